From an optimization exercise on the open Yosys and OpenROAD flow, aimed at small area, a short achievable clock period and few clock cycles per item; shortcuts taken in it are not production practice.
At most, simulation tests tie the RTL to the original design; equivalence was not proved.
Runs are listed by start time; runs that overlapped did not see each other's results, and the first one shown may already differ from the original design.
The series may have gaps, and a smaller design here may also do less where the tests do not look.
The RTL of runs 6 to 8 was laid out without a check of its function.
Power figures rest on the tool's default switching activity, not on a simulated workload.

==> flow/config.mk <==
export PLATFORM = sky130hd
export DESIGN_NAME = crc_frame_engine
export DESIGN_NICKNAME = crc_frame_engine
export VERILOG_FILES = /design/flow/design.v
export SDC_FILE = /design/flow/constraint.sdc
export NUM_CORES = 4
export LEC_CHECK = 0
export CAP_MARGIN = 20
export CORE_MARGIN = 2
export CORE_UTILIZATION = 40
export SLEW_MARGIN = 20
==> flow/constraint.sdc <==
create_clock -name core_clock -period 6.0 [get_ports {clk}]
set_input_delay 1.2000 -clock core_clock [delete_from_list [all_inputs] [get_ports {clk}]]
set_output_delay 1.2000 -clock core_clock [all_outputs]
set_load 0.01 [all_outputs]
==> flow/design.v <==
module crc_frame_engine (
    input  wire        clk,
    input  wire        rst,         
    input  wire        req_valid,
    output wire        req_ready,
    input  wire        req_write,
    input  wire [6:0]  req_addr,    
    input  wire [1:0]  req_size,    
    input  wire [31:0] req_wdata,
    output reg         rsp_valid,
    output reg         rsp_err,     
    output wire [31:0] rsp_rdata
);
    function [15:0] crc_step;
        input [15:0] c_in;
        input [7:0]  b;
        reg   [15:0] c;
        integer      i;
        begin
            c = c_in ^ {b, 8'h00};
            for (i = 0; i < 8; i = i + 1)
                c = c[15] ? ({c[14:0], 1'b0} ^ 16'h1021) : {c[14:0], 1'b0};
            crc_step = c;
        end
    endfunction
    localparam [2:0] PRES_NONE     = 3'd0,
                     PRES_OK       = 3'd1,
                     PRES_SHORT    = 3'd2,
                     PRES_BADSTART = 3'd3,
                     PRES_CRCERR   = 3'd4;
    localparam [3:0] OP_NOP       = 4'h0,
                     OP_CRC_INIT  = 4'h1,
                     OP_CRC_BYTE  = 4'h2,
                     OP_CRC_RANGE = 4'h3,
                     OP_BUF_CLEAR = 4'h4,
                     OP_BUF_PUSH  = 4'h5,
                     OP_PARSE     = 4'h6;
    localparam [3:0] RS_ZERO   = 4'd0,
                     RS_STATUS = 4'd1,
                     RS_CRC    = 4'd2,
                     RS_COUNT  = 4'd3,
                     RS_BUF0   = 4'd4,    
                     RS_DIST   = 4'd8,
                     RS_MAG    = 4'd9,
                     RS_AMB    = 4'd10,
                     RS_PREC   = 4'd11,
                     RS_FCRC   = 4'd12,
                     RS_CF0    = 4'd13,
                     RS_CF2    = 4'd14;
    reg [15:0]  crc;
    reg [7:0]   bytes [0:14];   
    reg [3:0]   count;
    reg [15:0]  run_crc;        
    reg [2:0]   pres;
    reg         cmd_err;
    reg         ovf;
    reg         smp_v;          
    reg [15:0]  dist_mm;
    reg [15:0]  magnitude;
    reg [7:0]   mag_exp;
    reg [7:0]   ambient;
    reg [15:0]  precision;
    reg         fcrc_v;         
    reg [15:0]  calc_crc;
    reg [15:0]  recv_crc;
    reg         busy;
    reg [3:0]   idx;
    reg [3:0]   remaining;
    reg         src_rom;
    reg [3:0]   rsel;
    assign req_ready = !busy;
    wire accept = req_valid && !busy;
    wire bus_ok = (req_size == 2'd2) && (req_addr[1:0] == 2'b00);
    wire do_wr  = accept && bus_ok && req_write;
    wire [31:0] w       = req_wdata;
    wire [3:0]  cmd_op  = w[3:0];
    wire [7:0]  cmd_a   = w[15:8];
    wire [7:0]  cmd_len = w[23:16];
    wire        cmd_src = w[4];
    wire hi_zero  = (w[31:24] == 8'd0);
    wire len_zero = (cmd_len == 8'd0);
    wire mid_zero = (w[7:5] == 3'd0);
    reg cmd_legal;
    always @(*) begin
        case (cmd_op)
            OP_NOP, OP_CRC_INIT, OP_BUF_CLEAR, OP_PARSE:
                cmd_legal = hi_zero && len_zero && (cmd_a == 8'd0) && mid_zero && !cmd_src;
            OP_CRC_BYTE, OP_BUF_PUSH:
                cmd_legal = hi_zero && len_zero && mid_zero && !cmd_src;
            OP_CRC_RANGE:
                cmd_legal = hi_zero && mid_zero;
            default:
                cmd_legal = 1'b0;
        endcase
    end
    wire do_cmd = do_wr && (req_addr[6:2] == 5'h00);
    wire cmd_ok = do_cmd && cmd_legal;
    wire [8:0] range_end   = {1'b0, cmd_a} + {1'b0, cmd_len};
    wire [8:0] range_limit = cmd_src ? 9'd10 : {5'd0, count};
    wire       range_ok    = (range_end <= range_limit);
    wire op_init  = cmd_ok && (cmd_op == OP_CRC_INIT);
    wire op_byte  = cmd_ok && (cmd_op == OP_CRC_BYTE);
    wire op_range = cmd_ok && (cmd_op == OP_CRC_RANGE);
    wire op_clear = cmd_ok && (cmd_op == OP_BUF_CLEAR);
    wire op_push  = cmd_ok && (cmd_op == OP_BUF_PUSH);
    wire op_parse = cmd_ok && (cmd_op == OP_PARSE);
    wire count_full = (count == 4'd15);
    wire push_ok    = op_push && !count_full;
    wire [119:0] buf_flat;
    genvar gi;
    generate
        for (gi = 0; gi < 15; gi = gi + 1) begin : g_buf
            assign buf_flat[8*gi +: 8] = (count > gi) ? bytes[gi] : 8'h00;
        end
    endgenerate
    wire [3:0] walk_sel = src_rom ? ((idx[3:2] == 2'd0) ? RS_CF0 :
                                     (idx[3:2] == 2'd2) ? RS_CF2 : RS_ZERO)
                                  : {2'b01, idx[3:2]};
    wire [3:0] msel = busy ? walk_sel : rsel;
    reg [31:0] read_value;
    always @(*) begin
        case (msel)
            RS_STATUS: read_value = {26'd0, ovf, cmd_err, 1'b0, pres};
            RS_CRC:    read_value = {16'd0, crc};
            RS_COUNT:  read_value = {28'd0, count};
            4'd4:      read_value = buf_flat[31:0];
            4'd5:      read_value = buf_flat[63:32];
            4'd6:      read_value = buf_flat[95:64];
            4'd7:      read_value = {8'd0, buf_flat[119:96]};
            RS_DIST:   read_value = smp_v ? {16'd0, dist_mm} : 32'd0;
            RS_MAG:    read_value = smp_v ? {8'd0, mag_exp, magnitude} : 32'd0;
            RS_AMB:    read_value = smp_v ? {24'd0, ambient} : 32'd0;
            RS_PREC:   read_value = smp_v ? {16'd0, precision} : 32'd0;
            RS_FCRC:   read_value = fcrc_v ? {recv_crc, calc_crc} : 32'd0;
            RS_CF0:    read_value = 32'h0000240A;
            RS_CF2:    read_value = 32'h0000720F;
            default:   read_value = 32'd0;
        endcase
    end
    assign rsp_rdata = read_value;
    reg [3:0] rsel_d;
    always @(*) begin
        case (req_addr[6:2])
            5'h01:   rsel_d = RS_STATUS;
            5'h02:   rsel_d = RS_CRC;
            5'h03:   rsel_d = RS_COUNT;
            5'h04:   rsel_d = 4'd4;
            5'h05:   rsel_d = 4'd5;
            5'h06:   rsel_d = 4'd6;
            5'h07:   rsel_d = 4'd7;
            5'h08:   rsel_d = RS_DIST;
            5'h09:   rsel_d = RS_MAG;
            5'h0A:   rsel_d = RS_AMB;
            5'h0B:   rsel_d = RS_PREC;
            5'h0C:   rsel_d = RS_FCRC;
            5'h10:   rsel_d = RS_CF0;
            5'h12:   rsel_d = RS_CF2;
            default: rsel_d = RS_ZERO;
        endcase
    end
    wire [1:0] bsel      = idx[1:0];
    wire [7:0] walk_byte = read_value[8*bsel +: 8];
    wire [15:0] crc_next = crc_step(crc, busy ? walk_byte : cmd_a);
    wire [15:0] run_next = crc_step(run_crc, cmd_a);
    wire        run_step = (count >= 4'd2) && (count <= 4'd12);
    wire [15:0] frame_recv = {bytes[13], bytes[14]};
    wire        frame_ok   = (run_crc == frame_recv);
    integer k;
    always @(posedge clk) begin
        for (k = 0; k < 15; k = k + 1)
            if (push_ok && count == k)
                bytes[k] <= cmd_a;
        if (accept) begin
            rsel    <= rsel_d;
            rsp_err <= !bus_ok;
        end
        if (op_range) begin
            idx       <= cmd_a[3:0];
            remaining <= cmd_len[3:0];
            src_rom   <= cmd_src;
        end else if (busy) begin
            idx       <= idx + 4'd1;
            remaining <= remaining - 4'd1;
        end
        if (op_parse && count_full && bytes[0] == 8'h0A) begin
            calc_crc <= run_crc;
            recv_crc <= frame_recv;
            if (frame_ok) begin
                dist_mm   <= {bytes[5],  bytes[6]};
                magnitude <= {bytes[7],  bytes[8]};
                mag_exp   <= bytes[9];
                ambient   <= bytes[10];
                precision <= {bytes[11], bytes[12]};
            end
        end
        if (rst) begin
            crc       <= 16'hFFFF;
            count     <= 4'd0;
            run_crc   <= 16'hFFFF;
            pres      <= PRES_NONE;
            cmd_err   <= 1'b0;
            ovf       <= 1'b0;
            smp_v     <= 1'b0;
            fcrc_v    <= 1'b0;
            busy      <= 1'b0;
            rsp_valid <= 1'b0;
        end else begin
            rsp_valid <= accept && !(op_range && range_ok && !len_zero);
            if (busy) begin
                crc <= crc_next;
                if (remaining == 4'd1) begin
                    busy      <= 1'b0;
                    rsp_valid <= 1'b1;
                end
            end
            if (do_cmd && !cmd_legal)
                cmd_err <= 1'b1;
            if (op_init)
                crc <= 16'hFFFF;
            if (op_byte)
                crc <= crc_next;
            if (op_range) begin
                if (!range_ok)
                    cmd_err <= 1'b1;
                else begin
                    crc <= 16'hFFFF;
                    if (!len_zero)
                        busy <= 1'b1;
                end
            end
            if (op_clear) begin
                count   <= 4'd0;
                run_crc <= 16'hFFFF;
            end
            if (op_push) begin
                if (count_full)
                    ovf <= 1'b1;
                else begin
                    count <= count + 4'd1;
                    if (run_step)
                        run_crc <= run_next;
                end
            end
            if (op_parse) begin
                if (!count_full)
                    pres <= PRES_SHORT;
                else if (bytes[0] != 8'h0A)
                    pres <= PRES_BADSTART;
                else begin
                    fcrc_v <= 1'b1;
                    if (frame_ok) begin
                        pres  <= PRES_OK;
                        smp_v <= 1'b1;
                    end else
                        pres <= PRES_CRCERR;
                end
            end
            if (do_wr && req_addr[6:2] == 5'h01) begin  
                if (w[4]) cmd_err <= 1'b0;
                if (w[5]) ovf     <= 1'b0;
            end
            if (do_wr && req_addr[6:2] == 5'h02)
                crc <= w[15:0];
        end
    end
endmodule
==> flow/run.sh <==
#!/bin/bash
# synth_recipe.tcl (not shown) runs the flow's synth.tcl, then flattens the netlist and writes it again
# the make line also repeats each setting of config.mk as NAME=value (left out here)
make -C /OpenROAD-flow-scripts/flow DESIGN_CONFIG=/design/flow/config.mk WORK_HOME=/design/flow/orfs CLKGATE_MAP_FILE= SYNTH_SCRIPT=/design/flow/synth_recipe.tcl finish
==> results of run 1 <==
cell type report:
| type | count | area share, % |
|---|---|---|
| sequential | 275 | 49.21 |
| multi-input combinational | 784 | 33.84 |
| timing repair buffer | 117 | 6.907 |
| clock buffer | 35 | 4.849 |
| tap | 448 | 3.532 |
| clock inverter | 21 | 1.175 |
| inverter | 20 | 0.4731 |
| antenna | 1 | 0.01577 |
cells in the mapped netlist (all sizes together) (14+ instances only):
master  number  area share, %
a211oi      15           0.97
clkbuf      38            1.1
buf         25            1.2
nand4       20           0.93
nor2b       16           0.74
inv         20           0.56
and2        15           0.71
o22ai       20           0.93
and3        18           0.84
nand2b      15           0.70
xnor2       29            2.2
edfxtp     230             51
nor3        50            1.9
nor4        14           0.65
dfxtp       45            6.7
a21oi       41            1.5
ha          20            1.9
nand3       54            2.0
nor2        68            1.9
a22oi       27            1.5
nand2       77            2.1
a32oi       16            1.1
o21ai       36            1.3
a32o        16            1.2
xor2        42            2.8
registers in the layout, indices dropped and copies added, names as in the netlist, 3 cells and up:
name,flops
pres,3
run_crc,16
calc_crc,16
recv_crc,16
precision,16
mag_exp,8
idx,4
bytes,120
count,4
crc,16
ambient,8
dist_mm,16
rsel,4
remaining,4
magnitude,16
power by group:
part	internal [mW]	total, mW	switching (mW)
Clock	1.04	1.82	0.777
Combinational	0.103	0.260	0.157
Sequential	2.06	2.06	0.00771
final timing paths:
check,to,depth (start not counted)
max,rsp_rdata[12],6
min,precision[12],0
max reg2reg,crc[8],10
min reg2reg,precision[12],0
cells by family after synthesis:
| logic type | Yosys count | synth area share (%) |
|---|---|---|
| AND/OR/NAND/NOR | 413 | 16.57 |
| XOR/XNOR | 71 | 5.005 |
| buffers and inverters | 83 | 2.776 |
| flip-flops | 275 | 57.94 |
| AO/OA/AOI/OAI | 268 | 14.87 |
| multiplexers | 11 | 0.8357 |
| adder cells (fa/ha/maj) | 21 | 2.006 |
per-stage QoR:
stage               std cells  hold slack (ns)  setup WS (ns)
detailed placement       1644           0.4332          1.242
floorplan                1142           0.4174         0.9163
CTS                      1700           0.4475         0.6342
global placement         1642           0.4327          1.281
global route             1700           0.4628         0.3803
finish                   1701           0.4465         0.5292
per-layer routing:
metal / vias to the layer above / GRT usage (%) / share of wire (%)
met5: - / 0 / 0.018
met4: 2 / 10.78 / 4.2
met3: 116 / 7.355 / 12
met2: 757 / 42.28 / 43
met1: 5424 / 39.74 / 40
li1: 4646 / - / -
worst max-delay path, stage by stage, from the launching register on:
cell             delay [ns]
dfxtp_2                0.81
and3b_1                0.45
o21a_1                 0.46
and2_1                 0.88
a221oi_1               0.24
nand4_1                0.26
clkdlybuf4s50_1        0.59
==> key figures, run 1 <==
Outcome
  – Status: timing/DRC/antenna clean

STA
  – Fin crit period: 5.471 ns
  – RSZ-0062 raised after global routing: no
  – Final period utilization: 91.18%
  – Skew final: 0.02793 ns
  – Hold Fails Final Rpt: 0
  – Peak Freq: 0.1828 GHz
  – Tightest Pin Transition: 1.030 ns
  – Slew Limit Fails: 0
  – # setup viols final: 0
  – Slew HR: 31.35%
  – Setup_tns: 0 ns

CTS
  – Clock tree sinks: 275
  – Root Buffer: clkbuf_16
  – Worst-Skew Late Latency: 0.58 ns
  – Post-CTS setup buffer count: 0
  – Hold-fix buffers, CTS: 0
  – CTS tree: done
  – PostCTS Resize Cnt: 0
  – Num CTS Buffers: 30
  – Clk slew on worst S/H paths: 0.06 ns
  – CTS H-tree lvls: 1
  – Max clock buf depth: 3

Synth
  – Synth warnings: 2
  – Sequential area share after synthesis: 57.94%
  – Post-Syn Area per Cell: 11.80 sq um
  – Post-synth EDFFs: 230
  – Yosys reg bits: 275
  – Ys async rst share: 0%
  – Synth Flop Type: edfxtp_1
  – Synthesized cell area: 13470 sq um
  – Synth cell types: 91
  – Net count after synthesis: 1208
  – Post-Syn Instances: 1142

GRT
  – Total global routing overflow: 0
  – Vias in the first global route: 10415
  – First-pass GRT wire length: 72880 um
  – Largest net degree at the start of global routing: 66
  – GRT Overall Usage: 28.36%
  – Initial antenna violation count: 2

Hold path
  – Worst hold start: bytes[11][4]
  – Hold Path Class: reg2reg

Detailed routing
  – Drt via density: 6.434
  – Via count: 10945
  – DR pass1 iterations: 8
  – DRT iter0 DRCs: 1674
  – DRC viols: 0
  – Routed WL per cell: 29.67 um
  – Routed WL: 50470 um
  – Detail Route Antenna Nets: 0

Finish
  – Nets: 1294
  – # fillers: 3054
  – Multi-input logic area: 5370 sq um
  – Design area: 15870 sq um
  – Area Growth Syn to Fin: 17.77%
  – Share of layout cells above drive strength 1: 9.984%
  – Sequential cell area: 7809 sq um
  – Commonest non-fill, non-tap cells in the layout: edfxtp_1 (230), clkdlybuf4s50_1 (79), nand2_1 (77)
  – Core Util, Final: 47.56%
  – Most common cell after layout, fill and taps aside: edfxtp_1

Power
  – VDD IR-drop max: 0.0002339 V
  – Power Density: 261.1 nW/um^2
  – Leak: 5.261 nW
  – Tot Pwr: 4.143 mW

Die
  – Core area: 33360 sq um
  – # rows: 67
  – Full die area: 35170 sq um
  – Height of the die: 187.5 um
  – Initial core utilization: 40.38%
  – Die width: 187.5 um
  – I/O Pins: 80

Worst setup path
  – Setup crit end kind: output pin
  – Required @ worst endpoint: 4.80 ns
  – Critical path launch point type: flop
  – CP Max Fanout: 38
  – Worst r2r src: busy
  – Crit. Startpoint: busy
  – Critical path class: reg2out
  – R2R Setup Slk: 1.20 ns
  – Crit path DAT: 4.27 ns

Job
  – Max cap viols: 0

Place
  – Dpl hpwl: 36940 um
  – IO Port Bufs: 79
  – DP Area: 14910 sq um
  – RD Place Congestion: 1.008
Testbench counts, summed over its fixed seeds: cycles 10,991, transactions 10,424.
==> run 2, diff against run 1 <==
==> flow/design.v (replaced) <==
module crc_frame_engine (
    input  wire        clk,
    input  wire        rst,         
    input  wire        req_valid,
    output wire        req_ready,
    input  wire        req_write,
    input  wire [6:0]  req_addr,    
    input  wire [1:0]  req_size,    
    input  wire [31:0] req_wdata,
    output reg         rsp_valid,
    output reg         rsp_err,     
    output reg  [31:0] rsp_rdata
);
    function [15:0] crc_step;
        input [15:0] c_in;
        input [7:0]  b;
        reg   [15:0] c;
        integer      i;
        begin
            c = c_in ^ {b, 8'h00};
            for (i = 0; i < 8; i = i + 1)
                c = c[15] ? ({c[14:0], 1'b0} ^ 16'h1021) : {c[14:0], 1'b0};
            crc_step = c;
        end
    endfunction
    localparam [2:0] PRES_NONE     = 3'd0,
                     PRES_OK       = 3'd1,
                     PRES_SHORT    = 3'd2,
                     PRES_BADSTART = 3'd3,
                     PRES_CRCERR   = 3'd4;
    localparam [3:0] OP_NOP       = 4'h0,
                     OP_CRC_INIT  = 4'h1,
                     OP_CRC_BYTE  = 4'h2,
                     OP_CRC_RANGE = 4'h3,
                     OP_BUF_CLEAR = 4'h4,
                     OP_BUF_PUSH  = 4'h5,
                     OP_PARSE     = 4'h6;
    localparam [3:0] RS_ZERO   = 4'd0,
                     RS_STATUS = 4'd1,
                     RS_CRC    = 4'd2,
                     RS_COUNT  = 4'd3,
                     RS_BUF0   = 4'd4,    
                     RS_DIST   = 4'd8,
                     RS_MAG    = 4'd9,
                     RS_AMB    = 4'd10,
                     RS_PREC   = 4'd11,
                     RS_FCRC   = 4'd12,
                     RS_CF0    = 4'd13,
                     RS_CF2    = 4'd14;
    function [3:0] walk_sel;
        input       rom;
        input [1:0] word;
        begin
            if (rom)
                walk_sel = (word == 2'd0) ? RS_CF0 : (word == 2'd2) ? RS_CF2 : RS_ZERO;
            else
                walk_sel = {2'b01, word};
        end
    endfunction
    reg [15:0]  crc;
    reg [7:0]   bytes [0:14];   
    reg [3:0]   count;
    reg [15:0]  run_crc;        
    reg         start_ok;       
    reg         frame_match;    
    reg [2:0]   pres;
    reg         cmd_err;
    reg         ovf;
    reg         smp_v;          
    reg [15:0]  dist_mm;
    reg [15:0]  magnitude;
    reg [7:0]   mag_exp;
    reg [7:0]   ambient;
    reg [15:0]  precision;
    reg         fcrc_v;         
    reg [15:0]  calc_crc;
    reg [15:0]  recv_crc;
    reg         busy;
    reg [3:0]   fidx;           
    reg [1:0]   blo;            
    reg [3:0]   wend;           
    reg         wsrc;           
    reg         q_valid;
    reg         q_err;          
    reg         q_wr;           
    reg         q_cmd;          
    reg         q_stat;         
    reg         q_crcw;         
    reg         q_rng;          
    reg [3:0]   q_rsel;         
    reg [15:0]  q_w;            
    reg         q_hz;           
    reg         q_lz;           
    reg         q_rbad;         
    reg [3:0]   q_rend;         
    wire accept = req_valid && req_ready;
    wire bus_ok = (req_size == 2'd2) && (req_addr[1:0] == 2'b00);
    reg [3:0] rsel_d;
    always @(*) begin
        case (req_addr[6:2])
            5'h01:   rsel_d = RS_STATUS;
            5'h02:   rsel_d = RS_CRC;
            5'h03:   rsel_d = RS_COUNT;
            5'h04:   rsel_d = 4'd4;
            5'h05:   rsel_d = 4'd5;
            5'h06:   rsel_d = 4'd6;
            5'h07:   rsel_d = 4'd7;
            5'h08:   rsel_d = RS_DIST;
            5'h09:   rsel_d = RS_MAG;
            5'h0A:   rsel_d = RS_AMB;
            5'h0B:   rsel_d = RS_PREC;
            5'h0C:   rsel_d = RS_FCRC;
            5'h10:   rsel_d = RS_CF0;
            5'h12:   rsel_d = RS_CF2;
            default: rsel_d = RS_ZERO;
        endcase
    end
    wire [4:0] rsum = {1'b0, req_wdata[11:8]} + {1'b0, req_wdata[19:16]};
    always @(posedge clk) begin
        q_valid <= accept && !rst;
        q_err   <= !bus_ok;
        q_wr    <= bus_ok && req_write;
        q_cmd   <= (req_addr[6:2] == 5'h00);
        q_stat  <= (req_addr[6:2] == 5'h01);
        q_crcw  <= (req_addr[6:2] == 5'h02);
        q_rng   <= bus_ok && req_write && (req_addr[6:2] == 5'h00) &&
                   (req_wdata[3:0] == OP_CRC_RANGE);
        q_rsel  <= req_write ? walk_sel(req_wdata[4], req_wdata[11:10]) : rsel_d;
        q_w     <= req_wdata[15:0];
        q_hz    <= (req_wdata[31:24] == 8'd0);
        q_lz    <= (req_wdata[23:16] == 8'd0);
        q_rbad  <= (req_wdata[15:12] != 4'd0) || (req_wdata[23:20] != 4'd0) || rsum[4];
        q_rend  <= rsum[3:0];
    end
    assign req_ready = !busy && !(q_valid && q_rng);
    wire [3:0]  cmd_op  = q_w[3:0];
    wire [7:0]  cmd_a   = q_w[15:8];
    wire        cmd_src = q_w[4];
    wire        mid_zero = (q_w[7:5] == 3'd0);
    reg cmd_legal;
    always @(*) begin
        case (cmd_op)
            OP_NOP, OP_CRC_INIT, OP_BUF_CLEAR, OP_PARSE:
                cmd_legal = q_hz && q_lz && (cmd_a == 8'd0) && mid_zero && !cmd_src;
            OP_CRC_BYTE, OP_BUF_PUSH:
                cmd_legal = q_hz && q_lz && mid_zero && !cmd_src;
            OP_CRC_RANGE:
                cmd_legal = q_hz && mid_zero;
            default:
                cmd_legal = 1'b0;
        endcase
    end
    wire do_wr  = q_valid && q_wr;
    wire do_cmd = do_wr && q_cmd;
    wire cmd_ok = do_cmd && cmd_legal;
    wire [3:0] range_limit = cmd_src ? 4'd10 : count;
    wire       range_ok    = !q_rbad && (q_rend <= range_limit);
    wire op_init  = cmd_ok && (cmd_op == OP_CRC_INIT);
    wire op_byte  = cmd_ok && (cmd_op == OP_CRC_BYTE);
    wire op_range = cmd_ok && (cmd_op == OP_CRC_RANGE);
    wire op_clear = cmd_ok && (cmd_op == OP_BUF_CLEAR);
    wire op_push  = cmd_ok && (cmd_op == OP_BUF_PUSH);
    wire op_parse = cmd_ok && (cmd_op == OP_PARSE);
    wire walk_go  = op_range && range_ok && !q_lz;
    wire count_full = (count == 4'd15);
    wire push_ok    = op_push && !count_full;
    wire [119:0] buf_flat;
    genvar gi;
    generate
        for (gi = 0; gi < 15; gi = gi + 1) begin : g_buf
            assign buf_flat[8*gi +: 8] = (count > gi) ? bytes[gi] : 8'h00;
        end
    endgenerate
    wire [3:0] msel = busy ? walk_sel(wsrc, fidx[3:2]) : q_rsel;
    reg [31:0] read_value;
    always @(*) begin
        case (msel)
            RS_STATUS: read_value = {26'd0, ovf, cmd_err, 1'b0, pres};
            RS_CRC:    read_value = {16'd0, crc};
            RS_COUNT:  read_value = {28'd0, count};
            4'd4:      read_value = buf_flat[31:0];
            4'd5:      read_value = buf_flat[63:32];
            4'd6:      read_value = buf_flat[95:64];
            4'd7:      read_value = {8'd0, buf_flat[119:96]};
            RS_DIST:   read_value = smp_v ? {16'd0, dist_mm} : 32'd0;
            RS_MAG:    read_value = smp_v ? {8'd0, mag_exp, magnitude} : 32'd0;
            RS_AMB:    read_value = smp_v ? {24'd0, ambient} : 32'd0;
            RS_PREC:   read_value = smp_v ? {16'd0, precision} : 32'd0;
            RS_FCRC:   read_value = fcrc_v ? {recv_crc, calc_crc} : 32'd0;
            RS_CF0:    read_value = 32'h0000240A;
            RS_CF2:    read_value = 32'h0000720F;
            default:   read_value = 32'd0;
        endcase
    end
    wire [7:0]  walk_byte = rsp_rdata[8*blo +: 8];
    wire [15:0] crc_next  = crc_step(crc, busy ? walk_byte : cmd_a);
    wire [15:0] run_next = crc_step(run_crc, cmd_a);
    wire        run_step = (count >= 4'd2) && (count <= 4'd12);
    integer k;
    always @(posedge clk) begin
        rsp_rdata <= read_value;
        for (k = 0; k < 15; k = k + 1)
            if (push_ok && count == k)
                bytes[k] <= cmd_a;
        if (push_ok && count == 4'd0)
            start_ok <= (cmd_a == 8'h0A);
        if (push_ok && count == 4'd14)
            frame_match <= (run_crc == {bytes[13], cmd_a});
        if (busy) begin
            fidx <= fidx + 4'd1;
            blo  <= fidx[1:0];
        end else begin
            fidx <= cmd_a[3:0] + 4'd1;
            blo  <= cmd_a[1:0];
            wend <= q_rend;
            wsrc <= cmd_src;
        end
        if (op_parse && count_full && start_ok) begin
            calc_crc <= run_crc;
            recv_crc <= {bytes[13], bytes[14]};
            if (frame_match) begin
                dist_mm   <= {bytes[5],  bytes[6]};
                magnitude <= {bytes[7],  bytes[8]};
                mag_exp   <= bytes[9];
                ambient   <= bytes[10];
                precision <= {bytes[11], bytes[12]};
            end
        end
        if (rst) begin
            crc       <= 16'hFFFF;
            count     <= 4'd0;
            run_crc   <= 16'hFFFF;
            pres      <= PRES_NONE;
            cmd_err   <= 1'b0;
            ovf       <= 1'b0;
            smp_v     <= 1'b0;
            fcrc_v    <= 1'b0;
            busy      <= 1'b0;
            rsp_valid <= 1'b0;
            rsp_err   <= 1'b0;
        end else begin
            rsp_valid <= q_valid && !walk_go;
            rsp_err   <= q_err && !busy;
            if (busy) begin
                crc <= crc_next;
                if (fidx == wend) begin
                    busy      <= 1'b0;
                    rsp_valid <= 1'b1;
                end
            end
            if (do_cmd && !cmd_legal)
                cmd_err <= 1'b1;
            if (op_init)
                crc <= 16'hFFFF;
            if (op_byte)
                crc <= crc_next;
            if (op_range) begin
                if (!range_ok)
                    cmd_err <= 1'b1;
                else begin
                    crc <= 16'hFFFF;
                    if (!q_lz)
                        busy <= 1'b1;
                end
            end
            if (op_clear) begin
                count   <= 4'd0;
                run_crc <= 16'hFFFF;
            end
            if (op_push) begin
                if (count_full)
                    ovf <= 1'b1;
                else begin
                    count <= count + 4'd1;
                    if (run_step)
                        run_crc <= run_next;
                end
            end
            if (op_parse) begin
                if (!count_full)
                    pres <= PRES_SHORT;
                else if (!start_ok)
                    pres <= PRES_BADSTART;
                else begin
                    fcrc_v <= 1'b1;
                    if (frame_match) begin
                        pres  <= PRES_OK;
                        smp_v <= 1'b1;
                    end else
                        pres <= PRES_CRCERR;
                end
            end
            if (do_wr && q_stat) begin  
                if (q_w[4]) cmd_err <= 1'b0;
                if (q_w[5]) ovf     <= 1'b0;
            end
            if (do_wr && q_crcw)
                crc <= q_w;
        end
    end
endmodule
==> key figures, run 2 <==
Outcome
  – Status: timing/DRC/antenna clean

CTS
  – CTS tree: done
  – Worst-Skew Late Latency: 0.52 ns (-0.06 ns)
  – Root Buffer: clkbuf_16
  – Hold-fix buffers, CTS: 0 (unchanged)
  – Post-CTS setup buffer count: 0 (unchanged)
  – PostCTS Resize Cnt: 0 (unchanged)
  – CTS H-tree lvls: 2 (+1)
  – Num CTS Buffers: 36 (+20%)
  – Clock tree sinks: 341 (+24%)
  – Max clock buf depth: 3 (unchanged)
  – Clk slew on worst S/H paths: 0.06 ns (about the same)

Power
  – VDD IR-drop max: 0.0002047 V (-12%)
  – Leak: 5.455 nW (+3.7%)
  – Psw: 1.082 mW (+15%)
  – P_int: 3.847 mW (+20%)
  – Sw Share: 21.95% (-0.77 points)
  – Power Density: 302.9 nW/um^2 (+16%)
  – Comb power frac: 5.5% (-0.8 points)
  – Clock power share: 42.7% (-1.2 points)
  – Register share of total power: 51.8% (+2.0 points)

STA
  – Peak Freq: 0.2635 GHz (+44%)
  – Final period utilization: 63.26% (-28 points)
  – Setup_tns: 0 ns (unchanged)
  – Slew Limit Fails: 0 (unchanged)
  – Fin crit period: 3.796 ns (-1.675 ns)
  – Post-route setup slack: 2.204 ns (+1.675 ns)
  – # setup viols final: 0 (unchanged)
  – Slew HR: 24.07% (-7.3 points)
  – RSZ-0062 raised after global routing: no
  – Skew final: 0.01829 ns (-0.009634 ns)
  – Hold Fails Final Rpt: 0 (unchanged)
  – Tightest Pin Transition: 1.139 ns (+0.1093 ns)

Worst setup path
  – Critical path launch point type: flop
  – Critical path class: reg2reg
  – Worst path slowest cell: dfxtp_1
  – R2R Setup Slk: 2.20 ns (+1.00 ns)
  – CP Max Fanout: 36 (-5.3%)
  – Critical-path cell list: nor4_1 -> nand3_1 -> a21o_4 -> nor4_4 -> buf_4 -> and2_2 -> buf_4
  – Most common cell type on the critical path: buf_4
  – Required @ worst endpoint: 6.18 ns (+1.38 ns)
  – Critical path's largest stage delay: 0.62 ns (-0.26 ns)
  – Crit path DAT: 3.98 ns (-0.29 ns)
  – Setup crit end kind: flop

Synth
  – Post-Syn Instances: 1027 (-10%)
  – Synthesized cell area: 13700 sq um (+1.7%)
  – Synth top cells by count: edfxtp_1 (223), dfxtp_1 (118), nor2_1 (95), nand2_1 (51), xnor2_1 (50)
  – Most common cell in the netlist: edfxtp_1
  – Post-Syn Area per Cell: 13.34 sq um (+13%)
  – Yosys reg bits: 341 (+24%)
  – Synth Flop Type: edfxtp_1
  – Ys async rst share: 0% (unchanged)
  – Net count after synthesis: 1086 (-10%)
  – Synth area leaders: edfxtp_1 (49%), dfxtp_1 (17%), a222oi_1 (3.4%), xnor2_1 (3.2%), nor2_1 (2.6%)
  – Sequential area share after synthesis: 66.11% (+8.2 points)
  – Cell taking the most area after synthesis: edfxtp_1
  – Post-synth top area share: 48.87% (-2.4 points)
  – Post-synth EDFFs: 223 (-3.0%)
  – Synth warnings: 2 (unchanged)
  – Synth cell types: 72 (-21%)

Finish
  – Max reg flops: 120 (unchanged)
  – Commonest non-fill, non-tap cells in the layout: edfxtp_1 (223), dfxtp_1 (118), nor2_1 (94)
  – Biggest regs: bytes (120), rsp_rdata (32)
  – Nets: 1191 (-8.0%)
  – # fillers: 2944 (-3.6%)
  – Most flops, register: bytes
  – Share of layout cells above drive strength 1: 10.03% (+0.042 points)
  – Most common cell after layout, fill and taps aside: edfxtp_1
  – Area Growth Syn to Fin: 18.77%

Place
  – IO Port Bufs: 79 (unchanged)
  – Dpl hpwl: 28030 um (-24%)
  – RD Place Congestion: 0.9105 (-9.6%)
  – Worst slack, placed: 2.130 ns (+0.8884 ns)

Detailed routing
  – Drt via density: 5.810 (-9.7%)
  – Via count: 9342 (-15%)
  – DR pass1 iterations: 9 (+1)
  – Routed WL: 39860 um (-21%)
  – DRT iter0 DRCs: 1193 (-29%)
  – Routed WL per cell: 24.79 um (-16%)
  – Detail Route Antenna Nets: 0 (unchanged)
  – DRC viols: 0 (unchanged)

Die
  – # rows: 67 (unchanged)
  – Initial core utilization: 40.76% (+0.38 points)
  – Height of the die: 189.1 um (+0.82%)
  – Core area: 33620 sq um (+0.75%)
  – I/O Pins: 80 (unchanged)
  – Die width: 189.1 um (+0.82%)
  – Full die area: 35750 sq um (+1.7%)

Job
  – Max cap viols: 0 (unchanged)

GRT
  – Initial antenna violation count: 3 (+1)
  – Total global routing overflow: 0 (unchanged)
  – Vias in the first global route: 9061 (-13%)
  – Largest net degree at the start of global routing: 45 (-32%)
  – First-pass GRT wire length: 58840 um (-19%)
  – GRT Overall Usage: 22.32% (-6.0 points)

Hold path
  – Hold Path Class: reg2reg
==> run 2: power by group through the flow <==
stage	Clock, mW	Sequential, mW	Combinational, mW
after floorplan	0	2.59	0.143
after global placement	0	2.60	0.265
after detailed placement	0	2.60	0.265
after CTS	2.13	2.55	0.267
after global routing	2.23	2.56	0.290
final	2.11	2.55	0.269
==> run 2: critical path, delay by kind of cell, from the launching register on <==
| kind | cells | cell delay, ns |
|---|---|---|
| and+or+nand+nor | 4 | 1.56 |
| AOI/OAI and AO/OA | 1 | 0.34 |
| buffers and inverters | 2 | 0.91 |
| DFF | 1 | 0.62 |
==> run 2: cell families (layout without fill, tap and decap cells) <==
family	after synthesis	in the layout	synth area share, %
flops	341	341	66.11
other cells	0	3	0
simple gates	274	274	9.954
buf+inv	64	194	1.890
fa+ha+maj	14	14	1.333
xor+xnor	76	76	4.858
compound gates	235	235	13.53
mux	23	23	2.319
==> run 2: final cells by class <==
cell class	count	area, sq um	share of cell area [%]
diodes	3	7.507	0.04613
multi-input cells	622	4449	27.34
inverters	24	90.09	0.5535
repair buffers	107	1001	6.151
clock buffers	48	997.2	6.127
flip-flops and latches	341	9059	55.66
clock inverters	15	110.1	0.6766
well taps	448	560.5	3.444
==> run 2: metal layers <==
metal / global-route usage (%) / up-vias / part of all wire [%]
met2: 35.12 / 468 / 46
met4: 7.933 / 2 / 3.0
li1: - / 4199 / -
met3: 4.968 / 74 / 8.5
met1: 30.45 / 4599 / 42
met5: 0 / - / 0.033
==> run 2: path summary, 6_finish.rpt <==
path,end,depth (start not counted),start
setup / recovery,magnitude[4],7,q_w[10]
hold / removal,rsp_err,1,q_err
setup reg to reg,magnitude[4],7,q_w[10]
hold reg to reg,rsp_err,1,q_err
==> run 2: stage by stage <==
stage	util, %	cell area, sq um	instances	power, mW	hold WS (ns)
finish	48.41	16270	1608	4.929	0.4236
detailed placement	45.01	15130	1542	2.868	0.4129
floorplan	-	13700	1027	2.735	0.4057
global placement	44.98	15120	1541	2.866	0.4092
CTS	48.30	16240	1605	4.954	0.4273
global route	48.39	16270	1605	5.078	0.4449
Testbench counts for the RTL of run 2, summed over its fixed seeds: cycles 11,055, transactions 10,424.
==> run 3, diff against run 2 <==
==> flow/design.v: back to that of run 1 <==
--- a/flow/config.mk
+++ b/flow/config.mk
@@ -5,7 +5,9 @@
 export SDC_FILE = /design/flow/constraint.sdc
 export NUM_CORES = 4
 export LEC_CHECK = 0
+export ABC_CLOCK_PERIOD_IN_PS = 3000
 export CAP_MARGIN = 20
 export CORE_MARGIN = 2
 export CORE_UTILIZATION = 40
+export SETUP_SLACK_MARGIN = 2.5
 export SLEW_MARGIN = 20
==> key figures, run 3 <==
Worst setup path
  – CP Max Fanout: 6 (-83%)
  – Critical path class: reg2out
  – Critical path's largest stage delay: 0.54 ns (-0.08 ns)
  – Crit path DAT: 2.88 ns (-1.10 ns)
  – Critical path launch point type: flop
  – Worst r2r src: rsel[0]
  – Worst path top cell family by delay: buffers and inverters
  – RR Endpoint: crc[13]
  – Required @ worst endpoint: 4.80 ns (-1.38 ns)
  – Critical-path cell list: buf_4 -> nand2b_4 -> o41ai_4 -> buf_4 -> buf_8 -> buf_6 -> a32o_2 -> a2111oi_4 -> nand3b_1 -> buf_2
  – Worst Reg2Reg Path Length in Cells: 18 (+11)
  – Setup crit end kind: output pin
  – R2R Setup Slk: 2.10 ns (-0.10 ns)
  – Most common cell type on the critical path: buf_4
  – Worst path slowest cell: edfxtp_1
  – CP bufs+invs: 5 (+3)

Hold path
  – Worst hold start: bytes[6][3]
  – Hold Path Class: reg2reg
  – Hold depth: 0 (-1)
  – WHS Endpoint: dist_mm[3]

Detailed routing
  – Detail Route Antenna Nets: 0 (unchanged)
  – Routed WL per cell: 28.16 um (+14%)
  – Routed WL: 52660 um (+32%)
  – DR pass1 iterations: 6 (-3)
  – Drt via density: 6.225 (+7.1%)
  – Via count: 11640 (+25%)
  – DRC viols: 0 (unchanged)
  – DRT iter0 DRCs: 1347 (+13%)

Power
  – Power Density: 227.8 nW/um^2 (-25%)
  – Leak: 6.671 nW (+22%)
  – Tot Pwr: 4.248 mW (-14%)
  – VDD IR-drop max: 0.0002019 V (-1.3%)

Synth
  – Post-Syn Area per Cell: 11.80 sq um (-12%)
  – Most common cell in the netlist: edfxtp_1
  – Synth area leaders: edfxtp_1 (51%), dfxtp_1 (6.7%), xor2_1 (2.6%), nand2_1 (2.1%), nand3_1 (2.0%)
  – Synth cell types: 91 (+26%)
  – Post-synth EDFFs: 230 (+3.1%)
  – Synth warnings: 2 (unchanged)
  – Post-synth top area share: 51.26% (+2.4 points)
  – Synth top cells by count: edfxtp_1 (230), nand2_1 (77), nor2_1 (68), nand3_1 (54), nor3_1 (50)
  – Yosys reg bits: 275 (-19%)
  – Net count after synthesis: 1208 (+11%)
  – Cell taking the most area after synthesis: edfxtp_1
  – Post-Syn Instances: 1142 (+11%)
  – Synthesized cell area: 13470 sq um (-1.7%)
  – Synth Flop Type: edfxtp_1
  – Ys async rst share: 0% (unchanged)
  – Sequential area share after synthesis: 57.94% (-8.2 points)

STA
  – Hold Fails Final Rpt: 0 (unchanged)
  – # setup viols final: 0 (unchanged)
  – Setup_tns: 0 ns (unchanged)
  – Tightest Pin Transition: 1.003 ns (-0.1361 ns)
  – Slew Limit Fails: 0 (unchanged)
  – Peak Freq: 0.2452 GHz (-6.9%)
  – Slew HR: 32.93% (+8.9 points)
  – RSZ-0062 raised after global routing: yes
  – Fin crit period: 4.078 ns (+0.2827 ns)
  – Final period utilization: 67.97% (+4.7 points)
  – Skew final: 0.02307 ns (+0.004776 ns)

Finish
  – Diodes inserted: 0 (-3)
  – Share of layout cells above drive strength 1: 34.11% (+24 points)
  – Most common cell after layout, fill and taps aside: edfxtp_1
  – Most flops, register: bytes
  – Max reg flops: 120 (unchanged)
  – Area Growth Syn to Fin: 38.41%
  – Commonest non-fill, non-tap cells in the layout: edfxtp_1 (230), buf_4 (134), nand2_1 (72)
  – Nets: 1464 (+23%)

CTS
  – Hold-fix buffers, CTS: 0 (unchanged)
  – Worst-Skew Late Latency: 0.57 ns (+0.05 ns)
  – CTS tree: done
  – Clock tree sinks: 275 (-19%)
  – CTS H-tree lvls: 1 (-1)
  – Root Buffer: clkbuf_16
  – Clk slew on worst S/H paths: 0.06 ns (about the same)
  – Num CTS Buffers: 30 (-17%)
  – Max clock buf depth: 3 (unchanged)

Job
  – Max cap viols: 0 (unchanged)

GRT
  – Vias in the first global route: 11081 (+22%)
  – Total global routing overflow: 0 (unchanged)
  – GRT Overall Usage: 28.95% (+6.6 points)
  – Initial antenna violation count: 0 (-3)
  – Largest net degree at the start of global routing: 66 (+47%)
  – First-pass GRT wire length: 74840 um (+27%)

Die
  – Height of the die: 187.5 um (-0.82%)
  – # rows: 67 (unchanged)
  – Die width: 187.5 um (-0.82%)
  – I/O Pins: 80 (unchanged)
  – Full die area: 35170 sq um (-1.6%)
  – Core area: 33360 sq um (-0.75%)
  – Initial core utilization: 40.38% (-0.38 points)

Place
  – IO Port Bufs: 79 (unchanged)
  – Dpl hpwl: 35200 um (+26%)
  – RD Place Congestion: 0.9368 (+2.9%)

Outcome
  – Status: timing/DRC/antenna clean
==> run 3: changes by cell type after synthesis, moves of 19 or more <==
cell,before,now
a222oi_1,47,4
dfxtp_1,118,45
nor2_1,95,68
xnor2_1,50,24
nand2_1,51,77
nand3_1,12,54
o22ai_1,1,20
==> run 3: per-layer routing <==
layer	share of wire, %	wire (um)	global-route usage, %	vias up
li1	-	-	-	4984
met1	40	21030	39.56	5761
met2	45	23590	44.90	755
met3	10	5434	5.690	140
met4	4.9	2602	12.81	0
met5	0	0	0	-
==> run 3: per-stage QoR <==
step / instances / utilization, % / hold WS (ns) / instance area (sq um) / setup WS [ns]
after floorplan: 1142 / - / 0.4174 / 13600 / 1.424
after CTS: 1820 / 53.26 / 0.4376 / 17770 / 1.943
after global routing: 1870 / 55.90 / 0.4403 / 18650 / 1.875
final: 1870 / 55.90 / 0.4359 / 18650 / 1.922
after detailed placement: 1650 / 45.08 / 0.4228 / 15040 / 1.304
after global placement: 1650 / 45.08 / 0.4255 / 15040 / 1.346
==> run 3: where the power goes <==
group / internal [mW] / switching [mW]
sequential: 2.06 / 0.00396
clock: 1.05 / 0.784
combinational: 0.158 / 0.193
total: 3.27 / 0.981
==> run 3: area by class of cell <==
| type | instances | area, sq um |
|---|---|---|
| well taps | 448 | 560.5 |
| clock inverters | 15 | 153.9 |
| fillers | 2805 | 14720 |
| inverters | 20 | 77.57 |
| clock buffers | 41 | 823.3 |
| repair buffers | 286 | 2664 |
| flip-flops and latches | 275 | 7815 |
| multi-input cells | 785 | 6555 |
==> run 3: worst max-delay path by stage <==
| stage | start | to | slack [ns] | cells past startpoint |
|---|---|---|---|---|
| global placement | req_wdata[8] | crc[13] | 1.35 | 13 |
| floorplan | req_size[0] | ambient[0] | 1.42 | 6 |
| detailed placement | req_wdata[8] | crc[7] | 1.30 | 13 |
| finish | rsel[2] | rsp_rdata[1] | 1.92 | 10 |
| global route | rsel[3] | rsp_rdata[15] | 1.87 | 8 |
| CTS | rsel[2] | rsp_rdata[15] | 1.94 | 7 |
==> run 3: cell families after synthesis <==
kind of cell	count (synthesis)	synth area share, %
XOR/XNOR	71	5.005
multiplexers	11	0.8357
adder cells (fa/ha/maj)	21	2.006
AO/OA/AOI/OAI	268	14.87
buffers and inverters	83	2.776
AND/OR/NAND/NOR	413	16.57
flip-flops	275	57.94
==> run 3: what timing repair did <==
action                                  in CTS  in global routing
endpoints found under the setup margin     223                187
cloned                                       3                  1
setup buffers                              111                 49
pin swaps                                   68                 64
resized for setup                          343                105
Testbench counts for the RTL of run 3, summed over its fixed seeds: cycles 10,991, transactions 10,424.
==> run 4, diff against run 3 <==
==> flow/design.v (replaced) <==
module crc_frame_engine (
    input  wire        clk,
    input  wire        rst,         
    input  wire        req_valid,
    output wire        req_ready,
    input  wire        req_write,
    input  wire [6:0]  req_addr,    
    input  wire [1:0]  req_size,    
    input  wire [31:0] req_wdata,
    output reg         rsp_valid,
    output reg         rsp_err,     
    output reg  [31:0] rsp_rdata
);
    function [15:0] crc_step;
        input [15:0] c_in;
        input [7:0]  b;
        reg   [15:0] c;
        integer      i;
        begin
            c = c_in ^ {b, 8'h00};
            for (i = 0; i < 8; i = i + 1)
                c = c[15] ? ({c[14:0], 1'b0} ^ 16'h1021) : {c[14:0], 1'b0};
            crc_step = c;
        end
    endfunction
    localparam [2:0] PRES_NONE     = 3'd0,
                     PRES_OK       = 3'd1,
                     PRES_SHORT    = 3'd2,
                     PRES_BADSTART = 3'd3,
                     PRES_CRCERR   = 3'd4;
    localparam [3:0] OP_NOP       = 4'h0,
                     OP_CRC_INIT  = 4'h1,
                     OP_CRC_BYTE  = 4'h2,
                     OP_CRC_RANGE = 4'h3,
                     OP_BUF_CLEAR = 4'h4,
                     OP_BUF_PUSH  = 4'h5,
                     OP_PARSE     = 4'h6;
    localparam [3:0] RS_ZERO   = 4'd0,
                     RS_STATUS = 4'd1,
                     RS_CRC    = 4'd2,
                     RS_COUNT  = 4'd3,
                     RS_BUF0   = 4'd4,    
                     RS_DIST   = 4'd8,
                     RS_MAG    = 4'd9,
                     RS_AMB    = 4'd10,
                     RS_PREC   = 4'd11,
                     RS_FCRC   = 4'd12,
                     RS_CF0    = 4'd13,
                     RS_CF2    = 4'd14;
    function [3:0] walk_sel;
        input       rom;
        input [1:0] word;
        begin
            if (rom)
                walk_sel = (word == 2'd0) ? RS_CF0 : (word == 2'd2) ? RS_CF2 : RS_ZERO;
            else
                walk_sel = {2'b01, word};
        end
    endfunction
    reg [15:0]  crc;
    reg [7:0]   bytes [0:14];   
    reg [3:0]   count;
    reg [15:0]  run_crc;        
    reg         start_ok;       
    reg         frame_match;    
    reg [2:0]   pres;
    reg         cmd_err;
    reg         ovf;
    reg         smp_v;          
    reg [15:0]  dist_mm;
    reg [15:0]  magnitude;
    reg [7:0]   mag_exp;
    reg [7:0]   ambient;
    reg [15:0]  precision;
    reg         fcrc_v;         
    reg [15:0]  calc_crc;
    reg [15:0]  recv_crc;
    reg         busy;
    reg [3:0]   fidx;           
    reg [1:0]   blo;            
    reg [3:0]   wend;           
    reg         wsrc;           
    reg         ready_q;
    reg         q_valid;
    reg         q_err;          
    reg         q_init, q_byte, q_range, q_clear, q_push, q_parse;
    reg         q_bad;          
    reg         q_stat;         
    reg         q_crcw;         
    reg         q_rng;          
    reg [3:0]   q_rsel;         
    reg [15:0]  q_w;            
    reg         q_lz;           
    reg         q_rbad;         
    reg [3:0]   q_rend;         
    assign req_ready = ready_q;
    wire accept = req_valid && ready_q;
    wire bus_ok = (req_size == 2'd2) && (req_addr[1:0] == 2'b00);
    wire in_wr  = accept && bus_ok && req_write;
    wire in_cmd = in_wr && (req_addr[6:2] == 5'h00);
    wire [31:0] w = req_wdata;
    wire [3:0]  in_op = w[3:0];
    wire hi_zero  = (w[31:24] == 8'd0);
    wire len_zero = (w[23:16] == 8'd0);
    wire a_zero   = (w[15:8] == 8'd0);
    wire mid_zero = (w[7:5] == 3'd0);
    reg in_legal;
    always @(*) begin
        case (in_op)
            OP_NOP, OP_CRC_INIT, OP_BUF_CLEAR, OP_PARSE:
                in_legal = hi_zero && len_zero && a_zero && mid_zero && !w[4];
            OP_CRC_BYTE, OP_BUF_PUSH:
                in_legal = hi_zero && len_zero && mid_zero && !w[4];
            OP_CRC_RANGE:
                in_legal = hi_zero && mid_zero;
            default:
                in_legal = 1'b0;
        endcase
    end
    wire in_ok = in_cmd && in_legal;
    reg [3:0] rsel_d;
    always @(*) begin
        case (req_addr[6:2])
            5'h01:   rsel_d = RS_STATUS;
            5'h02:   rsel_d = RS_CRC;
            5'h03:   rsel_d = RS_COUNT;
            5'h04:   rsel_d = 4'd4;
            5'h05:   rsel_d = 4'd5;
            5'h06:   rsel_d = 4'd6;
            5'h07:   rsel_d = 4'd7;
            5'h08:   rsel_d = RS_DIST;
            5'h09:   rsel_d = RS_MAG;
            5'h0A:   rsel_d = RS_AMB;
            5'h0B:   rsel_d = RS_PREC;
            5'h0C:   rsel_d = RS_FCRC;
            5'h10:   rsel_d = RS_CF0;
            5'h12:   rsel_d = RS_CF2;
            default: rsel_d = RS_ZERO;
        endcase
    end
    wire [4:0] rsum = {1'b0, w[11:8]} + {1'b0, w[19:16]};
    wire       in_rng = in_cmd && (in_op == OP_CRC_RANGE);
    wire [7:0]  cmd_a   = q_w[15:8];
    wire        cmd_src = q_w[4];
    wire [3:0] range_limit = cmd_src ? 4'd10 : count;
    wire       range_ok    = !q_rbad && (q_rend <= range_limit);
    wire       walk_go     = q_range && range_ok && !q_lz;
    wire       walk_done   = busy && (fidx == wend);
    wire count_full = (count == 4'd15);
    wire push_ok    = q_push && !count_full;
    wire [119:0] buf_flat;
    genvar gi;
    generate
        for (gi = 0; gi < 15; gi = gi + 1) begin : g_buf
            assign buf_flat[8*gi +: 8] = (count > gi) ? bytes[gi] : 8'h00;
        end
    endgenerate
    reg [31:0] read_value;
    always @(*) begin
        case (q_rsel)
            RS_STATUS: read_value = {26'd0, ovf, cmd_err, 1'b0, pres};
            RS_CRC:    read_value = {16'd0, crc};
            RS_COUNT:  read_value = {28'd0, count};
            4'd4:      read_value = buf_flat[31:0];
            4'd5:      read_value = buf_flat[63:32];
            4'd6:      read_value = buf_flat[95:64];
            4'd7:      read_value = {8'd0, buf_flat[119:96]};
            RS_DIST:   read_value = smp_v ? {16'd0, dist_mm} : 32'd0;
            RS_MAG:    read_value = smp_v ? {8'd0, mag_exp, magnitude} : 32'd0;
            RS_AMB:    read_value = smp_v ? {24'd0, ambient} : 32'd0;
            RS_PREC:   read_value = smp_v ? {16'd0, precision} : 32'd0;
            RS_FCRC:   read_value = fcrc_v ? {recv_crc, calc_crc} : 32'd0;
            RS_CF0:    read_value = 32'h0000240A;
            RS_CF2:    read_value = 32'h0000720F;
            default:   read_value = 32'd0;
        endcase
    end
    wire [7:0]  walk_byte = rsp_rdata[8*blo +: 8];
    wire [15:0] crc_next  = crc_step(crc, busy ? walk_byte : cmd_a);
    wire [15:0] run_next = crc_step(run_crc, cmd_a);
    wire        run_step = (count >= 4'd2) && (count <= 4'd12);
    wire [3:0] fidx_inc = fidx + 4'd1;
    wire [3:0] a_inc    = cmd_a[3:0] + 4'd1;
    integer k;
    always @(posedge clk) begin
        q_valid <= accept && !rst;
        q_err   <= !bus_ok;
        q_init  <= in_ok && (in_op == OP_CRC_INIT);
        q_byte  <= in_ok && (in_op == OP_CRC_BYTE);
        q_range <= in_ok && (in_op == OP_CRC_RANGE);
        q_clear <= in_ok && (in_op == OP_BUF_CLEAR);
        q_push  <= in_ok && (in_op == OP_BUF_PUSH);
        q_parse <= in_ok && (in_op == OP_PARSE);
        q_bad   <= in_cmd && !in_legal;
        q_stat  <= in_wr && (req_addr[6:2] == 5'h01);
        q_crcw  <= in_wr && (req_addr[6:2] == 5'h02);
        q_rng   <= in_rng;
        q_w     <= w[15:0];
        q_lz    <= len_zero;
        q_rbad  <= (w[15:12] != 4'd0) || (w[23:20] != 4'd0) || rsum[4];
        q_rend  <= rsum[3:0];
        if (busy)
            q_rsel <= walk_sel(wsrc, fidx_inc[3:2]);
        else if (q_valid && q_rng)
            q_rsel <= walk_sel(cmd_src, a_inc[3:2]);
        else
            q_rsel <= req_write ? walk_sel(w[4], w[11:10]) : rsel_d;
        rsp_rdata <= read_value;
        for (k = 0; k < 15; k = k + 1)
            if (push_ok && count == k)
                bytes[k] <= cmd_a;
        if (push_ok && count == 4'd0)
            start_ok <= (cmd_a == 8'h0A);
        if (push_ok && count == 4'd14)
            frame_match <= (run_crc == {bytes[13], cmd_a});
        if (busy) begin
            fidx <= fidx_inc;
            blo  <= fidx[1:0];
        end else begin
            fidx <= a_inc;
            blo  <= cmd_a[1:0];
            wend <= q_rend;
            wsrc <= cmd_src;
        end
        if (q_parse && count_full && start_ok) begin
            calc_crc <= run_crc;
            recv_crc <= {bytes[13], bytes[14]};
            if (frame_match) begin
                dist_mm   <= {bytes[5],  bytes[6]};
                magnitude <= {bytes[7],  bytes[8]};
                mag_exp   <= bytes[9];
                ambient   <= bytes[10];
                precision <= {bytes[11], bytes[12]};
            end
        end
        if (rst) begin
            ready_q   <= 1'b1;
            crc       <= 16'hFFFF;
            count     <= 4'd0;
            run_crc   <= 16'hFFFF;
            pres      <= PRES_NONE;
            cmd_err   <= 1'b0;
            ovf       <= 1'b0;
            smp_v     <= 1'b0;
            fcrc_v    <= 1'b0;
            busy      <= 1'b0;
            rsp_valid <= 1'b0;
            rsp_err   <= 1'b0;
        end else begin
            ready_q   <= !(accept && in_rng) && !walk_go && !(busy && !walk_done);
            rsp_valid <= (q_valid && !walk_go) || walk_done;
            rsp_err   <= q_err && !busy;
            if (busy) begin
                crc <= crc_next;
                if (walk_done)
                    busy <= 1'b0;
            end
            if (q_bad)
                cmd_err <= 1'b1;
            if (q_init)
                crc <= 16'hFFFF;
            if (q_byte)
                crc <= crc_next;
            if (q_range) begin
                if (!range_ok)
                    cmd_err <= 1'b1;
                else begin
                    crc <= 16'hFFFF;
                    if (!q_lz)
                        busy <= 1'b1;
                end
            end
            if (q_clear) begin
                count   <= 4'd0;
                run_crc <= 16'hFFFF;
            end
            if (q_push) begin
                if (count_full)
                    ovf <= 1'b1;
                else begin
                    count <= count + 4'd1;
                    if (run_step)
                        run_crc <= run_next;
                end
            end
            if (q_parse) begin
                if (!count_full)
                    pres <= PRES_SHORT;
                else if (!start_ok)
                    pres <= PRES_BADSTART;
                else begin
                    fcrc_v <= 1'b1;
                    if (frame_match) begin
                        pres  <= PRES_OK;
                        smp_v <= 1'b1;
                    end else
                        pres <= PRES_CRCERR;
                end
            end
            if (q_stat) begin  
                if (q_w[4]) cmd_err <= 1'b0;
                if (q_w[5]) ovf     <= 1'b0;
            end
            if (q_crcw)
                crc <= q_w;
        end
    end
endmodule
--- a/flow/config.mk
+++ b/flow/config.mk
@@ -5,9 +5,9 @@
 export SDC_FILE = /design/flow/constraint.sdc
 export NUM_CORES = 4
 export LEC_CHECK = 0
-export ABC_CLOCK_PERIOD_IN_PS = 3000
+export ABC_CLOCK_PERIOD_IN_PS = 2000
 export CAP_MARGIN = 20
 export CORE_MARGIN = 2
 export CORE_UTILIZATION = 40
-export SETUP_SLACK_MARGIN = 2.5
+export SETUP_SLACK_MARGIN = 4.0
 export SLEW_MARGIN = 20
==> key figures, run 4 <==
Finish
  – Area Growth Syn to Fin: 30.83%
  – Most common cell after layout, fill and taps aside: edfxtp_1
  – Nets: 1282 (-12%)
  – Most flops, register: bytes
  – Biggest regs: bytes (120), rsp_rdata (32)
  – Multi-input logic area: 5279 sq um (-19%)
  – Diodes inserted: 0 (unchanged)
  – Post-layout instance count excluding filler cells: 1704 (-8.9%)
  – Sequential cell area: 9239 sq um (+18%)
  – Share of layout cells above drive strength 1: 31.95% (-2.2 points)
  – Max reg flops: 120 (unchanged)
  – # fillers: 2876 (+2.5%)
  – Commonest non-fill, non-tap cells in the layout: edfxtp_1 (223), dfxtp_1 (81), nor2_1 (77)

Job
  – Max cap viols: 0 (unchanged)

Worst setup path
  – Critical-path cell list: buf_6 -> or4b_4 -> nand4bb_4 -> nor3_4 -> nand3_2 -> or3b_4 -> nor2_1
  – Critical path's largest stage delay: 0.54 ns (about the same)
  – RR Endpoint: crc[6]
  – Worst path slowest cell: or4b_4
  – Critical path class: in2reg
  – Critical path launch point type: primary input
  – Worst r2r src: blo[0]
  – Worst path top cell family by delay: simple AND/OR/NAND/NOR gates
  – Crit path DAT: 2.82 ns (-0.06 ns)
  – Required @ worst endpoint: 6.46 ns (+1.66 ns)
  – Worst Reg2Reg Path Length in Cells: 7 (-11)
  – CP bufs+invs: 1 (-4)
  – CP Max Fanout: 2 (-4)
  – Crit. Startpoint: req_addr[1]
  – R2R Setup Slk: 3.76 ns (+1.66 ns)
  – Setup crit end kind: flop

GRT
  – Total global routing overflow: 0 (unchanged)
  – Vias in the first global route: 9298 (-16%)
  – Largest net degree at the start of global routing: 26 (-61%)
  – GRT Overall Usage: 22.69% (-6.3 points)
  – First-pass GRT wire length: 59860 um (-20%)
  – Initial antenna violation count: 0 (unchanged)

CTS
  – Clock tree sinks: 346 (+26%)
  – Worst-Skew Late Latency: 0.54 ns (-0.03 ns)
  – CTS H-tree lvls: 2 (+1)
  – CTS tree: done
  – Num CTS Buffers: 37 (+23%)
  – Root Buffer: clkbuf_16
  – Clk slew on worst S/H paths: 0.06 ns (about the same)
  – Max clock buf depth: 3 (unchanged)

Synth
  – Cell taking the most area after synthesis: edfxtp_1
  – Mux cell area share after synthesis: 3.918% (+3.1 points)
  – Synth warnings: 2 (unchanged)
  – Synth area leaders: edfxtp_1 (48%), dfxtp_1 (18%), xnor2_1 (3.0%), nor2_1 (2.7%), a222oi_1 (2.5%)
  – Area fraction in compound gates after synthesis: 10.55% (-4.3 points)
  – Sequential area share after synthesis: 66.08% (+8.1 points)
  – Synth Flop Type: edfxtp_1
  – Synthesized cell area: 13860 sq um (+2.9%)
  – Post-Syn Instances: 1048 (-8.2%)
  – Post-synthesis simple-gate area fraction: 10.44% (-6.1 points)
  – XOR/XNOR Fraction of Synth Area: 5.597% (+0.59 points)
  – Yosys reg bits: 346 (+26%)
  – Synth top cells by count: edfxtp_1 (223), dfxtp_1 (123), nor2_1 (98), nand2_1 (68), xnor2_1 (48)
  – Adder-cell share of the synthesized area: 1.589% (-0.42 points)
  – Most common cell in the netlist: edfxtp_1
  – Synth cell types: 67 (-26%)
  – Largest family of logic cells by synthesized area: compound AO/OA/AOI/OAI gates
  – Post-synth top area share: 48.32% (-2.9 points)
  – Net count after synthesis: 1110 (-8.1%)
  – Post-Syn Area per Cell: 13.22 sq um (+12%)
  – Post-synth EDFFs: 223 (-3.0%)
  – Ys async rst share: 0% (unchanged)

Power
  – Psw: 1.154 mW (+18%)
  – Sw Share: 21.98% (-1.1 points)
  – Clock power share: 44.4% (+1.2 points)
  – P_int: 4.097 mW (+25%)
  – Leak: 6.441 nW (-3.5%)
  – Power Density: 289.6 nW/um^2 (+27%)
  – VDD IR-drop max: 0.0002203 V (+9.1%)
  – Comb power frac: 6.6% (-1.7 points)
  – Register share of total power: 49.0% (+0.5 points)

Hold path
  – Worst hold start: bytes[5][1]
  – WHS Endpoint: dist_mm[9]
  – Hold depth: 0 (unchanged)
  – Hold Path Class: reg2reg

STA
  – Setup_tns: 0 ns (unchanged)
  – Peak Freq: 0.4232 GHz (+73%)
  – # setup viols final: 0 (unchanged)
  – Final period utilization: 39.38% (-29 points)
  – Skew final: 0.02225 ns (-0.0008196 ns)
  – RSZ-0062 raised after global routing: yes
  – Tightest Pin Transition: 0.9415 ns (-0.06144 ns)
  – Slew Limit Fails: 0 (unchanged)
  – Slew HR: 37.00% (+4.1 points)
  – Hold Fails Final Rpt: 0 (unchanged)
  – Fin crit period: 2.363 ns (-1.716 ns)

Die
  – Initial core utilization: 40.32% (-0.064 points)
  – I/O Pins: 80 (unchanged)
  – Height of the die: 190.1 um (+1.4%)
  – # rows: 68 (+1.5%)
  – Die width: 190.1 um (+1.4%)
  – Full die area: 36150 sq um (+2.8%)
  – Core area: 34370 sq um (+3.0%)

Place
  – RD Place Congestion: 0.8937 (-4.6%)
  – IO Port Bufs: 79 (unchanged)
  – Placed cells: 1551 (-6.0%)
  – Dpl hpwl: 26460 um (-25%)

Detailed routing
  – DR pass1 iterations: 9 (+3)
  – DRT iter0 DRCs: 1114 (-17%)
  – Detail Route Antenna Nets: 0 (unchanged)
  – Routed WL per cell: 24.38 um (-13%)
  – Routed WL: 41540 um (-21%)
  – Via count: 9744 (-16%)
  – DRC viols: 0 (unchanged)
  – Drt via density: 5.718 (-8.1%)

Outcome
  – Status: timing/DRC/antenna clean
-- run 4: worst max path at each step --
stage | to | cells after the start
after floorplan | q_byte | 6
after global placement | q_byte | 7
after detailed placement | q_parse | 7
after CTS | q_parse | 7
after global routing | q_byte | 7
final | q_byte | 7
-- run 4: final cells by class --
type	instances	share of cell area, %
multi-input cells	645	29.11
well taps	455	3.140
inverters	18	0.4485
clock inverters	19	1.201
repair inverters	1	0.04140
clock buffers	49	5.686
flip-flops and latches	346	50.95
repair buffers	171	9.419
-- run 4: repair_timing --
action / 4_1_cts / 5_1_grt
setup buffers: 52 / 25
setup endpoints to repair: 320 / 267
gates resized for setup: 444 / 82
pin swaps: 48 / 37
gates cloned: 8 / 0
hold buffers: 0 / 0
-- run 4: per-stage QoR --
stage	setup slack [ns]	instance area, sq um	power [mW]	hold WS (ns)	utilization [%]
floorplan	3.293	13970	2.778	0.4064	-
global placement	2.487	15230	2.902	0.4278	44.32
detailed placement	2.391	15240	2.903	0.4320	44.33
CTS	3.565	17660	5.248	0.4412	51.38
global route	3.566	18130	5.399	0.4525	52.75
finish	3.637	18130	5.252	0.4411	52.75
-- run 4: kinds of logic (layout without fill, tap and decap cells) --
| group | count (synthesis) | count (layout) |
|---|---|---|
| AOI/OAI and AO/OA | 205 | 206 |
| DFF | 346 | 346 |
| buffers and inverters | 63 | 258 |
| adders and majority gates | 17 | 17 |
| muxes | 35 | 35 |
| xor gates and xnor gates | 80 | 80 |
| and+or+nand+nor | 302 | 307 |
-- run 4: per-layer routing --
metal | vias up | global-route usage (%) | share of wire [%]
met2 | 513 | 35.32 | 46
li1 | 4351 | - | -
met1 | 4788 | 30.31 | 40
met3 | 92 | 5.239 | 9.1
met4 | 0 | 10.23 | 4.3
met5 | - | 0 | 0
-- run 4: power by group through the flow --
stage	Sequential [mW]	Clock, mW	Combinational [mW]
CTS	2.57	2.35	0.322
global placement	2.63	0	0.274
floorplan	2.62	0	0.155
global route	2.58	2.45	0.367
finish	2.58	2.33	0.346
detailed placement	2.63	0	0.276
Testbench counts for the RTL of run 4, summed over its fixed seeds: cycles 11,055, transactions 10,424.
==> run 5, diff against run 4 <==
--- a/flow/config.mk
+++ b/flow/config.mk
@@ -5,9 +5,9 @@
 export SDC_FILE = /design/flow/constraint.sdc
 export NUM_CORES = 4
 export LEC_CHECK = 0
-export ABC_CLOCK_PERIOD_IN_PS = 2000
+export ABC_CLOCK_PERIOD_IN_PS = 2500
 export CAP_MARGIN = 20
 export CORE_MARGIN = 2
 export CORE_UTILIZATION = 40
-export SETUP_SLACK_MARGIN = 4.0
+export SETUP_SLACK_MARGIN = 3.5
 export SLEW_MARGIN = 20
==> key figures, run 5 <==
Die
  – # rows: 68 (unchanged)
  – Initial core utilization: 40.32% (unchanged)
  – I/O Pins: 80 (unchanged)
  – Height of the die: 190.1 um (unchanged)
  – Core area: 34370 sq um (unchanged)
  – Die width: 190.1 um (unchanged)
  – Full die area: 36150 sq um (unchanged)

Finish
  – Commonest non-fill, non-tap cells in the layout: edfxtp_1 (223), dfxtp_1 (116), nor2_1 (88)
  – Core Util, Final: 48.89% (-3.9 points)
  – Design area: 16800 sq um (-7.3%)
  – Nets: 1225 (-4.4%)
  – Most common cell after layout, fill and taps aside: edfxtp_1
  – Post-layout instance count excluding filler cells: 1647 (-3.3%)
  – Most flops, register: bytes
  – Share of layout cells above drive strength 1: 15.60% (-16 points)
  – Area Growth Syn to Fin: 21.24%
  – # fillers: 2998 (+4.2%)
  – Diodes inserted: 0 (unchanged)
  – Biggest regs: bytes (120), rsp_rdata (32)
  – Max reg flops: 120 (unchanged)

STA
  – Slew Limit Fails: 0 (unchanged)
  – Hold Fails Final Rpt: 0 (unchanged)
  – Fin Hold WS: 0.4381 ns (-0.002921 ns)
  – Setup_tns: 0 ns (unchanged)
  – Tightest Pin Transition: 1.015 ns (+0.07388 ns)
  – Fin crit period: 2.443 ns (+0.08028 ns)
  – Slew HR: 32.06% (-4.9 points)
  – Peak Freq: 0.4093 GHz (-3.3%)
  – RSZ-0062 raised after global routing: no
  – Skew final: 0.01912 ns (-0.003128 ns)
  – Final period utilization: 40.72% (+1.3 points)
  – Post-route setup slack: 3.557 ns (-0.08028 ns)
  – # setup viols final: 0 (unchanged)

Detailed routing
  – Detail Route Antenna Nets: 0 (unchanged)
  – DR pass1 iterations: 8 (-1)
  – Routed WL per cell: 23.76 um (-2.5%)
  – Via count: 9359 (-4.0%)
  – Drt via density: 5.682 (-0.63%)
  – Routed WL: 39130 um (-5.8%)
  – DRC viols: 0 (unchanged)
  – DRT iter0 DRCs: 1153 (+3.5%)

Worst setup path
  – Setup crit end kind: flop
  – Crit path DAT: 2.84 ns (+0.02 ns)
  – Critical path class: in2reg
  – Required @ worst endpoint: 6.40 ns (-0.06 ns)
  – Critical path launch point type: primary input
  – CP Max Fanout: 2 (unchanged)

Power
  – Comb power frac: 5.4% (-1.2 points)
  – Sw Share: 21.77% (-0.21 points)
  – Leak: 6.035 nW (-6.3%)
  – VDD IR-drop max: 0.0001812 V (-18%)
  – Register share of total power: 50.3% (+1.3 points)
  – Clock power share: 44.3% (about the same)
  – Power Density: 305.2 nW/um^2 (+5.4%)
  – Tot Pwr: 5.128 mW (-2.4%)
  – P_int: 4.012 mW (-2.1%)
  – Psw: 1.116 mW (-3.3%)

GRT
  – Total global routing overflow: 0 (unchanged)
  – First-pass GRT wire length: 58150 um (-2.9%)
  – GRT Overall Usage: 21.84% (-0.85 points)
  – Met1 Use GR: 30.13% (-0.18 points)
  – Met2 Usage GRT: 34.64% (-0.67 points)
  – GR met3 Demand/Resource: 3.985% (-1.3 points)
  – Largest net degree at the start of global routing: 41 (+58%)
  – Vias in the first global route: 9099 (-2.1%)
  – GRT Max-Usage Layer: met2
  – Initial antenna violation count: 0 (unchanged)

Hold path
  – Hold Path Class: reg2reg

Outcome
  – Status: timing/DRC/antenna clean

CTS
  – Worst-Skew Late Latency: 0.54 ns (about the same)
  – CTS H-tree lvls: 2 (unchanged)
  – Clock tree sinks: 346 (unchanged)
  – Max clock buf depth: 3 (unchanged)
  – Hold-fix buffers, CTS: 0 (unchanged)
  – Root Buffer: clkbuf_16
  – Num CTS Buffers: 37 (unchanged)
  – Clk slew on worst S/H paths: 0.06 ns (about the same)
  – CTS tree: done

Synth
  – Post-synth EDFFs: 223 (unchanged)
  – Synth warnings: 2 (unchanged)
  – Cell taking the most area after synthesis: edfxtp_1
  – Synth top cells by count: edfxtp_1 (223), dfxtp_1 (123), nor2_1 (98), nand2_1 (68), xnor2_1 (48)
  – Sequential area share after synthesis: 66.08% (unchanged)
  – Ys async rst share: 0% (unchanged)
  – Synthesized cell area: 13860 sq um (unchanged)
  – Post-Syn Area per Cell: 13.22 sq um (unchanged)
  – Synth cell types: 67 (unchanged)
  – Synth area leaders: edfxtp_1 (48%), dfxtp_1 (18%), xnor2_1 (3.0%), nor2_1 (2.7%), a222oi_1 (2.5%)
  – Most common cell in the netlist: edfxtp_1
  – Net count after synthesis: 1110 (unchanged)
  – Post-synth top area share: 48.32% (unchanged)
  – Yosys reg bits: 346 (unchanged)
  – Post-Syn Instances: 1048 (unchanged)
  – Synth Flop Type: edfxtp_1

Job
  – Max cap viols: 0 (unchanged)

Place
  – RD Place Congestion: 0.8798 (-1.6%)
  – Dpl hpwl: 26550 um (+0.37%)
  – Worst slack, placed: 2.402 ns (+0.01050 ns)
  – DP Area: 15190 sq um (-0.29%)
  – IO Port Bufs: 79 (unchanged)
  – Placed cells: 1553 (+0.13%)
-- run 5: cell counts after synthesis --
Identical to the previous run, type by type.
-- run 5: cell type report --
cell class                      instances  area, sq um  area share, %
Clock buffer                           48         1027          6.113
Clock inverter                         20        195.2          1.162
Inverter                               18        72.57         0.4319
Multi-Input combinational cell        640         4717          28.07
Sequential cell                       346         9173          54.59
Tap cell                              455        569.3          3.388
Timing Repair Buffer                  119         1045          6.217
Timing Repair inverter                  1        5.005        0.02978
-- run 5: power groups by stage --
stage	sequential, mW	clock, mW	combinational, mW
after CTS	2.58	2.31	0.275
final	2.58	2.27	0.278
after global placement	2.63	0	0.270
after floorplan	2.62	0	0.152
after detailed placement	2.63	0	0.272
after global routing	2.58	2.41	0.301
-- run 5: kinds of logic (layout without fill, tap and decap cells) --
group / count (synthesis) / in the layout / synth area share, %
flops: 346 / 346 / 66.08
buf+inv: 63 / 206 / 1.824
mux: 35 / 35 / 3.918
fa+ha+maj: 17 / 17 / 1.589
compound gates: 205 / 205 / 10.55
xor+xnor: 80 / 80 / 5.597
simple gates: 302 / 303 / 10.44
-- run 5: timing repair --
action,4_1_cts,5_1_grt
setup buffers,18,6
setup endpoints to repair,207,103
pin swaps,17,13
gates cloned,2,0
resized for setup,118,30
-- run 5: worst max-delay path: stages --
cell and delay [ns]:
dlygate4sd2_1 0.26, nor4_4 0.32, a221oi_2 0.13, nor4bb_4 0.33, buf_4 0.16, buf_4 0.09, buf_4 0.09, buf_4 0.09
a21o_1 0.08, a21boi_0 0.09
-- run 5: worst paths after layout --
path | endpoint | start | cells past startpoint | slack, ns
max | q_bad | req_wdata[15] | 10 | 3.56
max reg2reg | precision[0] | count[3] | 5 | 3.58
min reg2reg | dist_mm[9] | bytes[5][1] | 0 | 0.44
min | dist_mm[9] | bytes[5][1] | 0 | 0.44
-- run 5: metal layers --
layer	part of all wire, %	vias to the layer above
met5	0	-
met4	3.6	0
met3	7.9	79
met2	46	418
met1	42	4632
li1	-	4230
==> run 6, diff against run 5 <==
--- a/flow/design.v
+++ b/flow/design.v
@@ -62,7 +62,8 @@
     reg [3:0]   count;
     reg [15:0]  run_crc;        
     reg         start_ok;       
-    reg         frame_match;    
+    reg         p_chk;          
+    reg         p_good;         
     reg [2:0]   pres;
     reg         cmd_err;
     reg         ovf;
@@ -84,7 +85,10 @@
     reg         q_valid;
     reg         q_err;          
     reg         q_init, q_byte, q_range, q_clear, q_push, q_parse;
-    reg         q_bad;          
+    reg         q_cmdv;         
+    reg         q_hlz;          
+    reg         q_hz;           
+    reg         q_az;           
     reg         q_stat;         
     reg         q_crcw;         
     reg         q_rng;          
@@ -100,24 +104,9 @@
     wire in_cmd = in_wr && (req_addr[6:2] == 5'h00);
     wire [31:0] w = req_wdata;
     wire [3:0]  in_op = w[3:0];
-    wire hi_zero  = (w[31:24] == 8'd0);
     wire len_zero = (w[23:16] == 8'd0);
-    wire a_zero   = (w[15:8] == 8'd0);
     wire mid_zero = (w[7:5] == 3'd0);
-    reg in_legal;
-    always @(*) begin
-        case (in_op)
-            OP_NOP, OP_CRC_INIT, OP_BUF_CLEAR, OP_PARSE:
-                in_legal = hi_zero && len_zero && a_zero && mid_zero && !w[4];
-            OP_CRC_BYTE, OP_BUF_PUSH:
-                in_legal = hi_zero && len_zero && mid_zero && !w[4];
-            OP_CRC_RANGE:
-                in_legal = hi_zero && mid_zero;
-            default:
-                in_legal = 1'b0;
-        endcase
-    end
-    wire in_ok = in_cmd && in_legal;
+    wire in_lo    = in_cmd && mid_zero && !w[4];
     reg [3:0] rsel_d;
     always @(*) begin
         case (req_addr[6:2])
@@ -142,12 +131,21 @@
     wire       in_rng = in_cmd && (in_op == OP_CRC_RANGE);
     wire [7:0]  cmd_a   = q_w[15:8];
     wire        cmd_src = q_w[4];
+    wire op_init  = q_init  && q_hlz && q_az;
+    wire op_byte  = q_byte  && q_hlz;
+    wire op_range = q_range && q_hz;
+    wire op_clear = q_clear && q_hlz && q_az;
+    wire op_push  = q_push  && q_hlz;
+    wire op_parse = q_parse && q_hlz && q_az;
+    wire op_nop   = q_hlz && q_az && q_w[7:0] == 8'h00;
+    wire op_bad   = q_cmdv && !(op_init || op_byte || op_range || op_clear ||
+                                op_push || op_parse || op_nop);
     wire [3:0] range_limit = cmd_src ? 4'd10 : count;
     wire       range_ok    = !q_rbad && (q_rend <= range_limit);
-    wire       walk_go     = q_range && range_ok && !q_lz;
+    wire       walk_go     = op_range && range_ok && !q_lz;
     wire       walk_done   = busy && (fidx == wend);
     wire count_full = (count == 4'd15);
-    wire push_ok    = q_push && !count_full;
+    wire push_ok    = op_push && !count_full;
     wire [119:0] buf_flat;
     genvar gi;
     generate
@@ -185,13 +183,16 @@
     always @(posedge clk) begin
         q_valid <= accept && !rst;
         q_err   <= !bus_ok;
-        q_init  <= in_ok && (in_op == OP_CRC_INIT);
-        q_byte  <= in_ok && (in_op == OP_CRC_BYTE);
-        q_range <= in_ok && (in_op == OP_CRC_RANGE);
-        q_clear <= in_ok && (in_op == OP_BUF_CLEAR);
-        q_push  <= in_ok && (in_op == OP_BUF_PUSH);
-        q_parse <= in_ok && (in_op == OP_PARSE);
-        q_bad   <= in_cmd && !in_legal;
+        q_init  <= in_lo && (in_op == OP_CRC_INIT);
+        q_byte  <= in_lo && (in_op == OP_CRC_BYTE);
+        q_range <= in_cmd && (w[7:5] == 3'd0) && (in_op == OP_CRC_RANGE);
+        q_clear <= in_lo && (in_op == OP_BUF_CLEAR);
+        q_push  <= in_lo && (in_op == OP_BUF_PUSH);
+        q_parse <= in_lo && (in_op == OP_PARSE);
+        q_cmdv  <= in_cmd;
+        q_hlz   <= (w[31:16] == 16'd0);
+        q_hz    <= (w[31:24] == 8'd0);
+        q_az    <= (w[15:8] == 8'd0);
         q_stat  <= in_wr && (req_addr[6:2] == 5'h01);
         q_crcw  <= in_wr && (req_addr[6:2] == 5'h02);
         q_rng   <= in_rng;
@@ -211,8 +212,6 @@
                 bytes[k] <= cmd_a;
         if (push_ok && count == 4'd0)
             start_ok <= (cmd_a == 8'h0A);
-        if (push_ok && count == 4'd14)
-            frame_match <= (run_crc == {bytes[13], cmd_a});
         if (busy) begin
             fidx <= fidx_inc;
             blo  <= fidx[1:0];
@@ -222,10 +221,10 @@
             wend <= q_rend;
             wsrc <= cmd_src;
         end
-        if (q_parse && count_full && start_ok) begin
+        if (op_parse && p_chk) begin
             calc_crc <= run_crc;
             recv_crc <= {bytes[13], bytes[14]};
-            if (frame_match) begin
+            if (p_good) begin
                 dist_mm   <= {bytes[5],  bytes[6]};
                 magnitude <= {bytes[7],  bytes[8]};
                 mag_exp   <= bytes[9];
@@ -243,6 +242,8 @@
             ovf       <= 1'b0;
             smp_v     <= 1'b0;
             fcrc_v    <= 1'b0;
+            p_chk     <= 1'b0;
+            p_good    <= 1'b0;
             busy      <= 1'b0;
             rsp_valid <= 1'b0;
             rsp_err   <= 1'b0;
@@ -255,13 +256,13 @@
                 if (walk_done)
                     busy <= 1'b0;
             end
-            if (q_bad)
+            if (op_bad)
                 cmd_err <= 1'b1;
-            if (q_init)
+            if (op_init)
                 crc <= 16'hFFFF;
-            if (q_byte)
+            if (op_byte)
                 crc <= crc_next;
-            if (q_range) begin
+            if (op_range) begin
                 if (!range_ok)
                     cmd_err <= 1'b1;
                 else begin
@@ -270,27 +271,33 @@
                         busy <= 1'b1;
                 end
             end
-            if (q_clear) begin
+            if (op_clear) begin
                 count   <= 4'd0;
                 run_crc <= 16'hFFFF;
+                p_chk   <= 1'b0;
+                p_good  <= 1'b0;
             end
-            if (q_push) begin
+            if (op_push) begin
                 if (count_full)
                     ovf <= 1'b1;
                 else begin
                     count <= count + 4'd1;
                     if (run_step)
                         run_crc <= run_next;
+                    if (count == 4'd14) begin
+                        p_chk  <= start_ok;
+                        p_good <= start_ok && (run_crc == {bytes[13], cmd_a});
+                    end
                 end
             end
-            if (q_parse) begin
+            if (op_parse) begin
                 if (!count_full)
                     pres <= PRES_SHORT;
-                else if (!start_ok)
+                else if (!p_chk)
                     pres <= PRES_BADSTART;
                 else begin
                     fcrc_v <= 1'b1;
-                    if (frame_match) begin
+                    if (p_good) begin
                         pres  <= PRES_OK;
                         smp_v <= 1'b1;
                     end else
--- a/flow/config.mk
+++ b/flow/config.mk
@@ -9,5 +9,7 @@
 export CAP_MARGIN = 20
 export CORE_MARGIN = 2
 export CORE_UTILIZATION = 40
-export SETUP_SLACK_MARGIN = 3.5
+export CTS_CLUSTER_DIAMETER = 100
+export CTS_CLUSTER_SIZE = 25
+export SETUP_SLACK_MARGIN = 3.6
 export SLEW_MARGIN = 20
==> key figures, run 6 <==
Synth
  – Synth warnings: 2 (unchanged)
  – Post-Syn Instances: 1118 (+6.7%)
  – Yosys reg bits: 350 (+1.2%)
  – Post-synth EDFFs: 222 (-0.45%)
  – Synth top cells by count: edfxtp_1 (222), dfxtp_1 (128), a21oi_1 (72), nor2_1 (72), xnor2_1 (51)
  – Synth cell types: 68 (+1.5%)
  – Ys async rst share: 0% (unchanged)
  – Net count after synthesis: 1180 (+6.3%)
  – Synth area leaders: edfxtp_1 (46%), dfxtp_1 (18%), xnor2_1 (3.1%), a21oi_1 (2.5%), a22oi_1 (2.3%)
  – Cell taking the most area after synthesis: edfxtp_1
  – Synthesized cell area: 14430 sq um (+4.1%)
  – Sequential area share after synthesis: 63.98% (-2.1 points)
  – Synth Flop Type: edfxtp_1
  – Most common cell in the netlist: edfxtp_1
  – Post-synth top area share: 46.21% (-2.1 points)
  – Post-Syn Area per Cell: 12.90 sq um (-2.4%)

Detailed routing
  – Routed WL per cell: 25.12 um (+5.7%)
  – DRC viols: 0 (unchanged)
  – DRT iter0 DRCs: 1299 (+13%)
  – Detail Route Antenna Nets: 0 (unchanged)
  – Via count: 10017 (+7.0%)
  – DR pass1 iterations: 9 (+1)
  – Drt via density: 5.963 (+4.9%)
  – Routed WL: 42210 um (+7.9%)

Worst setup path
  – Critical path depth: 7 (-3)
  – Most common cell type on the critical path: buf_6
  – Setup crit end kind: flop
  – Crit path DAT: 2.90 ns (+0.06 ns)
  – Worst path top cell family by delay: simple AND/OR/NAND/NOR gates
  – Critical-path cell list: buf_6 -> or4b_4 -> or4_4 -> nor3_4 -> buf_6 -> nand2_2 -> nor4b_2
  – Required @ worst endpoint: 6.43 ns (+0.03 ns)
  – Worst Reg2Reg Path Length in Cells: 7 (+2)
  – Critical path class: in2reg
  – CP Max Fanout: 2 (unchanged)
  – Worst path slowest cell: or4b_4
  – Critical path launch point type: primary input
  – Critical path's largest stage delay: 0.52 ns (+0.19 ns)
  – CP bufs+invs: 2 (-3)

STA
  – Final period utilization: 41.17% (+0.46 points)
  – Hold Fails Final Rpt: 0 (unchanged)
  – # setup viols final: 0 (unchanged)
  – Tightest Pin Transition: 0.9498 ns (-0.06551 ns)
  – Skew final: 0.01919 ns (+0.00007040 ns)
  – Setup_tns: 0 ns (unchanged)
  – Slew HR: 36.68% (+4.6 points)
  – Slew Limit Fails: 0 (unchanged)
  – RSZ-0062 raised after global routing: yes
  – Fin crit period: 2.470 ns (+0.02747 ns)
  – Peak Freq: 0.4048 GHz (-1.1%)

GRT
  – First-pass GRT wire length: 62240 um (+7.0%)
  – Initial antenna violation count: 0 (unchanged)
  – Total global routing overflow: 0 (unchanged)
  – Vias in the first global route: 9553 (+5.0%)
  – GRT Overall Usage: 21.80% (-0.036 points)
  – Largest net degree at the start of global routing: 65 (+59%)

Place
  – Dpl hpwl: 29110 um (+9.6%)
  – RD Place Congestion: 0.9161 (+4.1%)
  – IO Port Bufs: 79 (unchanged)

Finish
  – # fillers: 3201 (+6.8%)
  – Biggest regs: bytes (120), rsp_rdata (32)
  – Area Growth Syn to Fin: 16.23%
  – Most common cell after layout, fill and taps aside: edfxtp_1
  – Nets: 1271 (+3.8%)
  – Sequential cell area: 9293 sq um (+1.3%)
  – Share of layout cells above drive strength 1: 16.08% (+0.47 points)
  – Diodes inserted: 0 (unchanged)
  – Multi-input logic area: 5154 sq um (+9.3%)
  – Max reg flops: 120 (unchanged)
  – Commonest non-fill, non-tap cells in the layout: edfxtp_1 (222), dfxtp_1 (101), nor2_1 (70)
  – Most flops, register: bytes

Power
  – Comb power frac: 7.7% (+2.3 points)
  – Register share of total power: 61.7% (+11 points)
  – Leak: 5.636 nW (-6.6%)
  – Clock power share: 30.6% (-14 points)
  – VDD IR-drop max: 0.0001896 V (+4.6%)
  – Psw: 0.9644 mW (-14%)
  – Sw Share: 22.88% (+1.1 points)
  – P_int: 3.251 mW (-19%)
  – Power Density: 251.4 nW/um^2 (-18%)
  – Tot Pwr: 4.215 mW (-18%)

CTS
  – Num CTS Buffers: 17 (-54%)
  – CTS tree: done
  – Clk slew on worst S/H paths: 0.10 ns (+0.04 ns)
  – Clock tree sinks: 350 (+1.2%)
  – Root Buffer: clkbuf_16
  – Max clock buf depth: 3 (unchanged)
  – CTS H-tree lvls: 1 (-1)
  – Hold-fix buffers, CTS: 0 (unchanged)
  – Worst-Skew Late Latency: 0.54 ns (about the same)

Die
  – Initial core utilization: 40.56% (+0.23 points)
  – Full die area: 37600 sq um (+4.0%)
  – Height of the die: 193.9 um (+2.0%)
  – I/O Pins: 80 (unchanged)
  – Die width: 193.9 um (+2.0%)
  – # rows: 69 (+1.5%)
  – Core area: 35570 sq um (+3.5%)

Hold path
  – Hold Path Class: reg2reg
  – Hold depth: 0 (unchanged)

Outcome
  – Status: timing/DRC/antenna clean

Job
  – Max cap viols: 0 (unchanged)
[run 6: cell type report]
class,count,area share [%]
flip-flops and latches,350,55.43
multi-input cells,692,30.74
repair buffers,131,7.134
well taps,461,3.440
clock buffers,28,2.784
inverters,17,0.4254
clock inverters,1,0.05224
[run 6: cells by family (layout without fill, tap and decap cells)]
group           count (synthesis)  count (layout)  share of synthesized area [%]
xor+xnor                       72              72                          4.476
flops                         350             350                          63.98
compound gates                267             267                          12.78
mux                            36              36                          3.955
buf+inv                        76             177                          2.142
fa+ha+maj                      17              17                          1.527
simple gates                  300             300                          11.15
[run 6: path summary, 6_finish.rpt]
path / end / startpoint / slack, ns
setup / recovery: q_byte / req_addr[0] / 3.53
setup reg to reg: crc[8] / blo[0] / 3.57
hold / removal: magnitude[1] / bytes[8][1] / 0.45
hold reg to reg: magnitude[1] / bytes[8][1] / 0.45
[run 6: stage by stage]
| step | util, % | std cells | hold slack (ns) | setup slack, ns | instance area [sq um] |
|---|---|---|---|---|---|
| detailed placement | 44.32 | 1623 | 0.4345 | 2.647 | 15770 |
| global placement | 44.32 | 1623 | 0.4335 | 2.683 | 15770 |
| floorplan | - | 1118 | 0.4082 | 3.201 | 14450 |
| CTS | 46.37 | 1663 | 0.4567 | 3.394 | 16490 |
| finish | 47.14 | 1680 | 0.4533 | 3.530 | 16770 |
| global route | 47.14 | 1680 | 0.4731 | 3.468 | 16770 |
[run 6: repair_timing]
action | 4_1_cts | 5_1_grt
gates cloned | 0 | 1
pin swaps | 11 | 11
gates resized for setup | 126 | 54
setup buffers | 11 | 16
setup endpoints to repair | 165 | 81
[run 6: power groups by stage]
stage	Clock [mW]	Combinational, mW	Sequential, mW
floorplan	0	0.165	2.65
global placement	0	0.290	2.66
detailed placement	0	0.294	2.66
CTS	1.30	0.301	2.60
global route	1.39	0.347	2.60
finish	1.29	0.323	2.60
[run 6: per-layer routing]
metal	vias to the layer above	part of all wire [%]	global-route usage, %
met4	0	3.1	6.425
li1	4479	-	-
met1	4962	43	31.36
met5	-	0	0
met2	502	46	34.79
met3	74	7.8	2.644
==> run 7, diff against run 6 <==
--- a/flow/config.mk
+++ b/flow/config.mk
@@ -11,5 +11,5 @@
 export CORE_UTILIZATION = 40
 export CTS_CLUSTER_DIAMETER = 100
 export CTS_CLUSTER_SIZE = 25
-export SETUP_SLACK_MARGIN = 3.6
+export SETUP_SLACK_MARGIN = 3.8
 export SLEW_MARGIN = 20
==> key figures, run 7 <==
Outcome
  – Status: timing/DRC/antenna clean

Detailed routing
  – DRC viols: 0 (unchanged)
  – DR pass1 iterations: 8 (-1)
  – Drt via density: 5.908 (-0.91%)
  – Routed WL: 42700 um (+1.2%)
  – Via count: 10168 (+1.5%)
  – Detail Route Antenna Nets: 0 (unchanged)
  – DRT iter0 DRCs: 1042 (-20%)
  – Routed WL per cell: 24.81 um (-1.2%)

Synth
  – Net count after synthesis: 1180 (unchanged)
  – Sequential area share after synthesis: 63.98% (unchanged)
  – Synth top cells by count: edfxtp_1 (222), dfxtp_1 (128), a21oi_1 (72), nor2_1 (72), xnor2_1 (51)
  – Most common cell in the netlist: edfxtp_1
  – Synthesized cell area: 14430 sq um (unchanged)
  – Synth Flop Type: edfxtp_1
  – Ys async rst share: 0% (unchanged)
  – Synth area leaders: edfxtp_1 (46%), dfxtp_1 (18%), xnor2_1 (3.1%), a21oi_1 (2.5%), a22oi_1 (2.3%)
  – Synth warnings: 2 (unchanged)
  – Post-synth top area share: 46.21% (unchanged)
  – Cell taking the most area after synthesis: edfxtp_1
  – Post-Syn Area per Cell: 12.90 sq um (unchanged)
  – Post-Syn Instances: 1118 (unchanged)
  – Synth cell types: 68 (unchanged)
  – Post-synth EDFFs: 222 (unchanged)
  – Yosys reg bits: 350 (unchanged)

Worst setup path
  – Critical path launch point type: primary input
  – Setup crit end kind: flop
  – Crit path DAT: 2.87 ns (-0.03 ns)
  – CP Max Fanout: 3 (+1)
  – Critical path class: in2reg
  – Required @ worst endpoint: 6.40 ns (-0.03 ns)

STA
  – Fin crit period: 2.466 ns (-0.004050 ns)
  – Hold Fails Final Rpt: 0 (unchanged)
  – Peak Freq: 0.4055 GHz (+0.16%)
  – # setup viols final: 0 (unchanged)
  – Tightest Pin Transition: 0.9176 ns (-0.03218 ns)
  – Slew HR: 38.60% (+1.9 points)
  – Skew final: 0.01015 ns (-0.009043 ns)
  – Final period utilization: 41.11% (-0.067 points)
  – RSZ-0062 raised after global routing: yes
  – Setup_tns: 0 ns (unchanged)
  – Slew Limit Fails: 0 (unchanged)

Power
  – Leak: 5.879 nW (+4.3%)
  – VDD IR-drop max: 0.0001359 V (-28%)
  – Power Density: 242.2 nW/um^2 (-3.7%)

GRT
  – Initial antenna violation count: 1 (+1)
  – Largest net degree at the start of global routing: 65 (unchanged)
  – Total global routing overflow: 0 (unchanged)
  – First-pass GRT wire length: 62980 um (+1.2%)
  – Vias in the first global route: 9852 (+3.1%)
  – GRT Overall Usage: 22.12% (+0.32 points)

CTS
  – CTS H-tree lvls: 1 (unchanged)
  – Clk slew on worst S/H paths: 0.09 ns (about the same)
  – Clock tree sinks: 350 (unchanged)
  – Root Buffer: clkbuf_16
  – Num CTS Buffers: 17 (unchanged)
  – Hold-fix buffers, CTS: 0 (unchanged)
  – Max clock buf depth: 3 (unchanged)
  – Worst-Skew Late Latency: 0.51 ns (-0.03 ns)
  – CTS tree: done

Place
  – IO Port Bufs: 79 (unchanged)
  – Dpl hpwl: 29030 um (-0.24%)
  – RD Place Congestion: 0.9289 (+1.4%)

Die
  – Die width: 193.9 um (unchanged)
  – Height of the die: 193.9 um (unchanged)
  – Initial core utilization: 40.56% (unchanged)
  – Full die area: 37600 sq um (unchanged)
  – Core area: 35570 sq um (unchanged)
  – # rows: 69 (unchanged)
  – I/O Pins: 80 (unchanged)

Finish
  – Nets: 1312 (+3.2%)
  – Area Growth Syn to Fin: 20.78%
  – Core Util, Final: 48.98% (+1.8 points)
  – Share of layout cells above drive strength 1: 26.11% (+10 points)
  – Max reg flops: 120 (unchanged)
  – Commonest non-fill, non-tap cells in the layout: edfxtp_1 (222), dfxtp_1 (83), buf_4 (77)
  – Biggest regs: bytes (120), rsp_rdata (32)
  – Diodes inserted: 0 (unchanged)
  – Most common cell after layout, fill and taps aside: edfxtp_1
  – Most flops, register: bytes

Hold path
  – Hold Path Class: reg2reg

Job
  – Max cap viols: 0 (unchanged)
==> run 7: cell counts after synthesis <==
Identical to the previous run, type by type.
==> run 7: area by class of cell <==
class	count	area [sq um]
flip-flops and latches	350	9330
inverters	17	78.83
well taps	461	576.8
clock buffers	29	470.5
repair buffers	170	1579
multi-input cells	694	5388
fillers	3161	18150
==> run 7: worst paths after layout <==
check,cells after the start,end,from,slack [ns]
setup / recovery,7,ready_q,req_addr[0],3.53
hold / removal,0,wend[0],q_rend[0],0.44
setup reg to reg,7,crc[15],blo[0],3.59
hold reg to reg,0,wend[0],q_rend[0],0.44
==> run 7: metrics by stage <==
step	worst slack, ns	area, sq um	power (mW)	cells	hold slack (ns)
2_1_floorplan	3.201	14480	2.814	1118	0.4082
3_3_place_gp	2.694	15770	2.943	1621	0.4167
3_5_place_dp	2.637	15770	2.948	1621	0.4188
4_1_cts	3.397	16970	4.204	1701	0.4414
5_1_grt	3.508	17420	4.359	1721	0.4518
6_report	3.534	17420	4.220	1721	0.4372
==> run 7: power by group <==
group / switching, mW / internal (mW) / total, mW
Sequential: 0.0301 / 2.57 / 2.60
Combinational: 0.190 / 0.162 / 0.352
Clock: 0.729 / 0.542 / 1.27
Total: 0.948 / 3.27 / 4.22
==> run 7: cells by family after synthesis <==
family,synth area share [%]
AO/OA/AOI/OAI,12.78
XOR/XNOR,4.476
adder cells (fa/ha/maj),1.527
buffers and inverters,2.142
flip-flops,63.98
multiplexers,3.955
AND/OR/NAND/NOR,11.15
==> run 7: critical path: stages <==
cell     delay, ns
buf_6         0.09
or4b_4        0.52
or4_4         0.45
nor3_4        0.18
and4b_1       0.26
buf_4         0.13
a21oi_2       0.05
==> run 7: per-layer routing <==
layer | share of wire (%) | up-vias | track usage (%)
li1 | - | 4554 | -
met1 | 41 | 5058 | 30.92
met2 | 48 | 487 | 36.56
met3 | 8.4 | 67 | 3.027
met4 | 2.6 | 2 | 5.556
met5 | 0.030 | - | 0
==> run 7: repair_timing <==
item	4_1_cts	5_1_grt
setup buffers	48	19
pin swaps	28	24
gates resized for setup	318	70
setup endpoints to repair	201	194
cloned	3	1
==> run 8, diff against run 7 <==
--- a/flow/config.mk
+++ b/flow/config.mk
@@ -5,11 +5,11 @@
 export SDC_FILE = /design/flow/constraint.sdc
 export NUM_CORES = 4
 export LEC_CHECK = 0
-export ABC_CLOCK_PERIOD_IN_PS = 2500
+export ABC_AREA = 1
 export CAP_MARGIN = 20
 export CORE_MARGIN = 2
 export CORE_UTILIZATION = 40
 export CTS_CLUSTER_DIAMETER = 100
 export CTS_CLUSTER_SIZE = 25
-export SETUP_SLACK_MARGIN = 3.8
+export SETUP_SLACK_MARGIN = 3.5
 export SLEW_MARGIN = 20
==> key figures, run 8 <==
Outcome
  – Status: timing/DRC/antenna clean

Synth
  – Post-synth top area share: 45.15% (-1.1 points)
  – Synth area leaders: edfxtp_1 (45%), dfxtp_1 (17%), nand2_1 (8.4%), nand3_1 (4.6%), inv_1 (3.3%)
  – Mux cell area share after synthesis: 0% (-4.0 points)
  – Post-synthesis simple-gate area fraction: 18.86% (+7.7 points)
  – Sequential area share after synthesis: 62.51% (-1.5 points)
  – Net count after synthesis: 1506 (+28%)
  – Post-synth EDFFs: 222 (unchanged)
  – Synthesized cell area: 14760 sq um (+2.4%)
  – XOR/XNOR Fraction of Synth Area: 1.898% (-2.6 points)
  – Ys async rst share: 0% (unchanged)
  – Synth top cells by count: nand2_1 (332), edfxtp_1 (222), nand3_1 (135), inv_1 (130), dfxtp_1 (128)
  – Largest family of logic cells by synthesized area: simple AND/OR/NAND/NOR gates
  – Adder-cell share of the synthesized area: 1.492% (-0.035 points)
  – Cell taking the most area after synthesis: edfxtp_1
  – Post-Syn Instances: 1444 (+29%)
  – Area fraction in compound gates after synthesis: 10.15% (-2.6 points)
  – Synth warnings: 2 (unchanged)
  – Most common cell in the netlist: nand2_1
  – Synth Flop Type: edfxtp_1
  – Yosys reg bits: 350 (unchanged)
  – Synth cell types: 56 (-18%)
  – Post-Syn Area per Cell: 10.22 sq um (-21%)

STA
  – Fin Hold WS: 0.4381 ns (+0.0008640 ns)
  – Skew final: 0.03035 ns (+0.02020 ns)
  – # setup viols final: 0 (unchanged)
  – Fin crit period: 2.455 ns (-0.01166 ns)
  – Slew Limit Fails: 0 (unchanged)
  – Hold Fails Final Rpt: 0 (unchanged)
  – RSZ-0062 raised after global routing: yes
  – Slew HR: 33.83% (-4.8 points)
  – Setup_tns: 0 ns (unchanged)
  – Final period utilization: 40.91% (-0.19 points)
  – Peak Freq: 0.4074 GHz (+0.47%)
  – Tightest Pin Transition: 0.9914 ns (+0.07377 ns)

Detailed routing
  – Drt via density: 5.539 (-6.3%)
  – Routed WL per cell: 22.38 um (-9.8%)
  – DRC viols: 0 (unchanged)
  – Via count: 11116 (+9.3%)
  – DRT iter0 DRCs: 1116 (+7.1%)
  – DR pass1 iterations: 5 (-3)
  – Routed WL: 44920 um (+5.2%)
  – Detail Route Antenna Nets: 0 (unchanged)

Finish
  – Area Growth Syn to Fin: 13.33%
  – Most common cell after layout, fill and taps aside: nand2_1
  – Biggest regs: bytes (120), rsp_rdata (32)
  – Design area: 16730 sq um (-4.0%)
  – Diodes inserted: 0 (unchanged)
  – # fillers: 3414 (+8.0%)
  – Post-layout instance count excluding filler cells: 2007 (+17%)
  – Share of layout cells above drive strength 1: 8.187% (-18 points)
  – Nets: 1589 (+21%)
  – Most flops, register: bytes
  – Commonest non-fill, non-tap cells in the layout: nand2_1 (329), edfxtp_1 (222), nand3_1 (135)
  – Max reg flops: 120 (unchanged)

Worst setup path
  – Critical path's largest stage delay: 0.48 ns (-0.04 ns)
  – Setup crit end kind: flop
  – Critical path class: reg2reg
  – Crit path DAT: 2.63 ns (-0.24 ns)
  – Required @ worst endpoint: 6.18 ns (-0.22 ns)
  – CP Max Fanout: 14 (+11)
  – Critical path launch point type: flop
  – Most common cell type on the critical path: inv_1
  – Critical-path cell list: ha_1 -> inv_1 -> nor2_4 -> inv_2 -> nand2_2 -> inv_1 -> nand2_1 -> nor2_2
  – Worst path slowest cell: nor2_2
  – Worst r2r src: count[0]
  – Crit. Startpoint: count[0]

Die
  – I/O Pins: 80 (unchanged)
  – Core area: 36520 sq um (+2.7%)
  – Initial core utilization: 40.42% (-0.13 points)
  – # rows: 70 (+1.4%)
  – Die width: 196.1 um (+1.1%)
  – Full die area: 38460 sq um (+2.3%)
  – Height of the die: 196.1 um (+1.1%)

Power
  – Tot Pwr: 4.244 mW (+0.58%)
  – P_int: 3.255 mW (-0.50%)
  – Comb power frac: 6.3% (-2.0 points)
  – Psw: 0.9892 mW (+4.3%)
  – Power Density: 253.7 nW/um^2 (+4.7%)
  – Sw Share: 23.31% (+0.83 points)
  – Leak: 6.533 nW (+11%)
  – Register share of total power: 61.4% (about the same)
  – Clock power share: 32.4% (+2.3 points)
  – VDD IR-drop max: 0.0001592 V (+17%)

GRT
  – GRT Overall Usage: 23.02% (+0.89 points)
  – Vias in the first global route: 10636 (+8.0%)
  – GR met3 Demand/Resource: 2.493% (-0.53 points)
  – Initial antenna violation count: 0 (-1)
  – Total global routing overflow: 0 (unchanged)
  – Met1 Use GR: 32.70% (+1.8 points)
  – First-pass GRT wire length: 66300 um (+5.3%)
  – Met2 Usage GRT: 37.05% (+0.49 points)
  – GRT Max-Usage Layer: met2
  – Largest net degree at the start of global routing: 66 (+1.5%)

Place
  – RD Place Congestion: 0.9132 (-1.7%)
  – IO Port Bufs: 79 (unchanged)
  – DP Area: 16110 sq um (+2.1%)
  – Placed cells: 1973 (+22%)
  – Dpl hpwl: 32260 um (+11%)

CTS
  – Hold-fix buffers, CTS: 0 (unchanged)
  – Clock tree sinks: 350 (unchanged)
  – CTS H-tree lvls: 1 (unchanged)
  – Worst-Skew Late Latency: 0.55 ns (+0.04 ns)
  – Num CTS Buffers: 18 (+1)
  – Clk slew on worst S/H paths: 0.10 ns (about the same)
  – CTS tree: done
  – Max clock buf depth: 3 (unchanged)
  – Root Buffer: clkbuf_16

Job
  – Max cap viols: 0 (unchanged)

Hold path
  – Hold Path Class: reg2reg
  – Worst hold start: q_err
## run 8: cell count changes after synthesis, moves of 16 or more
cell	before	now
xnor2_1	51	24
nor3_1	31	13
a22oi_1	45	16
nand3_1	23	135
nand2_1	48	332
nor2_1	72	88
clkbuf_1	46	9
inv_1	17	130
a222oi_1	30	0
## run 8: routing by layer
metal / routed length, um / up-vias
met3: 3108 / 56
met2: 20780 / 428
li1: - / 5211
met5: 0 / -
met1: 19710 / 5421
met4: 1320 / 0
## run 8: through the flow
step	setup slack, ns	utilization (%)
finish	3.545	45.81
global route	3.458	45.81
CTS	3.284	45.61
detailed placement	3.071	44.10
global placement	3.121	44.08
floorplan	3.466	-
## run 8: final cells by class
cell class                 instances  area (sq um)  share of cell area [%]
multi-input combinational        912          4893                   29.25
timing repair buffer              98         893.4                   5.339
tap                              468         585.6                   3.500
inverter                         147         561.8                   3.358
clock buffer                      29         491.7                   2.939
sequential                       350          9258                   55.33
clock inverter                     3         48.80                  0.2916
## run 8: critical path: cells and delay by family, from the launching register on
family / cells / cell delay, ns
simple gates: 4 / 1.04
flops: 1 / 0.39
buf+inv: 3 / 0.41
fa+ha+maj: 1 / 0.25
## run 8: final timing paths
path / depth (start not counted) / slack (ns) / endpoint
worst max register to register: 8 / 3.55 / bytes[5][4]
worst min-delay path: 2 / 0.44 / rsp_err
worst max-delay path: 8 / 3.55 / bytes[5][4]
worst min register to register: 2 / 0.44 / rsp_err
## run 8: cell families after synthesis
group           after synthesis
simple gates                636
flops                       350
compound gates              227
buf+inv                     182
xor+xnor                     32
fa+ha+maj                    17
## run 8: power groups by stage
stage               clock network, mW  logic [mW]  registers (mW)
floorplan                           0       0.140            2.65
global placement                    0       0.260            2.66
detailed placement                  0       0.264            2.66
CTS                              1.39       0.261            2.60
global route                     1.48       0.290            2.61
finish                           1.37       0.266            2.60
## run 8: timing repair
item | CTS | global route
resized for setup | 61 | 16
pin swaps | 0 | 2
setup buffers | 0 | 2
endpoints found under the setup margin | 126 | 84
==> run 9, diff against run 8 <==
==> flow/design.v (replaced) <==
module crc_frame_engine (
    input  wire        clk,
    input  wire        rst,         
    input  wire        req_valid,
    output wire        req_ready,
    input  wire        req_write,
    input  wire [6:0]  req_addr,    
    input  wire [1:0]  req_size,    
    input  wire [31:0] req_wdata,
    output reg         rsp_valid,
    output reg         rsp_err,     
    output reg  [31:0] rsp_rdata
);
    function [15:0] crc_step;
        input [15:0] c_in;
        input [7:0]  b;
        reg   [15:0] c;
        integer      i;
        begin
            c = c_in ^ {b, 8'h00};
            for (i = 0; i < 8; i = i + 1)
                c = c[15] ? ({c[14:0], 1'b0} ^ 16'h1021) : {c[14:0], 1'b0};
            crc_step = c;
        end
    endfunction
    localparam [2:0] PRES_NONE     = 3'd0,
                     PRES_OK       = 3'd1,
                     PRES_SHORT    = 3'd2,
                     PRES_BADSTART = 3'd3,
                     PRES_CRCERR   = 3'd4;
    localparam integer S_STATUS = 0,
                       S_CRC    = 1,
                       S_COUNT  = 2,
                       S_BUF0   = 3,    
                       S_DIST   = 7,
                       S_MAG    = 8,
                       S_AMB    = 9,
                       S_PREC   = 10,
                       S_FCRC   = 11,
                       S_CF0    = 12,
                       S_CF2    = 13,
                       NSEL     = 14;
    function [NSEL-1:0] walk_sel;
        input       rom;
        input [1:0] word;
        begin
            walk_sel = {NSEL{1'b0}};
            if (rom) begin
                if (word == 2'd0) walk_sel[S_CF0] = 1'b1;
                if (word == 2'd2) walk_sel[S_CF2] = 1'b1;
            end else
                walk_sel[S_BUF0 + word] = 1'b1;
        end
    endfunction
    function [NSEL-1:0] addr_sel;
        input [4:0] a;
        begin
            addr_sel = {NSEL{1'b0}};
            case (a)
                5'h01: addr_sel[S_STATUS] = 1'b1;
                5'h02: addr_sel[S_CRC]    = 1'b1;
                5'h03: addr_sel[S_COUNT]  = 1'b1;
                5'h04: addr_sel[S_BUF0]   = 1'b1;
                5'h05: addr_sel[S_BUF0+1] = 1'b1;
                5'h06: addr_sel[S_BUF0+2] = 1'b1;
                5'h07: addr_sel[S_BUF0+3] = 1'b1;
                5'h08: addr_sel[S_DIST]   = 1'b1;
                5'h09: addr_sel[S_MAG]    = 1'b1;
                5'h0A: addr_sel[S_AMB]    = 1'b1;
                5'h0B: addr_sel[S_PREC]   = 1'b1;
                5'h0C: addr_sel[S_FCRC]   = 1'b1;
                5'h10: addr_sel[S_CF0]    = 1'b1;
                5'h12: addr_sel[S_CF2]    = 1'b1;
                default: ;
            endcase
        end
    endfunction
    reg [15:0]  crc;
    reg [7:0]   bytes [0:14];   
    reg [3:0]   count;
    reg [15:0]  run_crc;        
    reg         start_ok;       
    reg         p_chk;          
    reg         p_good;         
    reg [2:0]   pres;
    reg         cmd_err;
    reg         ovf;
    reg         smp_v;          
    reg [15:0]  dist_mm;
    reg [15:0]  magnitude;
    reg [7:0]   mag_exp;
    reg [7:0]   ambient;
    reg [15:0]  precision;
    reg         fcrc_v;         
    reg [15:0]  calc_crc;
    reg [15:0]  recv_crc;
    reg         busy;
    reg [3:0]   fidx;           
    reg [3:0]   blo;            
    reg [3:0]   wend;           
    reg         wsrc;           
    reg         ready_q;
    reg         q_valid;        
    reg         q_err;          
    reg         q_pv;           
    reg         q_cmdw;         
    reg         q_nop, q_init, q_byte, q_range, q_clear, q_push, q_parse;
    reg         q_hlz;          
    reg         q_hz;           
    reg         q_az;           
    reg         q_stat;         
    reg         q_crcw;         
    reg         q_rng;          
    reg [NSEL-1:0] q_rsel;      
    reg [15:0]  q_w;            
    reg         q_lz;           
    reg         q_rbad;         
    reg [3:0]   q_rend;         
    assign req_ready = ready_q;
    wire [31:0] w      = req_wdata;
    wire        accept = req_valid && ready_q;
    wire        bus_ok = (req_size == 2'd2) && (req_addr[1:0] == 2'b00);
    wire        in_cmd = req_write && (req_addr[6:2] == 5'h00);
    wire        in_rng = in_cmd && (w[3:0] == 4'h3);
    wire [4:0]  rsum   = {1'b0, w[11:8]} + {1'b0, w[19:16]};
    wire [7:0]  cmd_a   = q_w[15:8];
    wire        cmd_src = q_w[4];
    wire lg_init  = q_init  && q_hlz && q_az;
    wire lg_byte  = q_byte  && q_hlz;
    wire lg_range = q_range && q_hz;
    wire lg_clear = q_clear && q_hlz && q_az;
    wire lg_push  = q_push  && q_hlz;
    wire lg_parse = q_parse && q_hlz && q_az;
    wire lg_nop   = q_nop   && q_hlz && q_az;
    wire op_init  = q_pv && lg_init;
    wire op_byte  = q_pv && lg_byte;
    wire op_range = q_pv && lg_range;
    wire op_clear = q_pv && lg_clear;
    wire op_push  = q_pv && lg_push;
    wire op_parse = q_pv && lg_parse;
    wire op_bad   = q_pv && q_cmdw && !(lg_init || lg_byte || lg_range || lg_clear ||
                                        lg_push || lg_parse || lg_nop);
    wire op_stat  = q_pv && q_stat;
    wire op_crcw  = q_pv && q_crcw;
    wire [3:0] range_limit = cmd_src ? 4'd10 : count;
    wire       range_ok    = !q_rbad && (q_rend <= range_limit);
    wire       walk_go     = op_range && range_ok && !q_lz;
    wire       walk_done   = busy && (fidx == wend);
    wire count_full = (count == 4'd15);
    wire push_ok    = op_push && !count_full;
    wire [119:0] buf_flat;
    genvar gi;
    generate
        for (gi = 0; gi < 15; gi = gi + 1) begin : g_buf
            assign buf_flat[8*gi +: 8] = (count > gi) ? bytes[gi] : 8'h00;
        end
    endgenerate
    wire [31:0] read_value =
          ({32{q_rsel[S_STATUS]}} & {26'd0, ovf, cmd_err, 1'b0, pres})
        | ({32{q_rsel[S_CRC]}}    & {16'd0, crc})
        | ({32{q_rsel[S_COUNT]}}  & {28'd0, count})
        | ({32{q_rsel[S_BUF0]}}   & buf_flat[31:0])
        | ({32{q_rsel[S_BUF0+1]}} & buf_flat[63:32])
        | ({32{q_rsel[S_BUF0+2]}} & buf_flat[95:64])
        | ({32{q_rsel[S_BUF0+3]}} & {8'd0, buf_flat[119:96]})
        | ({32{q_rsel[S_DIST] && smp_v}} & {16'd0, dist_mm})
        | ({32{q_rsel[S_MAG]  && smp_v}} & {8'd0, mag_exp, magnitude})
        | ({32{q_rsel[S_AMB]  && smp_v}} & {24'd0, ambient})
        | ({32{q_rsel[S_PREC] && smp_v}} & {16'd0, precision})
        | ({32{q_rsel[S_FCRC] && fcrc_v}} & {recv_crc, calc_crc})
        | ({32{q_rsel[S_CF0]}}    & 32'h0000240A)
        | ({32{q_rsel[S_CF2]}}    & 32'h0000720F);
    wire [7:0]  walk_byte = ({8{blo[0]}} & rsp_rdata[7:0])   | ({8{blo[1]}} & rsp_rdata[15:8])
                          | ({8{blo[2]}} & rsp_rdata[23:16]) | ({8{blo[3]}} & rsp_rdata[31:24]);
    wire [15:0] crc_walk  = crc_step(crc, walk_byte);
    wire [15:0] crc_byte  = crc_step(crc, cmd_a);
    wire [15:0] run_next = crc_step(run_crc, cmd_a);
    wire        run_step = (count >= 4'd2) && (count <= 4'd12);
    wire [3:0] fidx_inc = fidx + 4'd1;
    wire [3:0] a_inc    = cmd_a[3:0] + 4'd1;
    integer k;
    always @(posedge clk) begin
        q_valid <= accept && !rst;
        q_err   <= !bus_ok;
        q_pv    <= accept && bus_ok && !rst;
        q_cmdw  <= in_cmd;
        q_nop   <= in_cmd && (w[7:0] == 8'h00);
        q_init  <= in_cmd && (w[7:0] == 8'h01);
        q_byte  <= in_cmd && (w[7:0] == 8'h02);
        q_range <= in_cmd && (w[7:5] == 3'd0) && (w[3:0] == 4'h3);
        q_clear <= in_cmd && (w[7:0] == 8'h04);
        q_push  <= in_cmd && (w[7:0] == 8'h05);
        q_parse <= in_cmd && (w[7:0] == 8'h06);
        q_stat  <= req_write && (req_addr[6:2] == 5'h01);
        q_crcw  <= req_write && (req_addr[6:2] == 5'h02);
        q_hlz   <= (w[31:16] == 16'd0);
        q_hz    <= (w[31:24] == 8'd0);
        q_az    <= (w[15:8] == 8'd0);
        q_rng   <= accept && in_rng;
        q_w     <= w[15:0];
        q_lz    <= (w[23:16] == 8'd0);
        q_rbad  <= (w[15:12] != 4'd0) || (w[23:20] != 4'd0) || rsum[4];
        q_rend  <= rsum[3:0];
        if (busy)
            q_rsel <= walk_sel(wsrc, fidx_inc[3:2]);
        else if (q_rng)
            q_rsel <= walk_sel(cmd_src, a_inc[3:2]);
        else if (req_write)
            q_rsel <= walk_sel(w[4], w[11:10]);
        else
            q_rsel <= addr_sel(req_addr[6:2]);
        rsp_rdata <= read_value;
        for (k = 0; k < 15; k = k + 1)
            if (push_ok && count == k)
                bytes[k] <= cmd_a;
        if (push_ok && count == 4'd0)
            start_ok <= (cmd_a == 8'h0A);
        if (busy) begin
            fidx <= fidx_inc;
            blo  <= 4'b0001 << fidx[1:0];
        end else begin
            fidx <= a_inc;
            blo  <= 4'b0001 << cmd_a[1:0];
            wend <= q_rend;
            wsrc <= cmd_src;
        end
        if (op_parse && p_chk) begin
            calc_crc <= run_crc;
            recv_crc <= {bytes[13], bytes[14]};
            if (p_good) begin
                dist_mm   <= {bytes[5],  bytes[6]};
                magnitude <= {bytes[7],  bytes[8]};
                mag_exp   <= bytes[9];
                ambient   <= bytes[10];
                precision <= {bytes[11], bytes[12]};
            end
        end
        if (rst) begin
            ready_q   <= 1'b1;
            crc       <= 16'hFFFF;
            count     <= 4'd0;
            run_crc   <= 16'hFFFF;
            pres      <= PRES_NONE;
            cmd_err   <= 1'b0;
            ovf       <= 1'b0;
            smp_v     <= 1'b0;
            fcrc_v    <= 1'b0;
            p_chk     <= 1'b0;
            p_good    <= 1'b0;
            busy      <= 1'b0;
            rsp_valid <= 1'b0;
            rsp_err   <= 1'b0;
        end else begin
            ready_q   <= !(accept && in_rng) && !walk_go && !(busy && !walk_done);
            rsp_valid <= (q_valid && !walk_go) || walk_done;
            rsp_err   <= q_err && !busy;
            if (busy) begin
                crc <= crc_walk;
                if (walk_done)
                    busy <= 1'b0;
            end
            if (op_bad)
                cmd_err <= 1'b1;
            if (op_init)
                crc <= 16'hFFFF;
            if (op_byte)
                crc <= crc_byte;
            if (op_range) begin
                if (!range_ok)
                    cmd_err <= 1'b1;
                else begin
                    crc <= 16'hFFFF;
                    if (!q_lz)
                        busy <= 1'b1;
                end
            end
            if (op_clear) begin
                count   <= 4'd0;
                run_crc <= 16'hFFFF;
                p_chk   <= 1'b0;
                p_good  <= 1'b0;
            end
            if (op_push) begin
                if (count_full)
                    ovf <= 1'b1;
                else begin
                    count <= count + 4'd1;
                    if (run_step)
                        run_crc <= run_next;
                    if (count == 4'd14) begin
                        p_chk  <= start_ok;
                        p_good <= start_ok && (run_crc == {bytes[13], cmd_a});
                    end
                end
            end
            if (op_parse) begin
                if (!count_full)
                    pres <= PRES_SHORT;
                else if (!p_chk)
                    pres <= PRES_BADSTART;
                else begin
                    fcrc_v <= 1'b1;
                    if (p_good) begin
                        pres  <= PRES_OK;
                        smp_v <= 1'b1;
                    end else
                        pres <= PRES_CRCERR;
                end
            end
            if (op_stat) begin  
                if (q_w[4]) cmd_err <= 1'b0;
                if (q_w[5]) ovf     <= 1'b0;
            end
            if (op_crcw)
                crc <= q_w;
        end
    end
endmodule
--- a/flow/config.mk
+++ b/flow/config.mk
@@ -5,11 +5,11 @@
 export SDC_FILE = /design/flow/constraint.sdc
 export NUM_CORES = 4
 export LEC_CHECK = 0
-export ABC_AREA = 1
+export ABC_CLOCK_PERIOD_IN_PS = 2500
 export CAP_MARGIN = 20
 export CORE_MARGIN = 2
 export CORE_UTILIZATION = 40
 export CTS_CLUSTER_DIAMETER = 100
 export CTS_CLUSTER_SIZE = 25
-export SETUP_SLACK_MARGIN = 3.5
+export SETUP_SLACK_MARGIN = 3.6
 export SLEW_MARGIN = 20
==> key figures, run 9 <==
Die
  – Height of the die: 194.1 um (-1.0%)
  – Full die area: 37670 sq um (-2.1%)
  – Die width: 194.1 um (-1.0%)
  – I/O Pins: 80 (unchanged)
  – Core area: 35570 sq um (-2.6%)
  – Initial core utilization: 40.63% (+0.20 points)
  – # rows: 69 (-1.4%)

Synth
  – Synth warnings: 2 (unchanged)
  – Cell taking the most area after synthesis: edfxtp_1
  – Synth top cells by count: edfxtp_1 (222), dfxtp_1 (142), nand2_1 (91), nor2_1 (82), a21oi_1 (67)
  – Synthesized cell area: 14450 sq um (-2.1%)
  – Synth cell types: 72 (+29%)
  – Most common cell in the netlist: edfxtp_1
  – Post-synth top area share: 46.13% (+0.98 points)
  – Ys async rst share: 0% (unchanged)
  – Post-Syn Instances: 1128 (-22%)
  – Yosys reg bits: 364 (+4.0%)
  – Synth area leaders: edfxtp_1 (46%), dfxtp_1 (20%), xnor2_1 (3.5%), nand2_1 (2.4%), a21oi_1 (2.3%)
  – Synth Flop Type: edfxtp_1
  – Post-Syn Area per Cell: 12.81 sq um (+25%)
  – Post-synth EDFFs: 222 (unchanged)
  – Sequential area share after synthesis: 65.80% (+3.3 points)
  – Net count after synthesis: 1190 (-21%)

Power
  – P_int: 3.378 mW (+3.8%)
  – Psw: 0.9261 mW (-6.4%)
  – Comb power frac: 5.1% (-1.2 points)
  – VDD IR-drop max: 0.0001613 V (+1.3%)
  – Sw Share: 21.52% (-1.8 points)
  – Power Density: 259.4 nW/um^2 (+2.3%)
  – Tot Pwr: 4.304 mW (+1.4%)
  – Clock power share: 32.7% (+0.3 points)
  – Leak: 5.737 nW (-12%)
  – Register share of total power: 62.3% (+0.9 points)

Worst setup path
  – Critical path's largest stage delay: 0.37 ns (-0.11 ns)
  – CP bufs+invs: 1 (-2)
  – R2R Setup Slk: 3.69 ns (+0.14 ns)
  – Crit. Startpoint: rsp_rdata[17]
  – Required @ worst endpoint: 4.80 ns (-1.38 ns)
  – CP Capture Point: rsp_rdata[17]
  – Critical path class: reg2out
  – Worst path top cell family by delay: flip-flops
  – Worst r2r src: count[0]
  – Crit path DAT: 1.16 ns (-1.47 ns)
  – RR Endpoint: rsp_rdata[1]
  – Critical-path cell list: dlygate4sd2_1
  – Setup crit end kind: output pin
  – Worst path slowest cell: dfxtp_2
  – CP Max Fanout: 2 (-12)
  – Critical path launch point type: flop
  – Worst Reg2Reg Path Length in Cells: 5 (-3)
  – Critical path depth: 1 (-7)

Detailed routing
  – Via count: 9878 (-11%)
  – Drt via density: 5.894 (+6.4%)
  – Routed WL: 43210 um (-3.8%)
  – Routed WL per cell: 25.78 um (+15%)
  – DRC viols: 0 (unchanged)
  – Detail Route Antenna Nets: 0 (unchanged)
  – DRT iter0 DRCs: 1220 (+9.3%)
  – DR pass1 iterations: 7 (+2)

GRT
  – Largest net degree at the start of global routing: 41 (-38%)
  – First-pass GRT wire length: 62530 um (-5.7%)
  – Total global routing overflow: 0 (unchanged)
  – GRT Overall Usage: 22.31% (-0.71 points)
  – Initial antenna violation count: 1 (+1)
  – Vias in the first global route: 9191 (-14%)

Finish
  – Biggest regs: bytes (120), rsp_rdata (32)
  – Nets: 1265 (-20%)
  – Most common cell after layout, fill and taps aside: edfxtp_1
  – Max reg flops: 120 (unchanged)
  – Area Growth Syn to Fin: 14.82%
  – Most flops, register: bytes
  – Diodes inserted: 0 (unchanged)
  – Share of layout cells above drive strength 1: 10.53% (+2.3 points)
  – Commonest non-fill, non-tap cells in the layout: edfxtp_1 (222), dfxtp_1 (120), nand2_1 (91)

CTS
  – Max clock buf depth: 3 (unchanged)
  – Num CTS Buffers: 18 (unchanged)
  – CTS tree: done
  – Clk slew on worst S/H paths: 0.09 ns (about the same)
  – Root Buffer: clkbuf_16
  – Clock tree sinks: 364 (+4.0%)
  – Worst-Skew Late Latency: 0.53 ns (-0.02 ns)
  – CTS H-tree lvls: 1 (unchanged)
  – Hold-fix buffers, CTS: 0 (unchanged)

Job
  – Max cap viols: 0 (unchanged)

STA
  – Skew final: 0.01533 ns (-0.01502 ns)
  – # setup viols final: 0 (unchanged)
  – Setup_tns: 0 ns (unchanged)
  – Slew Limit Fails: 0 (unchanged)
  – Slew HR: 36.07% (+2.2 points)
  – Final period utilization: 39.39% (-1.5 points)
  – Post-route setup slack: 3.637 ns (+0.09136 ns)
  – Tightest Pin Transition: 0.9570 ns (-0.03439 ns)
  – RSZ-0062 raised after global routing: yes
  – Fin crit period: 2.363 ns (-0.09136 ns)
  – Peak Freq: 0.4231 GHz (+3.9%)
  – Hold Fails Final Rpt: 0 (unchanged)

Outcome
  – Status: timing/DRC/antenna clean

Place
  – Worst slack, placed: 2.737 ns (-0.3339 ns)
  – Dpl hpwl: 29310 um (-9.1%)
  – IO Port Bufs: 79 (unchanged)
  – RD Place Congestion: 0.9093 (-0.43%)

Hold path
  – Hold Path Class: reg2reg
[run 9: worst min-delay path by stage]
stage                 start            to  slack (ns)  cells past startpoint
2_1_floorplan     q_rend[0]       wend[0]        0.41                      0
3_3_place_gp    bytes[5][5]   dist_mm[13]        0.43                      0
3_5_place_dp   bytes[14][5]   recv_crc[5]        0.43                      0
4_1_cts        bytes[11][1]  precision[9]        0.45                      0
5_1_grt        bytes[11][1]  precision[9]        0.46                      0
6_report       bytes[11][0]  precision[8]        0.45                      0
[run 9: through the flow]
stage	instance area [sq um]	hold slack (ns)	std cells	util, %
detailed placement	15750	0.4340	1630	44.29
finish	16590	0.4516	1676	46.65
global placement	15750	0.4298	1630	44.29
global route	16590	0.4576	1676	46.65
floorplan	14490	0.4082	1128	-
CTS	16420	0.4530	1672	46.17
[run 9: logic make-up (layout without fill, tap and decap cells)]
logic type	count (synthesis)	in the layout	synth area share, %
DFF	364	364	65.80
and+or+nand+nor	342	344	11.61
AOI/OAI and AO/OA	230	230	11.94
xor gates and xnor gates	96	96	6.632
buffers and inverters	74	159	2.138
adders and majority gates	17	17	1.524
muxes	5	5	0.3550
[run 9: metal layers]
layer,share of wire [%],vias up,global-route usage (%)
met5,0,-,0
li1,-,4397,-
met3,8.1,64,2.087
met4,3.5,0,7.912
met2,45,460,34.31
met1,43,4957,32.99
[run 9: timing repair]
| action | 4_1_cts | 5_1_grt |
|---|---|---|
| setup buffers | 7 | 3 |
| resized for setup | 69 | 47 |
| cloned | 3 | 0 |
| pin swaps | 5 | 3 |
| endpoints found under the hold margin | 0 | 0 |
| setup endpoints to repair | 166 | 76 |
[run 9: area by class of cell]
class	count	area, sq um
Clock buffer	31	541.8
Sequential cell	364	9559
Multi-Input combinational cell	692	4810
Timing Repair inverter	1	5.005
Fill cell	3210	18980
Clock inverter	1	8.758
Timing Repair Buffer	108	1017
Tap cell	461	576.8
Inverter	18	75.07
[run 9: power groups by stage]
stage,Combinational (mW),Clock [mW],Sequential [mW]
after CTS,0.213,1.42,2.68
after global routing,0.234,1.52,2.68
final,0.218,1.41,2.68
after detailed placement,0.211,0,2.74
after global placement,0.209,0,2.74
after floorplan,0.112,0,2.74
Testbench counts for the RTL of run 9, summed over its fixed seeds: cycles 11,055, transactions 10,424.
==> run 10, diff against run 9 <==
--- a/flow/config.mk
+++ b/flow/config.mk
@@ -5,11 +5,11 @@
 export SDC_FILE = /design/flow/constraint.sdc
 export NUM_CORES = 4
 export LEC_CHECK = 0
-export ABC_CLOCK_PERIOD_IN_PS = 2500
+export ABC_CLOCK_PERIOD_IN_PS = 1800
 export CAP_MARGIN = 20
 export CORE_MARGIN = 2
 export CORE_UTILIZATION = 40
 export CTS_CLUSTER_DIAMETER = 100
 export CTS_CLUSTER_SIZE = 25
-export SETUP_SLACK_MARGIN = 3.6
+export SETUP_SLACK_MARGIN = 3.8
 export SLEW_MARGIN = 20
==> key figures, run 10 <==
GRT
  – Largest net degree at the start of global routing: 41 (unchanged)
  – Total global routing overflow: 0 (unchanged)
  – GRT Overall Usage: 22.77% (+0.46 points)
  – Vias in the first global route: 9586 (+4.3%)
  – Initial antenna violation count: 1 (unchanged)
  – First-pass GRT wire length: 64000 um (+2.3%)

Worst setup path
  – Worst path slowest cell: dfxtp_4
  – Worst r2r src: q_pv
  – Worst Reg2Reg Path Length in Cells: 5 (unchanged)
  – CP bufs+invs: 1 (unchanged)
  – Required @ worst endpoint: 4.80 ns (about the same)
  – Critical path depth: 1 (unchanged)
  – Critical path class: reg2out
  – Crit path DAT: 1.03 ns (-0.13 ns)
  – Setup crit end kind: output pin
  – Crit. Startpoint: rsp_rdata[21]
  – Critical path's largest stage delay: 0.38 ns (about the same)
  – Worst path top cell family by delay: flip-flops
  – Critical path launch point type: flop
  – CP Max Fanout: 2 (unchanged)
  – Critical-path cell list: buf_6

Hold path
  – Hold Path Class: reg2reg
  – Hold depth: 0 (unchanged)
  – Worst hold start: bytes[12][1]

STA
  – Slew Limit Fails: 0 (unchanged)
  – Setup_tns: 0 ns (unchanged)
  – Tightest Pin Transition: 0.9760 ns (+0.01898 ns)
  – Peak Freq: 0.4485 GHz (+6.0%)
  – Slew HR: 34.93% (-1.1 points)
  – Skew final: 0.03401 ns (+0.01868 ns)
  – Fin crit period: 2.230 ns (-0.1337 ns)
  – Post-route setup slack: 3.770 ns (+0.1337 ns)
  – RSZ-0062 raised after global routing: yes
  – Final period utilization: 37.16% (-2.2 points)
  – Hold Fails Final Rpt: 0 (unchanged)
  – # setup viols final: 0 (unchanged)

Detailed routing
  – DRC viols: 0 (unchanged)
  – Routed WL per cell: 25.82 um (+0.13%)
  – Routed WL: 44120 um (+2.1%)
  – Via count: 10010 (+1.3%)
  – DR pass1 iterations: 6 (-1)
  – Drt via density: 5.857 (-0.62%)
  – DRT iter0 DRCs: 1132 (-7.2%)
  – Detail Route Antenna Nets: 0 (unchanged)

Finish
  – Share of layout cells above drive strength 1: 19.57% (+9.0 points)
  – Biggest regs: bytes (120), rsp_rdata (32)
  – Commonest non-fill, non-tap cells in the layout: edfxtp_1 (222), dfxtp_1 (99), nand2_1 (90)
  – Nets: 1297 (+2.5%)
  – Most flops, register: bytes
  – Post-layout instance count excluding filler cells: 1709 (+2.0%)
  – Area Growth Syn to Fin: 18.16%
  – # fillers: 3178 (-1.0%)
  – Most common cell after layout, fill and taps aside: edfxtp_1
  – Max reg flops: 120 (unchanged)
  – Design area: 17080 sq um (+2.9%)

Die
  – Height of the die: 194.1 um (unchanged)
  – I/O Pins: 80 (unchanged)
  – Die width: 194.1 um (unchanged)
  – Initial core utilization: 40.63% (unchanged)
  – Core area: 35570 sq um (unchanged)
  – # rows: 69 (unchanged)
  – Full die area: 37670 sq um (unchanged)

Place
  – Worst slack, placed: 2.919 ns (+0.1815 ns)
  – Dpl hpwl: 29510 um (+0.70%)
  – IO Port Bufs: 79 (unchanged)
  – Placed cells: 1629 (-0.061%)
  – DP Area: 15790 sq um (+0.23%)
  – RD Place Congestion: 0.9005 (-0.97%)

Synth
  – Post-Syn Instances: 1128 (unchanged)
  – Sequential area share after synthesis: 65.80% (unchanged)
  – Synth cell types: 72 (unchanged)
  – Synth area leaders: edfxtp_1 (46%), dfxtp_1 (20%), xnor2_1 (3.5%), nand2_1 (2.4%), a21oi_1 (2.3%)
  – Post-synth EDFFs: 222 (unchanged)
  – Synth Flop Type: edfxtp_1
  – Most common cell in the netlist: edfxtp_1
  – Yosys reg bits: 364 (unchanged)
  – Ys async rst share: 0% (unchanged)
  – Post-Syn Area per Cell: 12.81 sq um (unchanged)
  – Synth top cells by count: edfxtp_1 (222), dfxtp_1 (142), nand2_1 (91), nor2_1 (82), a21oi_1 (67)
  – Synth warnings: 2 (unchanged)
  – Post-synth top area share: 46.13% (unchanged)
  – Cell taking the most area after synthesis: edfxtp_1
  – Synthesized cell area: 14450 sq um (unchanged)
  – Net count after synthesis: 1190 (unchanged)

Power
  – Power Density: 251.0 nW/um^2 (-3.2%)
  – VDD IR-drop max: 0.0001570 V (-2.7%)
  – Tot Pwr: 4.286 mW (-0.41%)
  – Leak: 5.952 nW (+3.7%)

CTS
  – Worst-Skew Late Latency: 0.54 ns (about the same)
  – Num CTS Buffers: 18 (unchanged)
  – CTS H-tree lvls: 1 (unchanged)
  – Root Buffer: clkbuf_16
  – Clock tree sinks: 364 (unchanged)
  – CTS tree: done
  – Max clock buf depth: 3 (unchanged)
  – Clk slew on worst S/H paths: 0.11 ns (+0.02 ns)

Job
  – Max cap viols: 0 (unchanged)

Outcome
  – Status: timing/DRC/antenna clean
run 10: cell counts after synthesis:
No cell type changed its count.
run 10: worst paths after layout:
check / slack, ns / end
worst min register to register: 0.43 / precision[1]
worst max-delay path: 3.77 / rsp_rdata[21]
worst max register to register: 3.81 / count[3]
worst min-delay path: 0.43 / precision[1]
run 10: per-layer routing:
layer / up-vias / track usage, % / routed length, um
li1: 4460 / - / -
met1: 4992 / 32.88 / 18630
met2: 494 / 35.73 / 20290
met3: 64 / 2.487 / 3828
met4: 0 / 7.912 / 1377
met5: - / 0 / 0
run 10: cell families after synthesis:
| group | Yosys count | synth area share (%) |
|---|---|---|
| XOR/XNOR | 96 | 6.632 |
| flip-flops | 364 | 65.80 |
| adder cells (fa/ha/maj) | 17 | 1.524 |
| buffers and inverters | 74 | 2.138 |
| multiplexers | 5 | 0.3550 |
| AND/OR/NAND/NOR | 342 | 11.61 |
| AO/OA/AOI/OAI | 230 | 11.94 |
run 10: report_power, final:
| part | internal [mW] | switching [mW] |
|---|---|---|
| clock | 0.590 | 0.790 |
| combinational | 0.0996 | 0.126 |
| sequential | 2.66 | 0.0247 |
| total | 3.35 | 0.941 |
run 10: area by class of cell:
| class | instances | area [sq um] | area share, % |
|---|---|---|---|
| flip-flops and latches | 364 | 9598 | 56.21 |
| diodes | 1 | 2.502 | 0.01466 |
| clock inverters | 3 | 30.03 | 0.1759 |
| clock buffers | 29 | 501.7 | 2.938 |
| repair inverters | 1 | 7.507 | 0.04397 |
| inverters | 18 | 75.07 | 0.4397 |
| well taps | 461 | 576.8 | 3.378 |
| multi-input cells | 693 | 4984 | 29.19 |
| repair buffers | 139 | 1300 | 7.613 |
run 10: repair_timing:
| item | CTS | global route |
|---|---|---|
| setup buffers | 25 | 17 |
| hold buffers | 0 | 0 |
| gates resized for setup | 250 | 55 |
| gates cloned | 4 | 1 |
| pin swaps | 8 | 8 |
| endpoints found under the setup margin | 230 | 140 |
run 10: stage by stage:
step	hold WS, ns	util, %
after CTS	0.4278	47.15
after detailed placement	0.4332	44.39
after floorplan	0.4082	-
after global placement	0.4284	44.36
after global routing	0.4665	48.00
final	0.4302	48.01
==> run 11, diff against run 10 <==
--- a/flow/design.v
+++ b/flow/design.v
@@ -109,10 +109,9 @@
     reg         q_hz;           
     reg         q_az;           
     reg         q_stat;         
-    reg         q_crcw;         
     reg         q_rng;          
     reg [NSEL-1:0] q_rsel;      
-    reg [15:0]  q_w;            
+    reg [15:4]  q_w;            
     reg         q_lz;           
     reg         q_rbad;         
     reg [3:0]   q_rend;         
@@ -141,7 +140,6 @@
     wire op_bad   = q_pv && q_cmdw && !(lg_init || lg_byte || lg_range || lg_clear ||
                                         lg_push || lg_parse || lg_nop);
     wire op_stat  = q_pv && q_stat;
-    wire op_crcw  = q_pv && q_crcw;
     wire [3:0] range_limit = cmd_src ? 4'd10 : count;
     wire       range_ok    = !q_rbad && (q_rend <= range_limit);
     wire       walk_go     = op_range && range_ok && !q_lz;
@@ -192,12 +190,11 @@
         q_push  <= in_cmd && (w[7:0] == 8'h05);
         q_parse <= in_cmd && (w[7:0] == 8'h06);
         q_stat  <= req_write && (req_addr[6:2] == 5'h01);
-        q_crcw  <= req_write && (req_addr[6:2] == 5'h02);
         q_hlz   <= (w[31:16] == 16'd0);
         q_hz    <= (w[31:24] == 8'd0);
         q_az    <= (w[15:8] == 8'd0);
         q_rng   <= accept && in_rng;
-        q_w     <= w[15:0];
+        q_w     <= w[15:4];
         q_lz    <= (w[23:16] == 8'd0);
         q_rbad  <= (w[15:12] != 4'd0) || (w[23:20] != 4'd0) || rsum[4];
         q_rend  <= rsum[3:0];
@@ -311,8 +308,8 @@
                 if (q_w[4]) cmd_err <= 1'b0;
                 if (q_w[5]) ovf     <= 1'b0;
             end
-            if (op_crcw)
-                crc <= q_w;
+            if (accept && bus_ok && req_write && req_addr[6:2] == 5'h02)
+                crc <= w[15:0];
         end
     end
 endmodule
==> flow/flow/run.sh (new file) <==
#!/bin/bash
# The standard layout (standard.sh, unchanged synthesis and steps), with the
# port buffers that global placement inserts made of buf_2 cells instead of
# the default delay-buffer cells. Every port is still buffered.
set -euo pipefail
export BUFFER_PORTS_ARGS="-buffer_cell sky130_fd_sc_hd__buf_2"
bash standard.sh > standard_flow.log 2>&1
==> flow/standard.sh (new file) <==
#!/bin/bash
# synth_recipe.tcl (not shown) runs the flow's synth.tcl, then flattens the netlist and writes it again
# the make line also repeats each setting of config.mk as NAME=value (left out here)
make -C /OpenROAD-flow-scripts/flow DESIGN_CONFIG=/design/flow/config.mk WORK_HOME=/design/flow/orfs CLKGATE_MAP_FILE= SYNTH_SCRIPT=/design/flow/synth_recipe.tcl "${@:-finish}"
removed: flow/run.sh
==> key figures, run 11 <==
Synth
  – Net count after synthesis: 1151 (-3.3%)
  – Synth warnings: 2 (unchanged)
  – Yosys reg bits: 357 (-1.9%)
  – Post-Syn Area per Cell: 13.09 sq um (+2.2%)
  – Synth top cells by count: edfxtp_1 (222), dfxtp_1 (135), nand2_1 (86), nor2_1 (76), xnor2_1 (58)
  – Synthesized cell area: 14250 sq um (-1.4%)
  – Ys async rst share: 0% (unchanged)
  – Post-Syn Instances: 1089 (-3.5%)
  – Post-synth top area share: 46.77% (+0.64 points)
  – Synth Flop Type: edfxtp_1
  – Synth cell types: 73 (+1.4%)
  – Post-synth EDFFs: 222 (unchanged)
  – Synth area leaders: edfxtp_1 (47%), dfxtp_1 (19%), xnor2_1 (3.6%), a222oi_1 (2.5%), xor2_1 (2.3%)
  – Most common cell in the netlist: edfxtp_1
  – Cell taking the most area after synthesis: edfxtp_1
  – Sequential area share after synthesis: 65.73% (-0.071 points)

Finish
  – Biggest regs: bytes (120), rsp_rdata (32)
  – # fillers: 3113 (-2.0%)
  – Most flops, register: bytes
  – Post-layout instance count excluding filler cells: 1654 (-3.2%)
  – Area Growth Syn to Fin: 16.00%
  – Share of layout cells above drive strength 1: 22.48% (+2.9 points)
  – Multi-input logic area: 4940 sq um (-0.88%)
  – Core Util, Final: 46.83% (-1.2 points)
  – Nets: 1243 (-4.2%)
  – Most common cell after layout, fill and taps aside: edfxtp_1
  – Sequential cell area: 9459 sq um (-1.4%)
  – Max reg flops: 120 (unchanged)
  – Commonest non-fill, non-tap cells in the layout: edfxtp_1 (222), dfxtp_1 (93), nand2_1 (86)

Hold path
  – Hold Path Class: reg2reg

CTS
  – Max clock buf depth: 3 (unchanged)
  – CTS tree: done
  – CTS H-tree lvls: 1 (unchanged)
  – Root Buffer: clkbuf_16
  – Num CTS Buffers: 18 (unchanged)
  – Clk slew on worst S/H paths: 0.10 ns (about the same)
  – Worst-Skew Late Latency: 0.53 ns (about the same)
  – Clock tree sinks: 357 (-1.9%)

Die
  – Full die area: 37160 sq um (-1.3%)
  – Core area: 35310 sq um (-0.73%)
  – I/O Pins: 80 (unchanged)
  – Height of the die: 192.8 um (-0.67%)
  – Die width: 192.8 um (-0.67%)
  – # rows: 69 (unchanged)
  – Initial core utilization: 40.37% (-0.26 points)

Worst setup path
  – Critical path class: in2reg
  – Critical-path cell list: buf_2 -> or4b_4 -> nor2_4 -> a41oi_4 -> nand2_4 -> nor3_4 -> buf_6 -> a221oi_2
  – Setup crit end kind: flop
  – Required @ worst endpoint: 6.44 ns (+1.64 ns)
  – CP Max Fanout: 7 (+5)
  – Critical path launch point type: primary input
  – Worst path slowest cell: or4b_4
  – Crit path DAT: 2.86 ns (+1.83 ns)
  – Critical path's largest stage delay: 0.57 ns (+0.19 ns)

STA
  – Setup_tns: 0 ns (unchanged)
  – Tightest Pin Transition: 0.8918 ns (-0.08420 ns)
  – Fin Hold WS: 0.4470 ns (+0.01685 ns)
  – Skew final: 0.02679 ns (-0.007215 ns)
  – Slew Limit Fails: 0 (unchanged)
  – RSZ-0062 raised after global routing: yes
  – Slew HR: 40.42% (+5.5 points)
  – Final period utilization: 40.35% (+3.2 points)
  – Hold Fails Final Rpt: 0 (unchanged)
  – Fin crit period: 2.421 ns (+0.1911 ns)
  – # setup viols final: 0 (unchanged)
  – Peak Freq: 0.4131 GHz (-7.9%)

GRT
  – Met1 Use GR: 30.02% (-2.9 points)
  – First-pass GRT wire length: 61780 um (-3.5%)
  – Largest net degree at the start of global routing: 37 (-9.8%)
  – GR met3 Demand/Resource: 4.401% (+1.9 points)
  – GRT Max-Usage Layer: met2
  – Met2 Usage GRT: 37.99% (+2.3 points)
  – GRT Overall Usage: 22.99% (+0.22 points)
  – Vias in the first global route: 9384 (-2.1%)
  – Total global routing overflow: 0 (unchanged)
  – Initial antenna violation count: 0 (-1)

Detailed routing
  – Via count: 9815 (-1.9%)
  – DR pass1 iterations: 6 (unchanged)
  – Detail Route Antenna Nets: 0 (unchanged)
  – DRT iter0 DRCs: 1167 (+3.1%)
  – DRC viols: 0 (unchanged)
  – Routed WL: 43050 um (-2.4%)
  – Routed WL per cell: 26.03 um (+0.83%)
  – Drt via density: 5.934 (+1.3%)

Place
  – Dpl hpwl: 28970 um (-1.9%)
  – IO Port Bufs: 79 (unchanged)
  – RD Place Congestion: 0.9058 (+0.59%)
  – Placed cells: 1581 (-2.9%)

Power
  – Power Density: 253.7 nW/um^2 (+1.1%)
  – VDD IR-drop max: 0.0002308 V (+47%)
  – Leak: 5.708 nW (-4.1%)
  – Tot Pwr: 4.195 mW (-2.1%)

Outcome
  – Status: timing/DRC/antenna clean

Job
  – Max cap viols: 0 (unchanged)
-- run 11: cell types whose count changed after synthesis, sizes merged, moves of 7 or more --
cell    before  now
dfxtp      142  135
clkbuf      41   33
a221oi      24   32
nor3        37   30
a21oi       67   44
o22ai        2   10
-- run 11: layout make-up --
cell class / count / area share [%]
Antenna cell: 1 / 0.01513
Multi-Input combinational cell: 670 / 29.88
Inverter: 14 / 0.3405
Sequential cell: 357 / 57.21
Timing Repair Buffer: 120 / 5.872
Tap cell: 461 / 3.488
Clock inverter: 3 / 0.2497
Clock buffer: 28 / 2.951
-- run 11: power by group --
group	switching, mW	internal (mW)
Clock	0.773	0.579
Sequential	0.0396	2.61
Combinational	0.115	0.0813
Total	0.927	3.27
-- run 11: repair_timing --
action / in CTS / in global routing
pin swaps: 11 / 13
resized for setup: 108 / 46
setup buffers: 15 / 20
hold buffers: 0 / 0
gates cloned: 6 / 0
setup endpoints to repair: 258 / 250
-- run 11: worst paths after layout --
check | startpoint | endpoint | slack (ns) | cells after the start
worst min-delay path | q_w[5] | ovf | 0.45 | 1
worst max-delay path | req_size[0] | crc[8] | 3.58 | 8
worst max register to register | q_pv | bytes[5][4] | 3.74 | 4
worst min register to register | q_w[5] | ovf | 0.45 | 1
-- run 11: kinds of logic after synthesis --
| family | Yosys count | share of synthesized area (%) |
|---|---|---|
| adder cells (fa/ha/maj) | 17 | 1.545 |
| flip-flops | 357 | 65.73 |
| AO/OA/AOI/OAI | 223 | 12.49 |
| buffers and inverters | 68 | 2.115 |
| AND/OR/NAND/NOR | 319 | 11.30 |
| XOR/XNOR | 99 | 6.399 |
| multiplexers | 6 | 0.4214 |
-- run 11: per-stage QoR --
step	worst slack [ns]	area, sq um
final	3.579	16530
after global routing	3.521	16530
after floorplan	3.337	14320
after CTS	3.649	16170
after global placement	2.712	15080
after detailed placement	2.704	15080
-- run 11: critical path: cells and delay by family --
family,cells,cell delay (ns)
AO/OA/AOI/OAI,2,0.42
buffers and inverters,2,0.26
AND/OR/NAND/NOR,4,0.98
-- run 11: metal layers --
layer | wire length [um] | vias to the layer above
met2 | 20730 | 433
met4 | 1656 | 0
met5 | 0 | -
met1 | 17460 | 4955
met3 | 3203 | 85
li1 | - | 4342
Testbench counts for the RTL of run 11, summed over its fixed seeds: cycles 11,055, transactions 10,424.
==> run 12, diff against run 11 <==
==> flow/run.sh (new file) <==
#!/bin/bash
# synth_recipe.tcl (not shown) runs the flow's synth.tcl, then flattens the netlist and writes it again
# the make line also repeats each setting of config.mk as NAME=value (left out here)
make -C /OpenROAD-flow-scripts/flow DESIGN_CONFIG=/design/flow/config.mk WORK_HOME=/design/flow/orfs CLKGATE_MAP_FILE= SYNTH_SCRIPT=/design/flow/synth_recipe.tcl finish
removed: flow/flow/run.sh
removed: flow/standard.sh
==> key figures, run 12 <==
Synth
  – Synth area leaders: edfxtp_1 (47%), dfxtp_1 (19%), xnor2_1 (3.6%), a222oi_1 (2.5%), xor2_1 (2.3%)
  – Yosys reg bits: 357 (unchanged)
  – Most common cell in the netlist: edfxtp_1
  – Post-Syn Area per Cell: 13.09 sq um (unchanged)
  – Sequential area share after synthesis: 65.73% (unchanged)
  – Post-Syn Instances: 1089 (unchanged)
  – Post-synth EDFFs: 222 (unchanged)
  – Synth top cells by count: edfxtp_1 (222), dfxtp_1 (135), nand2_1 (86), nor2_1 (76), xnor2_1 (58)
  – Synth Flop Type: edfxtp_1
  – Cell taking the most area after synthesis: edfxtp_1
  – Net count after synthesis: 1151 (unchanged)
  – Synthesized cell area: 14250 sq um (unchanged)
  – Post-synth top area share: 46.77% (unchanged)
  – Synth warnings: 2 (unchanged)
  – Synth cell types: 73 (unchanged)
  – Ys async rst share: 0% (unchanged)

Power
  – Comb power frac: 5.1% (+0.4 points)
  – Register share of total power: 62.5% (-0.6 points)
  – Power Density: 251.4 nW/um^2 (-0.90%)
  – Leak: 5.744 nW (+0.63%)
  – Psw: 0.9386 mW (+1.3%)
  – Clock power share: 32.4% (+0.2 points)
  – P_int: 3.288 mW (+0.62%)
  – Sw Share: 22.21% (+0.11 points)
  – Tot Pwr: 4.227 mW (+0.76%)
  – VDD IR-drop max: 0.0002019 V (-13%)

CTS
  – Num CTS Buffers: 18 (unchanged)
  – Max clock buf depth: 3 (unchanged)
  – Worst-Skew Late Latency: 0.54 ns (about the same)
  – Clk slew on worst S/H paths: 0.10 ns (about the same)
  – Root Buffer: clkbuf_16
  – Clock tree sinks: 357 (unchanged)
  – CTS H-tree lvls: 1 (unchanged)
  – CTS tree: done

Finish
  – Nets: 1246 (+0.24%)
  – Most flops, register: bytes
  – Most common cell after layout, fill and taps aside: edfxtp_1
  – # fillers: 3103 (-0.32%)
  – Commonest non-fill, non-tap cells in the layout: edfxtp_1 (222), dfxtp_1 (90), nand2_1 (83)
  – Max reg flops: 120 (unchanged)
  – Diodes inserted: 0 (-1)
  – Biggest regs: bytes (120), rsp_rdata (32)
  – Area Growth Syn to Fin: 17.94%
  – Share of layout cells above drive strength 1: 20.32% (-2.2 points)

Die
  – Core area: 35310 sq um (unchanged)
  – I/O Pins: 80 (unchanged)
  – Full die area: 37160 sq um (unchanged)
  – # rows: 69 (unchanged)
  – Height of the die: 192.8 um (unchanged)
  – Die width: 192.8 um (unchanged)
  – Initial core utilization: 40.37% (unchanged)

GRT
  – Vias in the first global route: 9465 (+0.86%)
  – First-pass GRT wire length: 62120 um (+0.56%)
  – Initial antenna violation count: 0 (unchanged)
  – Largest net degree at the start of global routing: 33 (-11%)
  – GRT Overall Usage: 23.03% (+0.045 points)
  – Total global routing overflow: 0 (unchanged)

STA
  – # setup viols final: 0 (unchanged)
  – Skew final: 0.02091 ns (-0.005883 ns)
  – RSZ-0062 raised after global routing: yes
  – Final period utilization: 38.99% (-1.4 points)
  – Fin Hold WS: 0.4562 ns (+0.009180 ns)
  – Setup_tns: 0 ns (unchanged)
  – Hold Fails Final Rpt: 0 (unchanged)
  – Slew HR: 44.96% (+4.5 points)
  – Slew Limit Fails: 0 (unchanged)
  – Fin crit period: 2.339 ns (-0.08165 ns)
  – Tightest Pin Transition: 0.8256 ns (-0.06618 ns)
  – Peak Freq: 0.4275 GHz (+3.5%)

Worst setup path
  – Worst path slowest cell: or4b_4
  – Critical-path cell list: buf_6 -> or4b_4 -> nor2_4 -> a41oi_4 -> nand2_4 -> nor3_4 -> buf_12 -> a221oi_2
  – Critical path launch point type: primary input
  – CP Max Fanout: 7 (unchanged)
  – Setup crit end kind: flop
  – CP bufs+invs: 2 (unchanged)
  – Worst path top cell family by delay: simple AND/OR/NAND/NOR gates
  – Critical path class: in2reg
  – Required @ worst endpoint: 6.46 ns (+0.02 ns)
  – Crit path DAT: 2.79 ns (-0.07 ns)
  – Critical path's largest stage delay: 0.56 ns (about the same)

Detailed routing
  – DRT iter0 DRCs: 1061 (-9.1%)
  – Routed WL per cell: 25.78 um (-0.97%)
  – Routed WL: 42710 um (-0.79%)
  – Drt via density: 5.803 (-2.2%)
  – Via count: 9615 (-2.0%)
  – Detail Route Antenna Nets: 0 (unchanged)
  – DRC viols: 0 (unchanged)
  – DR pass1 iterations: 5 (-1)

Place
  – RD Place Congestion: 0.8782 (-3.0%)
  – Dpl hpwl: 29480 um (+1.8%)
  – IO Port Bufs: 79 (unchanged)

Outcome
  – Status: timing/DRC/antenna clean

Job
  – Max cap viols: 0 (unchanged)

Hold path
  – Hold Path Class: reg2reg
-- run 12: cell counts after synthesis --
No cell type changed its count.
-- run 12: power groups by stage --
stage	sequential, mW	clock, mW	combinational (mW)
global placement	2.70	0	0.199
floorplan	2.69	0	0.112
finish	2.64	1.37	0.216
global route	2.65	1.48	0.233
CTS	2.64	1.39	0.212
detailed placement	2.70	0	0.202
-- run 12: path summary, 6_finish.rpt --
kind	start	end	slack, ns	cells after the start
worst max-delay path	req_size[0]	crc[14]	3.66	8
worst max register to register	blo[0]	crc[13]	3.72	6
worst min register to register	bytes[3][0]	rsp_rdata[24]	0.46	2
worst min-delay path	bytes[3][0]	rsp_rdata[24]	0.46	2
-- run 12: area by class of cell --
cell class / count / area [sq um] / share of cell area, %
sequential: 357 / 9458 / 56.26
clock inverter: 3 / 36.28 / 0.2158
timing repair buffer: 123 / 1229 / 7.309
clock buffer: 29 / 491.7 / 2.925
multi-input combinational: 670 / 4960 / 29.50
inverter: 14 / 60.06 / 0.3572
tap: 461 / 576.8 / 3.431
-- run 12: per-stage QoR --
step,setup WS [ns],cells,area (sq um),util [%]
4_1_cts,3.671,1649,16640,47.11
2_1_floorplan,3.337,1089,14320,-
6_report,3.661,1657,16810,47.61
5_1_grt,3.623,1657,16810,47.61
3_5_place_dp,2.368,1584,15510,43.92
3_3_place_gp,2.401,1583,15490,43.88
-- run 12: what timing repair did --
action | 4_1_cts | 5_1_grt
setup buffers | 26 | 8
gates resized for setup | 297 | 35
hold buffers | 0 | 0
endpoints found under the setup margin | 263 | 290
cloned | 7 | 0
pin swaps | 22 | 9
-- run 12: worst min-delay path: stages, from the launching register on --
cell and delay, ns:
edfxtp_1 0.33, nand2_1 0.05, nand2_1 0.05
-- run 12: metal layers --
| layer | vias up | track usage [%] | part of all wire (%) | wire length, um |
|---|---|---|---|---|
| met4 | 0 | 8.426 | 3.9 | 1679 |
| met2 | 390 | 38.19 | 48 | 20410 |
| met3 | 80 | 3.892 | 6.9 | 2928 |
| met1 | 4798 | 30.33 | 41 | 17690 |
| li1 | 4347 | - | - | - |
| met5 | - | 0 | 0 | 0 |
-- run 12: cell families after synthesis --
| group | share of synthesized area, % |
|---|---|
| flip-flops | 65.73 |
| AND/OR/NAND/NOR | 11.30 |
| AO/OA/AOI/OAI | 12.49 |
| XOR/XNOR | 6.399 |
| buffers and inverters | 2.115 |
| adder cells (fa/ha/maj) | 1.545 |
| multiplexers | 0.4214 |
==> run 13, diff against run 12 <==
--- a/flow/design.v
+++ b/flow/design.v
@@ -109,9 +109,10 @@
     reg         q_hz;           
     reg         q_az;           
     reg         q_stat;         
+    reg         q_crcw;         
     reg         q_rng;          
     reg [NSEL-1:0] q_rsel;      
-    reg [15:4]  q_w;            
+    reg [15:0]  q_w;            
     reg         q_lz;           
     reg         q_rbad;         
     reg [3:0]   q_rend;         
@@ -140,6 +141,7 @@
     wire op_bad   = q_pv && q_cmdw && !(lg_init || lg_byte || lg_range || lg_clear ||
                                         lg_push || lg_parse || lg_nop);
     wire op_stat  = q_pv && q_stat;
+    wire op_crcw  = q_pv && q_crcw;
     wire [3:0] range_limit = cmd_src ? 4'd10 : count;
     wire       range_ok    = !q_rbad && (q_rend <= range_limit);
     wire       walk_go     = op_range && range_ok && !q_lz;
@@ -190,11 +192,12 @@
         q_push  <= in_cmd && (w[7:0] == 8'h05);
         q_parse <= in_cmd && (w[7:0] == 8'h06);
         q_stat  <= req_write && (req_addr[6:2] == 5'h01);
+        q_crcw  <= req_write && (req_addr[6:2] == 5'h02);
         q_hlz   <= (w[31:16] == 16'd0);
         q_hz    <= (w[31:24] == 8'd0);
         q_az    <= (w[15:8] == 8'd0);
         q_rng   <= accept && in_rng;
-        q_w     <= w[15:4];
+        q_w     <= w[15:0];
         q_lz    <= (w[23:16] == 8'd0);
         q_rbad  <= (w[15:12] != 4'd0) || (w[23:20] != 4'd0) || rsum[4];
         q_rend  <= rsum[3:0];
@@ -308,8 +311,8 @@
                 if (q_w[4]) cmd_err <= 1'b0;
                 if (q_w[5]) ovf     <= 1'b0;
             end
-            if (accept && bus_ok && req_write && req_addr[6:2] == 5'h02)
-                crc <= w[15:0];
+            if (op_crcw)
+                crc <= q_w;
         end
     end
 endmodule
==> flow/flow/run.sh (new file) <==
#!/bin/bash
# The standard layout (standard.sh, unchanged synthesis and steps), with the
# port buffers that global placement inserts made of buf_2 cells instead of
# the default delay-buffer cells. Every port is still buffered.
set -euo pipefail
export BUFFER_PORTS_ARGS="-buffer_cell sky130_fd_sc_hd__buf_2"
bash standard.sh > standard_flow.log 2>&1
==> flow/standard.sh (new file) <==
#!/bin/bash
# synth_recipe.tcl (not shown) runs the flow's synth.tcl, then flattens the netlist and writes it again
# the make line also repeats each setting of config.mk as NAME=value (left out here)
make -C /OpenROAD-flow-scripts/flow DESIGN_CONFIG=/design/flow/config.mk WORK_HOME=/design/flow/orfs CLKGATE_MAP_FILE= SYNTH_SCRIPT=/design/flow/synth_recipe.tcl "${@:-finish}"
removed: flow/run.sh
==> key figures, run 13 <==
Outcome
  – Status: timing/DRC/antenna clean

CTS
  – Num CTS Buffers: 18 (unchanged)
  – Worst-Skew Late Latency: 0.55 ns (about the same)
  – Root Buffer: clkbuf_16
  – CTS H-tree lvls: 1 (unchanged)
  – CTS tree: done
  – Clk slew on worst S/H paths: 0.10 ns (about the same)
  – Max clock buf depth: 3 (unchanged)
  – Clock tree sinks: 364 (+2.0%)

Worst setup path
  – Setup crit end kind: output pin
  – RR Endpoint: rsp_rdata[5]
  – Worst path slowest cell: dfxtp_4
  – Worst path top cell family by delay: flip-flops
  – CP bufs+invs: 1 (-1)
  – Critical path class: reg2out
  – R2R Setup Slk: 3.81 ns (+0.09 ns)
  – CP Max Fanout: 2 (-5)
  – Critical path launch point type: flop
  – Worst Reg2Reg Path Length in Cells: 5 (-1)
  – Worst r2r src: smp_v
  – Required @ worst endpoint: 4.80 ns (-1.66 ns)
  – Critical-path cell list: buf_6
  – Critical path's largest stage delay: 0.38 ns (-0.18 ns)
  – Crit path DAT: 1.04 ns (-1.75 ns)

Place
  – Dpl hpwl: 29420 um (-0.19%)
  – DP Area: 15370 sq um (-0.90%)
  – IO Port Bufs: 79 (unchanged)
  – Worst slack, placed: 3.117 ns (+0.7484 ns)
  – RD Place Congestion: 0.8957 (+2.0%)

Die
  – Height of the die: 194.1 um (+0.68%)
  – Die width: 194.1 um (+0.68%)
  – Core area: 35570 sq um (+0.73%)
  – I/O Pins: 80 (unchanged)
  – Full die area: 37670 sq um (+1.4%)
  – Initial core utilization: 40.63% (+0.26 points)
  – # rows: 69 (unchanged)

Detailed routing
  – Via count: 9869 (+2.6%)
  – DRT iter0 DRCs: 1394 (+31%)
  – Drt via density: 5.826 (+0.40%)
  – Routed WL per cell: 25.40 um (-1.5%)
  – DRC viols: 0 (unchanged)
  – Detail Route Antenna Nets: 0 (unchanged)
  – Routed WL: 43030 um (+0.74%)
  – DR pass1 iterations: 6 (+1)

Synth
  – Net count after synthesis: 1190 (+3.4%)
  – Synth area leaders: edfxtp_1 (46%), dfxtp_1 (20%), xnor2_1 (3.5%), nand2_1 (2.4%), a21oi_1 (2.3%)
  – Synth top cells by count: edfxtp_1 (222), dfxtp_1 (142), nand2_1 (91), nor2_1 (82), a21oi_1 (67)
  – Post-synth top area share: 46.13% (-0.64 points)
  – Post-Syn Instances: 1128 (+3.6%)
  – Sequential area share after synthesis: 65.80% (+0.071 points)
  – Synth cell types: 72 (-1.4%)
  – Synth Flop Type: edfxtp_1
  – Most common cell in the netlist: edfxtp_1
  – Yosys reg bits: 364 (+2.0%)
  – Synthesized cell area: 14450 sq um (+1.4%)
  – Ys async rst share: 0% (unchanged)
  – Cell taking the most area after synthesis: edfxtp_1
  – Post-synth EDFFs: 222 (unchanged)
  – Post-Syn Area per Cell: 12.81 sq um (-2.1%)
  – Synth warnings: 2 (unchanged)

Hold path
  – Hold depth: 0 (-2)
  – WHS Endpoint: recv_crc[6]
  – Hold Path Class: reg2reg
  – Worst hold start: bytes[14][6]

Finish
  – Area Growth Syn to Fin: 15.24%
  – Max reg flops: 120 (unchanged)
  – Most flops, register: bytes
  – Design area: 16650 sq um (-0.94%)
  – Share of layout cells above drive strength 1: 21.10% (+0.79 points)
  – Nets: 1282 (+2.9%)
  – Commonest non-fill, non-tap cells in the layout: edfxtp_1 (222), dfxtp_1 (98), nand2_1 (90)
  – Biggest regs: bytes (120), rsp_rdata (32)
  – Core Util, Final: 46.82% (-0.79 points)
  – Most common cell after layout, fill and taps aside: edfxtp_1

Power
  – Power Density: 255.5 nW/um^2 (+1.6%)
  – Leak: 5.818 nW (+1.3%)
  – VDD IR-drop max: 0.0002064 V (+2.2%)
  – Tot Pwr: 4.255 mW (+0.66%)

STA
  – Tightest Pin Transition: 0.9618 ns (+0.1362 ns)
  – Fin crit period: 2.244 ns (-0.09506 ns)
  – # setup viols final: 0 (unchanged)
  – Skew final: 0.03987 ns (+0.01896 ns)
  – Post-route setup slack: 3.756 ns (+0.09506 ns)
  – Setup_tns: 0 ns (unchanged)
  – Slew HR: 35.75% (-9.2 points)
  – Hold Fails Final Rpt: 0 (unchanged)
  – Peak Freq: 0.4456 GHz (+4.2%)
  – Slew Limit Fails: 0 (unchanged)
  – Final period utilization: 37.40% (-1.6 points)
  – RSZ-0062 raised after global routing: yes

GRT
  – Vias in the first global route: 9484 (+0.20%)
  – First-pass GRT wire length: 62840 um (+1.2%)
  – GRT Overall Usage: 22.27% (-0.77 points)
  – Total global routing overflow: 0 (unchanged)
  – Initial antenna violation count: 1 (+1)
  – Largest net degree at the start of global routing: 41 (+24%)

Job
  – Max cap viols: 0 (unchanged)
## run 13: changes by cell type in the layout (fill, tap and decap cells not counted), moves of 9 or more
cell             before  now
buf_2                 2   44
clkdlybuf4s50_1      29    0
a21oi_1              42   65
nor2_1               60   77
nor2_4               15    2
a221oi_2             14    4
dlygate4sd2_1         9    0
## run 13: layout make-up
| type | instances | area (sq um) |
|---|---|---|
| fill | 3189 | 18920 |
| sequential | 364 | 9602 |
| multi-input combinational | 693 | 4906 |
| timing repair buffer | 124 | 964.7 |
| tap | 461 | 576.8 |
| clock buffer | 29 | 491.7 |
| inverter | 18 | 75.07 |
| clock inverter | 3 | 30.03 |
| timing repair inverter | 1 | 5.005 |
| antenna | 1 | 2.502 |
## run 13: worst max-delay path by stage
| stage | start | end | slack, ns | cells after the start |
|---|---|---|---|---|
| CTS | rsp_rdata[16] | rsp_rdata[16] | 3.75 | 1 |
| finish | rsp_rdata[16] | rsp_rdata[16] | 3.76 | 1 |
| global route | rsp_rdata[22] | rsp_rdata[22] | 3.74 | 1 |
| floorplan | req_addr[5] | q_init | 3.65 | 6 |
| global placement | rst | crc[14] | 3.14 | 5 |
| detailed placement | rst | crc[14] | 3.12 | 5 |
## run 13: metal layers
layer  up-vias  track usage [%]  wire length [um]
li1       4417                -                 -
met3        63            3.792              3608
met4         2            8.810              1776
met2       466            35.19             19740
met5         -                0                14
met1      4921            30.63             17890
## run 13: cell families (layout without fill, tap and decap cells)
| family | count (synthesis) | in the layout | synth area share, % |
|---|---|---|---|
| flip-flops | 364 | 364 | 65.80 |
| AND/OR/NAND/NOR | 342 | 345 | 11.61 |
| AO/OA/AOI/OAI | 230 | 230 | 11.94 |
| XOR/XNOR | 96 | 96 | 6.632 |
| buffers and inverters | 74 | 175 | 2.138 |
| adder cells (fa/ha/maj) | 17 | 17 | 1.524 |
| multiplexers | 5 | 5 | 0.3550 |
| other | 0 | 1 | 0 |
## run 13: repair_timing
item / in CTS / in global routing
gates resized for setup: 98 / 35
gates cloned: 4 / 0
endpoints found under the setup margin: 201 / 133
setup buffers: 18 / 12
hold buffers: 0 / 0
pin swaps: 4 / 5
## run 13: power by group
group	internal, mW	switching [mW]
clock	0.579	0.788
combinational	0.0827	0.124
sequential	2.66	0.0247
total	3.32	0.937
## run 13: stage by stage
step / hold slack, ns / cells
floorplan: 0.4082 / 1128
global placement: 0.4284 / 1627
detailed placement: 0.4345 / 1627
CTS: 0.4508 / 1681
global route: 0.4637 / 1693
finish: 0.4496 / 1694
Testbench counts for the RTL of run 13, summed over its fixed seeds: cycles 11,055, transactions 10,424.
==> run 14, diff against run 13 <==
--- a/flow/config.mk
+++ b/flow/config.mk
@@ -5,7 +5,7 @@
 export SDC_FILE = /design/flow/constraint.sdc
 export NUM_CORES = 4
 export LEC_CHECK = 0
-export ABC_CLOCK_PERIOD_IN_PS = 1800
+export ABC_AREA = 1
 export CAP_MARGIN = 20
 export CORE_MARGIN = 2
 export CORE_UTILIZATION = 40
==> key figures, run 14 <==
Worst setup path
  – Critical path class: reg2out
  – Setup crit end kind: output pin
  – Crit path DAT: 1.03 ns (about the same)
  – Worst r2r src: count[1]
  – Critical path's largest stage delay: 0.37 ns (about the same)
  – Critical-path cell list: buf_6
  – Worst Reg2Reg Path Length in Cells: 10 (+5)
  – Worst path slowest cell: dfxtp_4
  – Critical path launch point type: flop
  – Worst path top cell family by delay: flip-flops
  – CP bufs+invs: 1 (unchanged)
  – Required @ worst endpoint: 4.80 ns (about the same)
  – RR Endpoint: rsp_rdata[13]
  – CP Max Fanout: 2 (unchanged)
  – R2R Setup Slk: 3.88 ns (+0.07 ns)

Finish
  – Nets: 1650 (+29%)
  – Post-layout instance count excluding filler cells: 2112 (+25%)
  – Max reg flops: 120 (unchanged)
  – Biggest regs: bytes (120), rsp_rdata (32)
  – Most flops, register: bytes
  – Design area: 17230 sq um (+3.5%)
  – Most common cell after layout, fill and taps aside: nand2_1
  – Area Growth Syn to Fin: 13.99%
  – Commonest non-fill, non-tap cells in the layout: nand2_1 (395), edfxtp_1 (222), inv_1 (132)
  – Share of layout cells above drive strength 1: 15.94% (-5.2 points)

Synth
  – Synth Flop Type: edfxtp_1
  – Synth cell types: 55 (-24%)
  – Synth area leaders: edfxtp_1 (44%), dfxtp_1 (19%), nand2_1 (9.8%), inv_1 (3.5%), nand3_1 (2.7%)
  – Cell taking the most area after synthesis: edfxtp_1
  – Yosys reg bits: 364 (unchanged)
  – Synthesized cell area: 15120 sq um (+4.6%)
  – Synth warnings: 2 (unchanged)
  – Synth top cells by count: nand2_1 (395), edfxtp_1 (222), dfxtp_1 (142), inv_1 (140), nor2_1 (106)
  – Post-synth EDFFs: 222 (unchanged)
  – Sequential area share after synthesis: 62.91% (-2.9 points)
  – Net count after synthesis: 1552 (+30%)
  – Post-synth top area share: 44.10% (-2.0 points)
  – Most common cell in the netlist: nand2_1
  – Post-Syn Instances: 1490 (+32%)
  – Post-Syn Area per Cell: 10.14 sq um (-21%)
  – Ys async rst share: 0% (unchanged)

STA
  – Peak Freq: 0.4486 GHz (+0.67%)
  – Slew Limit Fails: 0 (unchanged)
  – Setup_tns: 0 ns (unchanged)
  – Final period utilization: 37.15% (-0.25 points)
  – Slew HR: 35.99% (+0.24 points)
  – RSZ-0062 raised after global routing: yes
  – # setup viols final: 0 (unchanged)
  – Skew final: 0.02891 ns (-0.01096 ns)
  – Fin crit period: 2.229 ns (-0.01487 ns)
  – Tightest Pin Transition: 0.9578 ns (-0.004012 ns)
  – Hold Fails Final Rpt: 0 (unchanged)

Die
  – Initial core utilization: 40.42% (-0.21 points)
  – Core area: 37400 sq um (+5.1%)
  – Height of the die: 198.4 um (+2.2%)
  – I/O Pins: 80 (unchanged)
  – Full die area: 39360 sq um (+4.5%)
  – # rows: 71 (+2.9%)
  – Die width: 198.4 um (+2.2%)

Hold path
  – WHS Endpoint: rsp_err
  – Hold depth: 2 (+2)
  – Worst hold start: q_err
  – Hold Path Class: reg2reg

GRT
  – Initial antenna violation count: 1 (unchanged)
  – Largest net degree at the start of global routing: 55 (+34%)
  – Total global routing overflow: 0 (unchanged)
  – GRT Overall Usage: 23.47% (+1.2 points)
  – First-pass GRT wire length: 67480 um (+7.4%)
  – Vias in the first global route: 10384 (+9.5%)

Detailed routing
  – Routed WL: 45960 um (+6.8%)
  – Drt via density: 5.305 (-8.9%)
  – DR pass1 iterations: 6 (unchanged)
  – WL met1: 20070 um (+12%)
  – DRT iter0 DRCs: 1290 (-7.5%)
  – Detail Route Antenna Nets: 0 (unchanged)
  – DRC viols: 0 (unchanged)
  – Routed WL per cell: 21.76 um (-14%)
  – Uppermost layer routed: met4
  – Via count: 11205 (+14%)
  – Met2 WL: 21200 um (+7.4%)
  – Routed length on met3: 3451 um (-4.4%)

CTS
  – CTS tree: done
  – CTS H-tree lvls: 1 (unchanged)
  – Clk slew on worst S/H paths: 0.10 ns (about the same)
  – Clock tree sinks: 364 (unchanged)
  – Hold-fix buffers, CTS: 0 (unchanged)
  – Num CTS Buffers: 18 (unchanged)
  – Worst-Skew Late Latency: 0.54 ns (about the same)
  – Root Buffer: clkbuf_16
  – Max clock buf depth: 3 (unchanged)

Power
  – Leak: 6.816 nW (+17%)
  – VDD IR-drop max: 0.0001673 V (-19%)
  – Tot Pwr: 4.261 mW (+0.15%)
  – Power Density: 247.3 nW/um^2 (-3.2%)

Place
  – Dpl hpwl: 31700 um (+7.7%)
  – DP Area: 16110 sq um (+4.8%)
  – IO Port Bufs: 79 (unchanged)
  – RD Place Congestion: 0.9637 (+7.6%)
  – Placed cells: 2057 (+26%)

Job
  – Max cap viols: 0 (unchanged)

Outcome
  – Status: timing/DRC/antenna clean
[run 14: how the worst max path moves through the flow]
| stage | start | endpoint | slack, ns | cells past startpoint |
|---|---|---|---|---|
| 3_3_place_gp | count[3] | ready_q | 3.36 | 9 |
| 6_report | rsp_rdata[3] | rsp_rdata[3] | 3.77 | 1 |
| 5_1_grt | rsp_rdata[3] | rsp_rdata[3] | 3.75 | 1 |
| 3_5_place_dp | count[3] | ready_q | 3.29 | 9 |
| 2_1_floorplan | q_pv | ambient[0] | 3.81 | 6 |
| 4_1_cts | count[0] | bytes[13][5] | 3.69 | 6 |
[run 14: cells by family after synthesis]
family	share of synthesized area (%)
AO/OA/AOI/OAI	8.708
flip-flops	62.91
XOR/XNOR	2.996
buffers and inverters	4.884
adder cells (fa/ha/maj)	1.457
AND/OR/NAND/NOR	19.05
[run 14: timing repair]
item                                    CTS  global route
endpoints found under the setup margin  199           148
resized for setup                       100            33
hold endpoints to repair                  0             0
pin swaps                                 4             2
setup buffers                            17             4
[run 14: per-layer routing]
layer  up-vias  track usage, %
met4         0           6.377
li1       5290               -
met5         -               0
met3        59           3.340
met1      5444           33.43
met2       412           37.56
[run 14: per-stage QoR]
step,utilization (%),worst slack (ns),hold slack (ns)
after detailed placement,43.07,3.292,0.4129
final,46.07,3.771,0.4235
after CTS,45.70,3.694,0.4259
after floorplan,-,3.806,0.4045
after global placement,43.07,3.360,0.4104
after global routing,46.06,3.750,0.4378
[run 14: layout make-up]
type                    count  area, sq um
well taps                 511        639.4
flip-flops and latches    364         9589
multi-input cells         940         4992
inverters                 148        583.1
diodes                      1        2.502
clock buffers              30        495.5
fillers                  3506        20170
repair buffers            116        895.9
clock inverters             2        32.53
[run 14: power breakdown]
part / switching, mW / internal (mW)
sequential: 0.0384 / 2.66
clock: 0.795 / 0.582
combinational: 0.116 / 0.0698
==> run 15, diff against run 14 <==
--- a/flow/config.mk
+++ b/flow/config.mk
@@ -5,11 +5,11 @@
 export SDC_FILE = /design/flow/constraint.sdc
 export NUM_CORES = 4
 export LEC_CHECK = 0
-export ABC_AREA = 1
+export ABC_CLOCK_PERIOD_IN_PS = 1800
 export CAP_MARGIN = 20
 export CORE_MARGIN = 2
 export CORE_UTILIZATION = 40
 export CTS_CLUSTER_DIAMETER = 100
 export CTS_CLUSTER_SIZE = 25
-export SETUP_SLACK_MARGIN = 3.8
+export SETUP_SLACK_MARGIN = 3.7
 export SLEW_MARGIN = 20
==> key figures, run 15 <==
Place
  – Dpl hpwl: 29430 um (-7.2%)
  – RD Place Congestion: 0.9137 (-5.2%)
  – IO Port Bufs: 79 (unchanged)

STA
  – Fin crit period: 2.281 ns (+0.05219 ns)
  – Peak Freq: 0.4383 GHz (-2.3%)
  – Tightest Pin Transition: 1.067 ns (+0.1089 ns)
  – # setup viols final: 0 (unchanged)
  – Setup_tns: 0 ns (unchanged)
  – Final period utilization: 38.02% (+0.87 points)
  – Slew Limit Fails: 0 (unchanged)
  – RSZ-0062 raised after global routing: yes
  – Fin Hold WS: 0.4509 ns (+0.02737 ns)
  – Skew final: 0.02757 ns (-0.001340 ns)
  – Hold Fails Final Rpt: 0 (unchanged)
  – Slew HR: 28.74% (-7.2 points)

GRT
  – Initial antenna violation count: 0 (-1)
  – Met2 Usage GRT: 34.57% (-3.0 points)
  – Vias in the first global route: 9381 (-9.7%)
  – First-pass GRT wire length: 61980 um (-8.1%)
  – GRT Max-Usage Layer: met2
  – Total global routing overflow: 0 (unchanged)
  – GRT Overall Usage: 22.03% (-1.4 points)
  – Met1 Use GR: 30.80% (-2.6 points)
  – Largest net degree at the start of global routing: 41 (-25%)
  – GR met3 Demand/Resource: 3.601% (+0.26 points)

Hold path
  – Hold Path Class: reg2reg
  – Hold depth: 0 (-2)
  – WHS Endpoint: precision[11]
  – Worst hold start: bytes[11][3]

Detailed routing
  – Via count: 9767 (-13%)
  – Routed WL per cell: 25.31 um (+16%)
  – Detail Route Antenna Nets: 0 (unchanged)
  – Drt via density: 5.838 (+10%)
  – DRT iter0 DRCs: 1349 (+4.6%)
  – Routed WL: 42340 um (-7.9%)
  – DRC viols: 0 (unchanged)
  – DR pass1 iterations: 8 (+2)

CTS
  – Max clock buf depth: 3 (unchanged)
  – Num CTS Buffers: 18 (unchanged)
  – CTS H-tree lvls: 1 (unchanged)
  – CTS tree: done
  – Worst-Skew Late Latency: 0.54 ns (about the same)
  – Clk slew on worst S/H paths: 0.10 ns (about the same)
  – Clock tree sinks: 364 (unchanged)
  – Root Buffer: clkbuf_16
  – Hold-fix buffers, CTS: 0 (unchanged)

Finish
  – Biggest regs: bytes (120), rsp_rdata (32)
  – Multi-input logic area: 4825 sq um (-3.4%)
  – Share of layout cells above drive strength 1: 17.09% (+1.2 points)
  – Commonest non-fill, non-tap cells in the layout: edfxtp_1 (222), dfxtp_1 (120), nand2_1 (89)
  – Most flops, register: bytes
  – Sequential cell area: 9554 sq um (-0.37%)
  – # fillers: 3254 (-7.2%)
  – Area Growth Syn to Fin: 11.95%
  – Max reg flops: 120 (unchanged)
  – Nets: 1262 (-24%)
  – Most common cell after layout, fill and taps aside: edfxtp_1

Worst setup path
  – Worst path top cell family by delay: flip-flops
  – Worst Reg2Reg Path Length in Cells: 6 (-4)
  – CP Max Fanout: 2 (unchanged)
  – Worst r2r src: blo[3]
  – Critical path depth: 1 (unchanged)
  – Critical path launch point type: flop
  – Critical path class: reg2out
  – R2R Setup Slk: 3.73 ns (-0.15 ns)
  – Critical-path cell list: buf_2
  – Critical path's largest stage delay: 0.40 ns (+0.03 ns)
  – Crit path DAT: 1.08 ns (+0.05 ns)
  – Setup crit end kind: output pin
  – CP bufs+invs: 1 (unchanged)
  – Required @ worst endpoint: 4.80 ns (about the same)
  – RR Endpoint: crc[12]
  – Worst path slowest cell: dfxtp_1

Synth
  – Yosys reg bits: 364 (unchanged)
  – Synth area leaders: edfxtp_1 (46%), dfxtp_1 (20%), xnor2_1 (3.5%), nand2_1 (2.4%), a21oi_1 (2.3%)
  – Sequential area share after synthesis: 65.80% (+2.9 points)
  – Cell taking the most area after synthesis: edfxtp_1
  – Synth cell types: 72 (+31%)
  – Synth warnings: 2 (unchanged)
  – Post-synth EDFFs: 222 (unchanged)
  – Ys async rst share: 0% (unchanged)
  – Most common cell in the netlist: edfxtp_1
  – Synthesized cell area: 14450 sq um (-4.4%)
  – Post-synth top area share: 46.13% (+2.0 points)
  – Synth top cells by count: edfxtp_1 (222), dfxtp_1 (142), nand2_1 (91), nor2_1 (82), a21oi_1 (67)
  – Post-Syn Area per Cell: 12.81 sq um (+26%)
  – Net count after synthesis: 1190 (-23%)
  – Post-Syn Instances: 1128 (-24%)
  – Synth Flop Type: edfxtp_1

Die
  – Initial core utilization: 40.63% (+0.21 points)
  – Die width: 194.1 um (-2.2%)
  – I/O Pins: 80 (unchanged)
  – # rows: 69 (-2.8%)
  – Core area: 35570 sq um (-4.9%)
  – Full die area: 37670 sq um (-4.3%)
  – Height of the die: 194.1 um (-2.2%)

Outcome
  – Status: timing/DRC/antenna clean

Power
  – Leak: 5.643 nW (-17%)
  – Power Density: 261.9 nW/um^2 (+5.9%)
  – VDD IR-drop max: 0.0001755 V (+4.9%)

Job
  – Max cap viols: 0 (unchanged)
[run 15: cell count changes in the layout (fill, tap and decap cells not counted), moves of 21 or more]
cell	change
xnor2_1	+21
dfxtp_2	-22
a222oi_1	+32
inv_1	-117
dfxtp_1	+24
a22oi_1	+26
buf_6	-33
buf_2	+33
nand3_1	-53
o21ai_0	-37
nand2_1	-306
[run 15: worst reg2reg max path, cell delays in order (launching register included)]
cell and delay [ns]:
dfxtp_1 0.46, a22o_1 0.27, a221oi_2 0.42, xnor2_1 0.32, xor3_1 0.41, o221ai_1 0.17
a21oi_1 0.09
[run 15: cells by family (layout without fill, tap and decap cells)]
| kind of cell | after synthesis | after routing | synth area share (%) |
|---|---|---|---|
| buf+inv | 74 | 154 | 2.138 |
| other cells | 0 | 1 | 0 |
| compound gates | 230 | 230 | 11.94 |
| fa+ha+maj | 17 | 17 | 1.524 |
| xor+xnor | 96 | 96 | 6.632 |
| mux | 5 | 5 | 0.3550 |
| flops | 364 | 364 | 65.80 |
| simple gates | 342 | 345 | 11.61 |
[run 15: worst max path at each step]
stage                        startpoint       endpoint  slack (ns)
after global routing             blo[3]        crc[12]        3.65
after global placement              rst        crc[14]        2.97
after detailed placement            rst        crc[13]        2.92
final                      rsp_rdata[6]   rsp_rdata[6]        3.72
after CTS                 rsp_rdata[28]  rsp_rdata[28]        3.70
after floorplan             req_addr[5]         q_init        3.65
[run 15: final cells by class]
cell class,count,area share [%]
well taps,461,3.565
repair buffers,104,3.782
clock inverters,2,0.2011
inverters,18,0.4872
clock buffers,29,3.039
repair inverters,1,0.03094
multi-input cells,693,29.82
diodes,1,0.01547
flip-flops and latches,364,59.06
[run 15: timing repair]
action,CTS,global route
setup buffers,3,7
resized for setup,31,28
setup endpoints to repair,143,66
hold endpoints to repair,0,0
gates cloned,4,0
pin swaps,3,5
[run 15: per-stage QoR]
step / worst slack [ns] / utilization [%] / area [sq um] / total power, mW / cells
3_3_place_gp: 2.971 / 43.15 / 15350 / 2.930 / 1627
5_1_grt: 3.653 / 45.48 / 16180 / 4.361 / 1672
2_1_floorplan: 3.647 / - / 14510 / 2.850 / 1128
3_5_place_dp: 2.921 / 43.16 / 15350 / 2.932 / 1627
4_1_cts: 3.704 / 45.06 / 16030 / 4.262 / 1665
6_report: 3.719 / 45.48 / 16180 / 4.237 / 1673
[run 15: metal layers]
metal | wire length [um] | vias up
met5 | 0 | -
met4 | 1685 | 0
met3 | 3745 | 75
met2 | 19140 | 474
met1 | 17760 | 4838
li1 | - | 4380
[run 15: power breakdown]
group          leakage [nW]  internal [mW]  switching (mW)
Clock                 0.249          0.579           0.779
Combinational          2.21         0.0767           0.120
Sequential             3.18           2.66          0.0233
Total                  5.64           3.31           0.922

what the ideal ports hide:
The flow's constraints put no driver on any port. The routed layouts listed below were extracted and timed again, unchanged, in two steps. Step 1, drivers: a clkbuf_16 drives clk and a buf_2 each remaining input, both assumed. Step 2 moves the port delays by t, midway between the first and last clock arrival at a register: inputs arrive t later, outputs are due t later. That takes back most of the time a late clock gives input paths. a / b / c = ideal / step 1 / step 2; a / b = the first two.
| run | t (ns) | setup WS [ns] | hold WS [ns] | worst setup path at the end | worst slew at a driven data input, ns |
|---|---|---|---|---|---|
| run 1 | 0.611 | 0.529 / 0.481 / 1.092 | 0.447 / 0.447 / 0.447 | register to output | 0.04 |
| run 2 | 0.565 | 2.204 / 2.204 / 2.204 | 0.424 / 0.424 / 0.424 | register to register | 0.05 |
| run 3 | 0.617 | 1.922 / 1.869 / 1.944 | 0.436 / 0.436 / 0.436 | input to register | 0.04 |
| run 4 | 0.586 | 3.637 / 3.659 / 3.073 | 0.441 / 0.441 / 0.441 | input to register | 0.04 |
| run 5 | 0.579 | 3.557 / 3.551 / 3.009 | 0.438 / 0.438 / 0.438 | input to register | 0.04 |
| run 6 | 0.577 | 3.530 / 3.549 / 2.972 | 0.453 / 0.453 / 0.453 | input to register | 0.04 |
| run 7 | 0.552 | 3.534 / 3.549 / 2.997 | 0.437 / 0.437 / 0.437 | input to register | 0.04 |
| run 8 | 0.585 | 3.545 / 3.505 / 3.054 | 0.438 / 0.438 / 0.438 | input to register | 0.04 |
| run 9 | 0.573 | 3.637 / 3.583 / 3.139 | 0.452 / 0.452 / 0.452 | input to register | 0.07 |
| run 10 | 0.578 | 3.770 / 3.720 / 3.262 | 0.430 / 0.430 / 0.430 | input to register | 0.04 |
| run 11 | 0.577 | 3.579 / 3.616 / 3.040 | 0.447 / 0.447 / 0.447 | input to register | 0.05 |
| run 12 | 0.584 | 3.661 / 3.685 / 3.101 | 0.456 / 0.456 / 0.456 | input to register | 0.04 |
| run 13 | 0.575 | 3.756 / 3.707 / 3.364 | 0.450 / 0.450 / 0.450 | input to register | 0.05 |
| run 14 | 0.583 | 3.771 / 3.717 / 3.442 | 0.423 / 0.423 / 0.423 | input to register | 0.05 |
| run 15 | 0.574 | 3.719 / 3.668 / 3.311 | 0.451 / 0.451 / 0.451 | input to register | 0.05 |
After both steps setup and hold are still met in every run listed. For run 4, which loses most, drivers alone change the setup slack by +0.022 ns; drivers and shift together by -0.564 ns.
